Context: an optimization exercise on an open-source flow, tuned for small area, a short achievable clock period and few clock cycles. The choices shown serve that exercise and are no tape-out recipe. Function was checked by simulation only, so behaviour that the tests miss may differ from the original. Order is by start time. A run may have started before the one above it ended, and the first run may already hold edits. The series may have gaps, and a smaller design here may also do less where the tests do not look. Power and IR drop assume default switching activity.

[design/flow/config.mk]
export PLATFORM = sky130hd
export DESIGN_NAME = scc_chinj
export DESIGN_NICKNAME = scc_chinj
export VERILOG_FILES = /design/flow/design.v
export SDC_FILE = /design/flow/constraint.sdc
export NUM_CORES = 4
export LEC_CHECK = 0
export CAP_MARGIN = 20
export CORE_MARGIN = 2
export CORE_UTILIZATION = 40
export PLACE_DENSITY = 0.6
export SLEW_MARGIN = 20
[design/flow/run.sh]
#!/bin/bash
# synth_recipe.tcl (not shown) runs the flow's synth.tcl, then flattens the netlist and writes it again
# the make line also repeats each setting of config.mk as NAME=value (left out here)
make -C /OpenROAD-flow-scripts/flow DESIGN_CONFIG=/design/flow/config.mk WORK_HOME=/design/flow/orfs CLKGATE_MAP_FILE= SYNTH_SCRIPT=/design/flow/synth_recipe.tcl finish
[design/flow/design.v]
module scc_chinj (
    input  wire        clk,
    input  wire        rst,
    input  wire        start,
    input  wire        seed_load,
    input  wire [31:0] seed_in,
    input  wire [31:0] txlen,
    input  wire [31:0] window,
    output wire        ready,
    output wire        done,
    output wire [31:0] seed_out,
    output wire [31:0] nflip,
    input  wire        in_valid,
    output wire        in_ready,
    input  wire [31:0] in_data,
    output wire        out_valid,
    input  wire        out_ready,
    output wire [31:0] out_data
);
    localparam [2:0] S_IDLE = 3'd0,
                     S_NEXT = 3'd1,
                     S_DRAW = 3'd2,
                     S_DIVI = 3'd3,
                     S_DIV  = 3'd4,
                     S_FET  = 3'd5,
                     S_OUT  = 3'd6,
                     S_DONE = 3'd7;
    reg  [2:0]  state;
    reg  [31:0] seed_r;       
    reg  [31:0] nflip_r;      
    reg  [31:0] len_r;        
    reg  [31:0] win_r;        
    reg  [32:0] wstart;       
    reg  [31:0] fpos;         
    reg         fpend;        
    reg  [5:0]  cnt;          
    reg  [31:0] dvd;          
    reg  [32:0] rem;          
    reg  [31:0] dvs;          
    reg  [31:0] buf_r;        
    reg         buf_full;
    reg  [26:0] widx;         
    reg  [27:0] words_left;   
    wire [31:0] seed_step = {seed_r[30:0], seed_r[31] ^ seed_r[21] ^ seed_r[1] ^ seed_r[0]};
    wire        more_win  = (win_r != 32'd0) && (wstart < {1'b0, len_r});
    wire [31:0] rest      = len_r - wstart[31:0];
    wire [31:0] cur_len   = (win_r < rest) ? win_r : rest;
    wire [32:0] rem_sh    = {rem[31:0], dvd[31]};
    wire [32:0] rem_sub   = rem_sh - {1'b0, dvs};
    wire        rem_ge    = ~rem_sub[32];
    wire [32:0] txwords   = ({1'b0, txlen} + 33'd31) >> 5;
    assign ready     = (state == S_IDLE) || (state == S_DONE);
    assign done      = (state == S_DONE);
    assign seed_out  = seed_r;
    assign nflip     = nflip_r;
    assign in_ready  = (state == S_FET);
    assign out_valid = (state == S_OUT);
    assign out_data  = buf_r;
    always @(posedge clk) begin
        if (rst) begin
            state      <= S_IDLE;
            seed_r     <= 32'd1;
            nflip_r    <= 32'd0;
            len_r      <= 32'd0;
            win_r      <= 32'd0;
            wstart     <= 33'd0;
            fpos       <= 32'd0;
            fpend      <= 1'b0;
            cnt        <= 6'd0;
            dvd        <= 32'd0;
            rem        <= 33'd0;
            dvs        <= 32'd0;
            buf_r      <= 32'd0;
            buf_full   <= 1'b0;
            widx       <= 27'd0;
            words_left <= 28'd0;
        end else begin
            case (state)
                S_IDLE, S_DONE: begin
                    if (start) begin
                        if (seed_load)
                            seed_r <= seed_in;
                        len_r      <= txlen;
                        win_r      <= window;
                        nflip_r    <= 32'd0;
                        wstart     <= 33'd0;
                        fpend      <= 1'b0;
                        buf_full   <= 1'b0;
                        widx       <= 27'd0;
                        words_left <= txwords[27:0];
                        state      <= S_NEXT;
                    end else begin
                        state      <= S_IDLE;
                    end
                end
                S_NEXT: begin
                    if (!fpend && more_win) begin
                        cnt   <= 6'd0;
                        state <= S_DRAW;
                    end else if (words_left == 28'd0) begin
                        state <= S_DONE;
                    end else if (!buf_full) begin
                        state <= S_FET;
                    end else if (fpend && (fpos[31:5] == widx)) begin
                        buf_r <= buf_r ^ (32'h8000_0000 >> fpos[4:0]);
                        fpend <= 1'b0;
                    end else begin
                        state <= S_OUT;
                    end
                end
                S_DRAW: begin
                    seed_r <= seed_step;
                    cnt    <= cnt + 6'd1;
                    if (cnt == 6'd31)
                        state <= S_DIVI;
                end
                S_DIVI: begin
                    dvd   <= seed_r;
                    rem   <= 33'd0;
                    dvs   <= cur_len;
                    cnt   <= 6'd0;
                    state <= S_DIV;
                end
                S_DIV: begin
                    rem <= rem_ge ? rem_sub : rem_sh;
                    dvd <= {dvd[30:0], 1'b0};
                    cnt <= cnt + 6'd1;
                    if (cnt == 6'd31) begin
                        fpos    <= wstart[31:0] + (rem_ge ? rem_sub[31:0] : rem_sh[31:0]);
                        fpend   <= 1'b1;
                        nflip_r <= nflip_r + 32'd1;
                        wstart  <= wstart + {1'b0, win_r};
                        state   <= S_NEXT;
                    end
                end
                S_FET: begin
                    if (in_valid) begin
                        buf_r    <= in_data;
                        buf_full <= 1'b1;
                        state    <= S_NEXT;
                    end
                end
                S_OUT: begin
                    if (out_ready) begin
                        buf_full   <= 1'b0;
                        widx       <= widx + 27'd1;
                        words_left <= words_left - 28'd1;
                        state      <= S_NEXT;
                    end
                end
                default: state <= S_IDLE;
            endcase
        end
    end
endmodule
[design/flow/constraint.sdc]
create_clock -name core_clock -period 10.0 [get_ports {clk}]
set_input_delay 2.0000 -clock core_clock [delete_from_list [all_inputs] [get_ports {clk}]]
set_output_delay 2.0000 -clock core_clock [all_outputs]
set_load 0.01 [all_outputs]
==> summary.txt, run 1 <==
Final layout
  – # fillers: 6288
  – Fin nets: 3705
  – Share of post-route cells with drive strength above 1: 5.46%
  – Sequential cell area: 7750 um2
  – Multi-input logic area: 16300 um2
  – Area delta synth->final: 18.7%

CTS
  – Bufs on Longest Clock Path: 3
  – TritonCTS clock tree: done
  – Clock root buffer: clkbuf_16
  – Hold Buf Count CTS: 0
  – Post-CTS sizing: 0
  – Total CTS buffers: 47
  – Clock latency (worst-skew pair): 0.61 ns
  – Number of H-tree levels: 2
  – Clock slew at reported path FFs: 0.06 ns
  – CTS sink cnt: 387
  – Number of setup buffers added after CTS: 0

Timing
  – Measured slew at the worst slew-check pin: 1.06 ns
  – Setup TNS: 0 ns
  – Fmax achieved: 0.153 GHz
  – Slew headroom: 28.4%
  – Worst Skew: 0.0419 ns
  – Min Tclk post-route: 6.53 ns
  – Final setup fails: 0
  – Final Slew Violations: 0
  – Hold Slack: 0.454 ns
  – Final period util: 65.3%
  – RSZ-0062 raised after global routing: no
  – Fin. Hold Viols: 0

Logic synthesis
  – Post-synth EDFFs: 0
  – Syn Nets: 3567
  – Synth Flop Type: dfxtp_1
  – Syn. warnings: 1
  – Flops & latches, synth: 387
  – Post-Synthesis Cells: 3233
  – Ranking of synthesized cells by area: dfxtp_1 (31%), ha_1 (9.7%), nand2_1 (6.6%), a21oi_1 (5.9%), nor2_1 (4.6%)
  – Synth top area share: 30.7%
  – Post-synthesis cell type count: 82
  – Mean Syn Cell Area: 7.80 um2
  – Synthesized area: 25200 um2
  – Register area share after synthesis: 30.7%
  – Post-synth top area cell: dfxtp_1
  – Ys async rst share: 0%

GRT
  – Global route total overflow: 0
  – Initial antenna violation count: 1
  – Largest net degree at the start of global routing: 89
  – GRT Total Usage: 23.3%
  – First-pass GRT wire length: 121000 um
  – Vias in the first global route: 21400

Routing
  – DR vias/cell: 5.47
  – DR vias: 23300
  – DR pass1 iterations: 5
  – DRC: 0
  – WL final: 77600 um
  – Drt initial violations: 1498
  – Routed Antenna Nets: 0
  – WL/cell: 18.2 um

Floorplan
  – # IOs: 234
  – Die ar.: 65100 um2
  – Die X-Extent: 255 um
  – Die Span Y: 255 um
  – Rows: 92
  – Initial Utilization: 40.2%
  – Core area: 62700 um2

Worst setup path
  – CP peak stage delay: 0.64 ns
  – Critical Path Start Type: flip-flop
  – Crit-path cells: inv_1, ha_1, fa_1, nor2b_4, o31ai_2, a2111oi_2, o311ai_2, a21o_2, a211oi_2, xor2_4, buf_4, a31o_2, ha_1, o21a_1, a2111oi_0, nor4_1, nor2_1, nor4_1, o41ai_2, o21ai_1, o31ai_1, xnor2_1, xnor2_1, a211oi_1
  – Crit path max fanout: 33
  – Worst EP required: 10.44 ns
  – Crit Path Category: reg -> reg
  – Setup crit end kind: flip-flop
  – Crit path DAT: 6.97 ns
  – Crit-path slowest cell: a2111oi_0

Placement
  – Number of port buffers: 233
  – Final Wtd Congestion: 0.924
  – DP HPWL: 57800 um

Hold path
  – Hold Crit Class: reg -> reg

Outcome
  – Outcome: complete, no violations

Power
  – Power Density: 260 nW/um2
  – Leak: 11.7 nW
  – VDD IR max: 0.226 mV

Flow run
  – # Max-Cap Violations: 0
-- area by class of cell --
cell class | instances | share of cell area, %
diodes | 2 | 0.0167
flip-flops and latches | 387 | 25.9
clock inverters | 22 | 1.20
repair buffers | 259 | 8.46
well taps | 846 | 3.54
multi-input cells | 2509 | 54.4
inverters | 167 | 2.09
clock buffers | 63 | 4.40
-- Yosys cell counts, types with 55 or more instances --
cell type	count
nand2_1	446
dfxtp_1	387
nor2_1	307
a21oi_1	295
ha_1	196
inv_1	166
clkbuf_1	149
o21ai_0	122
xnor2_1	121
a211oi_1	111
a21o_1	91
xor2_1	91
nand3_1	64
mux2i_1	55
-- final timing paths --
path	startpoint	end	slack, ns	cells after the start
worst min-delay path	dvs[8]$_SDFFE_PP0N_	dvs[8]$_SDFFE_PP0N_	0.45	2
worst min register to register	dvs[8]$_SDFFE_PP0N_	dvs[8]$_SDFFE_PP0N_	0.45	2
worst max-delay path	dvd[31]$_SDFFE_PP0P_	fpos[31]$_SDFFE_PP0P_	3.47	24
worst max register to register	dvd[31]$_SDFFE_PP0P_	fpos[31]$_SDFFE_PP0P_	3.47	24
-- flip-flops by register name, summed over array words and instances (netlist names) --
signal and flops:
fpos 32, wstart 33, nflip_r 32, widx 27, cnt 6, rem 32
dvd 32, seed_r 32, dvs 32, state 3, fpend 1, win_r 32
len_r 32, buf_r 32, words_left 28, buf_full 1
-- metrics by stage --
step                      power, mW  util (%)  setup slack, ns  cells  instance area, um2
after floorplan                4.86         -             4.49   3233               25200
after global routing           8.30      47.7             3.01   4253               29900
after CTS                      7.79      47.7             3.47   4253               29900
final                          7.78      47.7             3.47   4255               29900
after detailed placement       5.89      45.0             3.49   4168               28200
after global placement         5.89      45.0             3.57   4168               28200
-- power breakdown --
group          internal (mW)  switching (mW)
combinational           1.71            2.28
sequential              1.71           0.213
clock                   1.14           0.716
-- cells by family after synthesis --
kind of cell / after synthesis / synth area share, %
compound gates: 930 / 24.1
xor+xnor: 212 / 7.36
fa+ha+maj: 200 / 10.0
buf+inv: 337 / 5.08
flops: 387 / 30.7
mux: 85 / 3.55
simple gates: 1082 / 19.1
-- layer usage --
metal  track usage (%)  up-vias  routed length (um)  share of wire [%]
met5                 0        -                  13              0.017
li1                  -    11800                   -                  -
met2              37.1      558               34000                 44
met4              6.60        2                1970                2.5
met3              2.74       87                4200                5.4
met1              33.2    10800               37400                 48
-- critical path, delay by kind of cell (launching register included) --
kind                       cells  cell delay, ns
buffers and inverters          2            0.50
adders and majority gates      3            0.92
and+or+nand+nor                4            0.73
DFF                            1            0.36
xor gates and xnor gates       3            0.61
AOI/OAI and AO/OA             12            3.24
-- cells in the final DEF, fill, tap and decap left out, types with 18 or more instances in the layout --
cell type,instances
inv_1,166
nor2b_1,23
nor3_1,45
and3_1,21
clkbuf_16,48
nand2b_1,25
nor2_1,304
a21oi_1,294
a22oi_1,52
a211oi_1,111
o22ai_1,38
xnor2_1,121
a21o_1,91
clkdlybuf4s50_1,232
o21bai_1,22
nand4_1,49
nand3_1,61
mux2_2,28
or3_1,18
mux2i_1,55
a31oi_1,18
ha_1,196
dfxtp_1,387
a311oi_1,36
buf_4,26
nand2_1,442
nor4_1,20
o21a_1,25
o21ai_0,122
xor2_1,90
Testbench counts, summed over its fixed seeds: cycles 294,304.
==> run 2, diff against run 1 <==
==> design/flow/design.v (replaced) <==
module scc_chinj (
    input  wire        clk,
    input  wire        rst,
    input  wire        start,
    input  wire        seed_load,
    input  wire [31:0] seed_in,
    input  wire [31:0] txlen,
    input  wire [31:0] window,
    output wire        ready,
    output wire        done,
    output wire [31:0] seed_out,
    output wire [31:0] nflip,
    input  wire        in_valid,
    output wire        in_ready,
    input  wire [31:0] in_data,
    output wire        out_valid,
    input  wire        out_ready,
    output wire [31:0] out_data
);
    localparam [1:0] S_IDLE  = 2'd0,
                     S_SETUP = 2'd1,
                     S_RUN   = 2'd2,
                     S_DONE  = 2'd3;
    function [31:0] lstep(input [31:0] l);
        lstep = {l[30:0], l[31] ^ l[21] ^ l[1] ^ l[0]};
    endfunction
    function [31:0] lstep4(input [31:0] l);
        lstep4 = lstep(lstep(lstep(lstep(l))));
    endfunction
    function [31:0] lstep8(input [31:0] l);
        lstep8 = lstep4(lstep4(l));
    endfunction
    function [12:0] sub12(input [11:0] a, input [11:0] b);
        reg [11:0] g, p, G, P;
        integer i, lv, k;
        begin
            g = ~a & b;
            p = ~(a ^ b);
            G = g; P = p;
            for (lv = 1; lv < 12; lv = lv * 2)
                for (i = 11; i >= 0; i = i - 1)
                    if ((i / lv) % 2 == 1) begin
                        k = (i / lv) * lv - 1;
                        G[i] = G[i] | (P[i] & G[k]);
                        P[i] = P[i] & P[k];
                    end
            sub12 = {G[11], a ^ b ^ {G[10:0], 1'b0}};
        end
    endfunction
    function [33:0] add33(input [32:0] a, input [32:0] b, input ci);
        reg [32:0] g, p, G, P;
        integer i, lv, k;
        begin
            g = a & b;
            p = a ^ b;
            G = g; P = p;
            G[0] = g[0] | (p[0] & ci);
            for (lv = 1; lv < 33; lv = lv * 2)
                for (i = 32; i >= 0; i = i - 1)
                    if ((i / lv) % 2 == 1) begin
                        k = (i / lv) * lv - 1;
                        G[i] = G[i] | (P[i] & G[k]);
                        P[i] = P[i] & P[k];
                    end
            add33 = {G[32], p ^ {G[31:0], ci}};
        end
    endfunction
    function [31:0] inc32(input [31:0] x);
        reg [31:0] A;
        integer i, lv, k;
        begin
            A = x;
            for (lv = 1; lv < 32; lv = lv * 2)
                for (i = 31; i >= 0; i = i - 1)
                    if ((i / lv) % 2 == 1) begin
                        k = (i / lv) * lv - 1;
                        A[i] = A[i] & A[k];
                    end
            inc32 = x ^ {A[30:0], 1'b1};
        end
    endfunction
    function [26:0] dec27(input [26:0] x);
        reg [26:0] A;
        integer i, lv, k;
        begin
            A = ~x;
            for (lv = 1; lv < 27; lv = lv * 2)
                for (i = 26; i >= 0; i = i - 1)
                    if ((i / lv) % 2 == 1) begin
                        k = (i / lv) * lv - 1;
                        A[i] = A[i] & A[k];
                    end
            dec27 = x ^ {A[25:0], 1'b1};
        end
    endfunction
    function [9:0] r4step(input [9:0] r, input [1:0] d, input [9:0] l, input [11:0] l3);
        reg [11:0] t;
        reg [12:0] d1, d2, d3;
        begin
            t  = {r, d};
            d1 = sub12(t, {2'b00, l});
            d2 = sub12(t, {1'b0, l, 1'b0});
            d3 = sub12(t, l3);
            r4step = !d3[12] ? d3[9:0] : !d2[12] ? d2[9:0] : !d1[12] ? d1[9:0] : t[9:0];
        end
    endfunction
    reg  [1:0]  state;
    reg  [31:0] lf;          
    reg  [31:0] nflip_r;
    reg  [31:0] wl;          
    reg  [31:0] rl;          
    reg  [31:0] gp;          
    reg  [31:0] fp;          
    reg  [31:0] buf_r;
    reg  [26:0] wcnt;        
    reg         part;        
    reg  [11:0] l3;          
    reg         narrow;      
    reg         rle;         
    reg         rlt;         
    reg         fv;          
    reg         act;         
    reg         a0, a1;      
    reg  [1:0]  ph;          
    reg  [9:0]  r0, r1;      
    reg  [9:0]  res;         
    reg         resv;
    reg         sl;          
    reg  [5:0]  scnt;        
    reg         fpend;       
    reg         bfull;
    reg         ov;
    wire [31:0] lf8 = lstep8(lf);
    reg  [3:0]  b0;
    always @* begin
        case (ph)
            2'd0: b0 = lf8[7:4];
            2'd1: b0 = lf[3:0];
            2'd2: b0 = lf[7:4];
            default: b0 = lf[11:8];
        endcase
    end
    reg  [3:0]  b1;
    always @* begin
        case ({a0, ph})
            3'b100: b1 = lf[15:12];
            3'b101: b1 = lf[19:16];
            3'b110: b1 = lf[23:20];
            3'b111: b1 = lf[27:24];
            3'b000: b1 = lf[15:12];
            3'b001: b1 = lf[11:8];
            3'b010: b1 = lf[7:4];
            default: b1 = lf[3:0];
        endcase
    end
    wire [9:0]  l10   = wl[9:0];
    wire [9:0]  c0_in = (ph == 2'd0) ? 10'd0 : r0;
    wire [9:0]  c0_m  = r4step(c0_in, b0[3:2], l10, l3);
    wire [9:0]  c0    = r4step(c0_m,  b0[1:0], l10, l3);
    wire [9:0]  c1_in = (ph == 2'd0) ? r0 : r1;
    wire [9:0]  c1_m  = r4step(c1_in, b1[3:2], l10, l3);
    wire [9:0]  c1    = r4step(c1_m,  b1[1:0], l10, l3);
    wire        sbit  = lf8[~scnt[2:0]];
    wire [32:0] sub_a = sl ? {fp, sbit} : {1'b0, rl};
    wire [33:0] sub_r = add33(sub_a, ~{1'b0, wl}, 1'b1);
    wire        sub_b = !sub_r[33];                  
    wire        sub_z = (sub_r[32:0] == 33'd0);
    wire [31:0] s_rem = sub_b ? sub_a[31:0] : sub_r[31:0];
    wire        acc      = (state == S_IDLE || state == S_DONE) && start;
    wire        setup    = (state == S_SETUP);
    wire        running  = (state == S_RUN);
    wire        load     = in_valid && !bfull && (setup || running);
    wire        emit     = ov && out_ready && running;
    wire        fhit     = fpend && (fp[31:5] == 27'd0);
    wire        fapply   = fhit && running && (load || (bfull && !ov));
    wire        wpend    = act || a0 || a1 || resv || sl;
    wire        wdone    = !wpend || (gp[31:5] != 27'd0);
    wire [31:0] fmask    = 32'h8000_0000 >> fp[4:0];
    wire        lastword = (wcnt == 27'd0) || (wcnt == 27'd1 && !part);
    wire [31:0] gp_dec   = {dec27(gp[31:5]), gp[4:0]};
    wire [31:0] fp_dec   = {dec27(fp[31:5]), fp[4:0]};
    wire        ffree    = !fpend || fapply;
    wire        xfer     = resv && ffree && !ov && running;
    wire        pend     = ph == 2'd3;
    wire        stall    = a1 && pend && resv && !xfer;
    wire        pidle    = !a0 && !a1;
    wire        adv      = (a0 || a1) && !stall && running;
    wire        can0     = act && fv && narrow && !rlt && running;
    wire        go0      = can0 && (pidle || (pend && !stall));
    wire        repl     = act && fv && rlt && running && pidle && !resv && !sl;
    wire        sfin     = sl && (scnt == 6'd32);
    wire        sbitc    = sl && !sfin;
    wire        sgo      = act && fv && !narrow && !rlt && running && pidle && !resv &&
                           !sl && !fpend && (gp[31:5] == 27'd0);
    wire        hand     = xfer || sfin;                
    wire        dstart   = go0 || sgo;                  
    wire [31:0] fs_a     = sl ? fp : gp;
    wire [9:0]  fs_b     = sl ? {5'd0, gp[4:0]} : res;
    wire [32:0] f_sum    = add33({1'b0, fs_a}, {23'd0, fs_b}, 1'b0);
    wire [32:0] g_sum    = add33({1'b0, gp}, {1'b0, wl}, 1'b0);
    wire [11:0] l3_new   = add33({23'd0, wl[9:0]}, {22'd0, wl[9:0], 1'b0}, 1'b0);
    assign ready     = (state == S_IDLE) || (state == S_DONE);
    assign done      = (state == S_DONE);
    assign seed_out  = lf;
    assign nflip     = nflip_r;
    assign in_ready  = !bfull;
    assign out_valid = ov;
    assign out_data  = buf_r;
    always @(posedge clk) begin
        if (rst)
            state <= S_IDLE;
        else if (acc)
            state <= S_SETUP;
        else if (setup)
            state <= (rl == 32'd0) ? S_DONE : S_RUN;
        else if (running) begin
            if (emit && lastword)
                state <= S_DONE;
        end else
            state <= S_IDLE;
    end
    always @(posedge clk) begin
        l3     <= l3_new;
        narrow <= (wl[31:10] == 22'd0);
        rle    <= sub_b || sub_z;
        rlt    <= sub_b;
        fv     <= !(acc || dstart || repl || sl);
    end
    always @(posedge clk) begin
        if (rst || acc)
            act <= 1'b0;
        else if (setup)
            act <= (wl != 32'd0) && (rl != 32'd0);
        else if (dstart && rle)
            act <= 1'b0;
    end
    always @(posedge clk) begin
        if (rst || acc) begin
            a0 <= 1'b0;
            a1 <= 1'b0;
            ph <= 2'd0;
        end else begin
            if (adv) begin
                ph <= ph + 2'd1;
                if (pend) begin
                    a0 <= 1'b0;
                    a1 <= a0;
                end
            end
            if (go0) begin
                a0 <= 1'b1;
                ph <= 2'd0;
            end
        end
    end
    always @(posedge clk) begin
        if (rst || acc)
            resv <= 1'b0;
        else if (adv && pend && a1)
            resv <= 1'b1;
        else if (xfer)
            resv <= 1'b0;
    end
    always @(posedge clk) begin
        if (rst || acc)
            sl <= 1'b0;
        else if (sgo)
            sl <= 1'b1;
        else if (sfin)
            sl <= 1'b0;
    end
    always @(posedge clk) begin
        if (sgo)
            scnt <= 6'd0;
        else if (sbitc)
            scnt <= scnt + 6'd1;
    end
    always @(posedge clk) begin
        if (rst || acc)
            fpend <= 1'b0;
        else if (hand)
            fpend <= 1'b1;
        else if (fapply)
            fpend <= 1'b0;
    end
    always @(posedge clk) begin
        if (rst || acc)
            bfull <= 1'b0;
        else if (load)
            bfull <= 1'b1;
        else if (emit)
            bfull <= 1'b0;
    end
    always @(posedge clk) begin
        if (rst || acc)
            ov <= 1'b0;
        else if (emit)
            ov <= 1'b0;
        else if (running && (load || bfull))
            ov <= wdone;
    end
    always @(posedge clk) begin
        if (acc)
            part <= (txlen[4:0] != 5'd0);
        else if (emit && wcnt == 27'd0)
            part <= 1'b0;
    end
    always @(posedge clk) begin
        if (rst)
            lf <= 32'd1;
        else if (acc && seed_load)
            lf <= seed_in;
        else if ((adv && a0) || (sbitc && scnt[2:0] == 3'd7))
            lf <= lf8;
    end
    always @(posedge clk) if (adv && a0) r0 <= c0;
    always @(posedge clk) if (adv && a1) r1 <= c1;
    always @(posedge clk) if (adv && a1 && pend) res <= c1;
    always @(posedge clk) begin
        if (acc)
            wl <= window;
        else if (repl)
            wl <= rl;
    end
    always @(posedge clk) begin
        if (acc)
            rl <= txlen;
        else if (dstart)
            rl <= sub_r[31:0];
    end
    always @(posedge clk) begin
        if (acc)
            wcnt <= txlen[31:5];
        else if (emit && wcnt != 27'd0)
            wcnt <= dec27(wcnt);
    end
    always @(posedge clk) begin
        if (rst)
            nflip_r <= 32'd0;
        else if (acc || hand)
            nflip_r <= acc ? 32'd0 : inc32(nflip_r);
    end
    always @(posedge clk) begin
        if (acc || hand || emit)
            gp <= acc ? 32'd0 : hand ? g_sum[31:0] : gp_dec;
    end
    always @(posedge clk) begin
        if (hand || emit || sgo || sbitc)
            fp <= hand ? f_sum[31:0] : emit ? fp_dec : (sgo ? 32'd0 : s_rem);
    end
    always @(posedge clk) begin
        if (load || fapply)
            buf_r <= (load ? in_data : buf_r) ^ (fapply ? fmask : 32'd0);
    end
endmodule
==> run 2 against run 1 <==
- highest routed layer is now met4
- maximum frequency fell by 18%
- still clean
- synthesized area rose by 3.3%
- critical path type unchanged
- non-clock buffer count rose by 8
==> summary.txt, run 2 <==
Worst setup path
  – Crit Path Category: reg -> reg
  – Worst R2R Start: ph[0]$_SDFFE_PP0P_
  – Crit path DAT: 8.29 ns
  – Worst EP required: 10.33 ns
  – R2r setup slk: 2.04 ns
  – Critical Path Start Type: flip-flop
  – Setup crit end kind: flip-flop
  – Worst reg2reg path endpoint: r1[1]$_DFFE_PP_
  – Crit path max fanout: 11
  – Reg2Reg Depth: 25

Final layout
  – Final Cell Area: 30700 um2
  – Fin util: 47.6%
  – # fillers: 6162
  – Area delta synth->final: 17.8%
  – Fin nets: 3445
  – Share of post-route cells with drive strength above 1: 6.52%
  – Commonest non-fill, non-tap cells in the layout: nand2_1 (265), nor2_1 (258), ha_1 (241)
  – Non-filler cells, final: 3895
  – Commonest non-fill, non-tap cell in the layout: nand2_1

Logic synthesis
  – Syn. warnings: 1
  – Synth top area share: 25.1%
  – Flops & latches, synth: 316
  – Post-synth top area cell: edfxtp_1
  – Register area share after synthesis: 32.7%
  – Ranking of synthesized cells by area: edfxtp_1 (25%), ha_1 (12%), dfxtp_1 (7.5%), xnor2_1 (5.1%), fa_1 (4.7%)
  – Post-Synthesis Cells: 2812
  – Synth Flop Type: edfxtp_1
  – Ys async rst share: 0%
  – Commonest cells in the netlist: nand2_1 (269), nor2_1 (258), ha_1 (241)
  – Post-synth EDFFs: 218
  – Post-synthesis cell type count: 80
  – Synthesized area: 26000 um2
  – Mean Syn Cell Area: 9.26 um2
  – Syn Nets: 3248
  – Most numerous cell in the Yosys netlist: nand2_1

Floorplan
  – # IOs: 234
  – Die X-Extent: 259 um
  – Rows: 93
  – Die Span Y: 259 um
  – Core area: 64500 um2
  – Initial Utilization: 40.4%
  – Die ar.: 67200 um2

CTS
  – Number of H-tree levels: 2
  – Post-CTS sizing: 0
  – Bufs on Longest Clock Path: 3
  – CTS sink cnt: 316
  – TritonCTS clock tree: done
  – Clock latency (worst-skew pair): 0.57 ns
  – Number of setup buffers added after CTS: 0
  – Clock root buffer: clkbuf_16
  – Total CTS buffers: 41
  – Hold Buf Count CTS: 0
  – Clock slew at reported path FFs: 0.06 ns

Routing
  – DR pass1 iterations: 6
  – WL final: 86800 um
  – Routed Antenna Nets: 0
  – Drt initial violations: 2024
  – DR vias: 22400
  – DR vias/cell: 5.76
  – DRC: 0
  – WL/cell: 22.3 um

Timing
  – Slew headroom: 23.4%
  – Final period util: 79.6%
  – Hold Slack: 0.491 ns
  – Setup TNS: 0 ns
  – Final setup fails: 0
  – RSZ-0062 raised after global routing: no
  – Fmax achieved: 0.126 GHz
  – Final Slew Violations: 0
  – Measured slew at the worst slew-check pin: 1.14 ns
  – Worst Skew: 0.0151 ns
  – Worst setup margin: 2.04 ns
  – Min Tclk post-route: 7.96 ns
  – Fin. Hold Viols: 0

GRT
  – GRT Total Usage: 25.3%
  – Global route total overflow: 0
  – Vias in the first global route: 22000
  – Largest net degree at the start of global routing: 84
  – Initial antenna violation count: 0
  – First-pass GRT wire length: 132000 um

Power
  – Sw Ratio: 46.2%
  – Tot Pwr: 10.8 mW
  – VDD IR max: 0.209 mV
  – Clk network pwr share: 14.2%
  – Power Density: 351 nW/um2
  – Power share of the sequential group: 21.9%
  – Switching power: 4.98 mW
  – Leak: 12.5 nW
  – Combinational Power Share: 63.9%
  – Pint: 5.81 mW

Placement
  – Worst slack, placed: 2.19 ns
  – Number of port buffers: 233
  – Dpl cells: 3821
  – Final Wtd Congestion: 0.947
  – Placed inst area: 29300 um2
  – DP HPWL: 65900 um

Hold path
  – Min-delay src: nflip_r[1]$_SDFFE_PP0P_
  – Hold Path Depth: 2
  – Hold Crit Class: reg -> reg
  – Hold endpoint: nflip_r[1]$_SDFFE_PP0P_

Outcome
  – Outcome: complete, no violations

Flow run
  – # Max-Cap Violations: 0
==> run 2: layer usage <==
layer  track usage, %  up-vias  wire length, um
li1                 -    10600                -
met1             35.4    10800            38800
met2             41.1      863            39400
met3             3.59      133             6590
met4             6.37        0             2070
met5                0        -                0
==> run 2: final cells by class <==
type,instances,area (um2),area share (%)
multi-input combinational,2230,16600,54.1
sequential,316,8510,27.7
timing repair buffer,267,2590,8.43
tap,855,1070,3.49
clock buffer,48,1050,3.43
inverter,153,574,1.87
clock inverter,25,300,0.978
antenna,1,2.50,0.00815
==> run 2: critical path: stages (launching register included) <==
cell       delay, ns
dfxtp_1         0.39
inv_1           0.12
ha_1            0.36
or4_1           0.68
nand3_1         0.14
o21ai_0         0.15
ha_1            0.24
fa_1            0.40
a21o_1          0.17
a21oi_1         0.26
o21ai_0         0.21
a31oi_2         0.58
o21ai_0         0.23
mux2_2          0.31
mux2_2          0.34
ha_1            0.29
a21o_1          0.17
a21o_1          0.19
a2111oi_0       0.40
nor3_1          0.17
and4_1          0.24
o32ai_1         0.39
a311oi_2        0.17
nand2_1         0.35
mux2_2          0.38
a222oi_1        0.39
==> run 2: kinds of logic after synthesis <==
| family | count (synthesis) | synth area share [%] |
|---|---|---|
| multiplexers | 162 | 6.47 |
| AND/OR/NAND/NOR | 863 | 15.5 |
| AO/OA/AOI/OAI | 640 | 16.1 |
| XOR/XNOR | 263 | 9.05 |
| buffers and inverters | 266 | 3.86 |
| adder cells (fa/ha/maj) | 302 | 16.3 |
| flip-flops | 316 | 32.7 |
==> run 2: worst max path at each step <==
stage	startpoint	endpoint	slack, ns
after floorplan	ph[0]$_SDFFE_PP0P_	r0[3]$_DFFE_PP_	3.14
after global routing	lf[1]$_SDFFE_PP0P_	r0[0]$_DFFE_PP_	1.51
after detailed placement	ph[0]$_SDFFE_PP0P_	res[1]$_DFFE_PP_	2.19
final	ph[0]$_SDFFE_PP0P_	r1[1]$_DFFE_PP_	2.04
after global placement	lf[1]$_SDFFE_PP0P_	rle$_DFF_P_	2.44
after CTS	lf[1]$_SDFFE_PP0P_	rle$_DFF_P_	2.16
==> run 2: power groups by stage <==
stage | clock (mW) | sequential [mW] | combinational [mW]
2_1_floorplan | 0 | 2.24 | 4.92
3_3_place_gp | 0 | 2.37 | 6.59
4_1_cts | 1.56 | 2.35 | 6.81
3_5_place_dp | 0 | 2.37 | 6.77
5_1_grt | 1.61 | 2.38 | 7.60
6_report | 1.53 | 2.36 | 6.89
Testbench counts for the RTL of run 2, summed over its fixed seeds: cycles 21,974.
==> run 3, diff against run 2 <==
--- a/design/flow/design.v
+++ b/design/flow/design.v
@@ -122,6 +122,7 @@
     reg         act;         
     reg         a0, a1;      
     reg  [1:0]  ph;          
+    reg         p0;          
     reg  [9:0]  r0, r1;      
     reg  [9:0]  res;         
     reg         resv;
@@ -131,40 +132,48 @@
     reg         bfull;
     reg         ov;
     wire [31:0] lf8 = lstep8(lf);
-    reg  [3:0]  b0;
+    reg  [31:0] lf_d;
+    reg  [1:0]  ph_d;
+    reg         a0_d;
+    reg  [5:0]  scnt_d;
+    reg  [3:0]  b0, b1;      
+    reg         sbit;
+    reg  [3:0]  b0_d, b1_d;
+    reg  [31:0] lf8_d;
     always @* begin
-        case (ph)
-            2'd0: b0 = lf8[7:4];
-            2'd1: b0 = lf[3:0];
-            2'd2: b0 = lf[7:4];
-            default: b0 = lf[11:8];
+        lf8_d = lstep8(lf_d);
+        case (ph_d)
+            2'd0: b0_d = lf8_d[7:4];
+            2'd1: b0_d = lf_d[3:0];
+            2'd2: b0_d = lf_d[7:4];
+            default: b0_d = lf_d[11:8];
         endcase
-    end
-    reg  [3:0]  b1;
-    always @* begin
-        case ({a0, ph})
-            3'b100: b1 = lf[15:12];
-            3'b101: b1 = lf[19:16];
-            3'b110: b1 = lf[23:20];
-            3'b111: b1 = lf[27:24];
-            3'b000: b1 = lf[15:12];
-            3'b001: b1 = lf[11:8];
-            3'b010: b1 = lf[7:4];
-            default: b1 = lf[3:0];
+        case ({a0_d, ph_d})
+            3'b100: b1_d = lf_d[15:12];
+            3'b101: b1_d = lf_d[19:16];
+            3'b110: b1_d = lf_d[23:20];
+            3'b111: b1_d = lf_d[27:24];
+            3'b000: b1_d = lf_d[15:12];
+            3'b001: b1_d = lf_d[11:8];
+            3'b010: b1_d = lf_d[7:4];
+            default: b1_d = lf_d[3:0];
         endcase
     end
+    always @(posedge clk) begin
+        b0   <= b0_d;
+        b1   <= b1_d;
+        sbit <= lf8_d[~scnt_d[2:0]];
+    end
     wire [9:0]  l10   = wl[9:0];
-    wire [9:0]  c0_in = (ph == 2'd0) ? 10'd0 : r0;
+    wire [9:0]  c0_in = p0 ? 10'd0 : r0;
     wire [9:0]  c0_m  = r4step(c0_in, b0[3:2], l10, l3);
     wire [9:0]  c0    = r4step(c0_m,  b0[1:0], l10, l3);
-    wire [9:0]  c1_in = (ph == 2'd0) ? r0 : r1;
+    wire [9:0]  c1_in = p0 ? r0 : r1;
     wire [9:0]  c1_m  = r4step(c1_in, b1[3:2], l10, l3);
     wire [9:0]  c1    = r4step(c1_m,  b1[1:0], l10, l3);
-    wire        sbit  = lf8[~scnt[2:0]];
     wire [32:0] sub_a = sl ? {fp, sbit} : {1'b0, rl};
     wire [33:0] sub_r = add33(sub_a, ~{1'b0, wl}, 1'b1);
     wire        sub_b = !sub_r[33];                  
-    wire        sub_z = (sub_r[32:0] == 33'd0);
     wire [31:0] s_rem = sub_b ? sub_a[31:0] : sub_r[31:0];
     wire        acc      = (state == S_IDLE || state == S_DONE) && start;
     wire        setup    = (state == S_SETUP);
@@ -222,7 +231,7 @@
     always @(posedge clk) begin
         l3     <= l3_new;
         narrow <= (wl[31:10] == 22'd0);
-        rle    <= sub_b || sub_z;
+        rle    <= sub_b || (rl == wl);
         rlt    <= sub_b;
         fv     <= !(acc || dstart || repl || sl);
     end
@@ -234,26 +243,28 @@
         else if (dstart && rle)
             act <= 1'b0;
     end
-    always @(posedge clk) begin
+    always @* begin
         if (rst || acc) begin
-            a0 <= 1'b0;
-            a1 <= 1'b0;
-            ph <= 2'd0;
+            a0_d = 1'b0;
+            ph_d = 2'd0;
+        end else if (go0) begin
+            a0_d = 1'b1;
+            ph_d = 2'd0;
         end else begin
-            if (adv) begin
-                ph <= ph + 2'd1;
-                if (pend) begin
-                    a0 <= 1'b0;
-                    a1 <= a0;
-                end
-            end
-            if (go0) begin
-                a0 <= 1'b1;
-                ph <= 2'd0;
-            end
+            a0_d = (adv && pend) ? 1'b0 : a0;
+            ph_d = adv ? ph + 2'd1 : ph;
         end
     end
     always @(posedge clk) begin
+        a0 <= a0_d;
+        ph <= ph_d;
+        p0 <= (ph_d == 2'd0);
+        if (rst || acc)
+            a1 <= 1'b0;
+        else if (adv && pend)
+            a1 <= a0;
+    end
+    always @(posedge clk) begin
         if (rst || acc)
             resv <= 1'b0;
         else if (adv && pend && a1)
@@ -269,12 +280,15 @@
         else if (sfin)
             sl <= 1'b0;
     end
-    always @(posedge clk) begin
+    always @* begin
         if (sgo)
-            scnt <= 6'd0;
+            scnt_d = 6'd0;
         else if (sbitc)
-            scnt <= scnt + 6'd1;
+            scnt_d = scnt + 6'd1;
+        else
+            scnt_d = scnt;
     end
+    always @(posedge clk) scnt <= scnt_d;
     always @(posedge clk) begin
         if (rst || acc)
             fpend <= 1'b0;
@@ -305,14 +319,17 @@
         else if (emit && wcnt == 27'd0)
             part <= 1'b0;
     end
-    always @(posedge clk) begin
+    always @* begin
         if (rst)
-            lf <= 32'd1;
+            lf_d = 32'd1;
         else if (acc && seed_load)
-            lf <= seed_in;
+            lf_d = seed_in;
         else if ((adv && a0) || (sbitc && scnt[2:0] == 3'd7))
-            lf <= lf8;
+            lf_d = lf8;
+        else
+            lf_d = lf;
     end
+    always @(posedge clk) lf <= lf_d;
     always @(posedge clk) if (adv && a0) r0 <= c0;
     always @(posedge clk) if (adv && a1) r1 <= c1;
     always @(posedge clk) if (adv && a1 && pend) res <= c1;
--- a/design/flow/config.mk
+++ b/design/flow/config.mk
@@ -7,6 +7,7 @@
 export LEC_CHECK = 0
 export CAP_MARGIN = 20
 export CORE_MARGIN = 2
-export CORE_UTILIZATION = 40
-export PLACE_DENSITY = 0.6
+export CORE_UTILIZATION = 60
+export PLACE_DENSITY = 0.7
+export SETUP_SLACK_MARGIN = 3
 export SLEW_MARGIN = 20
==> run 3 against run 2 <==
- utilization grew 23 points
- first-iteration DRC count grew 5.7%
- register-to-register slack gained 1.3 ns
- synthesized cell count grew 3.9%
- flip-flop and latch count grew 10
- maximum frequency grew 19%
- critical path type unchanged
- die area shrank 31%
- cell area grew 0.94%
- sequential share of layout area grew 0.40 points
- count of clock-buffer cells in the layout grew 4
- synthesized area grew 2.4%
- via count grew 3.7%
==> summary.txt, run 3 <==
Outcome
  – Outcome: complete, no violations

Timing
  – RSZ-0062 raised after global routing: no
  – Final setup fails: 0
  – Fin. Hold Viols: 0
  – Setup TNS: 0 ns
  – Worst Skew: 0.0225 ns
  – Slew headroom: 31.2%
  – Min Tclk post-route: 6.67 ns
  – Fmax achieved: 0.150 GHz
  – Measured slew at the worst slew-check pin: 1.03 ns
  – Final period util: 66.7%
  – Final Slew Violations: 0

Power
  – VDD IR max: 0.475 mV
  – Power Density: 265 nW/um2
  – Pint: 4.77 mW
  – Power share of the sequential group: 25.8%
  – Combinational Power Share: 56.4%
  – Sw Ratio: 41.8%
  – Clk network pwr share: 17.8%
  – Leak: 12.3 nW
  – Tot Pwr: 8.20 mW
  – Switching power: 3.43 mW

Routing
  – DR pass1 iterations: 5
  – Routed Antenna Nets: 0
  – DR vias: 23300
  – Drt initial violations: 2140
  – WL/cell: 22.0 um
  – DRC: 0
  – DR vias/cell: 6.22
  – WL final: 82100 um

Worst setup path
  – Setup crit end kind: flip-flop
  – Crit path max fanout: 11
  – Crit path DAT: 6.97 ns
  – CP peak stage delay: 0.47 ns
  – Critical Path Start Type: flip-flop
  – Crit Path Category: reg -> reg
  – Worst EP required: 10.30 ns
  – CP most frequent cell: o21a_1
  – Crit-path slowest cell: dfxtp_4

Final layout
  – Non-filler cells, final: 3737
  – Commonest non-fill, non-tap cells in the layout: nand2_1 (312), nor2_1 (262), ha_1 (235)
  – Commonest non-fill, non-tap cell in the layout: nand2_1
  – Fin nets: 3545
  – Share of post-route cells with drive strength above 1: 6.61%
  – Number of diodes: 0
  – Area delta synth->final: 16.2%

GRT
  – Vias in the first global route: 23200
  – Initial antenna violation count: 1
  – Largest net degree at the start of global routing: 87
  – GRT Total Usage: 35.2%
  – Global route total overflow: 0
  – First-pass GRT wire length: 129000 um

Placement
  – DP HPWL: 62000 um
  – Final Wtd Congestion: 0.953
  – Number of port buffers: 233
  – Dpl cells: 3653

Logic synthesis
  – Post-Synthesis Cells: 2923
  – Mean Syn Cell Area: 9.12 um2
  – Ys async rst share: 0%
  – Ranking of synthesized cells by area: edfxtp_1 (25%), ha_1 (11%), dfxtp_1 (8.1%), xnor2_1 (6.3%), fa_1 (4.6%)
  – Main combinational cell family by area after synthesis: simple AND/OR/NAND/NOR gates
  – Synth top area share: 24.5%
  – Synth Flop Type: edfxtp_1
  – Most numerous cell in the Yosys netlist: nand2_1
  – Multiplexer share of the synthesized area: 5.95%
  – Post-synth top area cell: edfxtp_1
  – Simple-gate share of the synthesized area: 16.6%
  – Post-synthesis compound-gate area fraction: 14.7%
  – Post-synth EDFFs: 218
  – Flops & latches, synth: 326
  – Syn. warnings: 1
  – XOR/XNOR share of the synthesized area: 10.2%
  – Post-synthesis cell type count: 92
  – Synthesized area: 26700 um2
  – Register area share after synthesis: 32.7%
  – Syn Nets: 3353
  – Adder-Cell Fraction of Synth Area: 15.6%
  – Commonest cells in the netlist: nand2_1 (316), nor2_1 (262), ha_1 (235)

CTS
  – Number of H-tree levels: 2
  – Clock root buffer: clkbuf_16
  – Clock latency (worst-skew pair): 0.58 ns
  – CTS sink cnt: 326
  – Bufs on Longest Clock Path: 3
  – TritonCTS clock tree: done
  – Total CTS buffers: 38
  – Clock slew at reported path FFs: 0.06 ns

Floorplan
  – # IOs: 234
  – Die ar.: 46200 um2
  – Initial Utilization: 60.6%
  – Die Span Y: 215 um
  – Rows: 77
  – Core area: 44000 um2
  – Die X-Extent: 215 um

Flow run
  – # Max-Cap Violations: 0

Hold path
  – Hold Crit Class: reg -> reg
-- run 3: cell types whose count changed after synthesis, moves of 16 or more --
| cell | previous run | this run |
|---|---|---|
| nand2_1 | 269 | 316 |
| xnor2_1 | 151 | 191 |
| a211oi_1 | 48 | 20 |
| a21o_1 | 65 | 40 |
| nand3_1 | 53 | 78 |
| a31oi_1 | 11 | 30 |
| a21oi_1 | 151 | 133 |
| inv_1 | 152 | 170 |
| and2_1 | 14 | 30 |
| nand2b_1 | 36 | 20 |
-- run 3: critical path, delay by kind of cell, from the launching register on --
family,cells,cell delay [ns]
simple gates,5,0.90
mux,1,0.37
fa+ha+maj,2,0.58
compound gates,19,3.93
buf+inv,1,0.16
flops,1,0.47
-- run 3: timing repair --
item,CTS,global route
cloned,0,0
setup buffers,0,14
pin swaps,0,2
gates resized for setup,5,11
hold buffers,0,0
endpoints found under the setup margin,30,49
endpoints found under the hold margin,0,0
-- run 3: path summary, 6_finish.rpt --
kind                           start                      end  slack, ns  cells after the start
max                       p0$_DFF_P_         res[4]$_DFFE_PP_       3.33                     28
min reg2reg  nflip_r[4]$_SDFFE_PP0P_  nflip_r[4]$_SDFFE_PP0P_       0.49                      2
min          nflip_r[4]$_SDFFE_PP0P_  nflip_r[4]$_SDFFE_PP0P_       0.49                      2
max reg2reg               p0$_DFF_P_         res[4]$_DFFE_PP_       3.33                     28
-- run 3: cell type report --
| type | count | area [um2] |
|---|---|---|
| Sequential cell | 326 | 8720 |
| Inverter | 171 | 654 |
| Multi-Input combinational cell | 2299 | 16900 |
| Timing Repair Buffer | 279 | 2680 |
| Clock inverter | 18 | 211 |
| Clock buffer | 52 | 1050 |
| Fill cell | 3482 | 13000 |
| Tap cell | 592 | 741 |
-- run 3: metal layers --
metal	global-route usage, %	up-vias	share of wire (%)
met5	0	-	0.016
met4	15.9	2	4.8
met3	5.24	231	7.1
met2	59.2	988	48
met1	45.0	11200	40
li1	-	10800	-
-- run 3: logic make-up after synthesis --
group	Yosys count
adders and majority gates	296
buffers and inverters	298
DFF	326
xor gates and xnor gates	304
and+or+nand+nor	945
AOI/OAI and AO/OA	600
muxes	154
-- run 3: per-stage QoR --
stage	setup WS, ns	util, %	hold slack, ns	cell area (um2)
2_1_floorplan	3.07	-	0.456	26700
5_1_grt	2.95	70.4	0.527	31000
3_5_place_dp	2.18	67.1	0.474	29500
6_report	3.33	70.4	0.488	31000
4_1_cts	3.06	70.0	0.491	30800
3_3_place_gp	2.32	67.1	0.456	29500
-- run 3: power by group through the flow --
stage	registers, mW	logic, mW	clock network (mW)
floorplan	2.05	3.38	0
global placement	2.13	4.33	0
detailed placement	2.14	4.49	0
CTS	2.11	4.52	1.46
global route	2.13	5.15	1.52
finish	2.11	4.63	1.46
Testbench counts for the RTL of run 3, summed over its fixed seeds: cycles 21,974.
==> run 4, diff against run 3 <==
--- a/design/flow/config.mk
+++ b/design/flow/config.mk
@@ -9,5 +9,4 @@
 export CORE_MARGIN = 2
 export CORE_UTILIZATION = 60
 export PLACE_DENSITY = 0.7
-export SETUP_SLACK_MARGIN = 3
 export SLEW_MARGIN = 20
==> run 4 against run 3 <==
- critical path type unchanged
- combinational power shrank 2%
- largest cell class unchanged
- hold slack about the same
- synthesized cell count stayed put
- power shrank 0.79%
- still clean on timing, DRC and antenna
- critical path depth shrank 3
==> summary.txt, run 4 <==
CTS
  – Hold Buf Count CTS: 0
  – Total CTS buffers: 38
  – TritonCTS clock tree: done
  – Post-CTS sizing: 0
  – CTS sink cnt: 326
  – Number of setup buffers added after CTS: 0
  – Bufs on Longest Clock Path: 3
  – Clock latency (worst-skew pair): 0.58 ns
  – Number of H-tree levels: 2
  – Clock root buffer: clkbuf_16
  – Clock slew at reported path FFs: 0.06 ns

Logic synthesis
  – Mean Syn Cell Area: 9.12 um2
  – Syn Nets: 3353
  – Syn. warnings: 1
  – Post-synth top area cell: edfxtp_1
  – Post-synthesis compound-gate area fraction: 14.7%
  – Commonest cells in the netlist: nand2_1 (316), nor2_1 (262), ha_1 (235)
  – Multiplexer share of the synthesized area: 5.95%
  – Synth Flop Type: edfxtp_1
  – XOR/XNOR share of the synthesized area: 10.2%
  – Most numerous cell in the Yosys netlist: nand2_1
  – Synthesized area: 26700 um2
  – Flops & latches, synth: 326
  – Post-synthesis cell type count: 92
  – Register area share after synthesis: 32.7%
  – Main combinational cell family by area after synthesis: simple AND/OR/NAND/NOR gates
  – Post-Synthesis Cells: 2923
  – Post-synth EDFFs: 218
  – Simple-gate share of the synthesized area: 16.6%
  – Ranking of synthesized cells by area: edfxtp_1 (25%), ha_1 (11%), dfxtp_1 (8.1%), xnor2_1 (6.3%), fa_1 (4.6%)
  – Ys async rst share: 0%
  – Synth top area share: 24.5%
  – Adder-Cell Fraction of Synth Area: 15.6%

Final layout
  – Fin nets: 3531
  – Sequential cell area: 8710 um2
  – Multi-input logic area: 16900 um2
  – Area delta synth->final: 15.6%
  – Fin util: 70.0%
  – Share of post-route cells with drive strength above 1: 5.84%
  – # fillers: 3489
  – Commonest non-fill, non-tap cells in the layout: nand2_1 (313), nor2_1 (262), ha_1 (235)
  – Number of diodes: 0
  – Non-filler cells, final: 3723
  – Commonest non-fill, non-tap cell in the layout: nand2_1

GRT
  – First-pass GRT wire length: 129000 um
  – Global route total overflow: 0
  – GRT Total Usage: 35.2%
  – Largest net degree at the start of global routing: 87
  – Vias in the first global route: 23200
  – Initial antenna violation count: 1

Power
  – VDD IR max: 0.462 mV
  – Combinational Power Share: 56.0%
  – Tot Pwr: 8.13 mW
  – Switching power: 3.40 mW
  – Pint: 4.73 mW
  – Power Density: 264 nW/um2
  – Sw Ratio: 41.8%
  – Clk network pwr share: 17.9%
  – Power share of the sequential group: 26.1%
  – Leak: 12.2 nW

Timing
  – Final setup fails: 0
  – Min Tclk post-route: 7.77 ns
  – Fin. Hold Viols: 0
  – Slew headroom: 30.4%
  – RSZ-0062 raised after global routing: no
  – Setup TNS: 0 ns
  – Fmax achieved: 0.129 GHz
  – Final period util: 77.7%
  – Final Slew Violations: 0
  – Worst Skew: 0.0220 ns
  – Measured slew at the worst slew-check pin: 1.04 ns

Worst setup path
  – Worst R2R Start: p0$_DFF_P_
  – Reg2Reg Depth: 25
  – Worst reg2reg path endpoint: res[4]$_DFFE_PP_
  – Crit Path Category: reg -> reg
  – Crit path DAT: 8.07 ns
  – Setup crit end kind: flip-flop
  – Crit path max fanout: 11
  – Worst EP required: 10.30 ns
  – CP peak stage delay: 0.84 ns
  – Critical Path Start Type: flip-flop
  – Crit-path slowest cell: a211oi_1
  – R2r setup slk: 2.23 ns

Hold path
  – Min-delay src: nflip_r[4]$_SDFFE_PP0P_
  – Hold Path Depth: 2
  – Hold Crit Class: reg -> reg
  – Hold endpoint: nflip_r[4]$_SDFFE_PP0P_

Routing
  – WL/cell: 22.0 um
  – DR pass1 iterations: 6
  – WL final: 82000 um
  – DR vias: 23100
  – DR vias/cell: 6.21
  – DRC: 0
  – Routed Antenna Nets: 0
  – Drt initial violations: 2065

Floorplan
  – Rows: 77
  – Initial Utilization: 60.6%
  – Die X-Extent: 215 um
  – # IOs: 234
  – Core area: 44000 um2
  – Die Span Y: 215 um
  – Die ar.: 46200 um2

Placement
  – Number of port buffers: 233
  – Dpl cells: 3653
  – Final Wtd Congestion: 0.953
  – DP HPWL: 62000 um

Outcome
  – Outcome: complete, no violations

Flow run
  – # Max-Cap Violations: 0
-- run 4: power groups by stage --
| stage | logic (mW) | clock network, mW | registers, mW |
|---|---|---|---|
| 2_1_floorplan | 3.38 | 0 | 2.05 |
| 3_3_place_gp | 4.33 | 0 | 2.13 |
| 3_5_place_dp | 4.49 | 0 | 2.14 |
| 4_1_cts | 4.52 | 1.46 | 2.11 |
| 5_1_grt | 5.08 | 1.52 | 2.13 |
| 6_report | 4.55 | 1.45 | 2.12 |
-- run 4: cells by family (layout without fill, tap and decap cells) --
| kind of cell | after synthesis | after routing |
|---|---|---|
| buffers and inverters | 298 | 506 |
| muxes | 154 | 154 |
| DFF | 326 | 326 |
| xor gates and xnor gates | 304 | 304 |
| adders and majority gates | 296 | 296 |
| AOI/OAI and AO/OA | 600 | 600 |
| and+or+nand+nor | 945 | 945 |
-- run 4: per-stage QoR --
| stage | worst slack (ns) | hold WS (ns) | cell area (um2) |
|---|---|---|---|
| after floorplan | 3.07 | 0.456 | 26700 |
| final | 2.23 | 0.488 | 30800 |
| after global placement | 2.32 | 0.456 | 29500 |
| after global routing | 1.52 | 0.527 | 30800 |
| after detailed placement | 2.18 | 0.474 | 29500 |
| after CTS | 2.15 | 0.491 | 30800 |
-- run 4: layer usage --
layer | vias to the layer above | track usage [%] | part of all wire [%]
met5 | - | 0 | 0.016
met4 | 2 | 15.7 | 4.6
met3 | 222 | 5.17 | 7.5
met2 | 1017 | 59.2 | 48
met1 | 11100 | 45.0 | 40
li1 | 10800 | - | -
-- run 4: how the worst max path moves through the flow --
stage                           from               end  slack, ns  depth (start not counted)
final                     p0$_DFF_P_  res[4]$_DFFE_PP_       2.23                         25
after global routing      p0$_DFF_P_  res[4]$_DFFE_PP_       1.52                         25
after CTS                 p0$_DFF_P_  res[4]$_DFFE_PP_       2.15                         25
after detailed placement  p0$_DFF_P_   r1[4]$_DFFE_PP_       2.18                         25
after global placement    p0$_DFF_P_   r1[4]$_DFFE_PP_       2.32                         25
after floorplan           p0$_DFF_P_   r1[4]$_DFFE_PP_       3.07                         29
-- run 4: final cells by class --
cell class	count	area share, %
timing repair buffer	265	8.35
sequential	326	28.3
clock buffer	52	3.42
multi-input combinational	2299	54.7
clock inverter	18	0.686
inverter	171	2.12
tap	592	2.40
-- run 4: critical path, delay by kind of cell (launching register included) --
family | cells | cell delay [ns]
fa+ha+maj | 2 | 0.68
simple gates | 4 | 0.65
buf+inv | 1 | 0.21
flops | 1 | 0.70
mux | 1 | 0.66
compound gates | 17 | 4.64
==> run 5, diff against run 4 <==
--- a/design/flow/design.v
+++ b/design/flow/design.v
@@ -111,7 +111,9 @@
     reg  [31:0] rl;          
     reg  [31:0] gp;          
     reg  [31:0] fp;          
-    reg  [31:0] buf_r;
+    reg  [31:0] buf_r;       
+    reg  [31:0] out_r;       
+    reg         lastq;       
     reg  [26:0] wcnt;        
     reg         part;        
     reg  [11:0] l3;          
@@ -180,8 +182,10 @@
     wire        running  = (state == S_RUN);
     wire        load     = in_valid && !bfull && (setup || running);
     wire        emit     = ov && out_ready && running;
+    wire        cand     = running && (bfull || load);    
+    wire        ofree    = !ov || out_ready;
     wire        fhit     = fpend && (fp[31:5] == 27'd0);
-    wire        fapply   = fhit && running && (load || (bfull && !ov));
+    wire        fapply   = fhit && cand;
     wire        wpend    = act || a0 || a1 || resv || sl;
     wire        wdone    = !wpend || (gp[31:5] != 27'd0);
     wire [31:0] fmask    = 32'h8000_0000 >> fp[4:0];
@@ -189,7 +193,9 @@
     wire [31:0] gp_dec   = {dec27(gp[31:5]), gp[4:0]};
     wire [31:0] fp_dec   = {dec27(fp[31:5]), fp[4:0]};
     wire        ffree    = !fpend || fapply;
-    wire        xfer     = resv && ffree && !ov && running;
+    wire        xfer     = resv && ffree && running;
+    wire        move     = cand && wdone && ofree && !xfer;
+    wire [31:0] cword    = (bfull ? buf_r : in_data) ^ (fapply ? fmask : 32'd0);
     wire        pend     = ph == 2'd3;
     wire        stall    = a1 && pend && resv && !xfer;
     wire        pidle    = !a0 && !a1;
@@ -214,7 +220,7 @@
     assign nflip     = nflip_r;
     assign in_ready  = !bfull;
     assign out_valid = ov;
-    assign out_data  = buf_r;
+    assign out_data  = out_r;
     always @(posedge clk) begin
         if (rst)
             state <= S_IDLE;
@@ -223,7 +229,7 @@
         else if (setup)
             state <= (rl == 32'd0) ? S_DONE : S_RUN;
         else if (running) begin
-            if (emit && lastword)
+            if (emit && lastq)
                 state <= S_DONE;
         end else
             state <= S_IDLE;
@@ -300,23 +306,23 @@
     always @(posedge clk) begin
         if (rst || acc)
             bfull <= 1'b0;
+        else if (move)
+            bfull <= 1'b0;
         else if (load)
             bfull <= 1'b1;
-        else if (emit)
-            bfull <= 1'b0;
     end
     always @(posedge clk) begin
         if (rst || acc)
             ov <= 1'b0;
+        else if (move)
+            ov <= 1'b1;
         else if (emit)
             ov <= 1'b0;
-        else if (running && (load || bfull))
-            ov <= wdone;
     end
     always @(posedge clk) begin
         if (acc)
             part <= (txlen[4:0] != 5'd0);
-        else if (emit && wcnt == 27'd0)
+        else if (move && wcnt == 27'd0)
             part <= 1'b0;
     end
     always @* begin
@@ -348,7 +354,7 @@
     always @(posedge clk) begin
         if (acc)
             wcnt <= txlen[31:5];
-        else if (emit && wcnt != 27'd0)
+        else if (move && wcnt != 27'd0)
             wcnt <= dec27(wcnt);
     end
     always @(posedge clk) begin
@@ -358,15 +364,25 @@
             nflip_r <= acc ? 32'd0 : inc32(nflip_r);
     end
     always @(posedge clk) begin
-        if (acc || hand || emit)
+        if (acc || hand || move)
             gp <= acc ? 32'd0 : hand ? g_sum[31:0] : gp_dec;
     end
     always @(posedge clk) begin
-        if (hand || emit || sgo || sbitc)
-            fp <= hand ? f_sum[31:0] : emit ? fp_dec : (sgo ? 32'd0 : s_rem);
+        if (hand || move || sgo || sbitc)
+            fp <= hand ? f_sum[31:0] : move ? fp_dec : (sgo ? 32'd0 : s_rem);
+    end
+    always @(posedge clk) begin
+        if (cand || load)
+            buf_r <= cword;
+    end
+    always @(posedge clk) begin
+        if (move)
+            out_r <= cword;
     end
     always @(posedge clk) begin
-        if (load || fapply)
-            buf_r <= (load ? in_data : buf_r) ^ (fapply ? fmask : 32'd0);
+        if (rst || acc)
+            lastq <= 1'b0;
+        else if (move)
+            lastq <= lastword;
     end
 endmodule
--- a/design/flow/config.mk
+++ b/design/flow/config.mk
@@ -9,4 +9,5 @@
 export CORE_MARGIN = 2
 export CORE_UTILIZATION = 60
 export PLACE_DENSITY = 0.7
+export SETUP_SLACK_MARGIN = 5
 export SLEW_MARGIN = 20
==> run 5 against run 4 <==
- sequential share of layout area about the same
- die area grew 3.8%
- critical path depth increased by 3
- first-iteration DRC count is 30% higher
- via count rose by 8.1%
- setup slack better by 2.0 ns
- synthesized area rose by 3.8%
- power up 27%
- clock power up 3%
- still clean on timing, DRC and antenna
- hold slack lost 0.0061 ns
- non-clock buffer count grew 143
==> summary.txt, run 5 <==
Final layout
  – Share of post-route cells with drive strength above 1: 14.7%
  – Area delta synth->final: 24.0%
  – Commonest non-fill, non-tap cell in the layout: nand2_1
  – Final Cell Area: 34300 um2
  – Commonest non-fill, non-tap cells in the layout: nand2_1 (344), nor2_1 (269), edfxtp_1 (250)
  – Fin nets: 3743

Power
  – Switching power: 4.47 mW
  – VDD IR max: 0.658 mV
  – Leak: 13.7 nW
  – Power share of the sequential group: 22.3%
  – Pint: 5.89 mW
  – Clk network pwr share: 14.5%
  – Sw Ratio: 43.1%
  – Power Density: 302 nW/um2
  – Combinational Power Share: 63.2%

Logic synthesis
  – Flops & latches, synth: 359
  – Syn Nets: 3400
  – Ys async rst share: 0%
  – Multiplexer share of the synthesized area: 5.24%
  – Post-synthesis compound-gate area fraction: 14.9%
  – Mean Syn Cell Area: 9.32 um2
  – Main combinational cell family by area after synthesis: simple AND/OR/NAND/NOR gates
  – Ranking of synthesized cells by area: edfxtp_1 (27%), ha_1 (11%), dfxtp_1 (7.9%), xor2_1 (5.0%), nand2_1 (4.8%)
  – Adder-Cell Fraction of Synth Area: 15.0%
  – Commonest cells in the netlist: nand2_1 (357), nor2_1 (276), edfxtp_1 (250)
  – Register area share after synthesis: 35.0%
  – Post-synthesis cell type count: 90
  – Synth Flop Type: edfxtp_1
  – Simple-gate share of the synthesized area: 15.7%
  – Syn. warnings: 1
  – Post-synth EDFFs: 250
  – Synthesized area: 27700 um2
  – Post-synth top area cell: edfxtp_1
  – Post-Synthesis Cells: 2971
  – Most numerous cell in the Yosys netlist: nand2_1
  – XOR/XNOR share of the synthesized area: 10.2%
  – Synth top area share: 27.1%

Flow run
  – # Max-Cap Violations: 0

CTS
  – Bufs on Longest Clock Path: 3
  – Total CTS buffers: 41
  – Clock latency (worst-skew pair): 0.58 ns
  – CTS sink cnt: 359
  – Number of H-tree levels: 2
  – Hold Buf Count CTS: 0
  – Clock slew at reported path FFs: 0.06 ns
  – Clock root buffer: clkbuf_16
  – TritonCTS clock tree: done

Placement
  – DP HPWL: 65400 um
  – Number of port buffers: 233
  – Placed inst area: 30800 um2
  – Final Wtd Congestion: 0.961

GRT
  – Vias in the first global route: 24800
  – GRT Total Usage: 37.9%
  – Initial antenna violation count: 1
  – First-pass GRT wire length: 139000 um
  – Global route total overflow: 0
  – Largest net degree at the start of global routing: 99

Worst setup path
  – Critical Path Start Type: flip-flop
  – CP peak stage delay: 0.38 ns
  – Setup crit end kind: flip-flop
  – Crit-path slowest cell: dfxtp_4
  – Crit path max fanout: 8
  – CP most frequent cell: a21o_1
  – Worst EP required: 10.32 ns
  – Crit Path Category: reg -> reg
  – Crit path DAT: 6.05 ns

Floorplan
  – Rows: 78
  – Die ar.: 47900 um2
  – # IOs: 234
  – Initial Utilization: 60.9%
  – Die X-Extent: 219 um
  – Die Span Y: 219 um
  – Core area: 45500 um2

Timing
  – Setup TNS: 0 ns
  – Final setup fails: 0
  – Slew headroom: 22.6%
  – Fin. Hold Viols: 0
  – Final Slew Violations: 0
  – Worst Skew: 0.0149 ns
  – RSZ-0062 raised after global routing: yes
  – Measured slew at the worst slew-check pin: 1.16 ns
  – Final period util: 57.3%
  – Min Tclk post-route: 5.73 ns
  – Fmax achieved: 0.175 GHz

Routing
  – DR vias/cell: 6.34
  – DR vias: 25000
  – DR pass1 iterations: 8
  – WL/cell: 23.6 um
  – Drt initial violations: 2691
  – DRC: 0
  – Routed Antenna Nets: 0
  – WL final: 93300 um

Hold path
  – Hold Crit Class: reg -> reg

Outcome
  – Outcome: complete, no violations
run 5: final timing paths:
path                           startpoint                       to  slack (ns)  depth (start not counted)
setup / recovery               p0$_DFF_P_         res[1]$_DFFE_PP_        4.27                         28
hold / removal    nflip_r[2]$_SDFFE_PP0P_  nflip_r[2]$_SDFFE_PP0P_        0.48                          2
setup reg to reg               p0$_DFF_P_         res[1]$_DFFE_PP_        4.27                         28
hold reg to reg   nflip_r[2]$_SDFFE_PP0P_  nflip_r[2]$_SDFFE_PP0P_        0.48                          2
run 5: stage by stage:
stage / total power, mW / util (%) / instances / setup WS, ns / hold slack (ns)
3_5_place_dp: 7.19 / 67.7 / 3718 / 2.40 / 0.482
5_1_grt: 10.9 / 75.5 / 3944 / 4.04 / 0.517
6_report: 10.4 / 75.5 / 3945 / 4.27 / 0.482
4_1_cts: 9.77 / 74.0 / 3894 / 4.49 / 0.487
3_3_place_gp: 7.00 / 67.7 / 3718 / 2.76 / 0.460
2_1_floorplan: 5.88 / - / 2971 / 4.41 / 0.478
run 5: critical path, delay by kind of cell, from the launching register on:
kind                     cells  cell delay, ns
AO/OA/AOI/OAI               19            3.29
multiplexers                 2            0.64
buffers and inverters        3            0.48
adder cells (fa/ha/maj)      2            0.39
flip-flops                   1            0.38
AND/OR/NAND/NOR              2            0.26
run 5: logic make-up after synthesis:
group | Yosys count
flip-flops | 359
AND/OR/NAND/NOR | 948
buffers and inverters | 288
adder cells (fa/ha/maj) | 295
XOR/XNOR | 310
AO/OA/AOI/OAI | 632
multiplexers | 139
run 5: layout make-up:
class,count,area [um2]
multi-input cells,2330,18100
diodes,1,2.50
clock inverters,20,145
well taps,600,751
flip-flops and latches,359,9700
clock buffers,53,1160
repair buffers,408,3810
fillers,3259,11100
inverters,174,693
run 5: power groups by stage:
stage / registers [mW] / logic, mW / clock network [mW]
3_3_place_gp: 2.32 / 4.68 / 0
5_1_grt: 2.33 / 7.00 / 1.56
4_1_cts: 2.30 / 5.97 / 1.50
2_1_floorplan: 2.23 / 3.65 / 0
6_report: 2.31 / 6.55 / 1.50
3_5_place_dp: 2.32 / 4.87 / 0
run 5: repair_timing:
action / in CTS / in global routing
cloned: 4 / 4
endpoints found under the setup margin: 166 / 109
pin swaps: 79 / 58
setup buffers: 99 / 46
gates resized for setup: 155 / 63
run 5: routing by layer:
layer  GRT usage [%]  share of wire [%]
met2            63.9                 48
met1            46.0                 37
met4            21.8                6.8
met5               0              0.012
met3            6.03                8.2
Testbench counts for the RTL of run 5, summed over its fixed seeds: cycles 20,307.
==> run 6, diff against run 5 <==
--- a/design/flow/config.mk
+++ b/design/flow/config.mk
@@ -9,5 +9,5 @@
 export CORE_MARGIN = 2
 export CORE_UTILIZATION = 60
 export PLACE_DENSITY = 0.7
-export SETUP_SLACK_MARGIN = 5
+export SETUP_SLACK_MARGIN = 4
 export SLEW_MARGIN = 20
==> run 6 against run 5 <==
- sequential power about the same
- synthesized cell count did not move
- power down 11%
- utilization shrank 3.6 points
- hold slack improved by 0.0032 ns
- clock power barely moved
- non-clock buffer count decreased by 92
- via count down 3.8%
- maximum frequency is 3.3% lower
- critical path depth unchanged
- critical path type unchanged
- largest power group unchanged
==> summary.txt, run 6 <==
Final layout
  – Commonest non-fill, non-tap cell in the layout: nand2_1
  – Share of post-route cells with drive strength above 1: 9.06%
  – Non-filler cells, final: 3846
  – Fin nets: 3645
  – Area delta synth->final: 18.2%
  – Number of diodes: 0
  – # fillers: 3546
  – Commonest non-fill, non-tap cells in the layout: nand2_1 (351), nor2_1 (273), edfxtp_1 (250)

Logic synthesis
  – Register area share after synthesis: 35.0%
  – Syn Nets: 3400
  – Synth Flop Type: edfxtp_1
  – Ranking of synthesized cells by area: edfxtp_1 (27%), ha_1 (11%), dfxtp_1 (7.9%), xor2_1 (5.0%), nand2_1 (4.8%)
  – Synth top area share: 27.1%
  – Most numerous cell in the Yosys netlist: nand2_1
  – Synthesized area: 27700 um2
  – Syn. warnings: 1
  – Commonest cells in the netlist: nand2_1 (357), nor2_1 (276), edfxtp_1 (250)
  – Flops & latches, synth: 359
  – Ys async rst share: 0%
  – Post-synth EDFFs: 250
  – Post-synth top area cell: edfxtp_1
  – Post-synthesis cell type count: 90
  – Mean Syn Cell Area: 9.32 um2
  – Post-Synthesis Cells: 2971

Routing
  – WL/cell: 22.5 um
  – Drt initial violations: 2725
  – WL final: 86600 um
  – DRC: 0
  – DR pass1 iterations: 7
  – DR vias/cell: 6.25
  – Routed Antenna Nets: 0
  – DR vias: 24000

Floorplan
  – Rows: 78
  – Die ar.: 47900 um2
  – # IOs: 234
  – Die Span Y: 219 um
  – Initial Utilization: 60.9%
  – Core area: 45500 um2
  – Die X-Extent: 219 um

GRT
  – GRT Total Usage: 35.6%
  – Global route total overflow: 0
  – Vias in the first global route: 23000
  – Largest net degree at the start of global routing: 86
  – Initial antenna violation count: 3
  – First-pass GRT wire length: 131000 um

Worst setup path
  – Crit path max-delay family: compound AO/OA/AOI/OAI gates
  – CP peak stage delay: 0.42 ns
  – Crit path max fanout: 6
  – Crit. path cell count: 28
  – Crit path capture: res[0]$_DFFE_PP_
  – Crit-path slowest cell: edfxtp_1
  – Setup crit end kind: flip-flop
  – Crit Path Category: reg -> reg
  – CP most frequent cell: a21o_1
  – Worst EP required: 10.40 ns
  – Reg2Reg Depth: 28
  – Worst reg2reg path endpoint: res[0]$_DFFE_PP_
  – Bufs and invs on worst path: 2
  – R2r setup slk: 4.08 ns
  – Critical Path Start Type: flip-flop
  – Crit path DAT: 6.33 ns
  – Worst R2R Start: r0[0]$_DFFE_PP_
  – Origin of the worst setup path: r0[0]$_DFFE_PP_

Power
  – Leak: 13.0 nW
  – Clk network pwr share: 16.5%
  – Power Density: 282 nW/um2
  – Switching power: 3.93 mW
  – Pint: 5.28 mW
  – Combinational Power Share: 58.1%
  – Power share of the sequential group: 25.4%
  – Sw Ratio: 42.6%
  – VDD IR max: 0.258 mV

Timing
  – Final period util: 59.2%
  – Setup TNS: 0 ns
  – Fmax achieved: 0.169 GHz
  – Slew headroom: 33.8%
  – RSZ-0062 raised after global routing: no
  – Measured slew at the worst slew-check pin: 0.984 ns
  – Worst Skew: 0.0179 ns
  – Final setup fails: 0
  – Fin. Hold Viols: 0
  – Worst setup margin: 4.08 ns
  – Final Slew Violations: 0
  – Min Tclk post-route: 5.92 ns

Placement
  – Worst slack, placed: 2.32 ns
  – Final Wtd Congestion: 0.991
  – Number of port buffers: 233
  – DP HPWL: 64300 um
  – Dpl cells: 3718

CTS
  – CTS sink cnt: 359
  – Total CTS buffers: 41
  – Number of H-tree levels: 2
  – Bufs on Longest Clock Path: 3
  – TritonCTS clock tree: done
  – Clock latency (worst-skew pair): 0.58 ns
  – Clock root buffer: clkbuf_16
  – Clock slew at reported path FFs: 0.06 ns

Flow run
  – # Max-Cap Violations: 0

Hold path
  – Hold Crit Class: reg -> reg

Outcome
  – Outcome: complete, no violations
run 6: cell counts after synthesis:
No cell type changed its count.
run 6: final cells by class:
| class | instances | area (um2) | share of cell area [%] |
|---|---|---|---|
| Multi-Input combinational cell | 2324 | 17300 | 52.8 |
| Sequential cell | 359 | 9700 | 29.6 |
| Timing Repair Buffer | 316 | 3000 | 9.18 |
| Clock buffer | 59 | 1150 | 3.53 |
| Tap cell | 600 | 751 | 2.29 |
| Inverter | 174 | 678 | 2.07 |
| Clock inverter | 14 | 170 | 0.520 |
run 6: per-stage QoR:
step / power (mW) / util (%) / hold WS [ns] / instance area, um2
3_3_place_gp: 6.86 / 67.2 / 0.467 / 30600
4_1_cts: 8.75 / 70.8 / 0.485 / 32200
3_5_place_dp: 7.01 / 67.2 / 0.477 / 30600
2_1_floorplan: 5.69 / - / 0.478 / 27700
6_report: 9.21 / 71.9 / 0.485 / 32700
5_1_grt: 9.78 / 71.9 / 0.511 / 32700
run 6: power groups by stage:
stage	combinational, mW	clock [mW]	sequential, mW
3_3_place_gp	4.51	0	2.34
5_1_grt	5.86	1.58	2.35
4_1_cts	4.90	1.53	2.32
2_1_floorplan	3.46	0	2.23
3_5_place_dp	4.66	0	2.35
6_report	5.36	1.52	2.34
run 6: worst reg2reg max path, delay by kind of cell, from the launching register on:
family	cells	cell delay, ns
compound gates	18	3.17
mux	4	1.11
fa+ha+maj	2	0.49
flops	1	0.42
simple gates	2	0.30
buf+inv	2	0.26
run 6: worst min path at each step:
| stage | from | to | slack (ns) | cells past startpoint |
|---|---|---|---|---|
| after floorplan | lastq$_SDFFE_PP0P_ | lastq$_SDFFE_PP0P_ | 0.48 | 2 |
| after CTS | nflip_r[1]$_SDFFE_PP0P_ | nflip_r[1]$_SDFFE_PP0P_ | 0.48 | 2 |
| after global routing | nflip_r[8]$_SDFFE_PP0P_ | nflip_r[8]$_SDFFE_PP0P_ | 0.51 | 2 |
| final | nflip_r[1]$_SDFFE_PP0P_ | nflip_r[1]$_SDFFE_PP0P_ | 0.49 | 2 |
| after detailed placement | nflip_r[1]$_SDFFE_PP0P_ | nflip_r[1]$_SDFFE_PP0P_ | 0.48 | 2 |
| after global placement | nflip_r[1]$_SDFFE_PP0P_ | nflip_r[1]$_SDFFE_PP0P_ | 0.47 | 2 |
run 6: routing by layer:
layer  wire length [um]  up-vias  share of wire, %  GRT usage (%)
li1                   -    11100                 -              -
met5                 36        -             0.042              0
met1              37000    11500                43           51.7
met4               2440        6               2.8           10.7
met3               9480      173                11           7.01
met2              37700     1235                44           53.7
run 6: what timing repair did:
action	4_1_cts	5_1_grt
resized for setup	46	50
setup buffers	20	34
hold buffers	0	0
setup endpoints to repair	64	67
pin swaps	7	26
run 6: kinds of logic after synthesis:
family          share of synthesized area [%]
fa+ha+maj                                15.0
simple gates                             15.7
mux                                      5.24
buf+inv                                  4.03
flops                                    35.0
xor+xnor                                 10.2
compound gates                           14.9
==> run 7, diff against run 6 <==
--- a/design/flow/design.v
+++ b/design/flow/design.v
@@ -27,8 +27,8 @@
     function [31:0] lstep4(input [31:0] l);
         lstep4 = lstep(lstep(lstep(lstep(l))));
     endfunction
-    function [31:0] lstep8(input [31:0] l);
-        lstep8 = lstep4(lstep4(l));
+    function [31:0] lstep16(input [31:0] l);
+        lstep16 = lstep4(lstep4(lstep4(lstep4(l))));
     endfunction
     function [12:0] sub12(input [11:0] a, input [11:0] b);
         reg [11:0] g, p, G, P;
@@ -122,10 +122,11 @@
     reg         rlt;         
     reg         fv;          
     reg         act;         
-    reg         a0, a1;      
-    reg  [1:0]  ph;          
-    reg         p0;          
-    reg  [9:0]  r0, r1;      
+    reg         a0, a1, a2, a3;    
+    reg         ph;          
+    reg  [9:0]  r0, r1, r2, r3;    
+    reg  [7:0]  k1, k2, k3;        
+    reg  [7:0]  h2, h3, g3;        
     reg  [9:0]  res;         
     reg         resv;
     reg         sl;          
@@ -133,46 +134,31 @@
     reg         fpend;       
     reg         bfull;
     reg         ov;
-    wire [31:0] lf8 = lstep8(lf);
+    wire [31:0] lf16 = lstep16(lf);
     reg  [31:0] lf_d;
-    reg  [1:0]  ph_d;
+    reg         ph_d;
     reg         a0_d;
     reg  [5:0]  scnt_d;
-    reg  [3:0]  b0, b1;      
+    reg  [3:0]  b0;
     reg         sbit;
-    reg  [3:0]  b0_d, b1_d;
-    reg  [31:0] lf8_d;
-    always @* begin
-        lf8_d = lstep8(lf_d);
-        case (ph_d)
-            2'd0: b0_d = lf8_d[7:4];
-            2'd1: b0_d = lf_d[3:0];
-            2'd2: b0_d = lf_d[7:4];
-            default: b0_d = lf_d[11:8];
-        endcase
-        case ({a0_d, ph_d})
-            3'b100: b1_d = lf_d[15:12];
-            3'b101: b1_d = lf_d[19:16];
-            3'b110: b1_d = lf_d[23:20];
-            3'b111: b1_d = lf_d[27:24];
-            3'b000: b1_d = lf_d[15:12];
-            3'b001: b1_d = lf_d[11:8];
-            3'b010: b1_d = lf_d[7:4];
-            default: b1_d = lf_d[3:0];
-        endcase
-    end
-    always @(posedge clk) begin
-        b0   <= b0_d;
-        b1   <= b1_d;
-        sbit <= lf8_d[~scnt_d[2:0]];
+    wire [31:0] lf16_d = lstep16(lf_d);
+    always @(posedge clk) begin
+        b0   <= ph_d ? lf_d[11:8] : lf16_d[15:12];
+        sbit <= lf16_d[~scnt_d[3:0]];
     end
     wire [9:0]  l10   = wl[9:0];
-    wire [9:0]  c0_in = p0 ? 10'd0 : r0;
+    wire [9:0]  c0_in = r0;
     wire [9:0]  c0_m  = r4step(c0_in, b0[3:2], l10, l3);
     wire [9:0]  c0    = r4step(c0_m,  b0[1:0], l10, l3);
-    wire [9:0]  c1_in = p0 ? r0 : r1;
-    wire [9:0]  c1_m  = r4step(c1_in, b1[3:2], l10, l3);
-    wire [9:0]  c1    = r4step(c1_m,  b1[1:0], l10, l3);
+    wire [9:0]  c1_in = r1;
+    wire [9:0]  c1_m  = r4step(c1_in, k1[7:6], l10, l3);
+    wire [9:0]  c1    = r4step(c1_m,  k1[5:4], l10, l3);
+    wire [9:0]  c2_in = r2;
+    wire [9:0]  c2_m  = r4step(c2_in, k2[7:6], l10, l3);
+    wire [9:0]  c2    = r4step(c2_m,  k2[5:4], l10, l3);
+    wire [9:0]  c3_in = r3;
+    wire [9:0]  c3_m  = r4step(c3_in, k3[7:6], l10, l3);
+    wire [9:0]  c3    = r4step(c3_m,  k3[5:4], l10, l3);
     wire [32:0] sub_a = sl ? {fp, sbit} : {1'b0, rl};
     wire [33:0] sub_r = add33(sub_a, ~{1'b0, wl}, 1'b1);
     wire        sub_b = !sub_r[33];                  
@@ -186,7 +172,7 @@
     wire        ofree    = !ov || out_ready;
     wire        fhit     = fpend && (fp[31:5] == 27'd0);
     wire        fapply   = fhit && cand;
-    wire        wpend    = act || a0 || a1 || resv || sl;
+    wire        wpend    = act || a0 || a1 || a2 || a3 || resv || sl;
     wire        wdone    = !wpend || (gp[31:5] != 27'd0);
     wire [31:0] fmask    = 32'h8000_0000 >> fp[4:0];
     wire        lastword = (wcnt == 27'd0) || (wcnt == 27'd1 && !part);
@@ -196,10 +182,11 @@
     wire        xfer     = resv && ffree && running;
     wire        move     = cand && wdone && ofree && !xfer;
     wire [31:0] cword    = (bfull ? buf_r : in_data) ^ (fapply ? fmask : 32'd0);
-    wire        pend     = ph == 2'd3;
-    wire        stall    = a1 && pend && resv && !xfer;
-    wire        pidle    = !a0 && !a1;
-    wire        adv      = (a0 || a1) && !stall && running;
+    wire        pend     = ph;
+    wire        stall    = a3 && pend && resv && !xfer;
+    wire        pidle    = !a0 && !a1 && !a2 && !a3;
+    wire        adv      = !pidle && !stall && running;
+    wire        bound    = adv && pend;                 
     wire        can0     = act && fv && narrow && !rlt && running;
     wire        go0      = can0 && (pidle || (pend && !stall));
     wire        repl     = act && fv && rlt && running && pidle && !resv && !sl;
@@ -252,28 +239,46 @@
     always @* begin
         if (rst || acc) begin
             a0_d = 1'b0;
-            ph_d = 2'd0;
+            ph_d = 1'b0;
         end else if (go0) begin
             a0_d = 1'b1;
-            ph_d = 2'd0;
+            ph_d = 1'b0;
         end else begin
-            a0_d = (adv && pend) ? 1'b0 : a0;
-            ph_d = adv ? ph + 2'd1 : ph;
+            a0_d = bound ? 1'b0 : a0;
+            ph_d = adv ? !ph : ph;
         end
     end
     always @(posedge clk) begin
         a0 <= a0_d;
         ph <= ph_d;
-        p0 <= (ph_d == 2'd0);
-        if (rst || acc)
+        if (rst || acc) begin
             a1 <= 1'b0;
-        else if (adv && pend)
+            a2 <= 1'b0;
+            a3 <= 1'b0;
+        end else if (bound) begin
             a1 <= a0;
+            a2 <= a1;
+            a3 <= a2;
+        end
+    end
+    always @(posedge clk) begin
+        if (bound) begin
+            k1 <= lf_d[23:16];
+            h2 <= lf_d[15:8];
+            k2 <= h2;
+            h3 <= lf_d[7:0];
+            g3 <= h3;
+            k3 <= g3;
+        end else if (adv) begin
+            k1 <= {k1[3:0], 4'd0};
+            k2 <= {k2[3:0], 4'd0};
+            k3 <= {k3[3:0], 4'd0};
+        end
     end
     always @(posedge clk) begin
         if (rst || acc)
             resv <= 1'b0;
-        else if (adv && pend && a1)
+        else if (bound && a3)
             resv <= 1'b1;
         else if (xfer)
             resv <= 1'b0;
@@ -330,15 +335,22 @@
             lf_d = 32'd1;
         else if (acc && seed_load)
             lf_d = seed_in;
-        else if ((adv && a0) || (sbitc && scnt[2:0] == 3'd7))
-            lf_d = lf8;
+        else if ((adv && a0) || (sbitc && scnt[3:0] == 4'd15))
+            lf_d = lf16;
         else
             lf_d = lf;
     end
     always @(posedge clk) lf <= lf_d;
-    always @(posedge clk) if (adv && a0) r0 <= c0;
-    always @(posedge clk) if (adv && a1) r1 <= c1;
-    always @(posedge clk) if (adv && a1 && pend) res <= c1;
+    always @(posedge clk) begin
+        if (bound || go0)
+            r0 <= 10'd0;
+        else if (adv && a0)
+            r0 <= c0;
+    end
+    always @(posedge clk) if (bound ? a0 : (adv && a1)) r1 <= bound ? c0 : c1;
+    always @(posedge clk) if (bound ? a1 : (adv && a2)) r2 <= bound ? c1 : c2;
+    always @(posedge clk) if (bound ? a2 : (adv && a3)) r3 <= bound ? c2 : c3;
+    always @(posedge clk) if (bound && a3) res <= c3;
     always @(posedge clk) begin
         if (acc)
             wl <= window;
==> run 7 against run 6 <==
- still clean
- flip-flop and latch count is 64 higher
- sequential power rose by 12%
- cell count increased by 34%
- global-route usage grew 3.9 points
- clock skew is 0.029 ns higher
- via count increased by 43%
- non-clock buffer count rose by 240
==> summary.txt, run 7 <==
Outcome
  – Outcome: complete, no violations

Final layout
  – Commonest non-fill, non-tap cell in the layout: nand2_1
  – Share of post-route cells with drive strength above 1: 18.7%
  – Fin nets: 4927
  – # fillers: 4099
  – Area delta synth->final: 25.9%
  – Commonest non-fill, non-tap cells in the layout: nand2_1 (348), ha_1 (338), edfxtp_1 (308)
  – Non-filler cells, final: 5160
  – Fin util: 76.0%

Logic synthesis
  – Ranking of synthesized cells by area: edfxtp_1 (25%), ha_1 (12%), dfxtp_1 (6.3%), fa_1 (5.8%), xnor2_1 (4.7%)
  – Flops & latches, synth: 423
  – Syn Nets: 4476
  – Post-Synthesis Cells: 3883
  – Post-synth top area cell: edfxtp_1
  – Register area share after synthesis: 31.8%
  – Post-synthesis cell type count: 95
  – Synth Flop Type: edfxtp_1
  – Commonest cells in the netlist: nand2_1 (363), ha_1 (354), edfxtp_1 (308)
  – Most numerous cell in the Yosys netlist: nand2_1
  – Mean Syn Cell Area: 9.35 um2
  – Syn. warnings: 1
  – Synthesized area: 36300 um2
  – Ys async rst share: 0%
  – Synth top area share: 25.5%
  – Post-synth EDFFs: 308

Hold path
  – Hold Crit Class: reg -> reg

Power
  – Power Density: 344 nW/um2
  – Leak: 18.5 nW
  – Tot Pwr: 15.7 mW
  – VDD IR max: 0.251 mV

Floorplan
  – Rows: 90
  – Initial Utilization: 60.4%
  – Die X-Extent: 250 um
  – # IOs: 234
  – Die ar.: 62500 um2
  – Die Span Y: 250 um
  – Core area: 60100 um2

Routing
  – WL/cell: 25.5 um
  – Routed Antenna Nets: 0
  – DR pass1 iterations: 6
  – DR vias: 34300
  – DRC: 0
  – Drt initial violations: 4096
  – WL final: 132000 um
  – DR vias/cell: 6.65

CTS
  – TritonCTS clock tree: done
  – Clock latency (worst-skew pair): 0.64 ns
  – Total CTS buffers: 51
  – Bufs on Longest Clock Path: 3
  – CTS sink cnt: 423
  – Clock root buffer: clkbuf_16
  – Hold Buf Count CTS: 0
  – Number of H-tree levels: 2
  – Clock slew at reported path FFs: 0.06 ns

GRT
  – Vias in the first global route: 32700
  – Global route total overflow: 0
  – Grt met2 use: 63.6%
  – Gr busiest metal: met2
  – First-pass GRT wire length: 192000 um
  – GRT Total Usage: 39.5%
  – Largest net degree at the start of global routing: 69
  – Met1 Use GR: 52.7%
  – Met3 Usage GRT: 6.35%
  – Initial antenna violation count: 2

Timing
  – Min Tclk post-route: 6.41 ns
  – RSZ-0062 raised after global routing: yes
  – Setup TNS: 0 ns
  – Hold Slack: 0.418 ns
  – Final period util: 64.1%
  – Slew headroom: 21.3%
  – Final setup fails: 0
  – Measured slew at the worst slew-check pin: 1.18 ns
  – Worst Skew: 0.0472 ns
  – Fmax achieved: 0.156 GHz
  – Final Slew Violations: 0
  – Fin. Hold Viols: 0

Worst setup path
  – Crit path max fanout: 5
  – Critical Path Start Type: flip-flop
  – CP most frequent cell: a21o_1
  – Crit-path slowest cell: edfxtp_1
  – Worst EP required: 10.35 ns
  – Crit Path Category: reg -> reg
  – Setup crit end kind: flip-flop
  – CP peak stage delay: 0.44 ns
  – Crit path DAT: 6.76 ns

Placement
  – Dpl cells: 4792
  – Number of port buffers: 233
  – DP HPWL: 90700 um
  – Final Wtd Congestion: 0.996

Flow run
  – # Max-Cap Violations: 0
## run 7: changes by cell type in the layout (fill, tap and decap cells not counted), sizes merged, moves of 44 or more
cell,delta
xnor2,+55
ha,+120
edfxtp,+58
fa,+44
a21oi,+54
inv,+74
buf,+234
## run 7: layer usage
layer | up-vias | part of all wire (%)
met2 | 2317 | 45
met5 | - | 0
met1 | 16500 | 38
met4 | 0 | 6.3
li1 | 14900 | -
met3 | 631 | 11
## run 7: layout make-up
cell class              instances  area [um2]  share of cell area [%]
flip-flops and latches        423       11600                    25.3
repair buffers                556        5190                    11.4
inverters                     250         951                    2.08
multi-input cells            3052       25300                    55.3
clock inverters                28         337                   0.736
well taps                     782         978                    2.14
diodes                          2        5.00                  0.0109
clock buffers                  67        1420                    3.10
## run 7: cell families after synthesis
logic type	after synthesis	share of synthesized area (%)
multiplexers	156	4.49
flip-flops	423	31.8
AO/OA/AOI/OAI	912	16.7
buffers and inverters	412	4.28
adder cells (fa/ha/maj)	459	18.0
AND/OR/NAND/NOR	1116	14.4
XOR/XNOR	405	10.3
## run 7: per-stage QoR
stage / worst slack (ns) / instance area [um2]
4_1_cts: 3.92 / 43600
2_1_floorplan: 3.58 / 36800
3_3_place_gp: 2.39 / 39900
5_1_grt: 3.47 / 45700
6_report: 3.59 / 45700
3_5_place_dp: 2.26 / 39900
## run 7: worst paths after layout
check	from	end	slack [ns]	cells past startpoint
min	h3[4]$_DFFE_PP_	g3[4]$_DFFE_PP_	0.42	0
max	wl[0]$_DFFE_PP_	r3[6]$_DFFE_PP_	3.59	32
min reg2reg	h3[4]$_DFFE_PP_	g3[4]$_DFFE_PP_	0.42	0
max reg2reg	wl[0]$_DFFE_PP_	r3[6]$_DFFE_PP_	3.59	32
## run 7: critical path: cells and delay by family (launching register included)
family	cells	cell delay [ns]
multiplexers	1	0.09
flip-flops	1	0.44
AO/OA/AOI/OAI	20	3.85
buffers and inverters	4	0.58
AND/OR/NAND/NOR	5	0.67
adder cells (fa/ha/maj)	2	0.47
## run 7: timing repair
item                                    4_1_cts  5_1_grt
setup buffers                               139      119
pin swaps                                    78      162
gates resized for setup                     179      225
gates cloned                                  3        9
endpoints found under the setup margin       87       80
## run 7: power breakdown
part | internal (mW) | leakage [nW] | switching [mW]
clock network | 1.16 | 0.845 | 0.819
registers | 2.32 | 3.81 | 0.316
logic | 4.88 | 13.8 | 6.24
Testbench counts for the RTL of run 7, summed over its fixed seeds: cycles 13,522.
==> run 8, diff against run 7 <==
--- a/design/flow/design.v
+++ b/design/flow/design.v
@@ -27,8 +27,8 @@
     function [31:0] lstep4(input [31:0] l);
         lstep4 = lstep(lstep(lstep(lstep(l))));
     endfunction
-    function [31:0] lstep16(input [31:0] l);
-        lstep16 = lstep4(lstep4(lstep4(lstep4(l))));
+    function [31:0] lstep8(input [31:0] l);
+        lstep8 = lstep4(lstep4(l));
     endfunction
     function [12:0] sub12(input [11:0] a, input [11:0] b);
         reg [11:0] g, p, G, P;
@@ -122,11 +122,10 @@
     reg         rlt;         
     reg         fv;          
     reg         act;         
-    reg         a0, a1, a2, a3;    
-    reg         ph;          
-    reg  [9:0]  r0, r1, r2, r3;    
-    reg  [7:0]  k1, k2, k3;        
-    reg  [7:0]  h2, h3, g3;        
+    reg         a0, a1;      
+    reg  [1:0]  ph;          
+    reg         p0;          
+    reg  [9:0]  r0, r1;      
     reg  [9:0]  res;         
     reg         resv;
     reg         sl;          
@@ -134,36 +133,52 @@
     reg         fpend;       
     reg         bfull;
     reg         ov;
-    wire [31:0] lf16 = lstep16(lf);
+    wire [31:0] lf8 = lstep8(lf);
     reg  [31:0] lf_d;
-    reg         ph_d;
+    reg  [1:0]  ph_d;
     reg         a0_d;
     reg  [5:0]  scnt_d;
-    reg  [3:0]  b0;
+    reg  [3:0]  b0, b1;      
     reg         sbit;
-    wire [31:0] lf16_d = lstep16(lf_d);
-    always @(posedge clk) begin
-        b0   <= ph_d ? lf_d[11:8] : lf16_d[15:12];
-        sbit <= lf16_d[~scnt_d[3:0]];
+    reg  [3:0]  b0_d, b1_d;
+    reg  [31:0] lf8_d;
+    always @* begin
+        lf8_d = lstep8(lf_d);
+        case (ph_d)
+            2'd0: b0_d = lf8_d[7:4];
+            2'd1: b0_d = lf_d[3:0];
+            2'd2: b0_d = lf_d[7:4];
+            default: b0_d = lf_d[11:8];
+        endcase
+        case ({a0_d, ph_d})
+            3'b100: b1_d = lf_d[15:12];
+            3'b101: b1_d = lf_d[19:16];
+            3'b110: b1_d = lf_d[23:20];
+            3'b111: b1_d = lf_d[27:24];
+            3'b000: b1_d = lf_d[15:12];
+            3'b001: b1_d = lf_d[11:8];
+            3'b010: b1_d = lf_d[7:4];
+            default: b1_d = lf_d[3:0];
+        endcase
+    end
+    always @(posedge clk) begin
+        b0   <= b0_d;
+        b1   <= b1_d;
+        sbit <= lf8_d[~scnt_d[2:0]];
     end
     wire [9:0]  l10   = wl[9:0];
-    wire [9:0]  c0_in = r0;
+    wire [9:0]  c0_in = p0 ? 10'd0 : r0;
     wire [9:0]  c0_m  = r4step(c0_in, b0[3:2], l10, l3);
     wire [9:0]  c0    = r4step(c0_m,  b0[1:0], l10, l3);
-    wire [9:0]  c1_in = r1;
-    wire [9:0]  c1_m  = r4step(c1_in, k1[7:6], l10, l3);
-    wire [9:0]  c1    = r4step(c1_m,  k1[5:4], l10, l3);
-    wire [9:0]  c2_in = r2;
-    wire [9:0]  c2_m  = r4step(c2_in, k2[7:6], l10, l3);
-    wire [9:0]  c2    = r4step(c2_m,  k2[5:4], l10, l3);
-    wire [9:0]  c3_in = r3;
-    wire [9:0]  c3_m  = r4step(c3_in, k3[7:6], l10, l3);
-    wire [9:0]  c3    = r4step(c3_m,  k3[5:4], l10, l3);
+    wire [9:0]  c1_in = p0 ? r0 : r1;
+    wire [9:0]  c1_m  = r4step(c1_in, b1[3:2], l10, l3);
+    wire [9:0]  c1    = r4step(c1_m,  b1[1:0], l10, l3);
     wire [32:0] sub_a = sl ? {fp, sbit} : {1'b0, rl};
     wire [33:0] sub_r = add33(sub_a, ~{1'b0, wl}, 1'b1);
     wire        sub_b = !sub_r[33];                  
     wire [31:0] s_rem = sub_b ? sub_a[31:0] : sub_r[31:0];
-    wire        acc      = (state == S_IDLE || state == S_DONE) && start;
+    wire        lastx    = (state == S_RUN) && ov && lastq && out_ready;
+    wire        acc      = (state == S_IDLE || state == S_DONE || lastx) && start;
     wire        setup    = (state == S_SETUP);
     wire        running  = (state == S_RUN);
     wire        load     = in_valid && !bfull && (setup || running);
@@ -172,7 +187,7 @@
     wire        ofree    = !ov || out_ready;
     wire        fhit     = fpend && (fp[31:5] == 27'd0);
     wire        fapply   = fhit && cand;
-    wire        wpend    = act || a0 || a1 || a2 || a3 || resv || sl;
+    wire        wpend    = act || a0 || a1 || resv || sl;
     wire        wdone    = !wpend || (gp[31:5] != 27'd0);
     wire [31:0] fmask    = 32'h8000_0000 >> fp[4:0];
     wire        lastword = (wcnt == 27'd0) || (wcnt == 27'd1 && !part);
@@ -182,11 +197,10 @@
     wire        xfer     = resv && ffree && running;
     wire        move     = cand && wdone && ofree && !xfer;
     wire [31:0] cword    = (bfull ? buf_r : in_data) ^ (fapply ? fmask : 32'd0);
-    wire        pend     = ph;
-    wire        stall    = a3 && pend && resv && !xfer;
-    wire        pidle    = !a0 && !a1 && !a2 && !a3;
-    wire        adv      = !pidle && !stall && running;
-    wire        bound    = adv && pend;                 
+    wire        pend     = ph == 2'd3;
+    wire        stall    = a1 && pend && resv && !xfer;
+    wire        pidle    = !a0 && !a1;
+    wire        adv      = (a0 || a1) && !stall && running;
     wire        can0     = act && fv && narrow && !rlt && running;
     wire        go0      = can0 && (pidle || (pend && !stall));
     wire        repl     = act && fv && rlt && running && pidle && !resv && !sl;
@@ -201,8 +215,8 @@
     wire [32:0] f_sum    = add33({1'b0, fs_a}, {23'd0, fs_b}, 1'b0);
     wire [32:0] g_sum    = add33({1'b0, gp}, {1'b0, wl}, 1'b0);
     wire [11:0] l3_new   = add33({23'd0, wl[9:0]}, {22'd0, wl[9:0], 1'b0}, 1'b0);
-    assign ready     = (state == S_IDLE) || (state == S_DONE);
-    assign done      = (state == S_DONE);
+    assign ready     = (state == S_IDLE) || (state == S_DONE) || lastx;
+    assign done      = (state == S_DONE) || lastx;
     assign seed_out  = lf;
     assign nflip     = nflip_r;
     assign in_ready  = !bfull;
@@ -216,8 +230,8 @@
         else if (setup)
             state <= (rl == 32'd0) ? S_DONE : S_RUN;
         else if (running) begin
-            if (emit && lastq)
-                state <= S_DONE;
+            if (lastx)
+                state <= S_IDLE;
         end else
             state <= S_IDLE;
     end
@@ -239,46 +253,28 @@
     always @* begin
         if (rst || acc) begin
             a0_d = 1'b0;
-            ph_d = 1'b0;
+            ph_d = 2'd0;
         end else if (go0) begin
             a0_d = 1'b1;
-            ph_d = 1'b0;
+            ph_d = 2'd0;
         end else begin
-            a0_d = bound ? 1'b0 : a0;
-            ph_d = adv ? !ph : ph;
+            a0_d = (adv && pend) ? 1'b0 : a0;
+            ph_d = adv ? ph + 2'd1 : ph;
         end
     end
     always @(posedge clk) begin
         a0 <= a0_d;
         ph <= ph_d;
-        if (rst || acc) begin
+        p0 <= (ph_d == 2'd0);
+        if (rst || acc)
             a1 <= 1'b0;
-            a2 <= 1'b0;
-            a3 <= 1'b0;
-        end else if (bound) begin
+        else if (adv && pend)
             a1 <= a0;
-            a2 <= a1;
-            a3 <= a2;
-        end
-    end
-    always @(posedge clk) begin
-        if (bound) begin
-            k1 <= lf_d[23:16];
-            h2 <= lf_d[15:8];
-            k2 <= h2;
-            h3 <= lf_d[7:0];
-            g3 <= h3;
-            k3 <= g3;
-        end else if (adv) begin
-            k1 <= {k1[3:0], 4'd0};
-            k2 <= {k2[3:0], 4'd0};
-            k3 <= {k3[3:0], 4'd0};
-        end
     end
     always @(posedge clk) begin
         if (rst || acc)
             resv <= 1'b0;
-        else if (bound && a3)
+        else if (adv && pend && a1)
             resv <= 1'b1;
         else if (xfer)
             resv <= 1'b0;
@@ -335,22 +331,15 @@
             lf_d = 32'd1;
         else if (acc && seed_load)
             lf_d = seed_in;
-        else if ((adv && a0) || (sbitc && scnt[3:0] == 4'd15))
-            lf_d = lf16;
+        else if ((adv && a0) || (sbitc && scnt[2:0] == 3'd7))
+            lf_d = lf8;
         else
             lf_d = lf;
     end
     always @(posedge clk) lf <= lf_d;
-    always @(posedge clk) begin
-        if (bound || go0)
-            r0 <= 10'd0;
-        else if (adv && a0)
-            r0 <= c0;
-    end
-    always @(posedge clk) if (bound ? a0 : (adv && a1)) r1 <= bound ? c0 : c1;
-    always @(posedge clk) if (bound ? a1 : (adv && a2)) r2 <= bound ? c1 : c2;
-    always @(posedge clk) if (bound ? a2 : (adv && a3)) r3 <= bound ? c2 : c3;
-    always @(posedge clk) if (bound && a3) res <= c3;
+    always @(posedge clk) if (adv && a0) r0 <= c0;
+    always @(posedge clk) if (adv && a1) r1 <= c1;
+    always @(posedge clk) if (adv && a1 && pend) res <= c1;
     always @(posedge clk) begin
         if (acc)
             wl <= window;
==> run 8 against run 7 <==
- cell count decreased by 26%
- die area shrank 23%
- highest routed layer unchanged
- setup slack better by 0.66 ns
- still clean
- synthesized area shrank 23%
==> summary.txt, run 8 <==
Logic synthesis
  – Ys async rst share: 0%
  – Post-synth EDFFs: 250
  – Post-synth top area cell: edfxtp_1
  – Mean Syn Cell Area: 9.41 um2
  – Commonest cells in the netlist: nand2_1 (342), edfxtp_1 (250), nor2_1 (246)
  – Syn Nets: 3391
  – Synth Flop Type: edfxtp_1
  – Flops & latches, synth: 359
  – Synth top area share: 26.9%
  – Synthesized area: 27900 um2
  – Post-synthesis cell type count: 103
  – Syn. warnings: 1
  – Post-Synthesis Cells: 2962
  – Ranking of synthesized cells by area: edfxtp_1 (27%), ha_1 (11%), dfxtp_1 (7.8%), xor2_1 (5.1%), nand2_1 (4.6%)
  – Most numerous cell in the Yosys netlist: nand2_1
  – Register area share after synthesis: 34.8%

GRT
  – Gr busiest metal: met2
  – Grt met2 use: 57.5%
  – GRT Total Usage: 36.6%
  – Initial antenna violation count: 0
  – Met3 Usage GRT: 7.08%
  – Vias in the first global route: 23300
  – First-pass GRT wire length: 135000 um
  – Global route total overflow: 0
  – Met1 Use GR: 50.2%
  – Largest net degree at the start of global routing: 75

Timing
  – Fmax achieved: 0.174 GHz
  – Fin. Hold Viols: 0
  – Setup TNS: 0 ns
  – Final setup fails: 0
  – Final Slew Violations: 0
  – Worst Skew: 0.0221 ns
  – Min Tclk post-route: 5.75 ns
  – Slew headroom: 30.5%
  – RSZ-0062 raised after global routing: yes
  – Final period util: 57.5%
  – Measured slew at the worst slew-check pin: 1.04 ns
  – Hold Slack: 0.489 ns

Placement
  – Number of port buffers: 233
  – DP HPWL: 67600 um
  – Final Wtd Congestion: 1.00

Floorplan
  – Initial Utilization: 61.2%
  – Core area: 45600 um2
  – Die ar.: 48200 um2
  – # IOs: 234
  – Rows: 78
  – Die Span Y: 220 um
  – Die X-Extent: 220 um

CTS
  – Hold Buf Count CTS: 0
  – Clock slew at reported path FFs: 0.06 ns
  – Clock root buffer: clkbuf_16
  – Bufs on Longest Clock Path: 3
  – Total CTS buffers: 40
  – Clock latency (worst-skew pair): 0.58 ns
  – Number of H-tree levels: 2
  – TritonCTS clock tree: done
  – CTS sink cnt: 359

Final layout
  – Number of diodes: 0
  – # fillers: 3496
  – Commonest non-fill, non-tap cell in the layout: nand2_1
  – Area delta synth->final: 16.5%
  – Fin util: 71.2%
  – Share of post-route cells with drive strength above 1: 8.49%
  – Commonest non-fill, non-tap cells in the layout: nand2_1 (339), edfxtp_1 (250), nor2_1 (245)
  – Fin nets: 3614

Worst setup path
  – Crit Path Category: reg -> reg
  – Crit path max-delay family: compound AO/OA/AOI/OAI gates
  – Worst EP required: 10.30 ns
  – CP peak stage delay: 0.51 ns
  – Bufs and invs on worst path: 2
  – Crit-path slowest cell: edfxtp_1
  – Worst reg2reg path endpoint: r1[9]$_DFFE_PP_
  – Crit path max fanout: 10
  – Reg2Reg Depth: 26
  – R2r setup slk: 4.25 ns
  – Worst R2R Start: r0[0]$_DFFE_PP_
  – Critical Path Start Type: flip-flop
  – Crit path DAT: 6.05 ns
  – Setup crit end kind: flip-flop

Routing
  – DR pass1 iterations: 5
  – DR vias: 24200
  – WL/cell: 23.3 um
  – DRC: 0
  – WL final: 89000 um
  – DR vias/cell: 6.33
  – Drt initial violations: 2360
  – Routed Antenna Nets: 0

Power
  – Power Density: 220 nW/um2
  – VDD IR max: 0.345 mV
  – Leak: 12.9 nW
  – Tot Pwr: 7.14 mW

Hold path
  – Hold Path Depth: 2
  – Min-delay src: nflip_r[1]$_SDFFE_PP0P_
  – Hold Crit Class: reg -> reg
  – Hold endpoint: nflip_r[1]$_SDFFE_PP0P_

Flow run
  – # Max-Cap Violations: 0

Outcome
  – Outcome: complete, no violations
[run 8: changes by cell type after synthesis, moves of 36 or more]
cell / delta
o21ai_0: -45
edfxtp_1: -58
clkbuf_1: -55
nor2_1: -49
xnor2_1: -59
fa_1: -44
a21o_1: -36
o21a_1: -38
inv_1: -80
ha_1: -120
a21oi_1: -51
[run 8: per-stage QoR]
| stage | instance area (um2) | setup slack (ns) | instances |
|---|---|---|---|
| 2_1_floorplan | 27900 | 4.09 | 2962 |
| 3_3_place_gp | 30800 | 3.17 | 3712 |
| 3_5_place_dp | 30800 | 2.84 | 3712 |
| 4_1_cts | 32200 | 4.02 | 3800 |
| 5_1_grt | 32500 | 3.95 | 3816 |
| 6_report | 32500 | 4.25 | 3816 |
[run 8: worst max-delay path by stage]
stage | from | endpoint | slack (ns) | depth (start not counted)
2_1_floorplan | p0$_DFF_P_ | r0[3]$_DFFE_PP_ | 4.09 | 30
3_3_place_gp | p0$_DFF_P_ | r1[2]$_DFFE_PP_ | 3.17 | 25
3_5_place_dp | p0$_DFF_P_ | res[9]$_DFFE_PP_ | 2.84 | 24
4_1_cts | wl[0]$_DFFE_PP_ | r0[8]$_DFFE_PP_ | 4.02 | 26
5_1_grt | r0[0]$_DFFE_PP_ | res[3]$_DFFE_PP_ | 3.95 | 26
6_report | r0[0]$_DFFE_PP_ | r1[9]$_DFFE_PP_ | 4.25 | 26
[run 8: routing by layer]
layer / share of wire, % / vias to the layer above
li1: - / 11100
met1: 41 / 11600
met4: 4.2 / 0
met2: 45 / 1286
met3: 10 / 205
met5: 0 / -
[run 8: cell families (layout without fill, tap and decap cells)]
logic type	Yosys count	after routing	synth area share (%)
AOI/OAI and AO/OA	626	627	14.8
xor gates and xnor gates	307	307	10.0
adders and majority gates	295	295	14.9
buffers and inverters	285	538	3.97
DFF	359	359	34.8
muxes	154	154	5.71
and+or+nand+nor	936	936	15.9
[run 8: layout make-up]
type | count | area, um2 | share of cell area [%]
multi-input cells | 2319 | 17400 | 53.4
clock inverters | 19 | 106 | 0.328
flip-flops and latches | 359 | 9700 | 29.9
inverters | 168 | 637 | 1.96
repair buffers | 297 | 2830 | 8.73
well taps | 600 | 751 | 2.31
clock buffers | 54 | 1080 | 3.34
[run 8: worst register-to-register path, cell delays in order, from the launching register on]
cell and delay [ns]:
edfxtp_1 0.51, mux2i_4 0.24, ha_1 0.27, nor2b_1 0.15
o21a_1 0.20, o21a_1 0.18, o21ai_2 0.16, a21oi_2 0.09
buf_4 0.16, a41oi_4 0.27, a21oi_1 0.12, a31o_2 0.24
mux2i_4 0.22, inv_2 0.11, ha_1 0.28, a21o_1 0.16
a21oi_1 0.27, o21bai_1 0.11, a21oi_1 0.26, nor2b_1 0.11
o21a_1 0.20, o211ai_1 0.20, nand2_1 0.10, a21oi_2 0.25
nor2_1 0.23, nor3_1 0.30, a221oi_2 0.08
[run 8: where the power goes]
part	internal [mW]	switching [mW]	leakage, nW
combinational	1.62	2.02	9.05
sequential	1.88	0.200	3.24
clock	0.763	0.654	0.581
[run 8: what timing repair did]
action / in CTS / in global routing
setup endpoints to repair: 61 / 63
setup buffers: 14 / 16
cloned: 1 / 0
pin swaps: 4 / 6
gates resized for setup: 27 / 42
endpoints found under the hold margin: 0 / 0
Testbench counts for the RTL of run 8, summed over its fixed seeds: cycles 20,115.
==> run 9, diff against run 8 <==
--- a/design/flow/design.v
+++ b/design/flow/design.v
@@ -27,8 +27,8 @@
     function [31:0] lstep4(input [31:0] l);
         lstep4 = lstep(lstep(lstep(lstep(l))));
     endfunction
-    function [31:0] lstep8(input [31:0] l);
-        lstep8 = lstep4(lstep4(l));
+    function [31:0] lstep16(input [31:0] l);
+        lstep16 = lstep4(lstep4(lstep4(lstep4(l))));
     endfunction
     function [12:0] sub12(input [11:0] a, input [11:0] b);
         reg [11:0] g, p, G, P;
@@ -122,10 +122,11 @@
     reg         rlt;         
     reg         fv;          
     reg         act;         
-    reg         a0, a1;      
-    reg  [1:0]  ph;          
-    reg         p0;          
-    reg  [9:0]  r0, r1;      
+    reg         a0, a1, a2, a3;    
+    reg         ph;          
+    reg  [9:0]  r0, r1, r2, r3;    
+    reg  [7:0]  k1, k2, k3;        
+    reg  [7:0]  h2, h3, g3;        
     reg  [9:0]  res;         
     reg         resv;
     reg         sl;          
@@ -133,46 +134,31 @@
     reg         fpend;       
     reg         bfull;
     reg         ov;
-    wire [31:0] lf8 = lstep8(lf);
+    wire [31:0] lf16 = lstep16(lf);
     reg  [31:0] lf_d;
-    reg  [1:0]  ph_d;
+    reg         ph_d;
     reg         a0_d;
     reg  [5:0]  scnt_d;
-    reg  [3:0]  b0, b1;      
+    reg  [3:0]  b0;
     reg         sbit;
-    reg  [3:0]  b0_d, b1_d;
-    reg  [31:0] lf8_d;
-    always @* begin
-        lf8_d = lstep8(lf_d);
-        case (ph_d)
-            2'd0: b0_d = lf8_d[7:4];
-            2'd1: b0_d = lf_d[3:0];
-            2'd2: b0_d = lf_d[7:4];
-            default: b0_d = lf_d[11:8];
-        endcase
-        case ({a0_d, ph_d})
-            3'b100: b1_d = lf_d[15:12];
-            3'b101: b1_d = lf_d[19:16];
-            3'b110: b1_d = lf_d[23:20];
-            3'b111: b1_d = lf_d[27:24];
-            3'b000: b1_d = lf_d[15:12];
-            3'b001: b1_d = lf_d[11:8];
-            3'b010: b1_d = lf_d[7:4];
-            default: b1_d = lf_d[3:0];
-        endcase
-    end
-    always @(posedge clk) begin
-        b0   <= b0_d;
-        b1   <= b1_d;
-        sbit <= lf8_d[~scnt_d[2:0]];
+    wire [31:0] lf16_d = lstep16(lf_d);
+    always @(posedge clk) begin
+        b0   <= ph_d ? lf_d[11:8] : lf16_d[15:12];
+        sbit <= lf16_d[~scnt_d[3:0]];
     end
     wire [9:0]  l10   = wl[9:0];
-    wire [9:0]  c0_in = p0 ? 10'd0 : r0;
+    wire [9:0]  c0_in = r0;
     wire [9:0]  c0_m  = r4step(c0_in, b0[3:2], l10, l3);
     wire [9:0]  c0    = r4step(c0_m,  b0[1:0], l10, l3);
-    wire [9:0]  c1_in = p0 ? r0 : r1;
-    wire [9:0]  c1_m  = r4step(c1_in, b1[3:2], l10, l3);
-    wire [9:0]  c1    = r4step(c1_m,  b1[1:0], l10, l3);
+    wire [9:0]  c1_in = r1;
+    wire [9:0]  c1_m  = r4step(c1_in, k1[7:6], l10, l3);
+    wire [9:0]  c1    = r4step(c1_m,  k1[5:4], l10, l3);
+    wire [9:0]  c2_in = r2;
+    wire [9:0]  c2_m  = r4step(c2_in, k2[7:6], l10, l3);
+    wire [9:0]  c2    = r4step(c2_m,  k2[5:4], l10, l3);
+    wire [9:0]  c3_in = r3;
+    wire [9:0]  c3_m  = r4step(c3_in, k3[7:6], l10, l3);
+    wire [9:0]  c3    = r4step(c3_m,  k3[5:4], l10, l3);
     wire [32:0] sub_a = sl ? {fp, sbit} : {1'b0, rl};
     wire [33:0] sub_r = add33(sub_a, ~{1'b0, wl}, 1'b1);
     wire        sub_b = !sub_r[33];                  
@@ -187,7 +173,7 @@
     wire        ofree    = !ov || out_ready;
     wire        fhit     = fpend && (fp[31:5] == 27'd0);
     wire        fapply   = fhit && cand;
-    wire        wpend    = act || a0 || a1 || resv || sl;
+    wire        wpend    = act || a0 || a1 || a2 || a3 || resv || sl;
     wire        wdone    = !wpend || (gp[31:5] != 27'd0);
     wire [31:0] fmask    = 32'h8000_0000 >> fp[4:0];
     wire        lastword = (wcnt == 27'd0) || (wcnt == 27'd1 && !part);
@@ -197,10 +183,11 @@
     wire        xfer     = resv && ffree && running;
     wire        move     = cand && wdone && ofree && !xfer;
     wire [31:0] cword    = (bfull ? buf_r : in_data) ^ (fapply ? fmask : 32'd0);
-    wire        pend     = ph == 2'd3;
-    wire        stall    = a1 && pend && resv && !xfer;
-    wire        pidle    = !a0 && !a1;
-    wire        adv      = (a0 || a1) && !stall && running;
+    wire        pend     = ph;
+    wire        stall    = a3 && pend && resv && !xfer;
+    wire        pidle    = !a0 && !a1 && !a2 && !a3;
+    wire        adv      = !pidle && !stall && running;
+    wire        bound    = adv && pend;                 
     wire        can0     = act && fv && narrow && !rlt && running;
     wire        go0      = can0 && (pidle || (pend && !stall));
     wire        repl     = act && fv && rlt && running && pidle && !resv && !sl;
@@ -253,28 +240,46 @@
     always @* begin
         if (rst || acc) begin
             a0_d = 1'b0;
-            ph_d = 2'd0;
+            ph_d = 1'b0;
         end else if (go0) begin
             a0_d = 1'b1;
-            ph_d = 2'd0;
+            ph_d = 1'b0;
         end else begin
-            a0_d = (adv && pend) ? 1'b0 : a0;
-            ph_d = adv ? ph + 2'd1 : ph;
+            a0_d = bound ? 1'b0 : a0;
+            ph_d = adv ? !ph : ph;
         end
     end
     always @(posedge clk) begin
         a0 <= a0_d;
         ph <= ph_d;
-        p0 <= (ph_d == 2'd0);
-        if (rst || acc)
+        if (rst || acc) begin
             a1 <= 1'b0;
-        else if (adv && pend)
+            a2 <= 1'b0;
+            a3 <= 1'b0;
+        end else if (bound) begin
             a1 <= a0;
+            a2 <= a1;
+            a3 <= a2;
+        end
+    end
+    always @(posedge clk) begin
+        if (bound) begin
+            k1 <= lf_d[23:16];
+            h2 <= lf_d[15:8];
+            k2 <= h2;
+            h3 <= lf_d[7:0];
+            g3 <= h3;
+            k3 <= g3;
+        end else if (adv) begin
+            k1 <= {k1[3:0], 4'd0};
+            k2 <= {k2[3:0], 4'd0};
+            k3 <= {k3[3:0], 4'd0};
+        end
     end
     always @(posedge clk) begin
         if (rst || acc)
             resv <= 1'b0;
-        else if (adv && pend && a1)
+        else if (bound && a3)
             resv <= 1'b1;
         else if (xfer)
             resv <= 1'b0;
@@ -331,15 +336,22 @@
             lf_d = 32'd1;
         else if (acc && seed_load)
             lf_d = seed_in;
-        else if ((adv && a0) || (sbitc && scnt[2:0] == 3'd7))
-            lf_d = lf8;
+        else if ((adv && a0) || (sbitc && scnt[3:0] == 4'd15))
+            lf_d = lf16;
         else
             lf_d = lf;
     end
     always @(posedge clk) lf <= lf_d;
-    always @(posedge clk) if (adv && a0) r0 <= c0;
-    always @(posedge clk) if (adv && a1) r1 <= c1;
-    always @(posedge clk) if (adv && a1 && pend) res <= c1;
+    always @(posedge clk) begin
+        if (bound || go0)
+            r0 <= 10'd0;
+        else if (adv && a0)
+            r0 <= c0;
+    end
+    always @(posedge clk) if (bound ? a0 : (adv && a1)) r1 <= bound ? c0 : c1;
+    always @(posedge clk) if (bound ? a1 : (adv && a2)) r2 <= bound ? c1 : c2;
+    always @(posedge clk) if (bound ? a2 : (adv && a3)) r3 <= bound ? c2 : c3;
+    always @(posedge clk) if (bound && a3) res <= c3;
     always @(posedge clk) begin
         if (acc)
             wl <= window;
--- a/design/flow/config.mk
+++ b/design/flow/config.mk
@@ -9,5 +9,5 @@
 export CORE_MARGIN = 2
 export CORE_UTILIZATION = 60
 export PLACE_DENSITY = 0.7
-export SETUP_SLACK_MARGIN = 4
+export SETUP_SLACK_MARGIN = 3
 export SLEW_MARGIN = 20
==> run 9 against run 8 <==
- synthesized area rose by 28%
- die area increased by 27%
- flip-flop and latch count up 64
- routed wire length increased by 27%
- clock power increased by 25%
- count of clock-buffer cells in the layout increased by 4
- power increased by 46%
- still clean on timing, DRC and antenna
- cell area rose by 27%
- cell count up 27%
- utilization is 1.0 points lower
- global-route usage is 0.65 points lower
- register-to-register slack got worse by 0.95 ns
==> summary.txt, run 9 <==
Logic synthesis
  – Register area share after synthesis: 32.4%
  – Post-synthesis cell type count: 86
  – Ranking of synthesized cells by area: edfxtp_1 (26%), ha_1 (12%), dfxtp_1 (6.5%), fa_1 (5.9%), xor2_1 (4.8%)
  – Syn. warnings: 1
  – Post-synth top area cell: edfxtp_1
  – Flops & latches, synth: 423
  – Synth Flop Type: edfxtp_1
  – Synthesized area: 35700 um2
  – Commonest cells in the netlist: nand2_1 (390), ha_1 (354), edfxtp_1 (308)
  – Post-synth EDFFs: 308
  – Post-Synthesis Cells: 3785
  – Ys async rst share: 0%
  – Syn Nets: 4378
  – Synth top area share: 25.9%
  – Mean Syn Cell Area: 9.42 um2
  – Most numerous cell in the Yosys netlist: nand2_1

Routing
  – WL/cell: 23.2 um
  – DR pass1 iterations: 6
  – DRC: 0
  – WL final: 113000 um
  – DR vias: 30500
  – DR vias/cell: 6.29
  – Routed Antenna Nets: 0
  – Drt initial violations: 2633

CTS
  – Total CTS buffers: 49
  – Number of H-tree levels: 2
  – Clock root buffer: clkbuf_16
  – TritonCTS clock tree: done
  – CTS sink cnt: 423
  – Bufs on Longest Clock Path: 3
  – Clock latency (worst-skew pair): 0.61 ns
  – Clock slew at reported path FFs: 0.06 ns

Hold path
  – Hold Crit Class: reg -> reg

Timing
  – Min Tclk post-route: 6.73 ns
  – Final setup fails: 0
  – Hold Slack: 0.415 ns
  – Final period util: 67.3%
  – Setup TNS: 0 ns
  – RSZ-0062 raised after global routing: no
  – Slew headroom: 28.0%
  – Measured slew at the worst slew-check pin: 1.07 ns
  – Worst Skew: 0.0185 ns
  – Fin. Hold Viols: 0
  – Fmax achieved: 0.149 GHz
  – Final Slew Violations: 0

Worst setup path
  – Worst EP required: 10.49 ns
  – Crit-path slowest cell: a311oi_4
  – Crit path max fanout: 7
  – CP peak stage delay: 0.60 ns
  – Crit path DAT: 7.22 ns
  – Crit-path cells: clkdlybuf4s50_1, nor2b_1, o2111ai_2, a22oi_2, nand3_1, a311oi_4, nor2_1, mux2_2, mux2i_2, xnor3_1, xnor3_1, or3_1, nand4_1, nor2_1, mux2i_1, nand2_1, o31ai_2
  – Setup crit end kind: flip-flop
  – Crit Path Category: in -> reg
  – Critical Path Start Type: primary input

Floorplan
  – Die Span Y: 248 um
  – Core area: 58900 um2
  – Initial Utilization: 60.6%
  – Die X-Extent: 248 um
  – Rows: 89
  – # IOs: 234
  – Die ar.: 61400 um2

GRT
  – First-pass GRT wire length: 171000 um
  – GRT Total Usage: 36.0%
  – Global route total overflow: 0
  – Vias in the first global route: 30200
  – Initial antenna violation count: 4
  – Largest net degree at the start of global routing: 83

Placement
  – Number of port buffers: 233
  – Final Wtd Congestion: 0.989
  – DP HPWL: 83600 um

Final layout
  – Fin nets: 4639
  – Commonest non-fill, non-tap cells in the layout: nand2_1 (385), ha_1 (353), edfxtp_1 (308)
  – Commonest non-fill, non-tap cell in the layout: nand2_1
  – Area delta synth->final: 15.9%
  – Share of post-route cells with drive strength above 1: 9.58%

Power
  – VDD IR max: 0.462 mV
  – Power Density: 251 nW/um2
  – Leak: 16.9 nW

Outcome
  – Outcome: complete, no violations

Flow run
  – # Max-Cap Violations: 0
==> run 9: cell types whose count changed after synthesis, sizes merged, moves of 35 or more <==
cell	change
a21o	+41
edfxtp	+58
nand2	+49
ha	+120
o21ai	+67
xnor2	+46
inv	+95
fa	+44
a21oi	+35
==> run 9: through the flow <==
stage	std cells	total power, mW	area, um2	worst slack, ns	util (%)
final	4855	10.4	41300	3.27	70.2
after global routing	4854	11.0	41300	2.97	70.2
after CTS	4819	9.98	40800	3.00	69.3
after detailed placement	4713	8.04	39000	2.23	66.2
after global placement	4713	7.86	39000	2.28	66.2
after floorplan	3785	6.42	35700	3.02	-
==> run 9: kinds of logic after synthesis <==
| family | after synthesis | share of synthesized area [%] |
|---|---|---|
| AO/OA/AOI/OAI | 827 | 14.8 |
| XOR/XNOR | 390 | 10.1 |
| adder cells (fa/ha/maj) | 459 | 18.3 |
| buffers and inverters | 398 | 4.22 |
| flip-flops | 423 | 32.4 |
| multiplexers | 209 | 6.14 |
| AND/OR/NAND/NOR | 1079 | 14.0 |
==> run 9: metal layers <==
layer	GRT usage, %	vias up	wire (um)
met5	0	-	36
met1	47.7	14800	45900
li1	-	13900	-
met2	57.4	1447	51900
met3	5.74	311	9240
met4	17.5	6	5640
==> run 9: critical path, delay by kind of cell <==
family	cells	cell delay [ns]
simple gates	7	1.18
xor+xnor	2	1.03
buf+inv	1	0.48
mux	3	0.78
compound gates	4	1.73
==> run 9: layout make-up <==
| class | count | area, um2 |
|---|---|---|
| tap | 773 | 967 |
| inverter | 264 | 998 |
| clock inverter | 28 | 246 |
| timing repair buffer | 343 | 3220 |
| fill | 4467 | 17600 |
| antenna | 1 | 2.50 |
| multi-input combinational | 2965 | 23100 |
| clock buffer | 58 | 1280 |
| sequential | 423 | 11600 |
==> run 9: path summary, 6_finish.rpt <==
| kind | from | to | slack [ns] | cells past startpoint |
|---|---|---|---|---|
| worst min-delay path | h3[1]$_DFFE_PP_ | g3[1]$_DFFE_PP_ | 0.41 | 0 |
| worst min register to register | h3[1]$_DFFE_PP_ | g3[1]$_DFFE_PP_ | 0.41 | 0 |
| worst max register to register | wl[1]$_DFFE_PP_ | r2[0]$_DFFE_PP_ | 3.30 | 32 |
| worst max-delay path | in_valid | sbit$_DFF_P_ | 3.27 | 17 |
==> run 9: repair_timing <==
action / in CTS / in global routing
hold buffers: 0 / 0
endpoints found under the setup margin: 66 / 51
setup buffers: 20 / 33
resized for setup: 47 / 95
gates cloned: 0 / 2
pin swaps: 2 / 12
==> run 9: where the power goes <==
part / internal [mW] / switching [mW]
registers: 2.18 / 0.170
clock network: 0.993 / 0.778
logic: 2.63 / 3.64
Testbench counts for the RTL of run 9, summed over its fixed seeds: cycles 13,330.
==> run 10, diff against run 9 <==
--- a/design/flow/config.mk
+++ b/design/flow/config.mk
@@ -9,5 +9,5 @@
 export CORE_MARGIN = 2
 export CORE_UTILIZATION = 60
 export PLACE_DENSITY = 0.7
-export SETUP_SLACK_MARGIN = 3
+export SETUP_SLACK_MARGIN = 2.5
 export SLEW_MARGIN = 20
==> run 10 against run 9 <==
- still clean on timing, DRC and antenna
- register-to-register slack got worse by 0.42 ns
- clock power up 13%
- via count down 0.79%
- count of clock-buffer cells in the layout shrank 1
- combinational power shrank 3.3%
- routed wire length increased by 0.47%
- sequential share of layout area is 0.15 points higher
- largest power group unchanged
==> summary.txt, run 10 <==
Floorplan
  – Die ar.: 61400 um2
  – # IOs: 234
  – Initial Utilization: 60.6%
  – Rows: 89
  – Core area: 58900 um2
  – Die Span Y: 248 um
  – Die X-Extent: 248 um

Routing
  – Metal3 WL: 9530 um
  – Drt initial violations: 2776
  – DRC: 0
  – DR vias/cell: 6.26
  – Met1 Wirelength: 45800 um
  – Routed Antenna Nets: 0
  – WL/cell: 23.4 um
  – Routed length on met2: 52100 um
  – DR pass1 iterations: 7
  – WL final: 113000 um
  – DR vias: 30300
  – Top sig layer: met4

Placement
  – Final Wtd Congestion: 0.962
  – Number of port buffers: 233
  – DP HPWL: 85100 um

Hold path
  – Hold Crit Class: reg -> reg

Power
  – VDD IR max: 0.268 mV
  – Leak: 16.8 nW
  – Sw Ratio: 43.5%
  – Power Density: 253 nW/um2
  – Pint: 5.88 mW
  – Switching power: 4.53 mW
  – Power share of the sequential group: 22.6%
  – Combinational Power Share: 58.2%
  – Clk network pwr share: 19.2%

Logic synthesis
  – Ys async rst share: 0%
  – Synth Flop Type: edfxtp_1
  – Post-synth top area cell: edfxtp_1
  – Synth top area share: 25.9%
  – Post-synthesis cell type count: 86
  – Post-synth EDFFs: 308
  – Post-Synthesis Cells: 3785
  – Syn Nets: 4378
  – Mean Syn Cell Area: 9.42 um2
  – Register area share after synthesis: 32.4%
  – Most numerous cell in the Yosys netlist: nand2_1
  – Synthesized area: 35700 um2
  – Flops & latches, synth: 423
  – Commonest cells in the netlist: nand2_1 (390), ha_1 (354), edfxtp_1 (308)
  – Syn. warnings: 1
  – Ranking of synthesized cells by area: edfxtp_1 (26%), ha_1 (12%), dfxtp_1 (6.5%), fa_1 (5.9%), xor2_1 (4.8%)

Final layout
  – Fin nets: 4619
  – Share of post-route cells with drive strength above 1: 8.21%
  – Commonest non-fill, non-tap cells in the layout: nand2_1 (386), ha_1 (353), edfxtp_1 (308)
  – Commonest non-fill, non-tap cell in the layout: nand2_1
  – Fin util: 69.8%
  – Area delta synth->final: 15.3%
  – Number of diodes: 0

GRT
  – Global route total overflow: 0
  – First-pass GRT wire length: 171000 um
  – Vias in the first global route: 29700
  – GRT Total Usage: 36.3%
  – Largest net degree at the start of global routing: 83
  – Initial antenna violation count: 2

Timing
  – Final period util: 71.6%
  – Final setup fails: 0
  – Fin. Hold Viols: 0
  – Slew headroom: 26.2%
  – RSZ-0062 raised after global routing: no
  – Setup TNS: 0 ns
  – Worst Skew: 0.0303 ns
  – Fmax achieved: 0.140 GHz
  – Measured slew at the worst slew-check pin: 1.11 ns
  – Final Slew Violations: 0
  – Min Tclk post-route: 7.16 ns

Flow run
  – # Max-Cap Violations: 0

Worst setup path
  – Setup crit end kind: flip-flop
  – Crit path max fanout: 26
  – Worst EP required: 10.52 ns
  – Critical Path Start Type: primary input
  – Crit path DAT: 7.68 ns
  – Crit Path Category: in -> reg

CTS
  – Clock root buffer: clkbuf_16
  – CTS sink cnt: 423
  – Clock slew at reported path FFs: 0.06 ns
  – Clock latency (worst-skew pair): 0.62 ns
  – TritonCTS clock tree: done
  – Number of H-tree levels: 2
  – Bufs on Longest Clock Path: 3
  – Total CTS buffers: 49

Outcome
  – Outcome: complete, no violations
[run 10: power by group through the flow]
stage                     sequential (mW)  clock, mW  combinational, mW
final                                2.35       2.00               6.06
after global routing                 2.36       2.07               6.59
after CTS                            2.35       2.01               5.76
after detailed placement             2.38          0               5.70
after global placement               2.38          0               5.51
after floorplan                      2.36          0               4.05
[run 10: routing by layer]
| layer | track usage (%) | vias to the layer above |
|---|---|---|
| met5 | 0 | - |
| met2 | 58.5 | 1354 |
| met1 | 47.6 | 14700 |
| li1 | - | 13900 |
| met4 | 16.7 | 0 |
| met3 | 6.35 | 319 |
[run 10: cell families (layout without fill, tap and decap cells)]
kind of cell | count (synthesis) | count (layout) | share of synthesized area (%)
mux | 209 | 209 | 6.14
fa+ha+maj | 459 | 459 | 18.3
simple gates | 1079 | 1079 | 14.0
compound gates | 827 | 827 | 14.8
xor+xnor | 390 | 390 | 10.1
buf+inv | 398 | 679 | 4.22
flops | 423 | 423 | 32.4
[run 10: final cells by class]
class                           count  area [um2]
Clock buffer                       57        1310
Clock inverter                     34         457
Fill cell                        4569       17800
Inverter                          264         998
Multi-Input combinational cell   2964       22800
Sequential cell                   423       11600
Tap cell                          773         967
Timing Repair Buffer              324        3020
[run 10: path summary, 6_finish.rpt]
path	start	endpoint	cells past startpoint	slack (ns)
setup / recovery	in_valid	sbit$_DFF_P_	17	2.84
hold / removal	h3[6]$_DFFE_PP_	g3[6]$_DFFE_PP_	0	0.41
setup reg to reg	wl[1]$_DFFE_PP_	r2[7]$_DFFE_PP_	31	2.88
hold reg to reg	h3[6]$_DFFE_PP_	g3[6]$_DFFE_PP_	0	0.41
[run 10: timing repair]
item / 4_1_cts / 5_1_grt
gates resized for setup: 9 / 56
setup buffers: 7 / 20
hold buffers: 0 / 0
pin swaps: 2 / 4
endpoints found under the setup margin: 27 / 50
[run 10: stage by stage]
step	instances	power, mW	instance area (um2)	hold WS, ns	worst slack (ns)
3_5_place_dp	4721	8.08	39000	0.407	1.95
5_1_grt	4839	11.0	41100	0.425	2.46
3_3_place_gp	4721	7.89	39000	0.402	2.28
4_1_cts	4819	10.1	40900	0.418	2.52
2_1_floorplan	3785	6.40	35700	0.400	2.67
6_report	4839	10.4	41100	0.414	2.84
[run 10: critical path, cell delays in order]
cell             delay, ns
clkdlybuf4s50_1       0.50
nor2b_1               0.28
o2111ai_1             0.41
a22oi_2               0.56
nand2_1               0.68
a21oi_1               0.32
nand3_1               0.21
xnor2_1               0.28
mux2i_2               0.44
xnor3_1               0.59
xnor3_1               0.42
or3_1                 0.32
nand4_1               0.13
nor2_1                0.07
mux2i_1               0.15
nand2_1               0.08
o31ai_2               0.21
==> run 11, diff against run 10 <==
--- a/design/flow/config.mk
+++ b/design/flow/config.mk
@@ -7,7 +7,7 @@
 export LEC_CHECK = 0
 export CAP_MARGIN = 20
 export CORE_MARGIN = 2
-export CORE_UTILIZATION = 60
-export PLACE_DENSITY = 0.7
-export SETUP_SLACK_MARGIN = 2.5
+export CORE_UTILIZATION = 70
+export PLACE_DENSITY = 0.8
+export SETUP_SLACK_MARGIN = 3
 export SLEW_MARGIN = 20
==> run 11 against run 10 <==
- hold slack better by 0.012 ns
- critical endpoint is now r2[9]$_DFFE_PP_
- power is 3.2% higher
- largest cell class unchanged
- synthesized area stayed put
- setup slack better by 0.30 ns
==> summary.txt, run 11 <==
Outcome
  – Outcome: complete, no violations

Worst setup path
  – Worst reg2reg path endpoint: r2[9]$_DFFE_PP_
  – Worst EP required: 10.30 ns
  – CP most frequent cell: a21o_1
  – Critical Path Start Type: flip-flop
  – Crit path max fanout: 8
  – Reg2Reg Depth: 33
  – Crit path DAT: 7.15 ns
  – Crit Path Category: reg -> reg
  – Worst R2R Start: wl[1]$_DFFE_PP_
  – Setup crit end kind: flip-flop
  – R2r setup slk: 3.15 ns
  – CP peak stage delay: 0.43 ns
  – Crit-path slowest cell: edfxtp_1

CTS
  – Total CTS buffers: 47
  – TritonCTS clock tree: done
  – CTS sink cnt: 423
  – Number of H-tree levels: 2
  – Hold Buf Count CTS: 0
  – Bufs on Longest Clock Path: 3
  – Clock slew at reported path FFs: 0.07 ns
  – Clock root buffer: clkbuf_16
  – Clock latency (worst-skew pair): 0.60 ns

Logic synthesis
  – Post-synth EDFFs: 308
  – Simple-gate share of the synthesized area: 14.0%
  – Mean Syn Cell Area: 9.42 um2
  – Ranking of synthesized cells by area: edfxtp_1 (26%), ha_1 (12%), dfxtp_1 (6.5%), fa_1 (5.9%), xor2_1 (4.8%)
  – Register area share after synthesis: 32.4%
  – Post-synthesis compound-gate area fraction: 14.8%
  – Main combinational cell family by area after synthesis: adder cells
  – Commonest cells in the netlist: nand2_1 (390), ha_1 (354), edfxtp_1 (308)
  – Adder-Cell Fraction of Synth Area: 18.3%
  – Flops & latches, synth: 423
  – Synth Flop Type: edfxtp_1
  – Multiplexer share of the synthesized area: 6.14%
  – Post-Synthesis Cells: 3785
  – Post-synth top area cell: edfxtp_1
  – Synth top area share: 25.9%
  – Syn Nets: 4378
  – Most numerous cell in the Yosys netlist: nand2_1
  – Syn. warnings: 1
  – XOR/XNOR share of the synthesized area: 10.1%
  – Post-synthesis cell type count: 86
  – Synthesized area: 35700 um2
  – Ys async rst share: 0%

Routing
  – DRC: 0
  – WL/cell: 24.2 um
  – Drt initial violations: 3358
  – DR vias: 31700
  – Routed Antenna Nets: 0
  – WL final: 116000 um
  – DR pass1 iterations: 8
  – DR vias/cell: 6.64

Placement
  – Placed inst area: 38900 um2
  – Number of port buffers: 233
  – DP HPWL: 83000 um
  – Worst slack, placed: 2.34 ns
  – Final Wtd Congestion: 1.02

Timing
  – Final period util: 68.5%
  – RSZ-0062 raised after global routing: no
  – Fmax achieved: 0.146 GHz
  – Min Tclk post-route: 6.85 ns
  – Setup TNS: 0 ns
  – Slew headroom: 27.6%
  – Worst setup margin: 3.15 ns
  – Worst Skew: 0.0259 ns
  – Measured slew at the worst slew-check pin: 1.09 ns
  – Fin. Hold Viols: 0
  – Final setup fails: 0
  – Final Slew Violations: 0

Power
  – VDD IR max: 0.182 mV
  – Leak: 17.1 nW
  – Power Density: 259 nW/um2

GRT
  – Largest net degree at the start of global routing: 84
  – Vias in the first global route: 31800
  – Initial antenna violation count: 2
  – GRT Total Usage: 42.7%
  – First-pass GRT wire length: 176000 um
  – Global route total overflow: 0

Hold path
  – Hold endpoint: g3[3]$_DFFE_PP_
  – Hold Crit Class: reg -> reg
  – Min-delay src: h3[3]$_DFFE_PP_
  – Hold Path Depth: 0

Final layout
  – Fin nets: 4659
  – Final Cell Area: 41500 um2
  – Share of post-route cells with drive strength above 1: 9.97%
  – Area delta synth->final: 16.4%
  – Commonest non-fill, non-tap cell in the layout: nand2_1
  – Commonest non-fill, non-tap cells in the layout: nand2_1 (383), ha_1 (353), edfxtp_1 (308)
  – # fillers: 3069

Floorplan
  – Die ar.: 52800 um2
  – Die X-Extent: 230 um
  – Die Span Y: 230 um
  – # IOs: 234
  – Core area: 50300 um2
  – Rows: 82
  – Initial Utilization: 71.0%

Flow run
  – # Max-Cap Violations: 0
[run 11: cell types whose count changed in the layout (fill, tap and decap cells not counted), moves of 4 or more]
cell and change:
buf_4 +35, a21oi_1 -11, a21oi_2 +11, o21ai_0 -8, a21boi_0 -6, clkinv_2 -6
a21boi_1 +5, clkinvlp_4 -5, buf_12 +4, inv_2 +4, mux2i_1 -4, o21ai_1 +4
o21ai_2 +4
[run 11: where the power goes]
| group | internal [mW] | switching [mW] |
|---|---|---|
| Combinational | 2.68 | 3.74 |
| Clock | 1.18 | 0.787 |
| Sequential | 2.18 | 0.178 |
[run 11: per-stage QoR]
stage,hold slack (ns),util (%),power [mW],cells
2_1_floorplan,0.400,-,6.42,3785
3_3_place_gp,0.400,77.3,7.72,4611
3_5_place_dp,0.405,77.3,8.01,4611
4_1_cts,0.426,81.3,10.1,4723
5_1_grt,0.427,82.6,11.3,4778
6_report,0.426,82.6,10.7,4778
[run 11: what timing repair did]
item,in CTS,in global routing
gates cloned,0,1
endpoints found under the setup margin,51,71
gates resized for setup,35,86
pin swaps,1,22
setup buffers,25,52
[run 11: area by class of cell]
cell class / count / area [um2] / share of cell area, %
Inverter: 264 / 995 / 2.40
Sequential cell: 423 / 11600 / 27.8
Clock inverter: 31 / 472 / 1.14
Antenna cell: 2 / 5.00 / 0.0121
Tap cell: 672 / 841 / 2.02
Timing Repair Buffer: 366 / 3410 / 8.21
Clock buffer: 56 / 1250 / 3.01
Multi-Input combinational cell: 2964 / 23000 / 55.4
[run 11: cell families (layout without fill, tap and decap cells)]
logic type,Yosys count,in the layout
AOI/OAI and AO/OA,827,827
buffers and inverters,398,717
muxes,209,209
adders and majority gates,459,459
xor gates and xnor gates,390,390
other,0,2
and+or+nand+nor,1079,1079
DFF,423,423
[run 11: worst max-delay path by stage]
stage,slack [ns],to,from
floorplan,3.02,r1[0]$_DFFE_PP_,wl[1]$_DFFE_PP_
global placement,2.48,r1[6]$_DFFE_PP_,wl[3]$_DFFE_PP_
detailed placement,2.34,r2[6]$_DFFE_PP_,wl[0]$_DFFE_PP_
CTS,3.00,r3[0]$_DFFE_PP_,wl[0]$_DFFE_PP_
global route,2.88,r3[0]$_DFFE_PP_,wl[0]$_DFFE_PP_
finish,3.15,r2[9]$_DFFE_PP_,wl[1]$_DFFE_PP_
[run 11: per-layer routing]
layer  routed length (um)  vias up  global-route usage, %
met5                    0        -                      0
met4                 8070        0                   24.9
met3                12800      518                   7.30
met2                52900     2158                   69.1
met1                42000    15100                   54.1
li1                     -    14000                      -
[run 11: worst max-delay path, delay by kind of cell, from the launching register on]
family	cells	cell delay (ns)
AO/OA/AOI/OAI	18	3.34
AND/OR/NAND/NOR	7	1.20
buffers and inverters	4	0.65
adder cells (fa/ha/maj)	2	0.60
flip-flops	1	0.43
multiplexers	2	0.32
==> run 12, diff against run 11 <==
--- a/design/flow/design.v
+++ b/design/flow/design.v
@@ -181,7 +181,7 @@
     wire [31:0] fp_dec   = {dec27(fp[31:5]), fp[4:0]};
     wire        ffree    = !fpend || fapply;
     wire        xfer     = resv && ffree && running;
-    wire        move     = cand && wdone && ofree && !xfer;
+    wire        move     = cand && wdone && ofree;
     wire [31:0] cword    = (bfull ? buf_r : in_data) ^ (fapply ? fmask : 32'd0);
     wire        pend     = ph;
     wire        stall    = a3 && pend && resv && !xfer;
@@ -201,6 +201,8 @@
     wire [9:0]  fs_b     = sl ? {5'd0, gp[4:0]} : res;
     wire [32:0] f_sum    = add33({1'b0, fs_a}, {23'd0, fs_b}, 1'b0);
     wire [32:0] g_sum    = add33({1'b0, gp}, {1'b0, wl}, 1'b0);
+    wire [31:0] g_sum_d  = {dec27(g_sum[31:5]), g_sum[4:0]};
+    wire [31:0] f_sum_d  = {dec27(f_sum[31:5]), f_sum[4:0]};
     wire [11:0] l3_new   = add33({23'd0, wl[9:0]}, {22'd0, wl[9:0], 1'b0}, 1'b0);
     assign ready     = (state == S_IDLE) || (state == S_DONE) || lastx;
     assign done      = (state == S_DONE) || lastx;
@@ -378,11 +380,11 @@
     end
     always @(posedge clk) begin
         if (acc || hand || move)
-            gp <= acc ? 32'd0 : hand ? g_sum[31:0] : gp_dec;
+            gp <= acc ? 32'd0 : hand ? (move ? g_sum_d : g_sum[31:0]) : gp_dec;
     end
     always @(posedge clk) begin
         if (hand || move || sgo || sbitc)
-            fp <= hand ? f_sum[31:0] : move ? fp_dec : (sgo ? 32'd0 : s_rem);
+            fp <= hand ? (move ? f_sum_d : f_sum[31:0]) : move ? fp_dec : (sgo ? 32'd0 : s_rem);
     end
     always @(posedge clk) begin
         if (cand || load)
--- a/design/flow/config.mk
+++ b/design/flow/config.mk
@@ -7,7 +7,7 @@
 export LEC_CHECK = 0
 export CAP_MARGIN = 20
 export CORE_MARGIN = 2
-export CORE_UTILIZATION = 70
-export PLACE_DENSITY = 0.8
+export CORE_UTILIZATION = 60
+export PLACE_DENSITY = 0.7
 export SETUP_SLACK_MARGIN = 3
 export SLEW_MARGIN = 20
==> run 12 against run 11 <==
- largest cell class unchanged
- critical path type unchanged
- routed wire length grew 2.8%
- count of clock-buffer cells in the layout up 13
- register-to-register slack improved by 0.18 ns
- still clean on timing, DRC and antenna
==> summary.txt, run 12 <==
Floorplan
  – Die ar.: 64400 um2
  – Initial Utilization: 60.7%
  – Rows: 91
  – Core area: 61700 um2
  – Die Span Y: 254 um
  – Die X-Extent: 254 um
  – # IOs: 234

GRT
  – GRT Total Usage: 36.5%
  – Global route total overflow: 0
  – Initial antenna violation count: 7
  – First-pass GRT wire length: 180000 um
  – Largest net degree at the start of global routing: 63
  – Vias in the first global route: 30800

Worst setup path
  – Crit path max fanout: 20
  – Bufs and invs on worst path: 2
  – Critical Path Start Type: flip-flop
  – Crit path max-delay family: compound AO/OA/AOI/OAI gates
  – Crit Path Category: reg -> reg
  – Setup crit end kind: flip-flop
  – CP most frequent cell: a21oi_1
  – Worst EP required: 10.51 ns
  – Crit-path slowest cell: or4_1
  – Crit path DAT: 7.19 ns
  – CP peak stage delay: 0.47 ns

Final layout
  – Share of post-route cells with drive strength above 1: 8.15%
  – Commonest non-fill, non-tap cell in the layout: ha_1
  – Commonest non-fill, non-tap cells in the layout: ha_1 (363), nand2_1 (354), nor2_1 (314)
  – Area delta synth->final: 15.0%
  – Fin util: 69.8%
  – Fin nets: 4891

Placement
  – DP HPWL: 88700 um
  – Final Wtd Congestion: 1.01
  – Number of port buffers: 233

Logic synthesis
  – Synthesized area: 37400 um2
  – Synth top area share: 24.7%
  – Ys async rst share: 0%
  – Mean Syn Cell Area: 9.24 um2
  – Post-synthesis compound-gate area fraction: 16.5%
  – Adder-Cell Fraction of Synth Area: 17.8%
  – Register area share after synthesis: 30.9%
  – Syn Nets: 4654
  – Most numerous cell in the Yosys netlist: ha_1
  – Simple-gate share of the synthesized area: 14.2%
  – Post-synth EDFFs: 308
  – Multiplexer share of the synthesized area: 5.61%
  – Post-synthesis cell type count: 89
  – Commonest cells in the netlist: ha_1 (364), nand2_1 (359), nor2_1 (318)
  – XOR/XNOR share of the synthesized area: 10.8%
  – Flops & latches, synth: 423
  – Syn. warnings: 1
  – Ranking of synthesized cells by area: edfxtp_1 (25%), ha_1 (12%), dfxtp_1 (6.1%), xnor2_1 (6.0%), fa_1 (5.6%)
  – Post-synth top area cell: edfxtp_1
  – Synth Flop Type: edfxtp_1
  – Post-Synthesis Cells: 4051
  – Main combinational cell family by area after synthesis: adder cells

Power
  – Power Density: 241 nW/um2
  – VDD IR max: 0.188 mV
  – Leak: 17.4 nW

CTS
  – Bufs on Longest Clock Path: 3
  – Hold Buf Count CTS: 0
  – Total CTS buffers: 49
  – Clock slew at reported path FFs: 0.07 ns
  – Clock root buffer: clkbuf_16
  – TritonCTS clock tree: done
  – Number of H-tree levels: 2
  – Clock latency (worst-skew pair): 0.64 ns
  – CTS sink cnt: 423

Routing
  – DR vias: 32000
  – WL/cell: 23.0 um
  – Drt initial violations: 3074
  – DR vias/cell: 6.18
  – Routed Antenna Nets: 0
  – DR pass1 iterations: 6
  – WL final: 119000 um
  – DRC: 0

Timing
  – Slew headroom: 19.6%
  – Fmax achieved: 0.150 GHz
  – Final period util: 66.7%
  – Setup TNS: 0 ns
  – Measured slew at the worst slew-check pin: 1.20 ns
  – Min Tclk post-route: 6.67 ns
  – Final setup fails: 0
  – Fin. Hold Viols: 0
  – Worst Skew: 0.0463 ns
  – RSZ-0062 raised after global routing: yes
  – Final Slew Violations: 0

Flow run
  – # Max-Cap Violations: 0

Hold path
  – Hold Crit Class: reg -> reg

Outcome
  – Outcome: complete, no violations
## run 12: changes by cell type after synthesis, moves of 15 or more
cell | previous run | this run
a21oi_1 | 190 | 240
nand2_1 | 390 | 359
xnor2_1 | 178 | 257
clkbuf_1 | 106 | 122
o21ai_0 | 225 | 240
nor2_1 | 281 | 318
a21o_1 | 80 | 99
nor3_1 | 70 | 91
xor2_1 | 196 | 175
## run 12: layer usage
| layer | global-route usage (%) | wire (um) |
|---|---|---|
| met3 | 6.60 | 10500 |
| met4 | 18.4 | 6970 |
| met1 | 49.1 | 48900 |
| met2 | 56.5 | 52500 |
| met5 | 0 | 58 |
## run 12: cell families (layout without fill, tap and decap cells)
group / Yosys count / count (layout)
flip-flops: 423 / 423
AND/OR/NAND/NOR: 1134 / 1134
XOR/XNOR: 444 / 444
buffers and inverters: 417 / 693
other: 0 / 3
multiplexers: 202 / 202
adder cells (fa/ha/maj): 469 / 469
AO/OA/AOI/OAI: 962 / 964
## run 12: report_power, final
part | internal (mW) | switching, mW
logic | 2.53 | 3.61
registers | 2.18 | 0.167
clock network | 1.07 | 0.812
total | 5.79 | 4.58
## run 12: worst paths after layout
| path | startpoint | to | slack, ns | cells after the start |
|---|---|---|---|---|
| setup / recovery | wl[1]$_DFFE_PP_ | r0[7]$_SDFFE_PP0P_ | 3.33 | 30 |
| hold reg to reg | h3[1]$_DFFE_PP_ | g3[1]$_DFFE_PP_ | 0.42 | 0 |
| setup reg to reg | wl[1]$_DFFE_PP_ | r0[7]$_SDFFE_PP0P_ | 3.33 | 30 |
| hold / removal | h3[1]$_DFFE_PP_ | g3[1]$_DFFE_PP_ | 0.42 | 0 |
## run 12: timing repair
action	4_1_cts	5_1_grt
endpoints found under the setup margin	34	65
pin swaps	1	8
setup buffers	10	26
cloned	0	3
resized for setup	6	51
## run 12: worst register-to-register path, delay by kind of cell, from the launching register on
family                     cells  cell delay, ns
muxes                          1            0.25
AOI/OAI and AO/OA             20            3.77
buffers and inverters          2            0.43
DFF                            1            0.43
and+or+nand+nor                5            1.06
adders and majority gates      2            0.64
## run 12: through the flow
step	total power, mW	instance area [um2]	setup slack, ns	hold WS [ns]	std cells
after floorplan	6.60	37600	2.98	0.400	4051
after global routing	11.1	43100	2.94	0.427	5166
after global placement	8.10	40900	2.61	0.401	5034
after CTS	10.1	42600	3.00	0.420	5137
after detailed placement	8.18	40900	2.48	0.405	5035
final	10.4	43100	3.33	0.420	5169
## run 12: final cells by class
type,count,area (um2)
multi-input cells,3213,24600
fillers,5055,18700
flip-flops and latches,423,11600
repair buffers,333,3130
clock buffers,69,1400
well taps,837,1050
inverters,268,1010
clock inverters,23,269
diodes,3,7.51
Testbench counts for the RTL of run 12, summed over its fixed seeds: cycles 12,861.
==> run 13, diff against run 12 <==
--- a/design/flow/design.v
+++ b/design/flow/design.v
@@ -181,7 +181,7 @@
     wire [31:0] fp_dec   = {dec27(fp[31:5]), fp[4:0]};
     wire        ffree    = !fpend || fapply;
     wire        xfer     = resv && ffree && running;
-    wire        move     = cand && wdone && ofree;
+    wire        move     = cand && wdone && ofree && !xfer;
     wire [31:0] cword    = (bfull ? buf_r : in_data) ^ (fapply ? fmask : 32'd0);
     wire        pend     = ph;
     wire        stall    = a3 && pend && resv && !xfer;
@@ -201,8 +201,6 @@
     wire [9:0]  fs_b     = sl ? {5'd0, gp[4:0]} : res;
     wire [32:0] f_sum    = add33({1'b0, fs_a}, {23'd0, fs_b}, 1'b0);
     wire [32:0] g_sum    = add33({1'b0, gp}, {1'b0, wl}, 1'b0);
-    wire [31:0] g_sum_d  = {dec27(g_sum[31:5]), g_sum[4:0]};
-    wire [31:0] f_sum_d  = {dec27(f_sum[31:5]), f_sum[4:0]};
     wire [11:0] l3_new   = add33({23'd0, wl[9:0]}, {22'd0, wl[9:0], 1'b0}, 1'b0);
     assign ready     = (state == S_IDLE) || (state == S_DONE) || lastx;
     assign done      = (state == S_DONE) || lastx;
@@ -380,11 +378,11 @@
     end
     always @(posedge clk) begin
         if (acc || hand || move)
-            gp <= acc ? 32'd0 : hand ? (move ? g_sum_d : g_sum[31:0]) : gp_dec;
+            gp <= acc ? 32'd0 : hand ? g_sum[31:0] : gp_dec;
     end
     always @(posedge clk) begin
         if (hand || move || sgo || sbitc)
-            fp <= hand ? (move ? f_sum_d : f_sum[31:0]) : move ? fp_dec : (sgo ? 32'd0 : s_rem);
+            fp <= hand ? f_sum[31:0] : move ? fp_dec : (sgo ? 32'd0 : s_rem);
     end
     always @(posedge clk) begin
         if (cand || load)
--- a/design/flow/config.mk
+++ b/design/flow/config.mk
@@ -9,5 +9,5 @@
 export CORE_MARGIN = 2
 export CORE_UTILIZATION = 60
 export PLACE_DENSITY = 0.7
-export SETUP_SLACK_MARGIN = 3
+export SETUP_SLACK_MARGIN = 3.5
 export SLEW_MARGIN = 20
==> run 13 against run 12 <==
- clock power hardly changed
- largest cell class unchanged
- power increased by 7.2%
- sequential share of layout area up 0.31 points
==> summary.txt, run 13 <==
Routing
  – DR pass1 iterations: 8
  – WL/cell: 23.5 um
  – WL final: 116000 um
  – DRC: 0
  – DR vias/cell: 6.28
  – Routed Antenna Nets: 0
  – Drt initial violations: 2485
  – DR vias: 31000

Logic synthesis
  – Post-synth EDFFs: 308
  – Syn. warnings: 1
  – Post-synth top area cell: edfxtp_1
  – Syn Nets: 4378
  – Most numerous cell in the Yosys netlist: nand2_1
  – Ranking of synthesized cells by area: edfxtp_1 (26%), ha_1 (12%), dfxtp_1 (6.5%), fa_1 (5.9%), xor2_1 (4.8%)
  – Post-synthesis cell type count: 86
  – Synth Flop Type: edfxtp_1
  – Synthesized area: 35700 um2
  – Ys async rst share: 0%
  – Register area share after synthesis: 32.4%
  – Flops & latches, synth: 423
  – Synth top area share: 25.9%
  – Post-Synthesis Cells: 3785
  – Mean Syn Cell Area: 9.42 um2
  – Commonest cells in the netlist: nand2_1 (390), ha_1 (354), edfxtp_1 (308)

Final layout
  – Sequential cell area: 11600 um2
  – Share of post-route cells with drive strength above 1: 12.7%
  – Fin nets: 4715
  – Multi-input logic area: 23500 um2
  – Non-filler cells, final: 4933
  – Commonest non-fill, non-tap cells in the layout: nand2_1 (384), ha_1 (348), edfxtp_1 (308)
  – Commonest non-fill, non-tap cell in the layout: nand2_1
  – Area delta synth->final: 19.4%
  – # fillers: 4343
  – Fin util: 72.3%
  – Final Cell Area: 42600 um2

GRT
  – First-pass GRT wire length: 171000 um
  – GRT Total Usage: 36.2%
  – Largest net degree at the start of global routing: 77
  – Vias in the first global route: 30500
  – Initial antenna violation count: 1
  – Global route total overflow: 0

Floorplan
  – Initial Utilization: 60.6%
  – Die ar.: 61400 um2
  – Die X-Extent: 248 um
  – Rows: 89
  – # IOs: 234
  – Die Span Y: 248 um
  – Core area: 58900 um2

Timing
  – Min Tclk post-route: 6.44 ns
  – Worst Skew: 0.0254 ns
  – Setup TNS: 0 ns
  – Final period util: 64.4%
  – Final Slew Violations: 0
  – Fin. Hold Viols: 0
  – Measured slew at the worst slew-check pin: 1.04 ns
  – Final setup fails: 0
  – RSZ-0062 raised after global routing: yes
  – Hold Slack: 0.421 ns
  – Fmax achieved: 0.155 GHz
  – Slew headroom: 30.7%

Power
  – Sw Ratio: 43.7%
  – Pint: 6.26 mW
  – VDD IR max: 0.409 mV
  – Clk network pwr share: 17.0%
  – Power Density: 261 nW/um2
  – Power share of the sequential group: 20.9%
  – Switching power: 4.86 mW
  – Combinational Power Share: 62.1%
  – Leak: 17.4 nW

Worst setup path
  – CP peak stage delay: 0.48 ns
  – Critical Path Start Type: flip-flop
  – Crit-path slowest cell: edfxtp_1
  – Setup crit end kind: flip-flop
  – Crit Path Category: reg -> reg
  – Crit path DAT: 6.78 ns
  – Crit path max fanout: 6
  – Worst EP required: 10.33 ns

Outcome
  – Outcome: complete, no violations

CTS
  – Hold Buf Count CTS: 0
  – Number of H-tree levels: 2
  – TritonCTS clock tree: done
  – Total CTS buffers: 48
  – Clock root buffer: clkbuf_16
  – Clock latency (worst-skew pair): 0.63 ns
  – CTS sink cnt: 423
  – Clock slew at reported path FFs: 0.07 ns
  – Bufs on Longest Clock Path: 3

Placement
  – Dpl cells: 4715
  – DP HPWL: 83800 um
  – Number of port buffers: 233
  – Final Wtd Congestion: 0.942
  – Placed inst area: 39100 um2

Hold path
  – Hold Crit Class: reg -> reg

Flow run
  – # Max-Cap Violations: 0
==> run 13: changes by cell type after synthesis, moves of 15 or more <==
cell      change
xnor2_1      -79
nor2_1       -37
o21ai_0      -15
a21oi_1      -50
nand2_1      +31
a21o_1       -19
clkbuf_1     -16
nor3_1       -21
xor2_1       +21
==> run 13: what timing repair did <==
| item | in CTS | in global routing |
|---|---|---|
| endpoints found under the setup margin | 76 | 81 |
| resized for setup | 74 | 154 |
| pin swaps | 6 | 84 |
| setup buffers | 39 | 86 |
| gates cloned | 2 | 3 |
| endpoints found under the hold margin | 0 | 0 |
==> run 13: cells by family after synthesis <==
| group | after synthesis | share of synthesized area [%] |
|---|---|---|
| adders and majority gates | 459 | 18.3 |
| DFF | 423 | 32.4 |
| AOI/OAI and AO/OA | 827 | 14.8 |
| buffers and inverters | 398 | 4.22 |
| and+or+nand+nor | 1079 | 14.0 |
| muxes | 209 | 6.14 |
| xor gates and xnor gates | 390 | 10.1 |
==> run 13: power groups by stage <==
stage	clock (mW)	sequential (mW)	combinational [mW]
2_1_floorplan	0	2.36	4.15
3_3_place_gp	0	2.35	5.53
3_5_place_dp	0	2.36	5.73
4_1_cts	1.90	2.32	6.02
5_1_grt	1.96	2.34	7.43
6_report	1.89	2.33	6.90
==> run 13: metrics by stage <==
step | total power [mW] | setup slack, ns
CTS | 10.2 | 3.51
global placement | 7.89 | 2.65
floorplan | 6.51 | 3.34
detailed placement | 8.09 | 2.50
finish | 11.1 | 3.56
global route | 11.7 | 3.30
==> run 13: area by class of cell <==
cell class	instances	share of cell area [%]
multi-input cells	2965	55.2
flip-flops and latches	423	27.1
repair buffers	420	9.17
clock buffers	58	2.98
inverters	264	2.37
well taps	773	2.27
clock inverters	29	0.884
diodes	1	0.00588
==> run 13: worst max-delay path: cells and delay by family (launching register included) <==
kind / cells / cell delay (ns)
AO/OA/AOI/OAI: 17 / 2.97
XOR/XNOR: 1 / 0.18
adder cells (fa/ha/maj): 4 / 0.91
buffers and inverters: 5 / 0.66
flip-flops: 1 / 0.48
multiplexers: 1 / 0.13
AND/OR/NAND/NOR: 6 / 0.84
==> run 13: layer usage <==
layer  track usage [%]  vias to the layer above  share of wire [%]
li1                  -                    14100                  -
met1              46.0                    15000                 40
met2              60.1                     1520                 46
met3              6.30                      410                8.8
met4              16.7                        0                5.5
met5                 0                        -                  0
==> run 13: worst paths after layout <==
kind | startpoint | endpoint | slack (ns) | depth (start not counted)
hold / removal | h3[5]$_DFFE_PP_ | g3[5]$_DFFE_PP_ | 0.42 | 0
hold reg to reg | h3[5]$_DFFE_PP_ | g3[5]$_DFFE_PP_ | 0.42 | 0
setup / recovery | wl[0]$_DFFE_PP_ | r2[9]$_DFFE_PP_ | 3.56 | 34
setup reg to reg | wl[0]$_DFFE_PP_ | r2[9]$_DFFE_PP_ | 3.56 | 34
Testbench counts for the RTL of run 13, summed over its fixed seeds: cycles 13,330.
==> run 14, diff against run 13 <==
--- a/design/flow/design.v
+++ b/design/flow/design.v
@@ -181,7 +181,7 @@
     wire [31:0] fp_dec   = {dec27(fp[31:5]), fp[4:0]};
     wire        ffree    = !fpend || fapply;
     wire        xfer     = resv && ffree && running;
-    wire        move     = cand && wdone && ofree && !xfer;
+    wire        move     = cand && wdone && ofree;
     wire [31:0] cword    = (bfull ? buf_r : in_data) ^ (fapply ? fmask : 32'd0);
     wire        pend     = ph;
     wire        stall    = a3 && pend && resv && !xfer;
@@ -201,6 +201,8 @@
     wire [9:0]  fs_b     = sl ? {5'd0, gp[4:0]} : res;
     wire [32:0] f_sum    = add33({1'b0, fs_a}, {23'd0, fs_b}, 1'b0);
     wire [32:0] g_sum    = add33({1'b0, gp}, {1'b0, wl}, 1'b0);
+    wire [31:0] g_sum_d  = {dec27(g_sum[31:5]), g_sum[4:0]};
+    wire [31:0] f_sum_d  = {dec27(f_sum[31:5]), f_sum[4:0]};
     wire [11:0] l3_new   = add33({23'd0, wl[9:0]}, {22'd0, wl[9:0], 1'b0}, 1'b0);
     assign ready     = (state == S_IDLE) || (state == S_DONE) || lastx;
     assign done      = (state == S_DONE) || lastx;
@@ -378,11 +380,11 @@
     end
     always @(posedge clk) begin
         if (acc || hand || move)
-            gp <= acc ? 32'd0 : hand ? g_sum[31:0] : gp_dec;
+            gp <= acc ? 32'd0 : hand ? (move ? g_sum_d : g_sum[31:0]) : gp_dec;
     end
     always @(posedge clk) begin
         if (hand || move || sgo || sbitc)
-            fp <= hand ? f_sum[31:0] : move ? fp_dec : (sgo ? 32'd0 : s_rem);
+            fp <= hand ? (move ? f_sum_d : f_sum[31:0]) : move ? fp_dec : (sgo ? 32'd0 : s_rem);
     end
     always @(posedge clk) begin
         if (cand || load)
==> run 14 against run 13 <==
- utilization fell by 1.2 points
- clock skew grew 0.0046 ns
- cell count is 5.6% higher
- flip-flop and latch count did not move
- first-iteration DRC count up 33%
- count of clock-buffer cells in the layout fell by 1
==> summary.txt, run 14 <==
Outcome
  – Outcome: complete, no violations

Floorplan
  – Die ar.: 64400 um2
  – # IOs: 234
  – Die Span Y: 254 um
  – Rows: 91
  – Core area: 61700 um2
  – Initial Utilization: 60.7%
  – Die X-Extent: 254 um

Logic synthesis
  – Register area share after synthesis: 30.9%
  – Syn Nets: 4654
  – Mean Syn Cell Area: 9.24 um2
  – Most numerous cell in the Yosys netlist: ha_1
  – Post-synthesis cell type count: 89
  – Flops & latches, synth: 423
  – Synthesized area: 37400 um2
  – Synth top area share: 24.7%
  – Post-Synthesis Cells: 4051
  – Commonest cells in the netlist: ha_1 (364), nand2_1 (359), nor2_1 (318)
  – Syn. warnings: 1
  – Ranking of synthesized cells by area: edfxtp_1 (25%), ha_1 (12%), dfxtp_1 (6.1%), xnor2_1 (6.0%), fa_1 (5.6%)
  – Synth Flop Type: edfxtp_1
  – Post-synth EDFFs: 308
  – Post-synth top area cell: edfxtp_1
  – Ys async rst share: 0%

Timing
  – RSZ-0062 raised after global routing: yes
  – Final Slew Violations: 0
  – Setup TNS: 0 ns
  – Fmax achieved: 0.158 GHz
  – Final setup fails: 0
  – Slew headroom: 23.5%
  – Measured slew at the worst slew-check pin: 1.15 ns
  – Final period util: 63.2%
  – Worst Skew: 0.0300 ns
  – Fin. Hold Viols: 0
  – Min Tclk post-route: 6.32 ns

Routing
  – Drt initial violations: 3297
  – DRC: 0
  – DR vias: 32300
  – DR pass1 iterations: 5
  – DR vias/cell: 6.19
  – WL final: 122000 um
  – WL/cell: 23.3 um
  – Routed Antenna Nets: 0

Worst setup path
  – Crit-path slowest cell: dfxtp_1
  – CP peak stage delay: 0.83 ns
  – Worst EP required: 10.32 ns
  – Setup crit end kind: flip-flop
  – Crit path max-delay family: compound AO/OA/AOI/OAI gates
  – CP most frequent cell: a21o_1
  – Bufs and invs on worst path: 2
  – Crit Path Category: reg -> reg
  – Crit path max fanout: 8
  – Critical Path Start Type: flip-flop
  – Crit path DAT: 6.65 ns

GRT
  – Global route total overflow: 0
  – Vias in the first global route: 30800
  – Met3 Usage GRT: 7.96%
  – Met1 Use GR: 48.6%
  – Largest net degree at the start of global routing: 82
  – Initial antenna violation count: 3
  – Gr busiest metal: met2
  – First-pass GRT wire length: 181000 um
  – GRT Total Usage: 36.8%
  – Grt met2 use: 58.5%

CTS
  – Bufs on Longest Clock Path: 3
  – Clock slew at reported path FFs: 0.06 ns
  – CTS sink cnt: 423
  – Clock root buffer: clkbuf_16
  – Clock latency (worst-skew pair): 0.63 ns
  – Total CTS buffers: 48
  – TritonCTS clock tree: done
  – Number of H-tree levels: 2

Placement
  – DP HPWL: 88900 um
  – Number of port buffers: 233
  – Placed inst area: 41000 um2
  – Final Wtd Congestion: 0.987

Power
  – Power Density: 249 nW/um2
  – VDD IR max: 0.192 mV
  – Leak: 17.7 nW

Final layout
  – Fin util: 71.1%
  – Commonest non-fill, non-tap cell in the layout: ha_1
  – Area delta synth->final: 17.1%
  – Share of post-route cells with drive strength above 1: 10.7%
  – # fillers: 4871
  – Final Cell Area: 43900 um2
  – Commonest non-fill, non-tap cells in the layout: ha_1 (362), nand2_1 (354), nor2_1 (312)
  – Fin nets: 4934

Hold path
  – Hold Crit Class: reg -> reg

Flow run
  – # Max-Cap Violations: 0
-- run 14: cell types whose count changed after synthesis, moves of 16 or more --
cell,delta
nand2_1,-31
nor3_1,+21
a21oi_1,+50
nor2_1,+37
xor2_1,-21
a21o_1,+19
xnor2_1,+79
clkbuf_1,+16
-- run 14: cells by family (layout without fill, tap and decap cells) --
| group | after synthesis | after routing | share of synthesized area (%) |
|---|---|---|---|
| AND/OR/NAND/NOR | 1134 | 1136 | 14.2 |
| AO/OA/AOI/OAI | 962 | 966 | 16.5 |
| adder cells (fa/ha/maj) | 469 | 469 | 17.8 |
| XOR/XNOR | 444 | 444 | 10.8 |
| flip-flops | 423 | 423 | 30.9 |
| buffers and inverters | 417 | 731 | 4.29 |
| multiplexers | 202 | 202 | 5.61 |
| other | 0 | 2 | 0 |
-- run 14: power breakdown --
part / internal (mW) / total, mW / switching, mW
combinational: 2.82 / 6.69 / 3.87
clock: 1.03 / 1.85 / 0.819
sequential: 2.18 / 2.38 / 0.193
-- run 14: stage by stage --
step	instances	total power [mW]	hold WS [ns]	setup WS, ns
2_1_floorplan	4051	6.89	0.400	3.23
3_3_place_gp	5026	8.28	0.401	2.86
3_5_place_dp	5026	8.35	0.405	2.75
4_1_cts	5149	10.4	0.419	3.51
5_1_grt	5208	11.5	0.430	3.41
6_report	5210	10.9	0.418	3.68
-- run 14: final timing paths --
check                                     start              end  slack, ns  depth (start not counted)
worst max-delay path              l3[3]$_DFF_P_  r2[1]$_DFFE_PP_       3.68                         29
worst min-delay path            h3[1]$_DFFE_PP_  g3[1]$_DFFE_PP_       0.42                          0
worst max register to register    l3[3]$_DFF_P_  r2[1]$_DFFE_PP_       3.68                         29
worst min register to register  h3[1]$_DFFE_PP_  g3[1]$_DFFE_PP_       0.42                          0
-- run 14: final cells by class --
cell class	count	area, um2	share of cell area (%)
multi-input cells	3217	25100	57.2
flip-flops and latches	423	11600	26.4
repair buffers	373	3510	8.01
clock buffers	57	1270	2.89
well taps	837	1050	2.39
inverters	268	1010	2.31
clock inverters	33	348	0.793
diodes	2	5.00	0.0114
-- run 14: what timing repair did --
item                       4_1_cts  5_1_grt
hold buffers                     0        0
setup endpoints to repair       51       76
pin swaps                        5       21
gates resized for setup         30       85
gates cloned                     1        6
setup buffers                   32       53
-- run 14: metal layers --
layer	wire [um]	vias to the layer above
met3	10800	291
li1	-	15100
met2	55200	1421
met4	5800	6
met1	49800	15400
met5	39	-
-- run 14: worst reg2reg max path, delay by kind of cell (launching register included) --
kind	cells	cell delay (ns)
AOI/OAI and AO/OA	23	3.73
buffers and inverters	2	0.28
DFF	1	0.83
adders and majority gates	2	0.68
and+or+nand+nor	1	0.30
muxes	1	0.20
Testbench counts for the RTL of run 14, summed over its fixed seeds: cycles 12,861.
==> run 15, diff against run 14 <==
--- a/design/flow/design.v
+++ b/design/flow/design.v
@@ -181,7 +181,7 @@
     wire [31:0] fp_dec   = {dec27(fp[31:5]), fp[4:0]};
     wire        ffree    = !fpend || fapply;
     wire        xfer     = resv && ffree && running;
-    wire        move     = cand && wdone && ofree;
+    wire        move     = cand && wdone && ofree && !xfer;
     wire [31:0] cword    = (bfull ? buf_r : in_data) ^ (fapply ? fmask : 32'd0);
     wire        pend     = ph;
     wire        stall    = a3 && pend && resv && !xfer;
@@ -201,8 +201,6 @@
     wire [9:0]  fs_b     = sl ? {5'd0, gp[4:0]} : res;
     wire [32:0] f_sum    = add33({1'b0, fs_a}, {23'd0, fs_b}, 1'b0);
     wire [32:0] g_sum    = add33({1'b0, gp}, {1'b0, wl}, 1'b0);
-    wire [31:0] g_sum_d  = {dec27(g_sum[31:5]), g_sum[4:0]};
-    wire [31:0] f_sum_d  = {dec27(f_sum[31:5]), f_sum[4:0]};
     wire [11:0] l3_new   = add33({23'd0, wl[9:0]}, {22'd0, wl[9:0], 1'b0}, 1'b0);
     assign ready     = (state == S_IDLE) || (state == S_DONE) || lastx;
     assign done      = (state == S_DONE) || lastx;
@@ -380,11 +378,11 @@
     end
     always @(posedge clk) begin
         if (acc || hand || move)
-            gp <= acc ? 32'd0 : hand ? (move ? g_sum_d : g_sum[31:0]) : gp_dec;
+            gp <= acc ? 32'd0 : hand ? g_sum[31:0] : gp_dec;
     end
     always @(posedge clk) begin
         if (hand || move || sgo || sbitc)
-            fp <= hand ? (move ? f_sum_d : f_sum[31:0]) : move ? fp_dec : (sgo ? 32'd0 : s_rem);
+            fp <= hand ? f_sum[31:0] : move ? fp_dec : (sgo ? 32'd0 : s_rem);
     end
     always @(posedge clk) begin
         if (cand || load)
--- a/design/flow/config.mk
+++ b/design/flow/config.mk
@@ -9,5 +9,5 @@
 export CORE_MARGIN = 2
 export CORE_UTILIZATION = 60
 export PLACE_DENSITY = 0.7
-export SETUP_SLACK_MARGIN = 3.5
+export SETUP_SLACK_MARGIN = 3.75
 export SLEW_MARGIN = 20
==> run 15 against run 14 <==
- sequential share of layout area increased by 0.36 points
- cell count decreased by 4.5%
- flip-flop and latch count unchanged
- count of clock-buffer cells in the layout decreased by 1
- highest routed layer unchanged
- non-clock buffer count increased by 91
- hold slack improved by 0.0032 ns
- clock power decreased by 3%
==> summary.txt, run 15 <==
Outcome
  – Outcome: complete, no violations

Worst setup path
  – Critical Path Start Type: flip-flop
  – Crit path max fanout: 5
  – Setup crit end kind: flip-flop
  – Worst EP required: 10.31 ns
  – CP peak stage delay: 0.47 ns
  – Crit Path Category: reg -> reg
  – CP most frequent cell: a21o_1
  – Worst R2R Start: wl[0]$_DFFE_PP_
  – Origin of the worst setup path: wl[0]$_DFFE_PP_
  – Crit path DAT: 6.62 ns
  – Crit-path slowest cell: edfxtp_1

Power
  – Tot Pwr: 11.5 mW
  – VDD IR max: 0.377 mV
  – Power Density: 265 nW/um2
  – Leak: 17.7 nW

CTS
  – Hold Buf Count CTS: 0
  – Number of H-tree levels: 2
  – TritonCTS clock tree: done
  – CTS sink cnt: 423
  – Clock latency (worst-skew pair): 0.61 ns
  – Bufs on Longest Clock Path: 3
  – Clock root buffer: clkbuf_16
  – Clock slew at reported path FFs: 0.06 ns
  – Total CTS buffers: 47

Routing
  – DRC: 0
  – DR pass1 iterations: 6
  – WL final: 117000 um
  – DR vias: 31100
  – DR vias/cell: 6.25
  – Drt initial violations: 2913
  – Routed Antenna Nets: 0
  – WL/cell: 23.4 um

GRT
  – Met1 Use GR: 48.3%
  – Initial antenna violation count: 2
  – Gr busiest metal: met2
  – Grt met2 use: 59.4%
  – Met3 Usage GRT: 5.60%
  – Largest net degree at the start of global routing: 75
  – Global route total overflow: 0
  – GRT Total Usage: 36.5%
  – First-pass GRT wire length: 172000 um
  – Vias in the first global route: 30000

Floorplan
  – Core area: 58900 um2
  – Initial Utilization: 60.6%
  – # IOs: 234
  – Rows: 89
  – Die ar.: 61400 um2
  – Die Span Y: 248 um
  – Die X-Extent: 248 um

Logic synthesis
  – Post-synth top area cell: edfxtp_1
  – Ys async rst share: 0%
  – Synth Flop Type: edfxtp_1
  – Post-synthesis cell type count: 86
  – Syn Nets: 4378
  – Ranking of synthesized cells by area: edfxtp_1 (26%), ha_1 (12%), dfxtp_1 (6.5%), fa_1 (5.9%), xor2_1 (4.8%)
  – Flops & latches, synth: 423
  – Register area share after synthesis: 32.4%
  – Syn. warnings: 1
  – Commonest cells in the netlist: nand2_1 (390), ha_1 (354), edfxtp_1 (308)
  – Mean Syn Cell Area: 9.42 um2
  – Most numerous cell in the Yosys netlist: nand2_1
  – Post-Synthesis Cells: 3785
  – Synthesized area: 35700 um2
  – Synth top area share: 25.9%
  – Post-synth EDFFs: 308

Timing
  – Final Slew Violations: 0
  – Measured slew at the worst slew-check pin: 1.07 ns
  – Fmax achieved: 0.159 GHz
  – Min Tclk post-route: 6.30 ns
  – Worst setup margin: 3.70 ns
  – Fin. Hold Viols: 0
  – Final period util: 63.0%
  – Final setup fails: 0
  – Slew headroom: 28.6%
  – RSZ-0062 raised after global routing: yes
  – Setup TNS: 0 ns
  – Worst Skew: 0.0182 ns
  – Hold Slack: 0.421 ns

Placement
  – DP HPWL: 83600 um
  – Number of port buffers: 233
  – Final Wtd Congestion: 0.970
  – Dpl cells: 4705
  – Worst slack, placed: 2.56 ns

Final layout
  – Non-filler cells, final: 4977
  – # fillers: 4275
  – Commonest non-fill, non-tap cell in the layout: nand2_1
  – Sequential cell area: 11600 um2
  – Share of post-route cells with drive strength above 1: 15.1%
  – Area delta synth->final: 21.3%
  – Fin nets: 4759
  – Multi-input logic area: 23900 um2
  – Commonest non-fill, non-tap cells in the layout: nand2_1 (383), ha_1 (340), edfxtp_1 (308)

Hold path
  – Hold Crit Class: reg -> reg
  – Min-delay src: h3[3]$_DFFE_PP_

Flow run
  – # Max-Cap Violations: 0
## run 15: changes by cell type in the layout (fill, tap and decap cells not counted), moves of 13 or more
cell and delta:
a211oi_1 -21, a21o_1 -15, a21oi_1 -54, buf_4 +74, buf_6 +13, ha_1 -22
inv_1 -13, nand2_1 +29, nor2_1 -42, nor3_1 -24, o21ai_0 -43, o21ai_2 +14
xnor2_1 -79, xor2_1 +22
## run 15: area by class of cell
class / instances / area share (%)
Tap cell: 773 / 2.24
Clock buffer: 56 / 2.84
Antenna cell: 1 / 0.00578
Sequential cell: 423 / 26.7
Inverter: 264 / 2.34
Clock inverter: 30 / 0.801
Timing Repair Buffer: 464 / 9.88
Multi-Input combinational cell: 2966 / 55.2
## run 15: timing repair
item,in CTS,in global routing
resized for setup,112,168
pin swaps,20,140
gates cloned,2,3
hold endpoints to repair,0,0
setup buffers,58,122
endpoints found under the setup margin,83,82
## run 15: per-stage QoR
stage | utilization (%) | instance area (um2)
6_report | 73.4 | 43300
5_1_grt | 73.4 | 43300
4_1_cts | 70.6 | 41600
3_5_place_dp | 66.4 | 39100
3_3_place_gp | 66.4 | 39100
2_1_floorplan | - | 36000
## run 15: where the power goes
group	switching, mW	leakage, nW	internal, mW
Clock	0.782	0.772	1.02
Combinational	3.99	13.1	3.27
Sequential	0.226	3.88	2.18
## run 15: path summary, 6_finish.rpt
check | slack (ns) | depth (start not counted) | endpoint
worst max-delay path | 3.70 | 33 | r2[9]$_DFFE_PP_
worst min-delay path | 0.42 | 0 | g3[3]$_DFFE_PP_
worst max register to register | 3.70 | 33 | r2[9]$_DFFE_PP_
worst min register to register | 0.42 | 0 | g3[3]$_DFFE_PP_
## run 15: critical path: cells and delay by family, from the launching register on
family | cells | cell delay, ns
buffers and inverters | 4 | 0.60
multiplexers | 1 | 0.13
AO/OA/AOI/OAI | 19 | 3.29
AND/OR/NAND/NOR | 7 | 1.07
flip-flops | 1 | 0.47
adder cells (fa/ha/maj) | 2 | 0.40
## run 15: cells by family (layout without fill, tap and decap cells)
| group | count (synthesis) | count (layout) | share of synthesized area (%) |
|---|---|---|---|
| adder cells (fa/ha/maj) | 459 | 459 | 18.3 |
| multiplexers | 209 | 209 | 6.14 |
| AO/OA/AOI/OAI | 827 | 829 | 14.8 |
| AND/OR/NAND/NOR | 1079 | 1079 | 14.0 |
| flip-flops | 423 | 423 | 32.4 |
| buffers and inverters | 398 | 814 | 4.22 |
| other | 0 | 1 | 0 |
| XOR/XNOR | 390 | 390 | 10.1 |
## run 15: metal layers
layer  up-vias  wire length [um]
met5         -                13
met4         2              5730
met3       353              9600
met2      1456             54400
met1     15100             46900
li1      14200                 -
Testbench counts for the RTL of run 15, summed over its fixed seeds: cycles 13,330.
==> run 16, diff against run 15 <==
--- a/design/flow/design.v
+++ b/design/flow/design.v
@@ -181,7 +181,7 @@
     wire [31:0] fp_dec   = {dec27(fp[31:5]), fp[4:0]};
     wire        ffree    = !fpend || fapply;
     wire        xfer     = resv && ffree && running;
-    wire        move     = cand && wdone && ofree && !xfer;
+    wire        move     = cand && wdone && ofree;
     wire [31:0] cword    = (bfull ? buf_r : in_data) ^ (fapply ? fmask : 32'd0);
     wire        pend     = ph;
     wire        stall    = a3 && pend && resv && !xfer;
@@ -201,6 +201,8 @@
     wire [9:0]  fs_b     = sl ? {5'd0, gp[4:0]} : res;
     wire [32:0] f_sum    = add33({1'b0, fs_a}, {23'd0, fs_b}, 1'b0);
     wire [32:0] g_sum    = add33({1'b0, gp}, {1'b0, wl}, 1'b0);
+    wire [31:0] g_sum_d  = {dec27(g_sum[31:5]), g_sum[4:0]};
+    wire [31:0] f_sum_d  = {dec27(f_sum[31:5]), f_sum[4:0]};
     wire [11:0] l3_new   = add33({23'd0, wl[9:0]}, {22'd0, wl[9:0], 1'b0}, 1'b0);
     assign ready     = (state == S_IDLE) || (state == S_DONE) || lastx;
     assign done      = (state == S_DONE) || lastx;
@@ -378,11 +380,11 @@
     end
     always @(posedge clk) begin
         if (acc || hand || move)
-            gp <= acc ? 32'd0 : hand ? g_sum[31:0] : gp_dec;
+            gp <= acc ? 32'd0 : hand ? (move ? g_sum_d : g_sum[31:0]) : gp_dec;
     end
     always @(posedge clk) begin
         if (hand || move || sgo || sbitc)
-            fp <= hand ? f_sum[31:0] : move ? fp_dec : (sgo ? 32'd0 : s_rem);
+            fp <= hand ? (move ? f_sum_d : f_sum[31:0]) : move ? fp_dec : (sgo ? 32'd0 : s_rem);
     end
     always @(posedge clk) begin
         if (cand || load)
==> run 16 against run 15 <==
- clock power increased by 3%
- sequential share of layout area decreased by 0.81 points
- cell count increased by 5.8%
- register-to-register slack improved by 0.10 ns
- utilization decreased by 1.1 points
- flip-flop and latch count unchanged
- synthesized cell count increased by 7.0%
- largest power group unchanged
- highest routed layer unchanged
==> summary.txt, run 16 <==
Power
  – Tot Pwr: 11.6 mW
  – VDD IR max: 0.185 mV
  – Power Density: 260 nW/um2
  – Leak: 18.0 nW

Logic synthesis
  – Commonest cells in the netlist: ha_1 (364), nand2_1 (359), nor2_1 (318)
  – Post-synth top area cell: edfxtp_1
  – Ranking of synthesized cells by area: edfxtp_1 (25%), ha_1 (12%), dfxtp_1 (6.1%), xnor2_1 (6.0%), fa_1 (5.6%)
  – Most numerous cell in the Yosys netlist: ha_1
  – Syn. warnings: 1
  – Synth top area share: 24.7%
  – Ys async rst share: 0%
  – Post-synth EDFFs: 308
  – Post-synthesis cell type count: 89
  – Synth Flop Type: edfxtp_1
  – Post-Synthesis Cells: 4051
  – Synthesized area: 37400 um2
  – Flops & latches, synth: 423
  – Register area share after synthesis: 30.9%
  – Syn Nets: 4654
  – Mean Syn Cell Area: 9.24 um2

GRT
  – Initial antenna violation count: 8
  – First-pass GRT wire length: 182000 um
  – Global route total overflow: 0
  – GRT Total Usage: 36.9%
  – Vias in the first global route: 31000
  – Largest net degree at the start of global routing: 65

Routing
  – WL/cell: 23.4 um
  – Drt initial violations: 3288
  – DR pass1 iterations: 6
  – DR vias: 32800
  – DRC: 0
  – DR vias/cell: 6.22
  – WL final: 123000 um
  – Routed Antenna Nets: 0

Hold path
  – Hold endpoint: g3[2]$_DFFE_PP_
  – Hold Crit Class: reg -> reg
  – Hold Path Depth: 0
  – Min-delay src: h3[2]$_DFFE_PP_

Floorplan
  – # IOs: 234
  – Die X-Extent: 254 um
  – Die ar.: 64400 um2
  – Die Span Y: 254 um
  – Initial Utilization: 60.7%
  – Rows: 91
  – Core area: 61700 um2

Final layout
  – Final Cell Area: 44600 um2
  – Area delta synth->final: 19.2%
  – Non-filler cells, final: 5267
  – Commonest non-fill, non-tap cells in the layout: ha_1 (356), nand2_1 (351), nor2_1 (313)
  – Commonest non-fill, non-tap cell in the layout: ha_1
  – Fin nets: 4990
  – Fin util: 72.3%
  – Share of post-route cells with drive strength above 1: 12.8%

CTS
  – Hold Buf Count CTS: 0
  – Total CTS buffers: 50
  – Clock latency (worst-skew pair): 0.64 ns
  – Number of H-tree levels: 2
  – Bufs on Longest Clock Path: 3
  – CTS sink cnt: 423
  – Clock slew at reported path FFs: 0.07 ns
  – TritonCTS clock tree: done
  – Clock root buffer: clkbuf_16

Placement
  – Placed inst area: 41100 um2
  – Dpl cells: 5021
  – Final Wtd Congestion: 0.980
  – Worst slack, placed: 2.90 ns
  – Number of port buffers: 233
  – DP HPWL: 89500 um

Timing
  – Worst Skew: 0.0389 ns
  – Min Tclk post-route: 6.20 ns
  – Worst setup margin: 3.80 ns
  – Slew headroom: 25.4%
  – Hold Slack: 0.422 ns
  – Setup TNS: 0 ns
  – Fmax achieved: 0.161 GHz
  – Fin. Hold Viols: 0
  – Final period util: 62.0%
  – Final setup fails: 0
  – RSZ-0062 raised after global routing: yes
  – Measured slew at the worst slew-check pin: 1.12 ns
  – Final Slew Violations: 0

Worst setup path
  – Crit-path slowest cell: edfxtp_1
  – Critical Path Start Type: flip-flop
  – Crit path DAT: 6.53 ns
  – Crit Path Category: reg -> reg
  – CP peak stage delay: 0.39 ns
  – Worst R2R Start: wl[0]$_DFFE_PP_
  – Bufs and invs on worst path: 4
  – Worst reg2reg path endpoint: r1[6]$_DFFE_PP_
  – Crit path max fanout: 7
  – Worst EP required: 10.33 ns
  – R2r setup slk: 3.80 ns
  – Crit path max-delay family: compound AO/OA/AOI/OAI gates
  – Reg2Reg Depth: 31
  – Setup crit end kind: flip-flop

Outcome
  – Outcome: complete, no violations

Flow run
  – # Max-Cap Violations: 0
[run 16: kinds of logic (layout without fill, tap and decap cells)]
family	count (synthesis)	in the layout	share of synthesized area, %
compound gates	962	966	16.5
mux	202	202	5.61
simple gates	1134	1137	14.2
fa+ha+maj	469	469	17.8
buf+inv	417	788	4.29
other cells	0	1	0
xor+xnor	444	444	10.8
flops	423	423	30.9
[run 16: metal layers]
metal | track usage (%) | share of wire (%) | up-vias
li1 | - | - | 15200
met1 | 48.9 | 40 | 15700
met5 | 0 | 0.083 | -
met4 | 16.7 | 5.6 | 14
met2 | 59.1 | 45 | 1480
met3 | 6.47 | 8.9 | 373
[run 16: how the worst max path moves through the flow]
stage,from,depth (start not counted),to
floorplan,wl[1]$_DFFE_PP_,31,r2[6]$_DFFE_PP_
global placement,wl[1]$_DFFE_PP_,28,r2[8]$_DFFE_PP_
detailed placement,wl[1]$_DFFE_PP_,30,r2[3]$_DFFE_PP_
CTS,wl[0]$_DFFE_PP_,32,r1[7]$_DFFE_PP_
global route,wl[0]$_DFFE_PP_,31,r1[6]$_DFFE_PP_
finish,wl[0]$_DFFE_PP_,31,r1[6]$_DFFE_PP_
[run 16: report_power, final]
group	switching (mW)	internal, mW	total [mW]	leakage, nW
Combinational	4.08	3.21	7.30	13.4
Clock	0.829	1.03	1.86	0.797
Sequential	0.250	2.19	2.44	3.81
Total	5.16	6.43	11.6	18.0
[run 16: layout make-up]
cell class              count  area, um2
diodes                      1       2.50
clock buffers              63       1350
clock inverters            31        300
fillers                  4775      17100
inverters                 268       1020
multi-input cells        3218      25400
flip-flops and latches    423      11600
well taps                 837       1050
repair buffers            426       3960
[run 16: timing repair]
item,CTS,global route
gates cloned,1,9
setup buffers,34,106
gates resized for setup,37,116
endpoints found under the setup margin,71,57
pin swaps,11,78
Testbench counts for the RTL of run 16, summed over its fixed seeds: cycles 12,861.
==> run 17, diff against run 16 <==
--- a/design/flow/config.mk
+++ b/design/flow/config.mk
@@ -9,5 +9,5 @@
 export CORE_MARGIN = 2
 export CORE_UTILIZATION = 60
 export PLACE_DENSITY = 0.7
-export SETUP_SLACK_MARGIN = 3.75
+export SETUP_SLACK_MARGIN = 4
 export SLEW_MARGIN = 20
==> run 17 against run 16 <==
- first-iteration DRC count up 6.4%
- critical path type unchanged
- utilization rose by 2.3 points
- sequential power down 3%
- register-to-register slack worse by 0.02 ns
- combinational power is 12% higher
- via count grew 2.4%
- sequential share of layout area down 0.81 points
==> summary.txt, run 17 <==
Power
  – Power Density: 271 nW/um2
  – Clk network pwr share: 15.6%
  – Leak: 18.7 nW
  – Power share of the sequential group: 18.9%
  – Combinational Power Share: 65.5%
  – Pint: 6.98 mW
  – Switching power: 5.48 mW
  – Sw Ratio: 44.0%
  – VDD IR max: 0.220 mV

Logic synthesis
  – Register area share after synthesis: 30.9%
  – Syn. warnings: 1
  – Synth Flop Type: edfxtp_1
  – Post-Synthesis Cells: 4051
  – Flops & latches, synth: 423
  – Post-synth EDFFs: 308
  – Post-synthesis cell type count: 89
  – Ys async rst share: 0%
  – Commonest cells in the netlist: ha_1 (364), nand2_1 (359), nor2_1 (318)
  – Synthesized area: 37400 um2
  – Post-synth top area cell: edfxtp_1
  – Syn Nets: 4654
  – Mean Syn Cell Area: 9.24 um2
  – Synth top area share: 24.7%
  – Most numerous cell in the Yosys netlist: ha_1
  – Ranking of synthesized cells by area: edfxtp_1 (25%), ha_1 (12%), dfxtp_1 (6.1%), xnor2_1 (6.0%), fa_1 (5.6%)

GRT
  – Vias in the first global route: 31300
  – Grt met2 use: 58.4%
  – Global route total overflow: 0
  – Gr busiest metal: met2
  – Met3 Usage GRT: 7.94%
  – Met1 Use GR: 48.4%
  – GRT Total Usage: 37.2%
  – First-pass GRT wire length: 183000 um
  – Initial antenna violation count: 10
  – Largest net degree at the start of global routing: 71

Final layout
  – Final Cell Area: 46100 um2
  – Area delta synth->final: 23.0%
  – Commonest non-fill, non-tap cell in the layout: ha_1
  – Commonest non-fill, non-tap cells in the layout: ha_1 (350), nand2_1 (349), edfxtp_1 (308)
  – Fin nets: 5092
  – Share of post-route cells with drive strength above 1: 16.1%
  – Fin util: 74.6%

CTS
  – Total CTS buffers: 50
  – Number of H-tree levels: 2
  – CTS sink cnt: 423
  – Clock slew at reported path FFs: 0.07 ns
  – Clock root buffer: clkbuf_16
  – TritonCTS clock tree: done
  – Clock latency (worst-skew pair): 0.63 ns
  – Bufs on Longest Clock Path: 3

Worst setup path
  – Worst EP required: 10.33 ns
  – Crit path max fanout: 6
  – Crit path DAT: 6.55 ns
  – Crit Path Category: reg -> reg
  – Setup crit end kind: flip-flop
  – CP most frequent cell: o21a_1
  – Critical Path Start Type: flip-flop
  – CP peak stage delay: 0.38 ns
  – Crit-path slowest cell: edfxtp_1

Placement
  – Final Wtd Congestion: 0.952
  – Placed inst area: 41200 um2
  – DP HPWL: 88900 um
  – Number of port buffers: 233
  – Worst slack, placed: 2.92 ns

Floorplan
  – Die X-Extent: 254 um
  – Die Span Y: 254 um
  – Core area: 61700 um2
  – Die ar.: 64400 um2
  – Initial Utilization: 60.7%
  – # IOs: 234
  – Rows: 91

Routing
  – DRC: 0
  – Routed Antenna Nets: 0
  – Drt initial violations: 3499
  – DR vias: 33600
  – WL/cell: 23.7 um
  – WL final: 127000 um
  – DR vias/cell: 6.25
  – DR pass1 iterations: 6

Timing
  – Fmax achieved: 0.161 GHz
  – Worst setup margin: 3.78 ns
  – Final Slew Violations: 0
  – RSZ-0062 raised after global routing: yes
  – Measured slew at the worst slew-check pin: 1.22 ns
  – Setup TNS: 0 ns
  – Final period util: 62.2%
  – Fin. Hold Viols: 0
  – Min Tclk post-route: 6.22 ns
  – Worst Skew: 0.0363 ns
  – Final setup fails: 0
  – Hold Slack: 0.419 ns
  – Slew headroom: 18.7%

Flow run
  – # Max-Cap Violations: 0

Outcome
  – Outcome: complete, no violations

Hold path
  – Hold Crit Class: reg -> reg
run 17: cell counts after synthesis:
Identical to the previous run, type by type.
run 17: stage by stage:
stage | power (mW) | cells
floorplan | 7.05 | 4051
global placement | 8.40 | 5027
detailed placement | 8.47 | 5027
CTS | 11.3 | 5240
global route | 13.1 | 5368
finish | 12.5 | 5369
run 17: final timing paths:
| kind | cells past startpoint | slack, ns | endpoint | start |
|---|---|---|---|---|
| setup reg to reg | 34 | 3.78 | r2[2]$_DFFE_PP_ | wl[1]$_DFFE_PP_ |
| hold / removal | 0 | 0.42 | g3[1]$_DFFE_PP_ | h3[1]$_DFFE_PP_ |
| hold reg to reg | 0 | 0.42 | g3[1]$_DFFE_PP_ | h3[1]$_DFFE_PP_ |
| setup / recovery | 34 | 3.78 | r2[2]$_DFFE_PP_ | wl[1]$_DFFE_PP_ |
run 17: final cells by class:
class                   instances  area (um2)
well taps                     837        1050
fillers                      4620       15700
multi-input cells            3218       25800
inverters                     268        1010
clock inverters                27         337
repair buffers                528        4860
diodes                          1        2.50
flip-flops and latches        423       11600
clock buffers                  67        1400
run 17: worst max-delay path: cells and delay by family, from the launching register on:
kind                     cells  cell delay [ns]
AO/OA/AOI/OAI               19             3.14
AND/OR/NAND/NOR              4             0.51
multiplexers                 2             0.43
flip-flops                   1             0.38
buffers and inverters        7             0.90
adder cells (fa/ha/maj)      2             0.56
run 17: what timing repair did:
item | 4_1_cts | 5_1_grt
gates resized for setup | 120 | 150
pin swaps | 73 | 129
endpoints found under the setup margin | 73 | 69
gates cloned | 3 | 10
setup buffers | 116 | 117
hold buffers | 0 | 0
run 17: kinds of logic after synthesis:
kind of cell,count (synthesis),share of synthesized area [%]
flops,423,30.9
fa+ha+maj,469,17.8
compound gates,962,16.5
xor+xnor,444,10.8
mux,202,5.61
buf+inv,417,4.29
simple gates,1134,14.2
run 17: routing by layer:
metal | vias to the layer above | part of all wire (%)
li1 | 15400 | -
met1 | 16000 | 39
met2 | 1625 | 44
met3 | 462 | 9.9
met4 | 18 | 6.2
met5 | - | 0.096
run 17: power by group through the flow:
stage | Sequential, mW | Clock (mW) | Combinational (mW)
after global routing | 2.36 | 2.01 | 8.68
after global placement | 2.40 | 0 | 6.00
final | 2.36 | 1.94 | 8.16
after CTS | 2.35 | 1.95 | 6.96
after detailed placement | 2.40 | 0 | 6.07
after floorplan | 2.36 | 0 | 4.69

## what the ideal ports hide
Ports are ideal in the flow. The routed layouts listed here were re-timed in OpenROAD. Step 1 assumes that a clkbuf_16 drives the clock port and a buf_2 every other input. Step 2 adds t to the input delays and takes it off the output delays; t is the mean of the earliest and latest rising clock arrival at the registers after step 1. Input paths then give back, and output paths get back, about the clock's delay inside the block. Three values: no drivers, after step 1, after step 2; two values: the first two.
| run | t, ns | setup WS [ns] | worst data-port slew with drivers (ns) |
|---|---|---|---|
| run 1 | 0.645 | 3.466 / 3.466 / 3.466 | 0.07 |
| run 2 | 0.619 | 2.044 / 2.044 / 2.044 | 0.07 |
| run 3 | 0.627 | 3.328 / 3.328 / 3.328 | 0.06 |
| run 4 | 0.625 | 2.233 / 2.233 / 2.233 | 0.06 |
| run 5 | 0.641 | 4.273 / 4.273 / 4.273 | 0.07 |
| run 6 | 0.629 | 4.076 / 4.076 / 3.683 | 0.07 |
| run 7 | 0.677 | 3.593 / 3.593 / 3.494 | 0.06 |
| run 8 | 0.633 | 4.251 / 4.251 / 3.693 | 0.07 |
| run 9 | 0.669 | 3.267 / 3.297 / 2.639 | 0.08 |
| run 10 | 0.669 | 2.845 / 2.876 / 2.207 | 0.08 |
| run 11 | 0.647 | 3.148 / 3.148 / 2.647 | 0.08 |
| run 12 | 0.682 | 3.329 / 3.329 / 2.852 | 0.15 |
| run 13 | 0.680 | 3.557 / 3.557 / 3.028 | 0.08 |
| run 14 | 0.684 | 3.677 / 3.677 / 3.138 | 0.11 |
| run 15 | 0.671 | 3.699 / 3.699 / 3.269 | 0.09 |
| run 16 | 0.685 | 3.800 / 3.800 / 3.322 | 0.14 |
| run 17 | 0.681 | 3.780 / 3.780 / 3.509 | 0.13 |
After both steps setup and hold are still met in every run listed. For run 10, which loses most, drivers alone change the setup slack by +0.031 ns; drivers and shift together by -0.638 ns.
